Context: an optimization exercise on an open-source flow, tuned for small area and few clock cycles. The choices shown serve that exercise and are no tape-out recipe. RTL that was checked went through simulation tests only; none was proved equivalent to the original. Runs are listed by start time; runs that overlapped did not see each other's results, and the first one shown may already differ from the original design. Some runs may be left out. An edit can pass the tests and still lose a function that they never use. The RTL of runs 8 to 10 was laid out without a check of its function. No activity file was given, so power comes from the tool's default toggle rates.

## design.v

```verilog
module crc16_step (
    input  wire [15:0] seed,
    input  wire [7:0]  data,
    output wire [15:0] next
);
    reg [15:0] table_rom [0:255];
    initial $readmemh("crc16_table.hex", table_rom);
    wire [7:0] idx = seed[15:8] ^ data;
    assign next = table_rom[idx] ^ {seed[7:0], 8'h00};
endmodule
module frame_tx (
    input  wire        clk,
    input  wire        rst,
    input  wire        start,
    input  wire [7:0]  opcode,
    input  wire [15:0] len,
    input  wire        pl_valid,
    input  wire [7:0]  pl_data,
    output reg         pl_ready,
    output reg         out_valid,
    output reg  [7:0]  out_data,
    output reg         out_last,
    input  wire        out_ready,
    output wire        busy,
    output reg         trunc
);
    localparam S_IDLE   = 4'd0,
               S_SYNC_H = 4'd1,
               S_SYNC_L = 4'd2,
               S_OPC    = 4'd3,
               S_LEN_H  = 4'd4,
               S_LEN_L  = 4'd5,
               S_PAY    = 4'd6,
               S_CRC_H  = 4'd7,
               S_CRC_L  = 4'd8,
               S_DRAIN  = 4'd9;
    reg [3:0]  state;
    reg [7:0]  op_r;
    reg [15:0] len_in;     
    reg [15:0] len_fr;     
    reg [15:0] cnt;        
    reg [15:0] crc;
    assign busy = (state != S_IDLE);
    wire load = !out_valid || out_ready;
    reg  [7:0]  crc_byte;
    wire [15:0] crc_next;
    crc16_step u_step (.seed(crc), .data(crc_byte), .next(crc_next));
    wire trunc_now = (opcode == 8'h01) && (len > 16'd1024);
    always @(*) begin
        case (state)
            S_OPC:   crc_byte = op_r;
            S_LEN_H: crc_byte = len_fr[15:8];
            S_LEN_L: crc_byte = len_fr[7:0];
            default: crc_byte = pl_data;
        endcase
    end
    always @(*) begin
        case (state)
            S_PAY:   pl_ready = load;
            S_DRAIN: pl_ready = 1'b1;
            default: pl_ready = 1'b0;
        endcase
    end
    always @(posedge clk) begin
        if (rst) begin
            state     <= S_IDLE;
            op_r      <= 8'h00;
            len_in    <= 16'd0;
            len_fr    <= 16'd0;
            cnt       <= 16'd0;
            crc       <= 16'hFFFF;
            out_valid <= 1'b0;
            out_data  <= 8'h00;
            out_last  <= 1'b0;
            trunc     <= 1'b0;
        end else begin
            if (load)
                out_valid <= 1'b0;
            case (state)
                S_IDLE: begin
                    if (start) begin
                        op_r   <= opcode;
                        len_in <= len;
                        len_fr <= trunc_now ? 16'd1024 : len;
                        trunc  <= trunc_now;
                        cnt    <= 16'd0;
                        crc    <= 16'hFFFF;
                        state  <= S_SYNC_H;
                    end
                end
                S_SYNC_H: if (load) begin
                    out_valid <= 1'b1; out_data <= 8'hAB; out_last <= 1'b0;
                    state <= S_SYNC_L;
                end
                S_SYNC_L: if (load) begin
                    out_valid <= 1'b1; out_data <= 8'hCD; out_last <= 1'b0;
                    state <= S_OPC;
                end
                S_OPC: if (load) begin
                    out_valid <= 1'b1; out_data <= op_r; out_last <= 1'b0;
                    crc <= crc_next;
                    state <= S_LEN_H;
                end
                S_LEN_H: if (load) begin
                    out_valid <= 1'b1; out_data <= len_fr[15:8]; out_last <= 1'b0;
                    crc <= crc_next;
                    state <= S_LEN_L;
                end
                S_LEN_L: if (load) begin
                    out_valid <= 1'b1; out_data <= len_fr[7:0]; out_last <= 1'b0;
                    crc <= crc_next;
                    state <= (len_fr == 16'd0) ? S_CRC_H : S_PAY;
                end
                S_PAY: if (load && pl_valid) begin
                    out_valid <= 1'b1; out_data <= pl_data; out_last <= 1'b0;
                    crc <= crc_next;
                    cnt <= cnt + 16'd1;
                    if (cnt + 16'd1 == len_fr)
                        state <= S_CRC_H;
                end
                S_CRC_H: if (load) begin
                    out_valid <= 1'b1; out_data <= crc[15:8]; out_last <= 1'b0;
                    state <= S_CRC_L;
                end
                S_CRC_L: if (load) begin
                    out_valid <= 1'b1; out_data <= crc[7:0]; out_last <= 1'b1;
                    state <= (len_in != len_fr) ? S_DRAIN : S_IDLE;
                end
                S_DRAIN: if (pl_valid) begin
                    cnt <= cnt + 16'd1;
                    if (cnt + 16'd1 == len_in)
                        state <= S_IDLE;
                end
                default: state <= S_IDLE;
            endcase
        end
    end
endmodule
module frame_rx (
    input  wire        clk,
    input  wire        rst,
    input  wire        start,
    input  wire [7:0]  expect_op,
    input  wire        abort,
    input  wire        in_valid,
    input  wire [7:0]  in_data,
    input  wire        in_last,
    output wire        in_ready,
    output reg         pl_valid,
    output reg  [7:0]  pl_data,
    output reg         busy,
    output reg         done,
    output reg  [1:0]  err,
    output reg         sync_ok,
    output reg         len_ok,
    output reg  [15:0] plen,
    output reg  [16:0] n,
    output reg  [15:0] crc
);
    localparam [16:0] RX_MAX = 17'd65542;
    localparam [1:0] E_OK       = 2'd0,
                     E_SHORT    = 2'd1,
                     E_CHECKSUM = 2'd2,
                     E_OPCODE   = 2'd3;
    reg [7:0]  exp_r;
    reg [7:0]  op_r;
    reg [15:0] len_r;
    reg [7:0]  b1;        
    reg [7:0]  b2;        
    reg        sync_hi;   
    reg        sync_lo;   
    assign in_ready = busy && (n != RX_MAX);
    wire        take = in_valid && in_ready && !abort;
    wire [15:0] crc_next;
    crc16_step u_step (.seed(crc), .data(b2), .next(crc_next));
    wire [16:0] n1        = n + 17'd1;       
    wire [16:0] body_len  = n - 17'd6;       
    wire [15:0] rx_crc    = {b1, in_data};
    wire [15:0] crc_fold  = (n >= 17'd4) ? crc_next : crc;
    wire        sync_end  = sync_hi && ((n == 17'd1) ? (in_data == 8'hCD) : sync_lo);
    wire [16:0] pl_idx    = n - 17'd7;
    always @(posedge clk) begin
        if (rst) begin
            busy     <= 1'b0;
            done     <= 1'b0;
            err      <= E_OK;
            sync_ok  <= 1'b0;
            len_ok   <= 1'b0;
            plen     <= 16'd0;
            n        <= 17'd0;
            crc      <= 16'hFFFF;
            exp_r    <= 8'h00;
            op_r     <= 8'h00;
            len_r    <= 16'd0;
            b1       <= 8'h00;
            b2       <= 8'h00;
            sync_hi  <= 1'b0;
            sync_lo  <= 1'b0;
            pl_valid <= 1'b0;
            pl_data  <= 8'h00;
        end else begin
            pl_valid <= 1'b0;
            if (abort) begin
                busy    <= 1'b0;
                done    <= 1'b0;
                err     <= E_OK;
                sync_ok <= 1'b0;
                len_ok  <= 1'b0;
                plen    <= 16'd0;
                n       <= 17'd0;
            end else if (start && !busy) begin
                exp_r   <= expect_op;
                busy    <= 1'b1;
                done    <= 1'b0;
                err     <= E_OK;
                sync_ok <= 1'b0;
                len_ok  <= 1'b0;
                plen    <= 16'd0;
                n       <= 17'd0;
                crc     <= 16'hFFFF;
                sync_hi <= 1'b0;
                sync_lo <= 1'b0;
            end else if (take) begin
                n  <= n1;
                b1 <= in_data;
                b2 <= b1;
                case (n)
                    17'd0: sync_hi    <= (in_data == 8'hAB);
                    17'd1: sync_lo    <= (in_data == 8'hCD);
                    17'd2: op_r       <= in_data;
                    17'd3: len_r[15:8] <= in_data;
                    17'd4: len_r[7:0]  <= in_data;
                    default: ;
                endcase
                crc <= crc_fold;
                if (n >= 17'd7 && pl_idx < {1'b0, len_r}) begin
                    pl_valid <= 1'b1;
                    pl_data  <= b2;
                end
                if (in_last) begin
                    busy    <= 1'b0;
                    done    <= 1'b1;
                    sync_ok <= (n >= 17'd1) && sync_end;
                    if (n < 17'd6) begin
                        err    <= E_SHORT;
                        len_ok <= 1'b0;
                        plen   <= 16'd0;
                    end else begin
                        len_ok <= ({1'b0, len_r} == body_len);
                        if (crc_fold != rx_crc) begin
                            err  <= E_CHECKSUM;
                            plen <= 16'd0;
                        end else if (op_r != exp_r) begin
                            err  <= E_OPCODE;
                            plen <= 16'd0;
                        end else begin
                            err  <= E_OK;
                            plen <= ({1'b0, len_r} < body_len) ? len_r : body_len[15:0];
                        end
                    end
                end
            end
        end
    end
endmodule
module frame_codec (
    input  wire        clk,
    input  wire        rst,
    input  wire        tx_start,
    input  wire [7:0]  tx_opcode,
    input  wire [15:0] tx_len,
    input  wire        tx_pl_valid,
    input  wire [7:0]  tx_pl_data,
    output wire        tx_pl_ready,
    output wire        tx_out_valid,
    output wire [7:0]  tx_out_data,
    output wire        tx_out_last,
    input  wire        tx_out_ready,
    output wire        tx_busy,
    output wire        tx_trunc,
    input  wire        rx_start,
    input  wire [7:0]  rx_expect,
    input  wire        rx_abort,
    input  wire        rx_in_valid,
    input  wire [7:0]  rx_in_data,
    input  wire        rx_in_last,
    output wire        rx_in_ready,
    output wire        rx_pl_valid,
    output wire [7:0]  rx_pl_data,
    output wire        rx_busy,
    output wire        rx_done,
    output wire [1:0]  rx_err,
    output wire        rx_sync_ok,
    output wire        rx_len_ok,
    output wire [15:0] rx_plen,
    output wire [16:0] rx_n,
    output wire [15:0] rx_crc
);
    frame_tx u_tx (
        .clk(clk), .rst(rst),
        .start(tx_start), .opcode(tx_opcode), .len(tx_len),
        .pl_valid(tx_pl_valid), .pl_data(tx_pl_data), .pl_ready(tx_pl_ready),
        .out_valid(tx_out_valid), .out_data(tx_out_data), .out_last(tx_out_last),
        .out_ready(tx_out_ready),
        .busy(tx_busy), .trunc(tx_trunc)
    );
    frame_rx u_rx (
        .clk(clk), .rst(rst),
        .start(rx_start), .expect_op(rx_expect), .abort(rx_abort),
        .in_valid(rx_in_valid), .in_data(rx_in_data), .in_last(rx_in_last),
        .in_ready(rx_in_ready),
        .pl_valid(rx_pl_valid), .pl_data(rx_pl_data),
        .busy(rx_busy), .done(rx_done), .err(rx_err),
        .sync_ok(rx_sync_ok), .len_ok(rx_len_ok), .plen(rx_plen),
        .n(rx_n), .crc(rx_crc)
    );
endmodule
```

## crc16_table.hex

```
0000
1021
2042
3063
4084
50a5
60c6
70e7
8108
9129
a14a
b16b
c18c
d1ad
e1ce
f1ef
1231
0210
3273
2252
52b5
4294
72f7
62d6
9339
8318
b37b
a35a
d3bd
c39c
f3ff
e3de
2462
3443
0420
1401
64e6
74c7
44a4
5485
a56a
b54b
8528
9509
e5ee
f5cf
c5ac
d58d
3653
2672
1611
0630
76d7
66f6
5695
46b4
b75b
a77a
9719
8738
f7df
e7fe
d79d
c7bc
48c4
58e5
6886
78a7
0840
1861
2802
3823
c9cc
d9ed
e98e
f9af
8948
9969
a90a
b92b
5af5
4ad4
7ab7
6a96
1a71
0a50
3a33
2a12
dbfd
cbdc
fbbf
eb9e
9b79
8b58
bb3b
ab1a
6ca6
7c87
4ce4
5cc5
2c22
3c03
0c60
1c41
edae
fd8f
cdec
ddcd
ad2a
bd0b
8d68
9d49
7e97
6eb6
5ed5
4ef4
3e13
2e32
1e51
0e70
ff9f
efbe
dfdd
cffc
bf1b
af3a
9f59
8f78
9188
81a9
b1ca
a1eb
d10c
c12d
f14e
e16f
1080
00a1
30c2
20e3
5004
4025
7046
6067
83b9
9398
a3fb
b3da
c33d
d31c
e37f
f35e
02b1
1290
22f3
32d2
4235
5214
6277
7256
b5ea
a5cb
95a8
8589
f56e
e54f
d52c
c50d
34e2
24c3
14a0
0481
7466
6447
5424
4405
a7db
b7fa
8799
97b8
e75f
f77e
c71d
d73c
26d3
36f2
0691
16b0
6657
7676
4615
5634
d94c
c96d
f90e
e92f
99c8
89e9
b98a
a9ab
5844
4865
7806
6827
18c0
08e1
3882
28a3
cb7d
db5c
eb3f
fb1e
8bf9
9bd8
abbb
bb9a
4a75
5a54
6a37
7a16
0af1
1ad0
2ab3
3a92
fd2e
ed0f
dd6c
cd4d
bdaa
ad8b
9de8
8dc9
7c26
6c07
5c64
4c45
3ca2
2c83
1ce0
0cc1
ef1f
ff3e
cf5d
df7c
af9b
bfba
8fd9
9ff8
6e17
7e36
4e55
5e74
2e93
3eb2
0ed1
1ef0
```

## run.sh

```bash
#!/bin/bash
# synth_recipe.tcl (not shown) runs the flow's synth.tcl, then flattens the netlist and writes it again
# the make line also repeats each setting of config.mk as NAME=value (left out here)
make -C /OpenROAD-flow-scripts/flow DESIGN_CONFIG=/design/flow/config.mk WORK_HOME=/design/flow/orfs CLKGATE_MAP_FILE= SYNTH_SCRIPT=/design/flow/synth_recipe.tcl finish
```

## config.mk

```make
export PLATFORM = sky130hd
export DESIGN_NAME = frame_codec
export DESIGN_NICKNAME = frame_codec
export VERILOG_FILES = /design/flow/design.v
export SDC_FILE = /design/flow/constraint.sdc
export NUM_CORES = 4
export LEC_CHECK = 0
export CAP_MARGIN = 20
export CORE_MARGIN = 2
export CORE_UTILIZATION = 40
export SLEW_MARGIN = 20
```

## constraint.sdc

```tcl
create_clock -name core_clock -period 5.0 [get_ports {clk}]
set_input_delay 1.0000 -clock core_clock [delete_from_list [all_inputs] [get_ports {clk}]]
set_output_delay 1.0000 -clock core_clock [all_outputs]
set_load 0.01 [all_outputs]
```

==> results.sh, run 1 <==
export IMPL_cp_slowest_cell="dfxtp_1"
export IMPL_drtPass1Iterations=6
export IMPL_worst_path_buf_inv=1
export IMPL_worstHoldPathCells=2
export IMPL_drc=0
export IMPL_crit_fanout=19
export IMPL_setup_violations=0
export IMPL_synth_area_leaders="dfxtp_1, xnor2_1, nand2_1"
export IMPL_drive_gt1_frac=0.0744
export IMPL_tightest_slew_ps=1140
export IMPL_synth_edf_count=0
export IMPL_layout_commonest_cell="nand2_1"
export IMPL_ys_ff_latch=201
export IMPL_syn_area_per_cell_sq_um=8.05
export IMPL_seq_area_frac_synth=0.332
export IMPL_post_route_min_period_ps=3930
export IMPL_row_count=63
export IMPL_cts_setup_buffers=0
export IMPL_cap_violations=0
export IMPL_htree_levels=1
export IMPL_power_density_nw_per_um2=373
export IMPL_numPortBuffers=134
export IMPL_period_share=0.785
export IMPL_cpLargestDelayFamily="simple AND/OR/NAND/NOR gates"
export IMPL_async_flop_share=0
export IMPL_grt_ovfl_total=0
export IMPL_layout_common_cells="nand2_1, dfxtp_1, a21oi_1"
export IMPL_grt_max_degree=71
export IMPL_dieArea_sq_um=31700
export IMPL_placement_cell_area_sq_um=13600
export IMPL_wl_per_cell_um=19.1
export IMPL_grt_pass1_vias=10400
export IMPL_syn_cell_area_sq_um=12100
export IMPL_diodes=0
export IMPL_pin_count=135
export IMPL_clk_latency_ps=540
export IMPL_cp_data_arrival_time_ps=2930
export IMPL_start_kind="register"
export IMPL_postCtsResizedCells=0
export IMPL_r2r_cells=13
export IMPL_initial_utilization=0.408
export IMPL_p_leak_nw=5.17
export IMPL_crit_cells=5
export IMPL_dieWidth_um=178
export IMPL_via_per_inst=5.60
export IMPL_wirelength_mm=37.8
export IMPL_finClkSkew_ps=22.7
export IMPL_cts_buffer_depth=3
export IMPL_post_dp_hpwl_mm=27.7
export IMPL_drtIter0Drc=988
export IMPL_min_path_type="register to register"
export IMPL_root_buffer="clkbuf_16"
export IMPL_hold_viol_final=0
export IMPL_cpPeakStageDelay_ps=670
export IMPL_end_kind="output pin"
export IMPL_synth_top_area_cell="dfxtp_1"
export IMPL_nNetsFinal=1669
export IMPL_cp_cell_sequence="nor2b_1, nand2_1, nor2_1, a21o_1, clkdlybuf4s50_1"
export IMPL_grt_pass1_wl_mm=59.3
export IMPL_vias=11100
export IMPL_cp_required_ps=4000
export IMPL_stdcell_area_sq_um=14500
export IMPL_area_delta_synth_final_pct=19.2
export IMPL_vdd_drop_max_uv=250
export IMPL_maxSlewViolCount=0
export IMPL_timing_slew_headroom=0.232
export IMPL_grtUsageTotal=0.236
export IMPL_hold_buffers=0
export IMPL_max_freq_mhz=255
export IMPL_outcome="timing/DRC/antenna clean"
export IMPL_die_y_um=178
export IMPL_crit_type="register to output pin"
export IMPL_fill_cells=2870
export IMPL_antenna_found_initial=0
export IMPL_cts_buffers=25
export IMPL_dp_cells=1935
export IMPL_rsz0062_at_grt="no"
export IMPL_synth_nets=1603
export IMPL_core_area_sq_um=29700
export IMPL_globalplace_congestion=0.927
export IMPL_clock_sinks=201
export IMPL_antenna_left=0
export IMPL_yosysUniqueCellTypes=87
export IMPL_path_clk_slew_ps=60
export IMPL_synth_main_ff_cell="dfxtp_1"
export IMPL_ys_warnings_count=3
export IMPL_setup_tns_final_ps=0
export IMPL_cts_tree="built"
export IMPL_p_total_mw=5.40
export IMPL_postSynthCellCount=1507
export IMPL_synth_top_area_frac=0.332
export IMPL_final_cells=1975
sequential cells by signal (all words and copies together) (netlist names), 16 cells and up:
name	flops
u_tx.crc	16
u_rx.plen	16
u_tx.len_fr	16
u_tx.cnt	16
u_tx.len_in	16
u_rx.n	17
u_rx.crc	16
u_rx.len_r	16
layer usage:
metal	global-route usage	routed length, um
met5	0	0
met4	0.0840	1320
met3	0.0322	2060
met2	0.392	17600
met1	0.314	16700
synthesized netlist by cell type, types with 14 or more instances:
master / n
a21o_1: 14
nand3_1: 60
o21ai_0: 59
mux2i_1: 30
xnor2_1: 105
nor2_1: 103
nand4_1: 20
inv_1: 32
buf_2: 19
nand2_1: 213
clkbuf_1: 78
or3_1: 17
nor4_1: 17
xor2_1: 59
nor3_1: 50
a21oi_1: 135
o31ai_1: 16
ha_1: 39
dfxtp_1: 201
nor2b_1: 19
where the power goes:
part | leakage (nW) | internal, mW | switching (mW) | total (mW)
sequential | 1.63 | 1.78 | 0.278 | 2.05
combinational | 3.12 | 0.670 | 0.782 | 1.45
clock | 0.415 | 1.17 | 0.720 | 1.89
area by class of cell:
cell class              instances  area (sq um)  share of cell area
clock buffers                  30           684              0.0474
multi-input cells            1162          7510               0.520
well taps                     390           488              0.0338
clock inverters                 9           156              0.0108
inverters                      33           124             0.00857
repair buffers                150          1460               0.101
flip-flops and latches        201          4020               0.278
worst min-delay path, stage by stage, from the launching register on:
cell and delay (ps):
dfxtp_1 310, nand2_1 50, o21ai_1 50
metrics by stage:
| stage | utilization | hold WS, ps | setup slack (ps) |
|---|---|---|---|
| 5_1_grt | 0.486 | 475 | 811 |
| 6_report | 0.486 | 449 | 1070 |
| 3_3_place_gp | 0.457 | 441 | 1140 |
| 2_1_floorplan | - | 436 | 1600 |
| 3_5_place_dp | 0.457 | 446 | 1050 |
| 4_1_cts | 0.486 | 454 | 1080 |
final timing paths:
check | startpoint | endpoint | slack, ps
worst max-delay path | u_tx.state[2]$_SDFFE_PP0P_ | tx_pl_ready | 1070
worst min-delay path | u_rx.plen[2]$_SDFFE_PP0P_ | u_rx.plen[2]$_SDFFE_PP0P_ | 450
worst max register to register | u_rx.n[2]$_SDFFE_PP0P_ | u_rx.plen[3]$_SDFFE_PP0P_ | 1120
worst min register to register | u_rx.plen[2]$_SDFFE_PP0P_ | u_rx.plen[2]$_SDFFE_PP0P_ | 450
kinds of logic (layout without fill, tap and decap cells):
group           Yosys count  count (layout)  synth area share
simple gates            590             590             0.242
compound gates          319             319             0.168
flops                   201             201             0.332
xor+xnor                171             171             0.131
buf+inv                 144             222            0.0501
mux                      43              43            0.0368
fa+ha+maj                39              39            0.0402
Testbench counts, summed over its fixed seeds: cycles 114,484.
==> run 2, diff against run 1 <==
==> design.v (replaced) <==
module crc16_step (
    input  wire [15:0] seed,
    input  wire [7:0]  data,
    output wire [15:0] next
);
    wire [7:0]  d = seed[15:8] ^ data;
    wire [7:0]  t = d ^ {4'h0, d[7:4]};
    wire [15:0] tab = {t[3:0], 12'h000} ^ {3'b000, t, 5'h00} ^ {8'h00, t};
    assign next = tab ^ {seed[7:0], 8'h00};
endmodule
module frame_tx (
    input  wire        clk,
    input  wire        rst,
    input  wire        start,
    input  wire [7:0]  opcode,
    input  wire [15:0] len,
    input  wire        pl_valid,
    input  wire [7:0]  pl_data,
    output wire        pl_ready,
    output reg         out_valid,
    output reg  [7:0]  out_data,
    output reg         out_last,
    input  wire        out_ready,
    output wire        busy,
    output reg         trunc
);
    localparam [3:0] S_IDLE  = 4'd0,
                     S_SYNC_H = 4'd1,
                     S_SYNC_L = 4'd2,
                     S_OPC   = 4'd3,
                     S_LEN_H = 4'd4,
                     S_LEN_L = 4'd5,
                     S_PAY   = 4'd6,
                     S_CRC_H = 4'd7,
                     S_CRC_L = 4'd8,
                     S_DRAIN = 4'd9;
    reg [3:0]  state;
    reg [15:0] rem;
    reg [9:0]  k;
    reg [15:0] crc;
    assign busy = (state != S_IDLE);
    wire load  = !out_valid || out_ready;
    wire go    = (state == S_IDLE) && start;
    wire trunc_now = (opcode == 8'h01) && (len > 16'd1024);
    assign pl_ready = ((state == S_PAY) && load) || (state == S_DRAIN);
    wire take = pl_valid && pl_ready;
    wire rem_z = (rem == 16'd0);
    wire rem_1 = (rem == 16'd1);
    wire [7:0] cl = crc[7:0];
    wire [7:0] tt = {cl[7:5] ^ cl[2:0], cl[4:0]};
    wire [7:0] op_rec = ~{tt[7:4], tt[3:0] ^ tt[7:4]};
    reg [7:0] obyte;
    always @(*) begin
        case (state)
            S_SYNC_L: obyte = 8'hCD;
            S_OPC:    obyte = op_rec;
            S_LEN_H:  obyte = trunc ? 8'h04 : rem[15:8];
            S_LEN_L:  obyte = trunc ? 8'h00 : rem[7:0];
            S_PAY:    obyte = pl_data;
            S_CRC_H:  obyte = crc[15:8];
            S_CRC_L:  obyte = crc[15:8];
            default:  obyte = 8'hAB;
        endcase
    end
    wire [15:0] crc_next;
    crc16_step u_step (.seed(go ? 16'hFFFF : crc), .data(go ? opcode : obyte), .next(crc_next));
    wire fold = go || (load && (state == S_LEN_H || state == S_LEN_L || state == S_CRC_H ||
                                (state == S_PAY && pl_valid)));
    always @(posedge clk) begin
        if (fold)
            crc <= crc_next;
        if (go)
            rem <= len;
        else if (take)
            rem <= rem - 16'd1;
        if (rst)
            k <= 10'd0;
        else if (take && trunc && state == S_PAY)
            k <= k + 10'd1;
        if (load) begin
            out_data <= obyte;
            out_last <= (state == S_CRC_L);
        end
    end
    always @(posedge clk) begin
        if (rst) begin
            state     <= S_IDLE;
            out_valid <= 1'b0;
            trunc     <= 1'b0;
        end else begin
            if (load)
                out_valid <= 1'b0;
            case (state)
                S_IDLE: if (start) begin
                    trunc <= trunc_now;
                    if (load) begin
                        out_valid <= 1'b1;
                        state <= S_SYNC_L;
                    end else
                        state <= S_SYNC_H;
                end
                S_SYNC_H: if (load) begin out_valid <= 1'b1; state <= S_SYNC_L; end
                S_SYNC_L: if (load) begin out_valid <= 1'b1; state <= S_OPC; end
                S_OPC:    if (load) begin out_valid <= 1'b1; state <= S_LEN_H; end
                S_LEN_H:  if (load) begin out_valid <= 1'b1; state <= S_LEN_L; end
                S_LEN_L:  if (load) begin
                    out_valid <= 1'b1;
                    state <= rem_z ? S_CRC_H : S_PAY;
                end
                S_PAY: if (load && pl_valid) begin
                    out_valid <= 1'b1;
                    if (trunc ? (k == 10'd1023) : rem_1)
                        state <= S_CRC_H;
                end
                S_CRC_H: if (load) begin out_valid <= 1'b1; state <= S_CRC_L; end
                S_CRC_L: if (load) begin
                    out_valid <= 1'b1;
                    state <= rem_z ? S_IDLE : S_DRAIN;
                end
                S_DRAIN: if (pl_valid && rem_1) state <= S_IDLE;
                default: state <= S_IDLE;
            endcase
        end
    end
endmodule
module frame_rx (
    input  wire        clk,
    input  wire        rst,
    input  wire        start,
    input  wire [7:0]  expect_op,
    input  wire        abort,
    input  wire        in_valid,
    input  wire [7:0]  in_data,
    input  wire        in_last,
    output wire        in_ready,
    output reg         pl_valid,
    output wire [7:0]  pl_data,
    output reg         busy,
    output reg         done,
    output reg  [1:0]  err,
    output wire        sync_ok,
    output wire        len_ok,
    output reg  [15:0] plen,
    output reg  [16:0] n,
    output reg  [15:0] crc
);
    reg [7:0]  exp_r;
    reg        op_ok;     
    reg        sync;      
    reg [15:0] len_r;
    reg [7:0]  b1;        
    reg [7:0]  b2;        
    assign in_ready = busy;
    assign pl_data  = b2;
    wire take = in_valid && busy && !abort;
    wire [15:0] crc_next;
    crc16_step u_step (.seed(crc), .data(b2), .next(crc_next));
    wire [16:0] idx = n - (done ? 17'd7 : 17'd6);
    wire        idx_lt = idx < {1'b0, len_r};
    wire        short  = (n < 17'd7);
    assign sync_ok = sync && (n >= 17'd2);
    assign len_ok  = (idx == {1'b0, len_r});
    always @(*) begin
        if (short)                err = 2'd1;
        else if (crc != {b2, b1}) err = 2'd2;
        else if (!op_ok)          err = 2'd3;
        else                      err = 2'd0;
        plen = (err != 2'd0) ? 16'd0 : idx_lt ? idx[15:0] : len_r;
    end
    always @(posedge clk) begin
        if (start && !busy && !abort) begin
            exp_r <= expect_op;
            n     <= 17'd0;
            crc   <= 16'hFFFF;
        end else if (take) begin
            n  <= n + 17'd1;
            b1 <= in_data;
            b2 <= b1;
            if (n >= 17'd4)
                crc <= crc_next;
            if (n == 17'd0) sync  <= (in_data == 8'hAB);
            if (n == 17'd1) sync  <= sync && (in_data == 8'hCD);
            if (n == 17'd2) op_ok <= (in_data == exp_r);
            if (n == 17'd4) len_r <= {b1, in_data};
        end
    end
    always @(posedge clk) begin
        if (rst) begin
            busy     <= 1'b0;
            done     <= 1'b0;
            pl_valid <= 1'b0;
        end else begin
            pl_valid <= take && !in_last && idx_lt;
            if (abort) begin
                busy <= 1'b0;
                done <= 1'b0;
            end else if (start && !busy) begin
                busy <= 1'b1;
                done <= 1'b0;
            end else if (take && in_last) begin
                busy <= 1'b0;
                done <= 1'b1;
            end
        end
    end
endmodule
module frame_codec (
    input  wire        clk,
    input  wire        rst,
    input  wire        tx_start,
    input  wire [7:0]  tx_opcode,
    input  wire [15:0] tx_len,
    input  wire        tx_pl_valid,
    input  wire [7:0]  tx_pl_data,
    output wire        tx_pl_ready,
    output wire        tx_out_valid,
    output wire [7:0]  tx_out_data,
    output wire        tx_out_last,
    input  wire        tx_out_ready,
    output wire        tx_busy,
    output wire        tx_trunc,
    input  wire        rx_start,
    input  wire [7:0]  rx_expect,
    input  wire        rx_abort,
    input  wire        rx_in_valid,
    input  wire [7:0]  rx_in_data,
    input  wire        rx_in_last,
    output wire        rx_in_ready,
    output wire        rx_pl_valid,
    output wire [7:0]  rx_pl_data,
    output wire        rx_busy,
    output wire        rx_done,
    output wire [1:0]  rx_err,
    output wire        rx_sync_ok,
    output wire        rx_len_ok,
    output wire [15:0] rx_plen,
    output wire [16:0] rx_n,
    output wire [15:0] rx_crc
);
    frame_tx u_tx (
        .clk(clk), .rst(rst),
        .start(tx_start), .opcode(tx_opcode), .len(tx_len),
        .pl_valid(tx_pl_valid), .pl_data(tx_pl_data), .pl_ready(tx_pl_ready),
        .out_valid(tx_out_valid), .out_data(tx_out_data), .out_last(tx_out_last),
        .out_ready(tx_out_ready),
        .busy(tx_busy), .trunc(tx_trunc)
    );
    frame_rx u_rx (
        .clk(clk), .rst(rst),
        .start(rx_start), .expect_op(rx_expect), .abort(rx_abort),
        .in_valid(rx_in_valid), .in_data(rx_in_data), .in_last(rx_in_last),
        .in_ready(rx_in_ready),
        .pl_valid(rx_pl_valid), .pl_data(rx_pl_data),
        .busy(rx_busy), .done(rx_done), .err(rx_err),
        .sync_ok(rx_sync_ok), .len_ok(rx_len_ok), .plen(rx_plen),
        .n(rx_n), .crc(rx_crc)
    );
endmodule
removed: crc16_table.hex
==> run 2 against run 1 <==
Against the previous run: sequential share of layout area up 6.6 points; still clean on timing, DRC and antenna; highest routed layer unchanged; wire length fell by 45%; via count fell by 42%; synthesized cell count shrank 46%; flip-flop and latch count is 66 lower.
==> results.sh, run 2 <==
export IMPL_outcome="timing/DRC/antenna clean"
export IMPL_post_dp_hpwl_mm=15.4
export IMPL_wl_per_cell_um=16.9
export IMPL_clock_sinks=135
export IMPL_synth_main_ff_cell="edfxtp_1"
export IMPL_cts_tree="built"
export IMPL_intPower_mw=2.86
export IMPL_root_buffer="clkbuf_16"
export IMPL_seq_power_share=0.394
export IMPL_path_clk_slew_ps=50
export IMPL_drtIter0Drc=479
export IMPL_pre_cts_ws_ps=95.9
export IMPL_crit_start="u_rx.n[0]$_SDFFE_PP0P_"
export IMPL_grt_ovfl_total=0
export IMPL_post_route_min_period_ps=4820
export IMPL_cts_buffers=17
export IMPL_postSynthCellCount=810
export IMPL_end_kind="output pin"
export IMPL_p_leak_nw=3.81
export IMPL_worst_slack_ps=182
export IMPL_diodes=0
export IMPL_stdcell_area_sq_um=10300
export IMPL_largest_reg_flops=17
export IMPL_yosysUniqueCellTypes=78
export IMPL_grtUsageTotal=0.203
export IMPL_core_area_sq_um=19300
export IMPL_drc=0
export IMPL_synth_most_common_cell="edfxtp_1"
export IMPL_synth_top_area_frac=0.318
export IMPL_numPortBuffers=134
export IMPL_synth_top_area_cell="edfxtp_1"
export IMPL_clk_latency_ps=420
export IMPL_async_flop_share=0
export IMPL_r2r_slack_ps=1920
export IMPL_synth_area_leaders="edfxtp_1, dfxtp_1, xnor2_1"
export IMPL_crit_end="rx_plen[6]"
export IMPL_tightest_slew_ps=928
export IMPL_fill_cells=1781
export IMPL_sw_frac_of_total=0.322
export IMPL_max_freq_mhz=208
export IMPL_finClkSkew_ps=11.2
export IMPL_cp_required_ps=4000
export IMPL_layout_common_cells="clkdlybuf4s50_1, edfxtp_1, nand2_1"
export IMPL_min_path_type="register to register"
export IMPL_initial_utilization=0.406
export IMPL_start_kind="register"
export IMPL_r2r_end="u_rx.pl_valid$_SDFF_PP0_"
export IMPL_seq_area_frac_synth=0.450
export IMPL_hold_viol_final=0
export IMPL_vias=6455
export IMPL_power_density_nw_per_um2=412
export IMPL_antenna_found_initial=0
export IMPL_area_delta_synth_final_pct=30.6
export IMPL_cp_data_arrival_time_ps=3820
export IMPL_syn_area_per_cell_sq_um=9.69
export IMPL_whs_ps=487
export IMPL_crit_fanout=7
export IMPL_grt_max_degree=34
export IMPL_ys_ff_latch=135
export IMPL_setup_violations=0
export IMPL_p_total_mw=4.22
export IMPL_synth_edf_count=83
export IMPL_grt_pass1_wl_mm=32.4
export IMPL_dieWidth_um=144
export IMPL_vdd_drop_max_uv=261
export IMPL_nNetsFinal=1032
export IMPL_top_register="u_rx.n"
export IMPL_globalplace_congestion=0.905
export IMPL_worstHoldStart="u_tx.k[9]$_SDFFE_PP0P_"
export IMPL_cap_violations=0
export IMPL_drtPass1Iterations=4
export IMPL_ys_warnings_count=2
export IMPL_antenna_left=0
export IMPL_synth_common_cells="edfxtp_1, nand2_1, xnor2_1, nor2_1, dfxtp_1"
export IMPL_layout_commonest_cell="clkdlybuf4s50_1"
export IMPL_period_share=0.964
export IMPL_die_y_um=144
export IMPL_timing_slew_headroom=0.365
export IMPL_syn_cell_area_sq_um=7850
export IMPL_power_frac_comb=0.324
export IMPL_dieArea_sq_um=20800
export IMPL_row_count=51
export IMPL_switchingPower_mw=1.36
export IMPL_grt_pass1_vias=6060
export IMPL_placement_cell_area_sq_um=9570
export IMPL_reg2reg_from="u_rx.n[0]$_SDFFE_PP0P_"
export IMPL_wirelength_mm=20.8
export IMPL_via_per_inst=5.25
export IMPL_r2r_cells=16
export IMPL_htree_levels=4
export IMPL_pin_count=135
export IMPL_cts_buffer_depth=2
export IMPL_crit_type="register to output pin"
export IMPL_drive_gt1_frac=0.111
export IMPL_power_frac_clock=0.282
export IMPL_maxSlewViolCount=0
export IMPL_synth_nets=891
## run 2: worst min path at each step
stage                             end  slack (ps)  depth (start not counted)
2_1_floorplan  u_tx.k[6]$_SDFFE_PP0P_         460                          2
5_1_grt        u_tx.k[8]$_SDFFE_PP0P_         530                          2
3_5_place_dp   u_tx.k[6]$_SDFFE_PP0P_         480                          2
6_report       u_tx.k[9]$_SDFFE_PP0P_         490                          2
3_3_place_gp   u_tx.k[6]$_SDFFE_PP0P_         470                          2
4_1_cts        u_tx.k[6]$_SDFFE_PP0P_         490                          2
## run 2: what timing repair did
item	4_1_cts	5_1_grt
endpoints found under the setup margin	16	16
setup buffers	4	1
pin swaps	5	9
hold buffers	0	0
resized for setup	21	30
## run 2: final cells by class
type	count	area [sq um]	area share
Multi-Input combinational cell	597	4140	0.404
Timing Repair Buffer	167	1570	0.153
Tap cell	265	332	0.0323
Clock buffer	25	487	0.0475
Sequential cell	135	3530	0.345
Inverter	33	124	0.0121
Clock inverter	7	70.1	0.00684
## run 2: worst max-delay path, stage by stage, from the launching register on
cell and delay, ps:
dfxtp_1 310, inv_1 80, ha_1 150, inv_1 50
ha_2 190, a21oi_4 180, nand2b_1 120, nor2_1 140
xor2_1 200, ha_1 280, a21o_1 160, a21o_1 180
a21oi_2 150, a21oi_2 80, o31ai_2 250, buf_4 210
buf_4 130, a21oi_1 70, nor3_2 180, dlygate4sd2_1 300
## run 2: metal layers
metal  GRT usage  vias to the layer above  part of all wire
li1            -                     3192                 -
met1       0.270                     3032              0.45
met2       0.335                      203              0.48
met3      0.0401                       28             0.051
met4      0.0619                        0             0.017
met5           0                        -                 0
## run 2: power groups by stage
| stage | logic (mW) | clock network (mW) | registers [mW] |
|---|---|---|---|
| 3_5_place_dp | 1.36 | 0 | 1.69 |
| 4_1_cts | 1.37 | 1.21 | 1.67 |
| 2_1_floorplan | 1.02 | 0 | 1.63 |
| 5_1_grt | 1.52 | 1.26 | 1.69 |
| 3_3_place_gp | 1.36 | 0 | 1.68 |
| 6_report | 1.37 | 1.19 | 1.66 |
## run 2: cells by family after synthesis
family,Yosys count,share of synthesized area
and+or+nand+nor,289,0.193
AOI/OAI and AO/OA,156,0.127
buffers and inverters,78,0.0389
DFF,135,0.450
adders and majority gates,24,0.0383
xor gates and xnor gates,112,0.131
muxes,16,0.0223
## run 2: stage by stage
step	TNS (ps)	instances	utilization
global route	-55.7	1229	0.530
CTS	0	1228	0.526
finish	0	1229	0.530
detailed placement	0	1192	0.495
global placement	0	1192	0.495
floorplan	0	810	-
Testbench counts for the RTL of run 2, summed over its fixed seeds: cycles 114,164.
==> run 3, diff against run 2 <==
--- a/design.v
+++ b/design.v
@@ -144,10 +144,9 @@
     output reg  [16:0] n,
     output reg  [15:0] crc
 );
-    reg [7:0]  exp_r;
     reg        op_ok;     
     reg        sync;      
-    reg [15:0] len_r;
+    reg [15:0] len_r;     
     reg [7:0]  b1;        
     reg [7:0]  b2;        
     assign in_ready = busy;
@@ -169,7 +168,7 @@
     end
     always @(posedge clk) begin
         if (start && !busy && !abort) begin
-            exp_r <= expect_op;
+            len_r[7:0] <= expect_op;
             n     <= 17'd0;
             crc   <= 16'hFFFF;
         end else if (take) begin
@@ -180,7 +179,7 @@
                 crc <= crc_next;
             if (n == 17'd0) sync  <= (in_data == 8'hAB);
             if (n == 17'd1) sync  <= sync && (in_data == 8'hCD);
-            if (n == 17'd2) op_ok <= (in_data == exp_r);
+            if (n == 17'd2) op_ok <= (in_data == len_r[7:0]);
             if (n == 17'd4) len_r <= {b1, in_data};
         end
     end
==> run 3 against run 2 <==
Against the previous run: flip-flop and latch count decreased by 8; clock-buffer cell count fell by 8; now fails the layout checks on negative setup slack; critical path type unchanged; largest cell class unchanged; cell count shrank 1.6%.
==> results.sh, run 3 <==
export IMPL_hold_viol_final=0
export IMPL_synth_area_leaders="edfxtp_1, dfxtp_1, xnor2_1"
export IMPL_r2r_end="u_rx.pl_valid$_SDFF_PP0_"
export IMPL_switchingPower_mw=1.48
export IMPL_grt_pass1_vias=6082
export IMPL_synth_edf_count=75
export IMPL_pin_count=135
export IMPL_timing_slew_headroom=0.266
export IMPL_via_per_inst=5.42
export IMPL_period_share=1.03
export IMPL_globalplace_congestion=0.851
export IMPL_p_leak_nw=3.92
export IMPL_cap_violations=0
export IMPL_setup_tns_final_ps=-1740
export IMPL_vias=6556
export IMPL_area_delta_synth_final_pct=35.5
export IMPL_cp_required_ps=4000
export IMPL_worstHoldPathCells=2
export IMPL_reg2reg_from="u_rx.n[0]$_SDFFE_PP0P_"
export IMPL_synth_nets=884
export IMPL_htree_levels=4
export IMPL_postSynthCellCount=803
export IMPL_diodes=0
export IMPL_grt_ovfl_total=0
export IMPL_outcome="complete, but fails checks"
export IMPL_sw_frac_of_total=0.344
export IMPL_synth_top_area_cell="edfxtp_1"
export IMPL_cp_data_arrival_time_ps=4170
export IMPL_wirelength_mm=20.9
export IMPL_grt_max_degree=40
export IMPL_vdd_drop_max_uv=275
export IMPL_antenna_found_initial=0
export IMPL_crit_start="u_rx.n[0]$_SDFFE_PP0P_"
export IMPL_maxSlewViolCount=0
export IMPL_end_kind="output pin"
export IMPL_tightest_slew_ps=1100
export IMPL_die_y_um=142
export IMPL_seq_area_frac_synth=0.431
export IMPL_yosysUniqueCellTypes=73
export IMPL_drc=0
export IMPL_post_dp_hpwl_mm=15.7
export IMPL_dieArea_sq_um=20200
export IMPL_power_density_nw_per_um2=417
export IMPL_synth_top_area_frac=0.295
export IMPL_power_frac_comb=0.335
export IMPL_p_total_mw=4.31
export IMPL_initial_utilization=0.408
export IMPL_start_kind="register"
export IMPL_wl_per_cell_um=17.3
export IMPL_path_clk_slew_ps=60
export IMPL_async_flop_share=0
export IMPL_dieWidth_um=142
export IMPL_cts_tree="built"
export IMPL_ys_ff_latch=127
export IMPL_intPower_mw=2.83
export IMPL_core_area_sq_um=18700
export IMPL_cts_buffers=17
export IMPL_ys_warnings_count=2
export IMPL_min_path_type="register to register"
export IMPL_clk_latency_ps=420
export IMPL_syn_cell_area_sq_um=7640
export IMPL_cts_buffer_depth=2
export IMPL_synth_main_ff_cell="edfxtp_1"
export IMPL_antenna_left=0
export IMPL_worst_slack_ps=-167
export IMPL_synth_common_cells="nand2_1, edfxtp_1, xnor2_1, nor2_1, dfxtp_1"
export IMPL_power_frac_clock=0.290
export IMPL_numPortBuffers=134
export IMPL_seq_power_share=0.375
export IMPL_clock_sinks=127
export IMPL_grt_pass1_wl_mm=32.7
export IMPL_top_register="u_rx.n"
export IMPL_post_route_min_period_ps=5170
export IMPL_grtUsageTotal=0.209
export IMPL_r2r_cells=19
export IMPL_max_freq_mhz=194
export IMPL_layout_commonest_cell="clkdlybuf4s50_1"
export IMPL_fin_util=0.553
export IMPL_drive_gt1_frac=0.163
export IMPL_failed_checks="negative setup slack"
export IMPL_layout_common_cells="clkdlybuf4s50_1, nand2_1, edfxtp_1"
export IMPL_largest_reg_flops=17
export IMPL_r2r_slack_ps=1340
export IMPL_drtIter0Drc=368
export IMPL_synth_most_common_cell="nand2_1"
export IMPL_rsz0062_at_grt="yes"
export IMPL_drtPass1Iterations=4
export IMPL_finClkSkew_ps=15.9
export IMPL_crit_fanout=8
export IMPL_crit_type="register to output pin"
export IMPL_row_count=50
export IMPL_crit_end="rx_plen[12]"
export IMPL_nNetsFinal=1043
export IMPL_setup_violations=16
export IMPL_root_buffer="clkbuf_16"
export IMPL_syn_area_per_cell_sq_um=9.51
==> run 3: final cells by class <==
| class | instances | area, sq um |
|---|---|---|
| clock buffer | 17 | 425 |
| clock inverter | 15 | 169 |
| fill | 1681 | 8360 |
| inverter | 28 | 108 |
| multi-input combinational | 605 | 4380 |
| sequential | 127 | 3300 |
| tap | 234 | 293 |
| timing repair buffer | 183 | 1680 |
==> run 3: critical path, cell delays in order (launching register included) <==
cell and delay [ps]:
dfxtp_2 320, inv_2 70, ha_4 130, inv_4 30
ha_4 160, a21oi_4 150, nor3b_4 200, nand2b_1 110
nor4_2 170, xor2_1 290, ha_1 300, a21o_1 180
a21o_1 150, a21o_1 190, a211oi_2 250, buf_4 160
o21bai_4 60, buf_6 150, buf_16 150, nor4_4 280
a211oi_2 60, buf_2 180
==> run 3: kinds of logic after synthesis <==
| family | synth area share |
|---|---|
| AO/OA/AOI/OAI | 0.130 |
| AND/OR/NAND/NOR | 0.200 |
| XOR/XNOR | 0.141 |
| buffers and inverters | 0.0387 |
| multiplexers | 0.0200 |
| adder cells (fa/ha/maj) | 0.0393 |
| flip-flops | 0.431 |
==> run 3: repair_timing <==
item / 4_1_cts / 5_1_grt
hold endpoints to repair: 0 / 0
cloned: 2 / 0
setup buffers: 3 / 5
pin swaps: 18 / 13
resized for setup: 112 / 18
hold buffers: 0 / 0
endpoints found under the setup margin: 16 / 17
==> run 3: metal layers <==
layer,wire [um],global-route usage,vias up,part of all wire
met5,0,0,-,0
met4,422,0.0653,0,0.020
met3,1000,0.0363,33,0.048
met2,10100,0.342,202,0.48
met1,9450,0.282,3104,0.45
li1,-,-,3217,-
==> run 3: worst min-delay path by stage <==
stage,startpoint,end,slack [ps]
2_1_floorplan,u_rx.b1[1]$_DFFE_PP_,u_rx.b2[1]$_DFFE_PP_,470
3_3_place_gp,u_rx.b1[1]$_DFFE_PP_,u_rx.len_r[9]$_DFFE_PP_,480
4_1_cts,u_tx.k[1]$_SDFFE_PP0P_,u_tx.k[1]$_SDFFE_PP0P_,500
3_5_place_dp,u_tx.k[1]$_SDFFE_PP0P_,u_tx.k[1]$_SDFFE_PP0P_,490
6_report,u_tx.k[1]$_SDFFE_PP0P_,u_tx.k[1]$_SDFFE_PP0P_,490
5_1_grt,u_rx.b1[0]$_DFFE_PP_,u_rx.len_r[8]$_DFFE_PP_,530
==> run 3: power groups by stage <==
stage	Sequential [mW]	Combinational [mW]	Clock, mW
global placement	1.64	1.42	0
CTS	1.62	1.45	1.28
finish	1.62	1.45	1.25
floorplan	1.59	1.04	0
global route	1.65	1.59	1.33
detailed placement	1.64	1.44	0
==> run 3: stage by stage <==
step	setup slack [ps]	instance area, sq um	hold slack [ps]	std cells
5_1_grt	-399	10300	531	1209
6_report	-167	10300	493	1209
3_3_place_gp	-207	9380	484	1167
4_1_cts	-179	10200	498	1204
2_1_floorplan	128	7640	466	803
3_5_place_dp	-299	9380	489	1167
Testbench counts for the RTL of run 3, summed over its fixed seeds: cycles 114,164.
==> run 4, diff against run 3 <==
==> flow/run.sh (new file) <==
#!/bin/bash
cp standard.sh standard.sh.txt
export BUFFER_PORTS_ARGS="-buffer_cell sky130_fd_sc_hd__buf_1"
bash standard.sh > standard.log 2>&1
==> standard.sh (new file) <==
#!/bin/bash
# synth_recipe.tcl (not shown) runs the flow's synth.tcl, then flattens the netlist and writes it again
# the make line also repeats each setting of config.mk as NAME=value (left out here)
make -C /OpenROAD-flow-scripts/flow DESIGN_CONFIG=/design/flow/config.mk WORK_HOME=/design/flow/orfs CLKGATE_MAP_FILE= SYNTH_SCRIPT=/design/flow/synth_recipe.tcl "${@:-finish}"
removed: run.sh
==> run 4 against run 3 <==
Against the previous run: still fails the layout checks on negative setup slack; first-iteration DRC count increased by 13%; critical path depth decreased by 3; clock skew decreased by 5.6 ps; via count decreased by 2.8%; non-clock buffer count decreased by 17; cell count decreased by 1.4%; highest routed layer unchanged.
==> results.sh, run 4 <==
export IMPL_power_density_nw_per_um2=455
export IMPL_timing_slew_headroom=0.354
export IMPL_cts_tree="built"
export IMPL_synth_main_ff_cell="edfxtp_1"
export IMPL_post_dp_hpwl_mm=15.1
export IMPL_min_path_type="register to register"
export IMPL_outcome="complete, but fails checks"
export IMPL_power_frac_comb=0.316
export IMPL_seq_area_frac_synth=0.431
export IMPL_period_share=1.02
export IMPL_antenna_found_initial=0
export IMPL_grt_pass1_vias=5986
export IMPL_globalplace_congestion=0.860
export IMPL_cts_buffers=17
export IMPL_vias=6372
export IMPL_cp_cell_sequence="inv_2, ha_4, inv_4, ha_4, a21oi_4, nor3b_4, nand2b_1, nor4_2, xor2_1, ha_1, a21o_1, a21o_1, a21o_1, a211oi_2, o21bai_2, or4_4, a21oi_2, buf_2"
export IMPL_wl_per_cell_um=17.1
export IMPL_drtPass1Iterations=5
export IMPL_htree_levels=4
export IMPL_hold_buffers=0
export IMPL_tightest_slew_ps=969
export IMPL_drive_gt1_frac=0.136
export IMPL_core_area_sq_um=18700
export IMPL_drc=0
export IMPL_synth_top_area_frac=0.295
export IMPL_synth_nets=884
export IMPL_largest_reg_flops=17
export IMPL_layout_common_cells="buf_1, nand2_1, edfxtp_1"
export IMPL_cts_buffer_depth=2
export IMPL_end_kind="output pin"
export IMPL_worst_slack_ps=-123
export IMPL_worst_path_buf_inv=3
export IMPL_setup_violations=16
export IMPL_pre_cts_ws_ps=43.6
export IMPL_grtUsageTotal=0.203
export IMPL_syn_area_per_cell_sq_um=9.51
export IMPL_failed_checks="negative setup slack"
export IMPL_synth_area_leaders="edfxtp_1, dfxtp_1, xnor2_1"
export IMPL_pin_count=135
export IMPL_crit_start="u_rx.n[0]$_SDFFE_PP0P_"
export IMPL_crit_type="register to output pin"
export IMPL_postSynthCellCount=803
export IMPL_start_kind="register"
export IMPL_max_freq_mhz=195
export IMPL_path_clk_slew_ps=60
export IMPL_p_leak_nw=3.50
export IMPL_yosysUniqueCellTypes=73
export IMPL_cpPeakStageDelay_ps=540
export IMPL_initial_utilization=0.408
export IMPL_power_frac_clock=0.298
export IMPL_vdd_drop_max_uv=410
export IMPL_synth_common_cells="nand2_1, edfxtp_1, xnor2_1, nor2_1, dfxtp_1"
export IMPL_grt_pass1_wl_mm=31.9
export IMPL_wirelength_mm=20.4
export IMPL_root_buffer="clkbuf_16"
export IMPL_reg2reg_from="u_rx.n[0]$_SDFFE_PP0P_"
export IMPL_row_count=50
export IMPL_top_register="u_rx.n"
export IMPL_via_per_inst=5.35
export IMPL_dieWidth_um=142
export IMPL_worstHoldStart="u_rx.b1[1]$_DFFE_PP_"
export IMPL_fill_cells=1800
export IMPL_drtIter0Drc=417
export IMPL_crit_fanout=3
export IMPL_cp_data_arrival_time_ps=4120
export IMPL_crit_path_frequent_cell="a21o_1"
export IMPL_cap_violations=0
export IMPL_synth_top_area_cell="edfxtp_1"
export IMPL_post_route_min_period_ps=5120
export IMPL_layout_commonest_cell="buf_1"
export IMPL_sw_frac_of_total=0.356
export IMPL_synth_edf_count=75
export IMPL_async_flop_share=0
export IMPL_maxSlewViolCount=0
export IMPL_setup_tns_final_ps=-1240
export IMPL_cp_slowest_cell="or4_4"
export IMPL_rsz0062_at_grt="yes"
export IMPL_syn_cell_area_sq_um=7640
export IMPL_numPortBuffers=134
export IMPL_whs_ps=504
export IMPL_die_y_um=142
export IMPL_grt_ovfl_total=0
export IMPL_finClkSkew_ps=10.3
export IMPL_clk_latency_ps=430
export IMPL_grt_max_degree=40
export IMPL_cp_required_ps=4000
export IMPL_hold_viol_final=0
export IMPL_intPower_mw=2.73
export IMPL_dieArea_sq_um=20200
export IMPL_seq_power_share=0.385
export IMPL_cpLargestDelayFamily="simple AND/OR/NAND/NOR gates"
export IMPL_area_delta_synth_final_pct=21.7
export IMPL_clock_sinks=127
export IMPL_diodes=0
export IMPL_ys_ff_latch=127
export IMPL_ys_warnings_count=2
export IMPL_switchingPower_mw=1.51
export IMPL_nNetsFinal=1026
export IMPL_antenna_left=0
export IMPL_synth_most_common_cell="nand2_1"
-- run 4: cell counts after synthesis --
No cell type changed its count.
-- run 4: worst paths after layout --
kind,cells past startpoint,endpoint,slack [ps]
setup / recovery,18,rx_plen[0],-120
hold / removal,0,u_rx.b2[1]$_DFFE_PP_,500
setup reg to reg,20,u_rx.pl_valid$_SDFF_PP0_,1230
hold reg to reg,0,u_rx.b2[1]$_DFFE_PP_,500
-- run 4: cell families (layout without fill, tap and decap cells) --
| kind of cell | after synthesis | in the layout | synth area share |
|---|---|---|---|
| AOI/OAI and AO/OA | 147 | 147 | 0.130 |
| xor gates and xnor gates | 117 | 117 | 0.141 |
| adders and majority gates | 24 | 24 | 0.0393 |
| buffers and inverters | 71 | 226 | 0.0387 |
| DFF | 127 | 127 | 0.431 |
| muxes | 15 | 15 | 0.0200 |
| and+or+nand+nor | 302 | 302 | 0.200 |
-- run 4: routing by layer --
layer  part of all wire  up-vias  global-route usage
met5                  0        -                   0
met4              0.015        0              0.0616
met3              0.050       23              0.0340
met2               0.49      195               0.346
met1               0.45     2989               0.265
li1                   -     3165                   -
-- run 4: timing repair --
item	in CTS	in global routing
gates cloned	0	1
resized for setup	18	40
setup buffers	4	9
pin swaps	2	20
endpoints found under the setup margin	16	16
-- run 4: layout make-up --
type | count | area [sq um] | area share
timing repair buffer | 166 | 774 | 0.0833
tap | 234 | 293 | 0.0315
inverter | 28 | 108 | 0.0116
multi-input combinational | 605 | 4220 | 0.454
sequential | 127 | 3300 | 0.354
clock buffer | 18 | 450 | 0.0484
clock inverter | 14 | 160 | 0.0172
-- run 4: worst reg2reg max path: cells and delay by family, from the launching register on --
| family | cells | cell delay, ps |
|---|---|---|
| simple gates | 5 | 980 |
| flops | 1 | 320 |
| compound gates | 6 | 1020 |
| buf+inv | 5 | 550 |
| fa+ha+maj | 3 | 560 |
| xor+xnor | 1 | 230 |
-- run 4: power groups by stage --
stage	registers, mW	logic (mW)	clock network [mW]
floorplan	1.59	1.04	0
global placement	1.65	1.32	0
detailed placement	1.65	1.33	0
CTS	1.63	1.34	1.29
global route	1.66	1.49	1.33
finish	1.63	1.34	1.26
-- run 4: through the flow --
step	instance area [sq um]	instances	total power, mW	utilization
6_report	9300	1192	4.23	0.497
5_1_grt	9300	1192	4.48	0.497
4_1_cts	9080	1182	4.27	0.485
3_5_place_dp	8390	1146	2.98	0.448
3_3_place_gp	8390	1146	2.97	0.448
2_1_floorplan	7640	803	2.63	-
==> run 5, diff against run 4 <==
--- a/design.v
+++ b/design.v
@@ -157,14 +157,16 @@
     wire [16:0] idx = n - (done ? 17'd7 : 17'd6);
     wire        idx_lt = idx < {1'b0, len_r};
     wire        short  = (n < 17'd7);
+    reg         lt_r;     
+    reg         eq_r;     
     assign sync_ok = sync && (n >= 17'd2);
-    assign len_ok  = (idx == {1'b0, len_r});
+    assign len_ok  = eq_r;
     always @(*) begin
         if (short)                err = 2'd1;
         else if (crc != {b2, b1}) err = 2'd2;
         else if (!op_ok)          err = 2'd3;
         else                      err = 2'd0;
-        plen = (err != 2'd0) ? 16'd0 : idx_lt ? idx[15:0] : len_r;
+        plen = (err != 2'd0) ? 16'd0 : lt_r ? idx[15:0] : len_r;
     end
     always @(posedge clk) begin
         if (start && !busy && !abort) begin
@@ -177,6 +179,8 @@
             b2 <= b1;
             if (n >= 17'd4)
                 crc <= crc_next;
+            lt_r <= idx_lt;
+            eq_r <= (idx == {1'b0, len_r});
             if (n == 17'd0) sync  <= (in_data == 8'hAB);
             if (n == 17'd1) sync  <= sync && (in_data == 8'hCD);
             if (n == 17'd2) op_ok <= (in_data == len_r[7:0]);
==> run.sh (new file) <==
#!/bin/bash
# synth_recipe.tcl (not shown) runs the flow's synth.tcl, then flattens the netlist and writes it again
# the make line also repeats each setting of config.mk as NAME=value (left out here)
make -C /OpenROAD-flow-scripts/flow DESIGN_CONFIG=/design/flow/config.mk WORK_HOME=/design/flow/orfs CLKGATE_MAP_FILE= SYNTH_SCRIPT=/design/flow/synth_recipe.tcl finish
removed: flow/run.sh
removed: standard.sh
==> run 5 against run 4 <==
Against the previous run: critical endpoint is now rx_plen[13]; highest routed layer unchanged; utilization is 2.6 points higher; setup slack better by 640 ps; non-clock buffer count is 26 lower; area after synthesis is 1.5% higher; largest cell class unchanged; global-route usage is 0.086 points higher; clock power is 6% lower; die area is 1.4% higher; now clean on timing, DRC and antenna; sequential power is 2% higher; clock-buffer cell count is 1 higher; sequential share of layout area is 1.4 points lower; register-to-register slack worse by 50 ps.
==> results.sh, run 5 <==
export IMPL_cpPeakStageDelay_ps=590
export IMPL_nNetsFinal=1015
export IMPL_cts_setup_buffers=0
export IMPL_switchingPower_mw=1.56
export IMPL_grt_max_degree=33
export IMPL_timing_slew_headroom=0.294
export IMPL_synth_edf_count=77
export IMPL_htree_levels=4
export IMPL_clock_sinks=129
export IMPL_p_leak_nw=3.73
export IMPL_synth_most_common_cell="nand2_1"
export IMPL_worst_path_buf_inv=1
export IMPL_synth_common_cells="nand2_1, nor2_1, edfxtp_1, xnor2_1, dfxtp_1"
export IMPL_vdd_drop_max_uv=264
export IMPL_multi_input_area_sq_um=4100
export IMPL_synth_main_ff_cell="edfxtp_1"
export IMPL_synth_nets=897
export IMPL_sw_frac_of_total=0.354
export IMPL_seqCellArea_sq_um=3350
export IMPL_drtPass1Iterations=5
export IMPL_layout_commonest_cell="clkdlybuf4s50_1"
export IMPL_synth_top_area_frac=0.298
export IMPL_seq_power_share=0.379
export IMPL_maxSlewViolCount=0
export IMPL_cts_buffer_depth=2
export IMPL_cpLargestDelayFamily="simple AND/OR/NAND/NOR gates"
export IMPL_die_y_um=143
export IMPL_wirelength_mm=20.3
export IMPL_end_kind="output pin"
export IMPL_final_cells=1207
export IMPL_setup_tns_final_ps=0
export IMPL_synth_top_area_cell="edfxtp_1"
export IMPL_pin_count=135
export IMPL_path_clk_slew_ps=60
export IMPL_wl_per_cell_um=16.8
export IMPL_layout_common_cells="clkdlybuf4s50_1, nand2_1, nor2_1"
export IMPL_period_share=0.897
export IMPL_drtIter0Drc=441
export IMPL_initial_utilization=0.412
export IMPL_globalplace_congestion=0.880
export IMPL_drc=0
export IMPL_power_density_nw_per_um2=447
export IMPL_hold_buffers=0
export IMPL_post_dp_hpwl_mm=15.3
export IMPL_max_freq_mhz=223
export IMPL_worst_slack_ps=516
export IMPL_ys_warnings_count=2
export IMPL_via_per_inst=5.18
export IMPL_drive_gt1_frac=0.0612
export IMPL_r2r_slack_ps=1180
export IMPL_syn_cell_area_sq_um=7750
export IMPL_ys_ff_latch=129
export IMPL_crit_fanout=16
export IMPL_yosysUniqueCellTypes=75
export IMPL_postSynthCellCount=816
export IMPL_diodes=0
export IMPL_largest_reg_flops=17
export IMPL_finClkSkew_ps=8.62
export IMPL_synth_area_leaders="edfxtp_1, dfxtp_1, xnor2_1"
export IMPL_power_frac_comb=0.351
export IMPL_cts_buffers=17
export IMPL_row_count=50
export IMPL_cp_cell_sequence="xnor2_1, nand4_1, nor4_1, nand3_1, a311oi_1, clkdlybuf4s50_1"
export IMPL_cp_required_ps=4000
export IMPL_cap_violations=0
export IMPL_dieWidth_um=143
export IMPL_syn_area_per_cell_sq_um=9.50
export IMPL_cp_slowest_cell="clkdlybuf4s50_1"
export IMPL_core_area_sq_um=18800
export IMPL_start_kind="register"
export IMPL_vias=6248
export IMPL_whs_ps=491
export IMPL_crit_type="register to output pin"
export IMPL_power_frac_clock=0.270
export IMPL_antenna_found_initial=0
export IMPL_min_path_type="register to register"
export IMPL_dp_cells=1175
export IMPL_root_buffer="clkbuf_16"
export IMPL_p_total_mw=4.40
export IMPL_area_delta_synth_final_pct=27.2
export IMPL_antenna_left=0
export IMPL_cts_tree="built"
export IMPL_postCtsResizedCells=0
export IMPL_clk_latency_ps=420
export IMPL_setup_violations=0
export IMPL_tightest_slew_ps=1060
export IMPL_async_flop_share=0
export IMPL_outcome="timing/DRC/antenna clean"
export IMPL_grt_ovfl_total=0
export IMPL_numPortBuffers=134
export IMPL_top_register="u_rx.n"
export IMPL_cp_data_arrival_time_ps=3480
export IMPL_grt_pass1_vias=5862
export IMPL_dieArea_sq_um=20500
export IMPL_rsz0062_at_grt="no"
export IMPL_grt_pass1_wl_mm=32.1
export IMPL_hold_viol_final=0
export IMPL_intPower_mw=2.84
export IMPL_seq_area_frac_synth=0.433
export IMPL_pre_cts_ws_ps=913
export IMPL_grtUsageTotal=0.204
export IMPL_post_route_min_period_ps=4480
export IMPL_fill_cells=1743
[run 5: final timing paths]
path | startpoint | endpoint | depth (start not counted)
hold reg to reg | u_tx.k[9]$_SDFFE_PP0P_ | u_tx.k[9]$_SDFFE_PP0P_ | 2
hold / removal | u_tx.k[9]$_SDFFE_PP0P_ | u_tx.k[9]$_SDFFE_PP0P_ | 2
setup reg to reg | u_rx.n[0]$_SDFFE_PP0P_ | u_rx.lt_r$_DFFE_PP_ | 17
setup / recovery | u_rx.b2[7]$_DFFE_PP_ | rx_plen[13] | 6
[run 5: power by group through the flow]
| stage | sequential [mW] | clock [mW] | combinational [mW] |
|---|---|---|---|
| after floorplan | 1.63 | 0 | 1.15 |
| after global placement | 1.69 | 0 | 1.53 |
| after detailed placement | 1.69 | 0 | 1.54 |
| after CTS | 1.67 | 1.21 | 1.55 |
| after global routing | 1.70 | 1.26 | 1.71 |
| final | 1.67 | 1.19 | 1.55 |
[run 5: per-stage QoR]
step                 util  cell area, sq um
global route        0.523              9860
finish              0.523              9860
CTS                 0.523              9850
floorplan               -              7750
global placement    0.494              9290
detailed placement  0.494              9290
[run 5: final cells by class]
cell class / instances / area share
inverter: 34 / 0.0129
clock buffer: 19 / 0.0471
sequential: 129 / 0.340
timing repair buffer: 140 / 0.141
clock inverter: 13 / 0.00977
multi-input combinational: 612 / 0.416
tap: 260 / 0.0330
[run 5: worst min-delay path: stages (launching register included)]
cell and delay (ps):
dfxtp_1 320, o21ai_0 70, a21oi_1 60
[run 5: cell families (layout without fill, tap and decap cells)]
logic type | count (synthesis) | after routing | synth area share
AO/OA/AOI/OAI | 136 | 136 | 0.121
XOR/XNOR | 115 | 115 | 0.132
adder cells (fa/ha/maj) | 24 | 24 | 0.0387
buffers and inverters | 75 | 206 | 0.0399
flip-flops | 129 | 129 | 0.433
multiplexers | 29 | 29 | 0.0376
AND/OR/NAND/NOR | 308 | 308 | 0.199
[run 5: metal layers]
layer | routed length, um | track usage
met1 | 9420 | 0.272
met4 | 242 | 0.0542
met5 | 0 | 0
met3 | 986 | 0.0416
met2 | 9650 | 0.337
Testbench counts for the RTL of run 5, summed over its fixed seeds: cycles 114,164.
==> run 6, diff against run 5 <==
==> flow/run.sh (new file) <==
#!/bin/bash
cp standard.sh standard.sh.txt
export BUFFER_PORTS_ARGS="-buffer_cell sky130_fd_sc_hd__buf_1"
bash standard.sh > standard.log 2>&1
==> standard.sh (new file) <==
#!/bin/bash
# synth_recipe.tcl (not shown) runs the flow's synth.tcl, then flattens the netlist and writes it again
# the make line also repeats each setting of config.mk as NAME=value (left out here)
make -C /OpenROAD-flow-scripts/flow DESIGN_CONFIG=/design/flow/config.mk WORK_HOME=/design/flow/orfs CLKGATE_MAP_FILE= SYNTH_SCRIPT=/design/flow/synth_recipe.tcl "${@:-finish}"
removed: run.sh
==> run 6 against run 5 <==
Against the previous run: combinational power fell by 7%; sequential share of layout area grew 3.0 points; design area decreased by 8.1%; critical path type unchanged; utilization is 4.2 points lower; clock-buffer cell count decreased by 1.
==> results.sh, run 6 <==
export IMPL_setup_tns_final_ps=0
export IMPL_setup_violations=0
export IMPL_layout_commonest_cell="buf_1"
export IMPL_cp_data_arrival_time_ps=3140
export IMPL_via_per_inst=5.19
export IMPL_post_dp_hpwl_mm=15.0
export IMPL_area_delta_synth_final_pct=16.9
export IMPL_power_density_nw_per_um2=487
export IMPL_ys_ff_latch=129
export IMPL_finClkSkew_ps=9.03
export IMPL_fill_cells=1842
export IMPL_row_count=50
export IMPL_yosysUniqueCellTypes=75
export IMPL_cts_tree="built"
export IMPL_worst_slack_ps=862
export IMPL_tightest_slew_ps=1010
export IMPL_synth_comb_area_leader="simple AND/OR/NAND/NOR gates"
export IMPL_period_share=0.828
export IMPL_maxSlewViolCount=0
export IMPL_async_flop_share=0
export IMPL_drtIter0Drc=331
export IMPL_antenna_left=0
export IMPL_postSynthCellCount=816
export IMPL_grt_pass1_vias=6009
export IMPL_synth_compound_area_frac=0.121
export IMPL_grt_ovfl_total=0
export IMPL_numPortBuffers=134
export IMPL_wl_per_cell_um=16.6
export IMPL_synth_common_cells="nand2_1, nor2_1, edfxtp_1, xnor2_1, dfxtp_1"
export IMPL_pre_cts_ws_ps=1320
export IMPL_synth_adder_area_share=0.0387
export IMPL_seq_area_frac_synth=0.433
export IMPL_core_area_sq_um=18800
export IMPL_min_path_type="register to register"
export IMPL_path_clk_slew_ps=70
export IMPL_nNetsFinal=1016
export IMPL_synth_top_area_frac=0.298
export IMPL_cts_buffers=17
export IMPL_cp_required_ps=4000
export IMPL_globalplace_congestion=0.852
export IMPL_drtPass1Iterations=5
export IMPL_synth_xor_area_share=0.132
export IMPL_crit_type="register to output pin"
export IMPL_wirelength_mm=20.0
export IMPL_diodes=0
export IMPL_synth_most_common_cell="nand2_1"
export IMPL_rsz0062_at_grt="no"
export IMPL_clock_sinks=129
export IMPL_syn_area_per_cell_sq_um=9.50
export IMPL_layout_common_cells="buf_1, nand2_1, nor2_1"
export IMPL_syn_cell_area_sq_um=7750
export IMPL_synth_nets=897
export IMPL_postCtsResizedCells=0
export IMPL_start_kind="register"
export IMPL_end_kind="output pin"
export IMPL_synth_area_leaders="edfxtp_1, dfxtp_1, xnor2_1"
export IMPL_grtUsageTotal=0.201
export IMPL_hold_viol_final=0
export IMPL_grt_pass1_wl_mm=31.8
export IMPL_synthMuxAreaShare=0.0376
export IMPL_synth_top_area_cell="edfxtp_1"
export IMPL_ys_warnings_count=2
export IMPL_die_y_um=143
export IMPL_cap_violations=0
export IMPL_clk_latency_ps=430
export IMPL_crit_fanout=16
export IMPL_post_route_min_period_ps=4140
export IMPL_cts_setup_buffers=0
export IMPL_htree_levels=4
export IMPL_grt_max_degree=32
export IMPL_synth_edf_count=77
export IMPL_dieArea_sq_um=20500
export IMPL_antenna_found_initial=0
export IMPL_vias=6266
export IMPL_p_leak_nw=3.40
export IMPL_cts_buffer_depth=2
export IMPL_initial_utilization=0.412
export IMPL_vdd_drop_max_uv=305
export IMPL_drive_gt1_frac=0.0612
export IMPL_timing_slew_headroom=0.327
export IMPL_synth_main_ff_cell="edfxtp_1"
export IMPL_largest_reg_flops=17
export IMPL_yosys_area_share_simple=0.199
export IMPL_outcome="timing/DRC/antenna clean"
export IMPL_pin_count=135
export IMPL_top_register="u_rx.n"
export IMPL_whs_ps=490
export IMPL_root_buffer="clkbuf_16"
export IMPL_hold_buffers=0
export IMPL_drc=0
export IMPL_dieWidth_um=143
export IMPL_max_freq_mhz=242
run 6: critical path, cell delays in order (launching register included):
cell and delay [ps]:
edfxtp_1 410, xnor2_1 410, nand4_1 150, nor4_1 610, nand3_1 520, a311oi_1 420
buf_1 180
run 6: path summary, 6_finish.rpt:
kind                               start                     end  slack (ps)  cells after the start
setup / recovery    u_rx.b2[6]$_DFFE_PP_             rx_plen[13]         860                      6
hold / removal    u_tx.k[9]$_SDFFE_PP0P_  u_tx.k[9]$_SDFFE_PP0P_         490                      2
setup reg to reg  u_rx.n[0]$_SDFFE_PP0P_     u_rx.lt_r$_DFFE_PP_        1350                     17
hold reg to reg   u_tx.k[9]$_SDFFE_PP0P_  u_tx.k[9]$_SDFFE_PP0P_         490                      2
run 6: power breakdown:
part           switching [mW]  internal, mW  leakage [nW]
logic                   0.826         0.614          1.96
registers               0.226          1.46          1.14
clock network           0.524         0.755         0.298
run 6: area by class of cell:
| cell class | instances | area (sq um) | share of cell area |
|---|---|---|---|
| multi-input cells | 612 | 4100 | 0.452 |
| flip-flops and latches | 129 | 3350 | 0.370 |
| repair buffers | 141 | 556 | 0.0613 |
| clock inverters | 14 | 171 | 0.0189 |
| well taps | 260 | 325 | 0.0359 |
| clock buffers | 18 | 429 | 0.0474 |
| inverters | 34 | 128 | 0.0141 |
run 6: stage by stage:
stage	total power, mW	instance area [sq um]	util	instances
2_1_floorplan	2.79	7750	-	816
4_1_cts	4.44	9050	0.481	1208
3_3_place_gp	3.14	8450	0.449	1176
3_5_place_dp	3.15	8450	0.449	1176
6_report	4.41	9060	0.481	1208
5_1_grt	4.67	9060	0.481	1208
run 6: routing by layer:
| layer | track usage | up-vias | part of all wire |
|---|---|---|---|
| met5 | 0 | - | 0 |
| met4 | 0.0464 | 0 | 0.0081 |
| met3 | 0.0453 | 15 | 0.057 |
| met2 | 0.348 | 189 | 0.49 |
| met1 | 0.257 | 2919 | 0.44 |
| li1 | - | 3143 | - |
run 6: kinds of logic after synthesis:
logic type      count (synthesis)
compound gates                136
xor+xnor                      115
fa+ha+maj                      24
buf+inv                        75
flops                         129
mux                            29
simple gates                  308
==> run 7, diff against run 6 <==
--- a/config.mk
+++ b/config.mk
@@ -8,4 +8,5 @@
 export CAP_MARGIN = 20
 export CORE_MARGIN = 2
 export CORE_UTILIZATION = 40
+export CTS_BUF_LIST = sky130_fd_sc_hd__clkbuf_8
 export SLEW_MARGIN = 20
==> run 7 against run 6 <==
Against the previous run: total power down 7.6%; clock skew up 3.1 ps; sequential share of layout area up 0.80 points; first-iteration DRC count up 11%; clock-buffer cell count down 1; wire length down 0.73%; flip-flop and latch count unchanged; still clean; combinational power about the same.
==> results.sh, run 7 <==
export IMPL_core_area_sq_um=18800
export IMPL_path_clk_slew_ps=90
export IMPL_htree_levels=4
export IMPL_wl_met3_mm=1.05
export IMPL_cp_required_ps=4000
export IMPL_grt_pass1_wl_mm=31.5
export IMPL_cts_buffers=17
export IMPL_antenna_found_initial=0
export IMPL_area_delta_synth_final_pct=14.4
export IMPL_hold_viol_final=0
export IMPL_setup_violations=0
export IMPL_synth_main_ff_cell="edfxtp_1"
export IMPL_cp_slowest_cell="nor4_1"
export IMPL_row_count=50
export IMPL_syn_cell_area_sq_um=7750
export IMPL_timing_slew_headroom=0.327
export IMPL_die_y_um=143
export IMPL_post_route_min_period_ps=4140
export IMPL_root_buffer="clkbuf_8"
export IMPL_postSynthCellCount=816
export IMPL_end_kind="output pin"
export IMPL_drive_gt1_frac=0.0612
export IMPL_cp_cell_sequence="xnor2_1, nand4_1, nor4_1, nand3_1, a311oi_1, buf_1"
export IMPL_nNetsFinal=1016
export IMPL_hold_buffers=0
export IMPL_grt_pass1_vias=5955
export IMPL_top_register="u_rx.n"
export IMPL_dr_max_layer_used="met4"
export IMPL_ys_ff_latch=129
export IMPL_crit_fanout=16
export IMPL_pre_cts_ws_ps=1320
export IMPL_drc=0
export IMPL_clk_latency_ps=450
export IMPL_vias=6274
export IMPL_seq_area_frac_synth=0.433
export IMPL_ys_warnings_count=2
export IMPL_max_freq_mhz=241
export IMPL_grt_ovfl_total=0
export IMPL_largest_reg_flops=17
export IMPL_outcome="timing/DRC/antenna clean"
export IMPL_numPortBuffers=134
export IMPL_period_share=0.829
export IMPL_initial_utilization=0.412
export IMPL_postCtsResizedCells=0
export IMPL_met2WireLength_mm=9.76
export IMPL_clock_sinks=129
export IMPL_synth_area_leaders="edfxtp_1, dfxtp_1, xnor2_1"
export IMPL_cts_tree="built"
export IMPL_antenna_left=0
export IMPL_drtIter0Drc=368
export IMPL_vdd_drop_max_uv=297
export IMPL_finClkSkew_ps=12.1
export IMPL_maxSlewViolCount=0
export IMPL_cts_setup_buffers=0
export IMPL_drtPass1Iterations=5
export IMPL_crit_type="register to output pin"
export IMPL_synth_nets=897
export IMPL_synth_edf_count=77
export IMPL_dieWidth_um=143
export IMPL_synth_common_cells="nand2_1, nor2_1, edfxtp_1, xnor2_1, dfxtp_1"
export IMPL_synth_top_area_frac=0.298
export IMPL_rsz0062_at_grt="no"
export IMPL_power_density_nw_per_um2=459
export IMPL_min_path_type="register to register"
export IMPL_pin_count=135
export IMPL_cts_buffer_depth=2
export IMPL_setup_tns_final_ps=0
export IMPL_cap_violations=0
export IMPL_syn_area_per_cell_sq_um=9.50
export IMPL_post_dp_hpwl_mm=15.0
export IMPL_worst_slack_ps=855
export IMPL_wl_met1_mm=8.85
export IMPL_synth_most_common_cell="nand2_1"
export IMPL_fin_util=0.471
export IMPL_async_flop_share=0
export IMPL_grt_max_degree=32
export IMPL_synth_top_area_cell="edfxtp_1"
export IMPL_wl_per_cell_um=16.5
export IMPL_globalplace_congestion=0.852
export IMPL_dieArea_sq_um=20500
export IMPL_grtUsageTotal=0.199
export IMPL_yosysUniqueCellTypes=75
export IMPL_via_per_inst=5.19
export IMPL_wirelength_mm=19.9
export IMPL_stdcell_area_sq_um=8870
export IMPL_layout_common_cells="buf_1, nand2_1, nor2_1"
export IMPL_diodes=0
export IMPL_start_kind="register"
export IMPL_p_leak_nw=3.32
export IMPL_tightest_slew_ps=1010
export IMPL_cpPeakStageDelay_ps=590
export IMPL_layout_commonest_cell="buf_1"
export IMPL_cp_data_arrival_time_ps=3140
export IMPL_placement_cell_area_sq_um=8450
==> run 7: cell counts after synthesis <==
Identical to the previous run, type by type.
==> run 7: final cells by class <==
type                    count  area [sq um]
clock buffers              17           234
clock inverters            15           175
fillers                  1860          9960
inverters                  34           128
multi-input cells         612          4100
flip-flops and latches    129          3350
well taps                 260           325
repair buffers            141           556
==> run 7: critical path, delay by kind of cell, from the launching register on <==
kind,cells,cell delay (ps)
AND/OR/NAND/NOR,3,1260
flip-flops,1,420
AO/OA/AOI/OAI,1,420
XOR/XNOR,1,410
buffers and inverters,1,180
==> run 7: path summary, 6_finish.rpt <==
check | slack [ps] | start | depth (start not counted) | end
setup / recovery | 860 | u_rx.b2[6]$_DFFE_PP_ | 6 | rx_plen[13]
setup reg to reg | 1360 | u_rx.n[0]$_SDFFE_PP0P_ | 17 | u_rx.lt_r$_DFFE_PP_
hold reg to reg | 500 | u_tx.k[9]$_SDFFE_PP0P_ | 2 | u_tx.k[9]$_SDFFE_PP0P_
hold / removal | 500 | u_tx.k[9]$_SDFFE_PP0P_ | 2 | u_tx.k[9]$_SDFFE_PP0P_
==> run 7: per-layer routing <==
metal / up-vias / GRT usage
li1: 3141 / -
met1: 2916 / 0.255
met2: 194 / 0.342
met3: 23 / 0.0429
met4: 0 / 0.0511
met5: - / 0
==> run 7: kinds of logic (layout without fill, tap and decap cells) <==
group,count (synthesis),after routing,synth area share
buffers and inverters,75,207,0.0399
flip-flops,129,129,0.433
AND/OR/NAND/NOR,308,308,0.199
adder cells (fa/ha/maj),24,24,0.0387
AO/OA/AOI/OAI,136,136,0.121
multiplexers,29,29,0.0376
XOR/XNOR,115,115,0.132
==> run 7: per-stage QoR <==
| stage | total power [mW] | cells | hold WS, ps |
|---|---|---|---|
| after CTS | 4.11 | 1208 | 500 |
| final | 4.07 | 1208 | 504 |
| after detailed placement | 3.15 | 1176 | 487 |
| after global routing | 4.33 | 1208 | 526 |
| after global placement | 3.14 | 1176 | 475 |
| after floorplan | 2.79 | 816 | 458 |
==> run 7: report_power, final <==
part	switching [mW]	leakage, nW	internal, mW
Combinational	0.830	1.96	0.614
Clock	0.478	0.214	0.462
Sequential	0.227	1.14	1.46
==> run 8, diff against run 7 <==
--- a/design.v
+++ b/design.v
@@ -19,26 +19,27 @@
     output wire        pl_ready,
     output reg         out_valid,
     output reg  [7:0]  out_data,
-    output reg         out_last,
+    output wire        out_last,
     input  wire        out_ready,
     output wire        busy,
     output reg         trunc
 );
     localparam [3:0] S_IDLE  = 4'd0,
                      S_SYNC_H = 4'd1,
-                     S_SYNC_L = 4'd2,
-                     S_OPC   = 4'd3,
-                     S_LEN_H = 4'd4,
-                     S_LEN_L = 4'd5,
-                     S_PAY   = 4'd6,
-                     S_CRC_H = 4'd7,
-                     S_CRC_L = 4'd8,
-                     S_DRAIN = 4'd9;
+                     S_DRAIN = 4'd2,
+                     S_SYNC_L = 4'd3,
+                     S_OPC   = 4'd4,
+                     S_LEN_H = 4'd5,
+                     S_LEN_L = 4'd6,
+                     S_PAY   = 4'd7,
+                     S_CRC_H = 4'd8,
+                     S_CRC_L = 4'd9;
     reg [3:0]  state;
     reg [15:0] rem;
     reg [9:0]  k;
     reg [15:0] crc;
     assign busy = (state != S_IDLE);
+    assign out_last = (state < 4'd3);
     wire load  = !out_valid || out_ready;
     wire go    = (state == S_IDLE) && start;
     wire trunc_now = (opcode == 8'h01) && (len > 16'd1024);
@@ -77,10 +78,8 @@
             k <= 10'd0;
         else if (take && trunc && state == S_PAY)
             k <= k + 10'd1;
-        if (load) begin
+        if (load)
             out_data <= obyte;
-            out_last <= (state == S_CRC_L);
-        end
     end
     always @(posedge clk) begin
         if (rst) begin
@@ -159,7 +158,8 @@
     wire        short  = (n < 17'd7);
     reg         lt_r;     
     reg         eq_r;     
-    assign sync_ok = sync && (n >= 17'd2);
+    wire   sync2   = ({b2, b1} == 16'hABCD);
+    assign sync_ok = (n == 17'd2) ? sync2 : (sync && (n > 17'd2));
     assign len_ok  = eq_r;
     always @(*) begin
         if (short)                err = 2'd1;
@@ -181,8 +181,7 @@
                 crc <= crc_next;
             lt_r <= idx_lt;
             eq_r <= (idx == {1'b0, len_r});
-            if (n == 17'd0) sync  <= (in_data == 8'hAB);
-            if (n == 17'd1) sync  <= sync && (in_data == 8'hCD);
+            if (n == 17'd2) sync  <= sync2;
             if (n == 17'd2) op_ok <= (in_data == len_r[7:0]);
             if (n == 17'd4) len_r <= {b1, in_data};
         end
--- a/config.mk
+++ b/config.mk
@@ -9,4 +9,6 @@
 export CORE_MARGIN = 2
 export CORE_UTILIZATION = 40
 export CTS_BUF_LIST = sky130_fd_sc_hd__clkbuf_8
+export CTS_CLUSTER_DIAMETER = 100
+export CTS_CLUSTER_SIZE = 30
 export SLEW_MARGIN = 20
==> run 8 against run 7 <==
Against the previous run: synthesized cell count shrank 2.3%; critical path type unchanged; non-clock buffer count shrank 3; register-to-register slack better by 430 ps; wire length shrank 1.9%; maximum frequency is 1.1% lower; worst hold slack improved by 14 ps.
==> results.sh, run 8 <==
export IMPL_cap_violations=0
export IMPL_syn_area_per_cell_sq_um=9.53
export IMPL_power_frac_comb=0.348
export IMPL_r2r_end="u_tx.crc[6]$_DFFE_PP_"
export IMPL_vias=6128
export IMPL_timing_slew_headroom=0.284
export IMPL_synth_common_cells="nand2_1, nor2_1, edfxtp_1, xnor2_1, xor2_1"
export IMPL_dieArea_sq_um=20100
export IMPL_area_delta_synth_final_pct=13.9
export IMPL_row_count=50
export IMPL_cts_setup_buffers=0
export IMPL_worstHoldStart="u_rx.crc[11]$_SDFFE_PP1P_"
export IMPL_layout_common_cells="buf_1, nand2_1, nor2_1"
export IMPL_grt_pass1_wl_mm=30.8
export IMPL_ys_ff_latch=128
export IMPL_cp_data_arrival_time_ps=3190
export IMPL_root_buffer="clkbuf_8"
export IMPL_antenna_left=0
export IMPL_globalplace_congestion=0.854
export IMPL_worstHoldPathCells=2
export IMPL_multi_input_area_sq_um=3950
export IMPL_cts_tree="built"
export IMPL_reg2reg_from="u_tx.state[3]$_SDFFE_PP0P_"
export IMPL_nNetsFinal=995
export IMPL_top_register="u_rx.n"
export IMPL_tightest_slew_ps=1070
export IMPL_period_share=0.838
export IMPL_sw_frac_of_total=0.370
export IMPL_setup_violations=0
export IMPL_setup_tns_final_ps=0
export IMPL_layout_commonest_cell="buf_1"
export IMPL_wl_per_cell_um=16.8
export IMPL_dieWidth_um=142
export IMPL_hold_buffers=0
export IMPL_numPortBuffers=134
export IMPL_core_area_sq_um=18600
export IMPL_post_route_min_period_ps=4190
export IMPL_drive_gt1_frac=0.0550
export IMPL_intPower_mw=2.57
export IMPL_pin_count=135
export IMPL_seqCellArea_sq_um=3320
export IMPL_cts_buffers=17
export IMPL_power_frac_clock=0.233
export IMPL_wirelength_mm=19.5
export IMPL_largest_reg_flops=17
export IMPL_drtIter0Drc=383
export IMPL_ys_warnings_count=2
export IMPL_grt_max_degree=51
export IMPL_seq_area_frac_synth=0.438
export IMPL_diodes=0
export IMPL_cts_buffer_depth=2
export IMPL_crit_fanout=10
export IMPL_synth_top_area_frac=0.301
export IMPL_max_freq_mhz=239
export IMPL_end_kind="output pin"
export IMPL_outcome="timing/DRC/antenna clean"
export IMPL_maxSlewViolCount=0
export IMPL_r2r_slack_ps=1790
export IMPL_fill_cells=1872
export IMPL_cp_required_ps=4000
export IMPL_postCtsResizedCells=0
export IMPL_min_path_type="register to register"
export IMPL_start_kind="register"
export IMPL_initial_utilization=0.407
export IMPL_path_clk_slew_ps=80
export IMPL_seq_power_share=0.419
export IMPL_clock_sinks=128
export IMPL_r2r_cells=7
export IMPL_synth_main_ff_cell="edfxtp_1"
export IMPL_drc=0
export IMPL_synth_top_area_cell="edfxtp_1"
export IMPL_postSynthCellCount=797
export IMPL_drtPass1Iterations=5
export IMPL_synth_edf_count=76
export IMPL_hold_viol_final=0
export IMPL_post_dp_hpwl_mm=14.5
export IMPL_p_leak_nw=3.18
export IMPL_syn_cell_area_sq_um=7590
export IMPL_async_flop_share=0
export IMPL_antenna_found_initial=0
export IMPL_placement_cell_area_sq_um=8230
export IMPL_synth_area_leaders="edfxtp_1, dfxtp_1, xnor2_1"
export IMPL_grt_ovfl_total=0
export IMPL_clk_latency_ps=440
export IMPL_yosysUniqueCellTypes=80
export IMPL_switchingPower_mw=1.51
export IMPL_grtUsageTotal=0.197
export IMPL_rsz0062_at_grt="no"
export IMPL_finClkSkew_ps=15.3
export IMPL_vdd_drop_max_uv=331
export IMPL_die_y_um=142
export IMPL_power_density_nw_per_um2=472
export IMPL_synth_most_common_cell="nand2_1"
export IMPL_grt_pass1_vias=5806
export IMPL_via_per_inst=5.27
export IMPL_synth_nets=877
export IMPL_crit_type="register to output pin"
export IMPL_stdcell_area_sq_um=8650
export IMPL_htree_levels=4
export IMPL_holdPathEnd="u_rx.crc[11]$_SDFFE_PP1P_"
[run 8: changes by cell type after synthesis, sizes merged, moves of 6 or more]
cell	previous run	this run
xnor2	73	67
xor2	42	53
a21oi	29	16
mux2i	28	21
nand2b	10	4
nor2	80	88
[run 8: layout make-up]
class	count	area share
clock buffers	18	0.0286
well taps	234	0.0339
repair buffers	138	0.0616
flip-flops and latches	128	0.384
multi-input cells	594	0.457
inverters	36	0.0156
clock inverters	14	0.0192
[run 8: worst max-delay path by stage]
stage                           start          to  slack, ps  cells past startpoint
2_1_floorplan  u_rx.n[3]$_SDFFE_PP0P_  rx_sync_ok       1470                      8
3_3_place_gp   u_rx.n[3]$_SDFFE_PP0P_  rx_sync_ok       1330                      8
3_5_place_dp   u_rx.n[3]$_SDFFE_PP0P_  rx_sync_ok       1290                      8
4_1_cts        u_rx.n[3]$_SDFFE_PP0P_  rx_sync_ok        780                      8
5_1_grt        u_rx.n[3]$_SDFFE_PP0P_  rx_sync_ok        690                      8
6_report       u_rx.n[3]$_SDFFE_PP0P_  rx_sync_ok        810                      8
[run 8: cell families (layout without fill, tap and decap cells)]
group / Yosys count / in the layout / synth area share
flops: 128 / 128 / 0.438
xor+xnor: 122 / 122 / 0.145
compound gates: 125 / 125 / 0.110
buf+inv: 75 / 206 / 0.0420
mux: 23 / 23 / 0.0307
fa+ha+maj: 23 / 23 / 0.0379
simple gates: 301 / 301 / 0.197
[run 8: critical path, stage by stage, from the launching register on]
cell and delay [ps]:
dfxtp_1 420, or4_4 580, or3_4 370, or4b_4 540, or2_4 280, nand2b_1 160, o21ai_2 130, a22o_2 130
buf_1 140
[run 8: power groups by stage]
stage	sequential, mW	clock [mW]	combinational, mW
finish	1.71	0.950	1.42
global route	1.74	1.01	1.58
CTS	1.71	0.976	1.42
detailed placement	1.73	0	1.40
global placement	1.73	0	1.40
floorplan	1.63	0	1.14
[run 8: through the flow]
stage                     worst slack, ps  power (mW)  utilization  cells  hold WS, ps
after floorplan                      1470        2.77            -    797          472
after global placement               1330        3.13        0.442   1130          496
after detailed placement             1290        3.13        0.442   1130          505
after CTS                             785        4.10        0.464   1162          518
after global routing                  695        4.33        0.464   1162          547
final                                 811        4.08        0.464   1162          519
[run 8: metal layers]
layer  wire length [um]  share of wire  up-vias  track usage
met5                  0              0        -            0
met4                268          0.014        0       0.0579
met3                913          0.047       23       0.0337
met2               8980           0.46      179        0.313
met1               9340           0.48     2859        0.275
li1                   -              -     3067            -
==> run 9, diff against run 8 <==
==> flow/run.sh (replaced) <==
#!/bin/bash
# The standard layout with two changes:
#  - synthesis maps the logic with an area-oriented ABC script (flow/abc_area.script);
#    registers are mapped before ABC runs, so they are the standard synthesis's;
#  - the port buffers are plain buf_1 cells.
set -euo pipefail
W=$PWD
{ echo "proc abc {args} { set i [lsearch \$args -script]; if {\$i >= 0} { lset args [expr {\$i+1}] $W/flow/abc_area.script }; yosys abc {*}\$args }"
  cat synth_recipe.tcl; } > my_synth.tcl
sed "s#SYNTH_SCRIPT=[^ ]*#SYNTH_SCRIPT=$W/my_synth.tcl#" standard.sh > my_standard.sh
export BUFFER_PORTS_ARGS="-buffer_cell sky130_fd_sc_hd__buf_1"
bash my_standard.sh > standard.log 2>&1
==> flow/abc_area.script (new file) <==
strash; ifraig; scorr; dc2; strash; &get -n; &dch -f; &nf -R 1000 -a -p; &put
--- a/config.mk
+++ b/config.mk
@@ -8,7 +8,4 @@
 export CAP_MARGIN = 20
 export CORE_MARGIN = 2
 export CORE_UTILIZATION = 40
-export CTS_BUF_LIST = sky130_fd_sc_hd__clkbuf_8
-export CTS_CLUSTER_DIAMETER = 100
-export CTS_CLUSTER_SIZE = 30
 export SLEW_MARGIN = 20
==> run 9 against run 8 <==
Against the previous run: cell count down 2.1%; sequential share of layout area rose by 1.2 points; critical path type unchanged; utilization is 2.4 points higher; largest power group unchanged; first-iteration DRC count rose by 22%; total power rose by 7.3%; highest routed layer unchanged; register-to-register slack lost 230 ps; clock-buffer cell count is 1 lower.
==> results.sh, run 9 <==
export IMPL_outcome="timing/DRC/antenna clean"
export IMPL_grt_pass1_wl_mm=29.6
export IMPL_period_share=0.840
export IMPL_setup_tns_final_ps=0
export IMPL_vias=6118
export IMPL_worstHoldStart="u_tx.k[9]$_SDFFE_PP0P_"
export IMPL_crit_fanout=15
export IMPL_start_kind="register"
export IMPL_whs_ps=468
export IMPL_via_per_inst=5.38
export IMPL_syn_area_per_cell_sq_um=9.43
export IMPL_top_register="u_rx.n"
export IMPL_cp_data_arrival_time_ps=3200
export IMPL_fill_cells=1656
export IMPL_grt_max_degree=31
export IMPL_final_cells=1138
export IMPL_seq_area_frac_synth=0.476
export IMPL_synth_edf_count=76
export IMPL_htree_levels=4
export IMPL_largest_reg_flops=17
export IMPL_layout_commonest_cell="buf_1"
export IMPL_grt_ovfl_total=0
export IMPL_synth_nets=821
export IMPL_drtPass1Iterations=5
export IMPL_drtIter0Drc=467
export IMPL_syn_cell_area_sq_um=6990
export IMPL_seqCellArea_sq_um=3320
export IMPL_synth_area_leaders="edfxtp_1, dfxtp_1, xor2_1"
export IMPL_max_freq_mhz=238
export IMPL_hold_buffers=0
export IMPL_worst_slack_ps=802
export IMPL_cts_buffers=17
export IMPL_root_buffer="clkbuf_16"
export IMPL_dieWidth_um=136
export IMPL_cts_tree="built"
export IMPL_crit_type="register to output pin"
export IMPL_timing_slew_headroom=0.379
export IMPL_synth_common_cells="nand2_1, nor2_1, edfxtp_1, dfxtp_1, a21oi_1"
export IMPL_postCtsResizedCells=0
export IMPL_power_density_nw_per_um2=523
export IMPL_area_delta_synth_final_pct=20.0
export IMPL_synth_main_ff_cell="edfxtp_1"
export IMPL_numPortBuffers=134
export IMPL_async_flop_share=0
export IMPL_multi_input_area_sq_um=3540
export IMPL_tightest_slew_ps=931
export IMPL_dp_cells=1106
export IMPL_pre_cts_ws_ps=1260
export IMPL_reg2reg_from="u_rx.n[0]$_SDFFE_PP0P_"
export IMPL_p_leak_nw=2.93
export IMPL_pin_count=135
export IMPL_wl_per_cell_um=16.6
export IMPL_synth_top_area_cell="edfxtp_1"
export IMPL_cp_required_ps=4000
export IMPL_initial_utilization=0.407
export IMPL_drc=0
export IMPL_finClkSkew_ps=8.66
export IMPL_path_clk_slew_ps=50
export IMPL_grt_pass1_vias=5674
export IMPL_clk_latency_ps=420
export IMPL_p_total_mw=4.38
export IMPL_cts_buffer_depth=2
export IMPL_synth_most_common_cell="nand2_1"
export IMPL_setup_violations=0
export IMPL_globalplace_congestion=0.893
export IMPL_r2r_end="u_rx.lt_r$_DFFE_PP_"
export IMPL_placement_cell_area_sq_um=7820
export IMPL_r2r_cells=14
export IMPL_core_area_sq_um=17200
export IMPL_cap_violations=0
export IMPL_drive_gt1_frac=0.0416
export IMPL_worstHoldPathCells=1
export IMPL_holdPathEnd="u_tx.k[9]$_SDFFE_PP0P_"
export IMPL_layout_common_cells="buf_1, nand2_1, nor2_1"
export IMPL_post_dp_hpwl_mm=14.1
export IMPL_antenna_left=0
export IMPL_rsz0062_at_grt="no"
export IMPL_synth_top_area_frac=0.327
export IMPL_hold_viol_final=0
export IMPL_maxSlewViolCount=0
export IMPL_stdcell_area_sq_um=8380
export IMPL_postSynthCellCount=741
export IMPL_vdd_drop_max_uv=522
export IMPL_nNetsFinal=980
export IMPL_post_route_min_period_ps=4200
export IMPL_grtUsageTotal=0.209
export IMPL_ys_ff_latch=128
export IMPL_r2r_slack_ps=1560
export IMPL_antenna_found_initial=0
export IMPL_yosysUniqueCellTypes=44
export IMPL_dieArea_sq_um=18500
export IMPL_wirelength_mm=18.9
export IMPL_fin_util=0.488
export IMPL_end_kind="output pin"
export IMPL_ys_warnings_count=2
export IMPL_row_count=48
export IMPL_clock_sinks=128
export IMPL_min_path_type="register to register"
export IMPL_diodes=0
export IMPL_cts_setup_buffers=0
export IMPL_die_y_um=136
run 9: worst max-delay path, cell delays in order, from the launching register on:
cell and delay [ps]:
edfxtp_1 430, xor2_1 220, or4_1 530, nor4_1 220, and4b_1 280, and2_0 200, nand2_1 350, a211oi_1 370
buf_1 180
run 9: area by class of cell:
cell class / instances / area share
well taps: 225 / 0.0336
clock buffers: 17 / 0.0508
clock inverters: 15 / 0.0145
repair buffers: 141 / 0.0663
inverters: 35 / 0.0157
multi-input cells: 577 / 0.423
flip-flops and latches: 128 / 0.397
run 9: how the worst max path moves through the flow:
stage                              start                 endpoint  slack, ps  depth (start not counted)
CTS                 u_rx.b2[6]$_DFFE_PP_               rx_plen[4]        800                          8
global route        u_rx.b2[6]$_DFFE_PP_               rx_plen[8]        520                          8
detailed placement  u_rx.b2[6]$_DFFE_PP_               rx_plen[4]       1260                          8
finish              u_rx.b2[6]$_DFFE_PP_               rx_plen[4]        800                          8
floorplan                    rx_in_valid  u_rx.n[16]$_SDFFE_PP0P_       1410                         14
global placement    u_rx.b2[6]$_DFFE_PP_              rx_plen[11]       1400                          9
run 9: cells by family after synthesis:
family                     synth area share
AOI/OAI and AO/OA                     0.148
xor gates and xnor gates              0.110
adders and majority gates            0.0412
buffers and inverters                0.0199
DFF                                   0.476
muxes                               0.00573
and+or+nand+nor                       0.199
run 9: layer usage:
metal	track usage	share of wire	up-vias	wire length [um]
li1	-	-	3049	-
met1	0.276	0.46	2835	8750
met2	0.338	0.46	207	8710
met3	0.0436	0.057	27	1080
met4	0.0752	0.020	0	385
met5	0	0	-	0
run 9: where the power goes:
part	switching, mW	internal (mW)
sequential	0.215	1.53
clock	0.471	0.677
combinational	0.910	0.578
total	1.60	2.78
==> run 10, diff against run 9 <==
--- a/flow/run.sh
+++ b/flow/run.sh
@@ -9,4 +9,5 @@
   cat synth_recipe.tcl; } > my_synth.tcl
 sed "s#SYNTH_SCRIPT=[^ ]*#SYNTH_SCRIPT=$W/my_synth.tcl#" standard.sh > my_standard.sh
 export BUFFER_PORTS_ARGS="-buffer_cell sky130_fd_sc_hd__buf_1"
+export CTS_ARGS="-sink_clustering_enable -repair_clock_nets -buf_list sky130_fd_sc_hd__clkbuf_8 -sink_clustering_size 32 -sink_clustering_max_diameter 150 -dont_use_dummy_load"
 bash my_standard.sh > standard.log 2>&1
==> run 10 against run 9 <==
Against the previous run: via count fell by 0.31%; clock-buffer cell count did not move; critical path depth did not move; clock power fell by 43%; area after synthesis did not move; total power fell by 11%; non-clock buffer count did not move; synthesized cell count did not move; highest routed layer unchanged; flip-flop and latch count did not move.
==> results.sh, run 10 <==
export IMPL_nNetsFinal=980
export IMPL_finClkSkew_ps=26.7
export IMPL_cts_tree="built"
export IMPL_synth_area_leaders="edfxtp_1, dfxtp_1, xor2_1"
export IMPL_maxSlewViolCount=0
export IMPL_seq_area_frac_synth=0.476
export IMPL_htree_levels=4
export IMPL_vdd_drop_max_uv=517
export IMPL_clk_latency_ps=450
export IMPL_antenna_left=0
export IMPL_synth_common_cells="nand2_1, nor2_1, edfxtp_1, dfxtp_1, a21oi_1"
export IMPL_drtPass1Iterations=5
export IMPL_seq_power_share=0.448
export IMPL_wirelength_mm=18.8
export IMPL_wl_per_cell_um=16.7
export IMPL_cp_cell_sequence="xor2_1, or4_1, nor4_1, and4b_1, and2_0, nand2_1, a211oi_1, buf_1"
export IMPL_grt_max_degree=31
export IMPL_synth_top_area_frac=0.327
export IMPL_die_y_um=136
export IMPL_async_flop_share=0
export IMPL_layout_common_cells="buf_1, nand2_1, nor2_1"
export IMPL_via_per_inst=5.43
export IMPL_grtUsageTotal=0.207
export IMPL_ys_ff_latch=128
export IMPL_tightest_slew_ps=927
export IMPL_cap_violations=0
export IMPL_top_register="u_rx.n"
export IMPL_crit_fanout=15
export IMPL_drive_gt1_frac=0.0290
export IMPL_row_count=48
export IMPL_dieArea_sq_um=18500
export IMPL_timing_slew_headroom=0.382
export IMPL_globalplace_congestion=0.893
export IMPL_sw_frac_of_total=0.381
export IMPL_placement_cell_area_sq_um=7820
export IMPL_switchingPower_mw=1.48
export IMPL_layout_commonest_cell="buf_1"
export IMPL_cts_buffer_depth=2
export IMPL_start_kind="register"
export IMPL_p_leak_nw=2.80
export IMPL_cpPeakStageDelay_ps=540
export IMPL_vias=6099
export IMPL_crit_type="register to output pin"
export IMPL_power_density_nw_per_um2=482
export IMPL_drtIter0Drc=470
export IMPL_diodes=0
export IMPL_min_path_type="register to register"
export IMPL_period_share=0.840
export IMPL_hold_viol_final=0
export IMPL_intPower_mw=2.40
export IMPL_cp_required_ps=4000
export IMPL_setup_violations=0
export IMPL_syn_area_per_cell_sq_um=9.43
export IMPL_power_frac_clock=0.168
export IMPL_worstHoldStart="u_tx.k[9]$_SDFFE_PP0P_"
export IMPL_synth_main_ff_cell="edfxtp_1"
export IMPL_core_area_sq_um=17200
export IMPL_dp_cells=1106
export IMPL_end_kind="output pin"
export IMPL_cts_setup_buffers=0
export IMPL_grt_pass1_vias=5609
export IMPL_synth_nets=821
export IMPL_numPortBuffers=134
export IMPL_root_buffer="clkbuf_8"
export IMPL_postCtsResizedCells=0
export IMPL_initial_utilization=0.407
export IMPL_postSynthCellCount=741
export IMPL_cp_data_arrival_time_ps=3200
export IMPL_dieWidth_um=136
export IMPL_yosysUniqueCellTypes=44
export IMPL_hold_buffers=0
export IMPL_area_delta_synth_final_pct=15.5
export IMPL_cp_slowest_cell="or4_1"
export IMPL_path_clk_slew_ps=60
export IMPL_drc=0
export IMPL_synth_most_common_cell="nand2_1"
export IMPL_syn_cell_area_sq_um=6990
export IMPL_max_freq_mhz=238
export IMPL_fill_cells=1695
export IMPL_crit_start="u_rx.b2[6]$_DFFE_PP_"
export IMPL_antenna_found_initial=0
export IMPL_stdcell_area_sq_um=8070
export IMPL_post_dp_hpwl_mm=14.1
export IMPL_grt_ovfl_total=0
export IMPL_post_route_min_period_ps=4200
export IMPL_synth_edf_count=76
export IMPL_ys_warnings_count=2
export IMPL_reg2reg_from="u_rx.n[0]$_SDFFE_PP0P_"
export IMPL_clock_sinks=128
export IMPL_grt_pass1_wl_mm=29.3
export IMPL_cts_buffers=17
export IMPL_rsz0062_at_grt="no"
export IMPL_largest_reg_flops=17
export IMPL_outcome="timing/DRC/antenna clean"
export IMPL_synth_top_area_cell="edfxtp_1"
export IMPL_power_frac_comb=0.384
export IMPL_pin_count=135
export IMPL_setup_tns_final_ps=0
export IMPL_final_cells=1123
[run 10: cell counts after synthesis]
Identical to the previous run, type by type.
[run 10: power groups by stage]
| stage | clock, mW | sequential (mW) | combinational (mW) |
|---|---|---|---|
| 5_1_grt | 0.703 | 1.76 | 1.68 |
| 2_1_floorplan | 0 | 1.71 | 1.10 |
| 3_3_place_gp | 0 | 1.76 | 1.48 |
| 3_5_place_dp | 0 | 1.75 | 1.48 |
| 4_1_cts | 0.667 | 1.74 | 1.49 |
| 6_report | 0.653 | 1.74 | 1.49 |
[run 10: critical path: cells and delay by family, from the launching register on]
kind,cells,cell delay (ps)
DFF,1,430
xor gates and xnor gates,1,220
and+or+nand+nor,5,1540
buffers and inverters,1,180
AOI/OAI and AO/OA,1,380
[run 10: cell type report]
cell class,count,area (sq um),area share
Sequential cell,128,3320,0.412
Tap cell,225,282,0.0349
Clock buffer,17,234,0.0290
Multi-Input combinational cell,577,3540,0.439
Inverter,35,131,0.0163
Timing Repair Buffer,141,556,0.0689
[run 10: per-stage QoR]
step / utilization / hold slack [ps] / setup WS (ps) / power (mW)
after global placement: 0.455 / 448 / 1400 / 3.23
after global routing: 0.470 / 514 / 497 / 4.15
after CTS: 0.469 / 474 / 787 / 3.89
final: 0.470 / 473 / 802 / 3.89
after floorplan: - / 426 / 1410 / 2.81
after detailed placement: 0.455 / 457 / 1260 / 3.24
[run 10: kinds of logic (layout without fill, tap and decap cells)]
family	Yosys count	count (layout)	share of synthesized area
AO/OA/AOI/OAI	164	164	0.148
flip-flops	128	128	0.476
buffers and inverters	36	193	0.0199
AND/OR/NAND/NOR	298	298	0.199
adder cells (fa/ha/maj)	23	23	0.0412
multiplexers	4	4	0.00573
XOR/XNOR	88	88	0.110
[run 10: routing by layer]
layer,global-route usage,share of wire,vias to the layer above
li1,-,-,3029
met1,0.276,0.46,2834
met2,0.332,0.46,209
met3,0.0425,0.059,27
met4,0.0752,0.021,0
met5,0,0,-
[run 10: path summary, 6_finish.rpt]
path	depth (start not counted)	slack [ps]	end
min	1	470	u_tx.k[9]$_SDFFE_PP0P_
max reg2reg	14	1570	u_rx.lt_r$_DFFE_PP_
max	8	800	rx_plen[4]
min reg2reg	1	470	u_tx.k[9]$_SDFFE_PP0P_
==> run 11, diff against run 10 <==
--- a/design.v
+++ b/design.v
@@ -47,14 +47,11 @@
     wire take = pl_valid && pl_ready;
     wire rem_z = (rem == 16'd0);
     wire rem_1 = (rem == 16'd1);
-    wire [7:0] cl = crc[7:0];
-    wire [7:0] tt = {cl[7:5] ^ cl[2:0], cl[4:0]};
-    wire [7:0] op_rec = ~{tt[7:4], tt[3:0] ^ tt[7:4]};
     reg [7:0] obyte;
     always @(*) begin
         case (state)
             S_SYNC_L: obyte = 8'hCD;
-            S_OPC:    obyte = op_rec;
+            S_OPC:    obyte = crc[15:8];
             S_LEN_H:  obyte = trunc ? 8'h04 : rem[15:8];
             S_LEN_L:  obyte = trunc ? 8'h00 : rem[7:0];
             S_PAY:    obyte = pl_data;
@@ -64,11 +61,13 @@
         endcase
     end
     wire [15:0] crc_next;
-    crc16_step u_step (.seed(go ? 16'hFFFF : crc), .data(go ? opcode : obyte), .next(crc_next));
-    wire fold = go || (load && (state == S_LEN_H || state == S_LEN_L || state == S_CRC_H ||
-                                (state == S_PAY && pl_valid)));
-    always @(posedge clk) begin
-        if (fold)
+    crc16_step u_step (.seed(crc), .data((state == S_OPC) ? 8'hFF : obyte), .next(crc_next));
+    wire fold = load && (state == S_OPC || state == S_LEN_H || state == S_LEN_L ||
+                         state == S_CRC_H || (state == S_PAY && pl_valid));
+    always @(posedge clk) begin
+        if (go)
+            crc <= {opcode, 8'hFF};
+        else if (fold)
             crc <= crc_next;
         if (go)
             rem <= len;
@@ -154,33 +153,33 @@
     wire [15:0] crc_next;
     crc16_step u_step (.seed(crc), .data(b2), .next(crc_next));
     wire [16:0] idx = n - (done ? 17'd7 : 17'd6);
-    wire        idx_lt = idx < {1'b0, len_r};
+    wire        idx_eq = (idx == {1'b0, len_r});
     wire        short  = (n < 17'd7);
-    reg         lt_r;     
-    reg         eq_r;     
+    reg         past;
+    wire        pl_next = !idx[16] && !idx_eq && !past;
     wire   sync2   = ({b2, b1} == 16'hABCD);
     assign sync_ok = (n == 17'd2) ? sync2 : (sync && (n > 17'd2));
-    assign len_ok  = eq_r;
+    assign len_ok  = idx_eq;
     always @(*) begin
         if (short)                err = 2'd1;
         else if (crc != {b2, b1}) err = 2'd2;
         else if (!op_ok)          err = 2'd3;
         else                      err = 2'd0;
-        plen = (err != 2'd0) ? 16'd0 : lt_r ? idx[15:0] : len_r;
+        plen = (err != 2'd0) ? 16'd0 : past ? len_r : idx[15:0];
     end
     always @(posedge clk) begin
         if (start && !busy && !abort) begin
             len_r[7:0] <= expect_op;
             n     <= 17'd0;
             crc   <= 16'hFFFF;
+            past  <= 1'b0;
         end else if (take) begin
             n  <= n + 17'd1;
             b1 <= in_data;
             b2 <= b1;
             if (n >= 17'd4)
                 crc <= crc_next;
-            lt_r <= idx_lt;
-            eq_r <= (idx == {1'b0, len_r});
+            if (idx_eq) past <= 1'b1;
             if (n == 17'd2) sync  <= sync2;
             if (n == 17'd2) op_ok <= (in_data == len_r[7:0]);
             if (n == 17'd4) len_r <= {b1, in_data};
@@ -192,7 +191,7 @@
             done     <= 1'b0;
             pl_valid <= 1'b0;
         end else begin
-            pl_valid <= take && !in_last && idx_lt;
+            pl_valid <= take && !in_last && pl_next;
             if (abort) begin
                 busy <= 1'b0;
                 done <= 1'b0;
--- a/flow/run.sh
+++ b/flow/run.sh
@@ -9,5 +9,5 @@
   cat synth_recipe.tcl; } > my_synth.tcl
 sed "s#SYNTH_SCRIPT=[^ ]*#SYNTH_SCRIPT=$W/my_synth.tcl#" standard.sh > my_standard.sh
 export BUFFER_PORTS_ARGS="-buffer_cell sky130_fd_sc_hd__buf_1"
-export CTS_ARGS="-sink_clustering_enable -repair_clock_nets -buf_list sky130_fd_sc_hd__clkbuf_8 -sink_clustering_size 32 -sink_clustering_max_diameter 150 -dont_use_dummy_load"
+export CTS_ARGS="-sink_clustering_enable -repair_clock_nets -dont_use_dummy_load -sink_clustering_size 32 -sink_clustering_max_diameter 150 -buf_list sky130_fd_sc_hd__clkbuf_8"
 bash my_standard.sh > standard.log 2>&1
--- a/config.mk
+++ b/config.mk
@@ -7,5 +7,5 @@
 export LEC_CHECK = 0
 export CAP_MARGIN = 20
 export CORE_MARGIN = 2
-export CORE_UTILIZATION = 40
+export CORE_UTILIZATION = 65
 export SLEW_MARGIN = 20
==> run 11 against run 10 <==
Against the previous run: critical path type unchanged; clock power shrank 3.4%; synthesized cell count shrank 3.2%; critical endpoint is now rx_len_ok; critical path depth grew 9; clock-buffer cell count is the same; design area shrank 6.0%; non-clock buffer count shrank 1; still clean; cell count shrank 10%.
==> results.sh, run 11 <==
export IMPL_top_register="u_rx.n"
export IMPL_dp_cells=989
export IMPL_grt_max_degree=28
export IMPL_timing_slew_headroom=0.308
export IMPL_setup_tns_final_ps=0
export IMPL_diodes=0
export IMPL_vias=6181
export IMPL_finClkSkew_ps=31.0
export IMPL_final_cells=1006
export IMPL_cts_buffer_depth=2
export IMPL_wirelength_mm=17.5
export IMPL_cp_slowest_cell="dfxtp_1"
export IMPL_grt_pass1_vias=5957
export IMPL_dieArea_sq_um=11000
export IMPL_outcome="timing/DRC/antenna clean"
export IMPL_grtUsageTotal=0.320
export IMPL_pin_count=135
export IMPL_fill_cells=724
export IMPL_nNetsFinal=939
export IMPL_seq_area_frac_synth=0.482
export IMPL_p_leak_nw=2.81
export IMPL_drtPass1Iterations=7
export IMPL_largest_reg_flops=17
export IMPL_vdd_drop_max_uv=370
export IMPL_grt_pass1_wl_mm=27.8
export IMPL_crit_fanout=7
export IMPL_period_share=0.921
export IMPL_grt_ovfl_total=0
export IMPL_yosysUniqueCellTypes=50
export IMPL_drc=0
export IMPL_seqCellArea_sq_um=3200
export IMPL_reg2reg_from="u_tx.state[1]$_SDFFE_PP0P_"
export IMPL_cp_required_ps=4000
export IMPL_synth_area_leaders="edfxtp_1, dfxtp_1, xor2_1"
export IMPL_clk_latency_ps=440
export IMPL_worst_path_buf_inv=3
export IMPL_async_flop_share=0
export IMPL_synth_common_cells="nand2_1, nor2_1, edfxtp_1, dfxtp_1, a21oi_1"
export IMPL_drive_gt1_frac=0.0275
export IMPL_antenna_left=0
export IMPL_crit_start="u_rx.n[0]$_SDFFE_PP0P_"
export IMPL_end_kind="output pin"
export IMPL_worstHoldStart="u_tx.crc[0]$_SDFFE_PP1P_"
export IMPL_synth_main_ff_cell="edfxtp_1"
export IMPL_start_kind="register"
export IMPL_post_dp_hpwl_mm=13.1
export IMPL_max_freq_mhz=217
export IMPL_wl_per_cell_um=17.4
export IMPL_core_area_sq_um=9860
export IMPL_cts_tree="built"
export IMPL_numPortBuffers=134
export IMPL_postSynthCellCount=717
export IMPL_cp_cell_sequence="clkinv_1, ha_1, clkinv_1, ha_1, a21oi_1, nand2_1, or2_0, xor2_1, nand2_1, o21ai_0, a221oi_1, nand3b_1, nor4b_1, nand4b_1, nand4b_1, nor2_1, buf_1"
export IMPL_crit_type="register to output pin"
export IMPL_setup_violations=0
export IMPL_synth_top_area_frac=0.298
export IMPL_initial_utilization=0.673
export IMPL_antenna_found_initial=0
export IMPL_cpLargestDelayFamily="simple AND/OR/NAND/NOR gates"
export IMPL_die_y_um=105
export IMPL_synth_most_common_cell="nand2_1"
export IMPL_globalplace_congestion=1.02
export IMPL_maxSlewViolCount=0
export IMPL_syn_cell_area_sq_um=6640
export IMPL_synth_nets=781
export IMPL_layout_commonest_cell="buf_1"
export IMPL_dieWidth_um=105
export IMPL_drtIter0Drc=461
export IMPL_layout_common_cells="buf_1, nand2_1, nor2_1"
export IMPL_cp_data_arrival_time_ps=3600
export IMPL_rsz0062_at_grt="no"
export IMPL_path_clk_slew_ps=80
export IMPL_power_density_nw_per_um2=419
export IMPL_cts_buffers=17
export IMPL_clock_sinks=127
export IMPL_ys_ff_latch=127
export IMPL_hold_buffers=0
export IMPL_htree_levels=4
export IMPL_min_path_type="register to register"
export IMPL_synth_edf_count=66
export IMPL_cap_violations=0
export IMPL_row_count=36
export IMPL_tightest_slew_ps=1010
export IMPL_multi_input_area_sq_um=3370
export IMPL_area_delta_synth_final_pct=14.2
export IMPL_hold_viol_final=0
export IMPL_ys_warnings_count=2
export IMPL_root_buffer="clkbuf_8"
export IMPL_post_route_min_period_ps=4600
export IMPL_syn_area_per_cell_sq_um=9.26
export IMPL_cpPeakStageDelay_ps=350
export IMPL_synth_top_area_cell="edfxtp_1"
export IMPL_via_per_inst=6.14
run 11: changes by cell type in the layout (fill, tap and decap cells not counted), sizes merged, moves of 5 or more:
cell    before  now
a211oi      17   12
a21oi       50   55
a22oi        3    9
and3        13   19
clkinv      35   17
dfxtp       52   61
edfxtp      76   66
ha          23    7
nand2b       8    3
nand3       17    8
nor3        25   34
nor4        18   11
o21ai       38   47
xor2        46   41
run 11: stage by stage:
stage | hold slack, ps | area (sq um) | worst slack, ps | util | power (mW)
final | 478 | 7580 | 397 | 0.769 | 3.18
after global placement | 455 | 7350 | 931 | 0.745 | 2.49
after CTS | 478 | 7580 | 351 | 0.769 | 3.17
after detailed placement | 463 | 7350 | 849 | 0.745 | 2.54
after global routing | 500 | 7580 | 13.5 | 0.769 | 3.35
after floorplan | 442 | 6640 | 1160 | - | 2.23
run 11: worst reg2reg max path: stages, from the launching register on:
cell	delay [ps]
dfxtp_1	390
nor2_1	180
nand2_1	110
o21ai_0	770
a222oi_1	260
o21ai_0	210
nor2_1	110
xnor2_1	380
xnor2_1	270
xor2_1	180
o21ai_0	110
run 11: what timing repair did:
action / 4_1_cts / 5_1_grt
setup buffers: 0 / 0
resized for setup: 0 / 1
endpoints found under the setup margin: 0 / 1
run 11: metal layers:
metal | share of wire | up-vias | routed length [um] | GRT usage
met3 | 0.081 | 41 | 1410 | 0.0755
met2 | 0.50 | 330 | 8680 | 0.555
met5 | 0 | - | 0 | 0
li1 | - | 2955 | - | -
met1 | 0.39 | 2855 | 6860 | 0.382
met4 | 0.030 | 0 | 522 | 0.130
run 11: worst paths after layout:
path	depth (start not counted)	slack [ps]	endpoint
worst max-delay path	17	400	rx_len_ok
worst min-delay path	1	480	u_tx.crc[0]$_SDFFE_PP1P_
worst max register to register	10	1760	u_tx.crc[13]$_DFFE_PP_
worst min register to register	1	480	u_tx.crc[0]$_SDFFE_PP1P_
run 11: logic make-up after synthesis:
group           synth area share
compound gates             0.165
xor+xnor                   0.107
fa+ha+maj                 0.0132
buf+inv                   0.0107
flops                      0.482
mux                      0.00905
simple gates               0.213
run 11: where the power goes:
part,switching [mW],internal (mW),total [mW],leakage [nW]
sequential,0.180,1.35,1.53,1.12
combinational,0.636,0.386,1.02,1.57
clock,0.333,0.298,0.631,0.122
run 11: final cells by class:
class | instances | area share
Timing Repair Buffer | 140 | 0.0723
Sequential cell | 127 | 0.422
Inverter | 17 | 0.00841
Multi-Input combinational cell | 572 | 0.444
Tap cell | 133 | 0.0219
Clock buffer | 17 | 0.0309
Testbench counts for the RTL of run 11, summed over its fixed seeds: cycles 114,164.
==> run 12, diff against run 11 <==
--- a/flow/run.sh
+++ b/flow/run.sh
@@ -9,5 +9,5 @@
   cat synth_recipe.tcl; } > my_synth.tcl
 sed "s#SYNTH_SCRIPT=[^ ]*#SYNTH_SCRIPT=$W/my_synth.tcl#" standard.sh > my_standard.sh
 export BUFFER_PORTS_ARGS="-buffer_cell sky130_fd_sc_hd__buf_1"
-export CTS_ARGS="-sink_clustering_enable -repair_clock_nets -dont_use_dummy_load -sink_clustering_size 32 -sink_clustering_max_diameter 150 -buf_list sky130_fd_sc_hd__clkbuf_8"
+export CTS_ARGS="-sink_clustering_enable -repair_clock_nets -dont_use_dummy_load -sink_clustering_size 32 -sink_clustering_max_diameter 150 -buf_list sky130_fd_sc_hd__clkbuf_4"
 bash my_standard.sh > standard.log 2>&1
--- a/config.mk
+++ b/config.mk
@@ -8,4 +8,5 @@
 export CAP_MARGIN = 20
 export CORE_MARGIN = 2
 export CORE_UTILIZATION = 65
+export PLACE_DENSITY = 0.8
 export SLEW_MARGIN = 20
==> run 12 against run 11 <==
Against the previous run: sequential power hardly changed; die area stayed put; flip-flop and latch count stayed put; critical path type unchanged; global-route usage is 0.51 points lower; highest routed layer unchanged; sequential share of layout area is 0.60 points higher; clock skew is 5.7 ps higher; via count is 0.52% lower; largest power group unchanged.
==> results.sh, run 12 <==
export IMPL_dieArea_sq_um=11000
export IMPL_ys_warnings_count=2
export IMPL_synth_main_ff_cell="edfxtp_1"
export IMPL_synth_edf_count=66
export IMPL_finClkSkew_ps=36.7
export IMPL_via_per_inst=6.11
export IMPL_clock_sinks=127
export IMPL_synth_area_leaders="edfxtp_1, dfxtp_1, xor2_1"
export IMPL_dieWidth_um=105
export IMPL_top_register="u_rx.n"
export IMPL_synth_common_cells="nand2_1, nor2_1, edfxtp_1, dfxtp_1, a21oi_1"
export IMPL_die_y_um=105
export IMPL_grt_pass1_wl_mm=27.5
export IMPL_wl_met3_mm=1.24
export IMPL_tightest_slew_ps=967
export IMPL_cts_setup_buffers=0
export IMPL_vdd_drop_max_uv=425
export IMPL_crit_fanout=7
export IMPL_drtPass1Iterations=8
export IMPL_wirelength_mm=17.4
export IMPL_antenna_left=0
export IMPL_end_kind="output pin"
export IMPL_postSynthCellCount=717
export IMPL_largest_reg_flops=17
export IMPL_worst_path_buf_inv=3
export IMPL_initial_utilization=0.673
export IMPL_cts_tree="built"
export IMPL_core_area_sq_um=9860
export IMPL_post_dp_hpwl_mm=13.1
export IMPL_area_delta_synth_final_pct=12.6
export IMPL_row_count=36
export IMPL_outcome="timing/DRC/antenna clean"
export IMPL_drc=0
export IMPL_dr_max_layer_used="met4"
export IMPL_cts_buffer_depth=2
export IMPL_diodes=0
export IMPL_met2WireLength_mm=8.86
export IMPL_timing_slew_headroom=0.348
export IMPL_fill_cells=767
export IMPL_worst_slack_ps=297
export IMPL_cp_slowest_cell="or3b_1"
export IMPL_numPortBuffers=134
export IMPL_setup_violations=0
export IMPL_layout_commonest_cell="buf_1"
export IMPL_cp_cell_sequence="clkinv_1, ha_1, clkinv_1, ha_1, a21oi_1, or3b_1, a21boi_1, o21ai_0, a221oi_1, nand3b_1, nor4b_1, nand4b_1, nand4b_1, nor2_1, buf_1"
export IMPL_p_leak_nw=2.76
export IMPL_pin_count=135
export IMPL_htree_levels=4
export IMPL_post_route_min_period_ps=4700
export IMPL_min_path_type="register to register"
export IMPL_cp_data_arrival_time_ps=3700
export IMPL_cp_required_ps=4000
export IMPL_wl_met1_mm=6.86
export IMPL_cap_violations=0
export IMPL_period_share=0.941
export IMPL_hold_viol_final=0
export IMPL_wl_per_cell_um=17.2
export IMPL_cpLargestDelayFamily="simple AND/OR/NAND/NOR gates"
export IMPL_cts_buffers=17
export IMPL_ys_ff_latch=127
export IMPL_globalplace_congestion=0.919
export IMPL_cpPeakStageDelay_ps=380
export IMPL_synth_top_area_frac=0.298
export IMPL_grt_max_degree=28
export IMPL_grt_ovfl_total=0
export IMPL_async_flop_share=0
export IMPL_antenna_found_initial=0
export IMPL_max_freq_mhz=213
export IMPL_syn_area_per_cell_sq_um=9.26
export IMPL_yosysUniqueCellTypes=50
export IMPL_rsz0062_at_grt="no"
export IMPL_path_clk_slew_ps=100
export IMPL_grt_pass1_vias=5685
export IMPL_drtIter0Drc=400
export IMPL_drive_gt1_frac=0.0275
export IMPL_root_buffer="clkbuf_4"
export IMPL_layout_common_cells="buf_1, nand2_1, nor2_1"
export IMPL_power_density_nw_per_um2=403
export IMPL_clk_latency_ps=510
export IMPL_crit_type="register to output pin"
export IMPL_pre_cts_ws_ps=815
export IMPL_synth_most_common_cell="nand2_1"
export IMPL_maxSlewViolCount=0
export IMPL_seq_area_frac_synth=0.482
export IMPL_nNetsFinal=939
export IMPL_vias=6149
export IMPL_grtUsageTotal=0.315
export IMPL_syn_cell_area_sq_um=6640
export IMPL_setup_tns_final_ps=0
export IMPL_start_kind="register"
export IMPL_synth_nets=781
export IMPL_synth_top_area_cell="edfxtp_1"
run 12: cell counts after synthesis:
No cell type changed its count.
run 12: final cells by class:
type,instances,area [sq um],share of cell area
multi-input combinational,572,3370,0.450
sequential,127,3200,0.428
timing repair buffer,140,548,0.0733
tap,133,166,0.0223
clock buffer,17,128,0.0171
inverter,17,63.8,0.00853
run 12: worst reg2reg max path: stages (launching register included):
cell,delay (ps)
dfxtp_1,380
nor2_1,200
nand2_1,120
o21ai_0,780
a221oi_1,220
o21ai_0,180
nor2_1,100
xnor2_1,470
xnor2_1,270
o21ai_0,280
nand2_1,90
run 12: through the flow:
step | std cells | hold WS (ps) | utilization | cell area [sq um] | power [mW]
2_1_floorplan | 717 | 442 | - | 6640 | 2.23
3_3_place_gp | 989 | 456 | 0.745 | 7350 | 2.50
3_5_place_dp | 989 | 478 | 0.745 | 7350 | 2.53
4_1_cts | 1006 | 494 | 0.758 | 7480 | 3.00
5_1_grt | 1006 | 510 | 0.758 | 7480 | 3.19
6_report | 1006 | 496 | 0.758 | 7480 | 3.01
run 12: what timing repair did:
action                     4_1_cts  5_1_grt
resized for setup                0        1
setup endpoints to repair        0        1
hold buffers                     0        0
run 12: cell families after synthesis:
family,Yosys count,share of synthesized area
and+or+nand+nor,300,0.213
buffers and inverters,18,0.0107
DFF,127,0.482
AOI/OAI and AO/OA,178,0.165
adders and majority gates,7,0.0132
muxes,6,0.00905
xor gates and xnor gates,81,0.107
run 12: metal layers:
metal / up-vias / track usage
met3: 36 / 0.0624
met2: 292 / 0.554
li1: 2946 / -
met5: - / 0
met1: 2875 / 0.380
met4: 0 / 0.120
run 12: power breakdown:
group          switching [mW]  internal [mW]
Clock                   0.315          0.155
Combinational           0.632          0.386
Sequential              0.183           1.34
run 12: path summary, 6_finish.rpt:
kind,from,slack [ps],to,cells past startpoint
hold / removal,u_tx.crc[7]$_SDFFE_PP1P_,500,u_tx.crc[7]$_SDFFE_PP1P_,2
setup reg to reg,u_tx.state[1]$_SDFFE_PP0P_,1690,u_tx.crc[15]$_DFFE_PP_,10
setup / recovery,u_rx.n[0]$_SDFFE_PP0P_,300,rx_len_ok,15
hold reg to reg,u_tx.crc[7]$_SDFFE_PP1P_,500,u_tx.crc[7]$_SDFFE_PP1P_,2
==> run 13, diff against run 12 <==
==> flow/abc_area.script (replaced) <==
strash; &get -n; &deepsyn -T 30; &put; strash; &get -n; &dch -f; &nf -R 1000 -a -p; &put
==> run 13 against run 12 <==
Against the previous run: combinational power is essentially flat; via count shrank 3.1%; sequential share of layout area grew 0.61 points; sequential power is essentially flat; synthesized cell count shrank 3.9%; die area shrank 1.7%; global-route usage grew 1.1 points; clock power grew 0.8%; clock-buffer cell count is the same; design area shrank 1.4%; critical path depth shrank 1; critical path type unchanged; largest cell class unchanged; largest power group unchanged.
==> results.sh, run 13 <==
export IMPL_outcome="timing/DRC/antenna clean"
export IMPL_p_leak_nw=2.57
export IMPL_core_area_sq_um=9770
export IMPL_crit_type="register to output pin"
export IMPL_nNetsFinal=913
export IMPL_synth_main_ff_cell="edfxtp_1"
export IMPL_synth_edf_count=66
export IMPL_grtUsageTotal=0.326
export IMPL_synth_common_cells="nor2_1, edfxtp_1, nand2_1, dfxtp_1, xnor2_1"
export IMPL_globalplace_congestion=0.939
export IMPL_post_route_min_period_ps=4610
export IMPL_area_delta_synth_final_pct=13.1
export IMPL_hold_viol_final=0
export IMPL_syn_area_per_cell_sq_um=9.46
export IMPL_cp_required_ps=4000
export IMPL_max_freq_mhz=217
export IMPL_synth_nets=753
export IMPL_setup_tns_final_ps=0
export IMPL_crit_fanout=7
export IMPL_hold_buffers=0
export IMPL_root_buffer="clkbuf_4"
export IMPL_syn_cell_area_sq_um=6520
export IMPL_synth_compound_area_frac=0.146
export IMPL_dieWidth_um=104
export IMPL_via_per_inst=6.08
export IMPL_setup_violations=0
export IMPL_synth_adder_area_share=0.0134
export IMPL_largest_reg_flops=17
export IMPL_min_path_type="register to register"
export IMPL_wl_per_cell_um=17.7
export IMPL_maxSlewViolCount=0
export IMPL_cp_data_arrival_time_ps=3610
export IMPL_htree_levels=4
export IMPL_period_share=0.922
export IMPL_yosysUniqueCellTypes=46
export IMPL_start_kind="register"
export IMPL_drtIter0Drc=358
export IMPL_synth_area_leaders="edfxtp_1, dfxtp_1, xnor2_1"
export IMPL_grt_ovfl_total=0
export IMPL_cap_violations=0
export IMPL_diodes=0
export IMPL_layout_common_cells="buf_1, nor2_1, edfxtp_1"
export IMPL_async_flop_share=0
export IMPL_synth_comb_area_leader="simple AND/OR/NAND/NOR gates"
export IMPL_layout_commonest_cell="buf_1"
export IMPL_rsz0062_at_grt="no"
export IMPL_power_density_nw_per_um2=408
export IMPL_path_clk_slew_ps=90
export IMPL_drive_gt1_frac=0.0307
export IMPL_clk_latency_ps=550
export IMPL_pin_count=135
export IMPL_grt_pass1_vias=5642
export IMPL_cpPeakStageDelay_ps=430
export IMPL_grt_max_degree=27
export IMPL_p_total_mw=3.01
export IMPL_r2r_end="u_tx.crc[6]$_SDFFE_PP1P_"
export IMPL_worstHoldPathCells=1
export IMPL_tightest_slew_ps=940
export IMPL_synth_xor_area_share=0.106
export IMPL_ys_ff_latch=127
export IMPL_drtPass1Iterations=5
export IMPL_yosys_area_share_simple=0.215
export IMPL_holdPathEnd="u_tx.k[9]$_SDFFE_PP0P_"
export IMPL_seq_area_frac_synth=0.491
export IMPL_synthMuxAreaShare=0.0152
export IMPL_top_register="u_rx.n"
export IMPL_post_dp_hpwl_mm=13.3
export IMPL_synth_top_area_cell="edfxtp_1"
export IMPL_cp_cell_sequence="clkinv_1, ha_1, clkinv_1, ha_1, a21oi_1, nand2b_1, nor2b_1, nand2_1, o31ai_1, nand2_1, a21oi_1, nand3_1, nor4_1, buf_1"
export IMPL_reg2reg_from="u_tx.state[2]$_SDFFE_PP0P_"
export IMPL_r2r_slack_ps=1310
export IMPL_cts_buffer_depth=2
export IMPL_row_count=36
export IMPL_antenna_found_initial=0
export IMPL_r2r_cells=11
export IMPL_finClkSkew_ps=20.3
export IMPL_numPortBuffers=134
export IMPL_vias=5956
export IMPL_end_kind="output pin"
export IMPL_postSynthCellCount=689
export IMPL_wirelength_mm=17.4
export IMPL_ys_warnings_count=2
export IMPL_cts_tree="built"
export IMPL_postCtsResizedCells=0
export IMPL_cts_setup_buffers=0
export IMPL_cp_slowest_cell="nor4_1"
export IMPL_dieArea_sq_um=10800
export IMPL_synth_top_area_frac=0.304
export IMPL_worstHoldStart="u_tx.k[9]$_SDFFE_PP0P_"
export IMPL_antenna_left=0
export IMPL_synth_most_common_cell="nor2_1"
export IMPL_initial_utilization=0.667
export IMPL_grt_pass1_wl_mm=27.7
export IMPL_cts_buffers=17
export IMPL_drc=0
export IMPL_vdd_drop_max_uv=383
export IMPL_fill_cells=758
export IMPL_die_y_um=104
export IMPL_timing_slew_headroom=0.371
export IMPL_clock_sinks=127
## run 13: worst max-delay path by stage
stage / slack, ps / startpoint / cells past startpoint / to
2_1_floorplan: 1280 / rx_in_valid / 12 / u_rx.n[16]$_SDFFE_PP0P_
3_3_place_gp: 1130 / tx_out_ready / 16 / u_tx.state[3]$_SDFFE_PP0P_
3_5_place_dp: 930 / tx_out_ready / 16 / u_tx.state[2]$_SDFFE_PP0P_
4_1_cts: 470 / u_rx.n[0]$_SDFFE_PP0P_ / 14 / rx_len_ok
5_1_grt: 80 / u_rx.n[0]$_SDFFE_PP0P_ / 14 / rx_len_ok
6_report: 390 / u_rx.n[0]$_SDFFE_PP0P_ / 14 / rx_len_ok
## run 13: layer usage
metal	share of wire	vias to the layer above	track usage	routed length (um)
met4	0.029	0	0.134	497
met1	0.40	2764	0.399	6870
met3	0.075	41	0.0614	1300
met2	0.50	292	0.568	8700
met5	0	-	0	0
li1	-	2859	-	-
## run 13: critical path, delay by kind of cell, from the launching register on
kind                       cells  cell delay, ps
AOI/OAI and AO/OA              3             700
adders and majority gates      2             370
buffers and inverters          3             400
DFF                            1             380
and+or+nand+nor                6            1220
## run 13: where the power goes
group	internal, mW	switching [mW]
registers	1.36	0.189
clock network	0.155	0.320
logic	0.363	0.625
total	1.88	1.13
## run 13: kinds of logic (layout without fill, tap and decap cells)
| group | after synthesis | in the layout |
|---|---|---|
| buffers and inverters | 21 | 179 |
| AOI/OAI and AO/OA | 153 | 153 |
| DFF | 127 | 127 |
| adders and majority gates | 7 | 7 |
| xor gates and xnor gates | 79 | 79 |
| and+or+nand+nor | 293 | 293 |
| muxes | 9 | 9 |
## run 13: layout make-up
type,count,area [sq um],area share
multi-input combinational,541,3240,0.439
sequential,127,3200,0.434
timing repair buffer,142,563,0.0764
tap,133,166,0.0226
clock buffer,17,128,0.0173
inverter,20,75.1,0.0102
## run 13: per-stage QoR
stage               utilization  setup WS [ps]  hold slack, ps  instance area, sq um  cells
floorplan                     -           1280             427                  6520    689
global placement          0.741           1130             451                  7240    963
detailed placement        0.741            934             457                  7240    963
CTS                       0.754            467             470                  7370    980
global route              0.754           78.0             490                  7370    980
finish                    0.754            389             465                  7370    980
==> run 14, diff against run 13 <==
--- a/flow/run.sh
+++ b/flow/run.sh
@@ -1,8 +1,10 @@
 #!/bin/bash
-# The standard layout with two changes:
+# The standard layout (standard.sh, its make targets and synth_recipe.tcl) with three changes:
 #  - synthesis maps the logic with an area-oriented ABC script (flow/abc_area.script);
 #    registers are mapped before ABC runs, so they are the standard synthesis's;
-#  - the port buffers are plain buf_1 cells.
+#  - the port buffers are plain buf_1 cells;
+#  - clock tree synthesis uses clkbuf_4 buffers and no dummy loads.
+# Each tool's output goes to the ORFS logs under orfs/logs, make's to standard.log.
 set -euo pipefail
 W=$PWD
 { echo "proc abc {args} { set i [lsearch \$args -script]; if {\$i >= 0} { lset args [expr {\$i+1}] $W/flow/abc_area.script }; yosys abc {*}\$args }"
==> run 14 against run 13 <==
Against the previous run: cell count stayed put; worst hold slack stayed put; synthesized cell count stayed put; design area stayed put; maximum frequency stayed put; non-clock buffer count stayed put; clock skew stayed put; flip-flop and latch count stayed put; register-to-register slack hardly changed; sequential share of layout area stayed put; critical endpoint unchanged; via count stayed put; still clean.
==> results.sh, run 14 <==
export IMPL_post_dp_hpwl_mm=13.3
export IMPL_grtUsageTotal=0.326
export IMPL_cts_buffers=17
export IMPL_dieWidth_um=104
export IMPL_power_density_nw_per_um2=408
export IMPL_layout_commonest_cell="buf_1"
export IMPL_tightest_slew_ps=940
export IMPL_p_leak_nw=2.57
export IMPL_drive_gt1_frac=0.0307
export IMPL_wirelength_mm=17.4
export IMPL_worst_slack_ps=389
export IMPL_nNetsFinal=913
export IMPL_cap_violations=0
export IMPL_ys_warnings_count=2
export IMPL_antenna_found_initial=0
export IMPL_synth_top_area_frac=0.304
export IMPL_initial_utilization=0.667
export IMPL_path_clk_slew_ps=90
export IMPL_yosysUniqueCellTypes=46
export IMPL_drtPass1Iterations=5
export IMPL_globalplace_congestion=0.939
export IMPL_cpLargestDelayFamily="simple AND/OR/NAND/NOR gates"
export IMPL_grt_pass1_wl_mm=27.7
export IMPL_setup_tns_final_ps=0
export IMPL_setup_violations=0
export IMPL_grt_ovfl_total=0
export IMPL_seqCellArea_sq_um=3200
export IMPL_end_kind="output pin"
export IMPL_vias=5956
export IMPL_hold_buffers=0
export IMPL_pin_count=135
export IMPL_power_frac_clock=0.158
export IMPL_via_per_inst=6.08
export IMPL_cts_tree="built"
export IMPL_intPower_mw=1.88
export IMPL_fill_cells=758
export IMPL_power_frac_comb=0.328
export IMPL_timing_slew_headroom=0.371
export IMPL_core_area_sq_um=9770
export IMPL_grt_pass1_vias=5642
export IMPL_postSynthCellCount=689
export IMPL_diodes=0
export IMPL_synth_edf_count=66
export IMPL_min_path_type="register to register"
export IMPL_synth_area_leaders="edfxtp_1, dfxtp_1, xnor2_1"
export IMPL_sw_frac_of_total=0.377
export IMPL_synth_common_cells="nor2_1, edfxtp_1, nand2_1, dfxtp_1, xnor2_1"
export IMPL_pre_cts_ws_ps=934
export IMPL_async_flop_share=0
export IMPL_multi_input_area_sq_um=3240
export IMPL_row_count=36
export IMPL_seq_power_share=0.514
export IMPL_maxSlewViolCount=0
export IMPL_synth_top_area_cell="edfxtp_1"
export IMPL_drc=0
export IMPL_area_delta_synth_final_pct=13.1
export IMPL_largest_reg_flops=17
export IMPL_outcome="timing/DRC/antenna clean"
export IMPL_vdd_drop_max_uv=383
export IMPL_ys_ff_latch=127
export IMPL_dieArea_sq_um=10800
export IMPL_worst_path_buf_inv=3
export IMPL_cpPeakStageDelay_ps=430
export IMPL_post_route_min_period_ps=4610
export IMPL_crit_fanout=7
export IMPL_period_share=0.922
export IMPL_top_register="u_rx.n"
export IMPL_cp_required_ps=4000
export IMPL_cts_setup_buffers=0
export IMPL_cts_buffer_depth=2
export IMPL_hold_viol_final=0
export IMPL_rsz0062_at_grt="no"
export IMPL_cp_slowest_cell="nor4_1"
export IMPL_finClkSkew_ps=20.3
export IMPL_syn_cell_area_sq_um=6520
export IMPL_numPortBuffers=134
export IMPL_start_kind="register"
export IMPL_cp_cell_sequence="clkinv_1, ha_1, clkinv_1, ha_1, a21oi_1, nand2b_1, nor2b_1, nand2_1, o31ai_1, nand2_1, a21oi_1, nand3_1, nor4_1, buf_1"
export IMPL_postCtsResizedCells=0
export IMPL_switchingPower_mw=1.13
export IMPL_drtIter0Drc=358
export IMPL_die_y_um=104
export IMPL_wl_per_cell_um=17.7
export IMPL_clock_sinks=127
export IMPL_htree_levels=4
export IMPL_syn_area_per_cell_sq_um=9.46
export IMPL_cp_data_arrival_time_ps=3610
export IMPL_crit_type="register to output pin"
export IMPL_synth_most_common_cell="nor2_1"
export IMPL_layout_common_cells="buf_1, nor2_1, edfxtp_1"
export IMPL_root_buffer="clkbuf_4"
export IMPL_clk_latency_ps=550
export IMPL_seq_area_frac_synth=0.491
export IMPL_antenna_left=0
export IMPL_synth_main_ff_cell="edfxtp_1"
export IMPL_synth_nets=753
export IMPL_max_freq_mhz=217
export IMPL_fin_util=0.754
export IMPL_grt_max_degree=27
## run 14: worst paths after layout
kind	from	end	slack [ps]	depth (start not counted)
setup reg to reg	u_tx.state[2]$_SDFFE_PP0P_	u_tx.crc[6]$_SDFFE_PP1P_	1310	11
hold reg to reg	u_tx.k[9]$_SDFFE_PP0P_	u_tx.k[9]$_SDFFE_PP0P_	460	1
hold / removal	u_tx.k[9]$_SDFFE_PP0P_	u_tx.k[9]$_SDFFE_PP0P_	460	1
setup / recovery	u_rx.n[0]$_SDFFE_PP0P_	rx_len_ok	390	14
## run 14: logic make-up (layout without fill, tap and decap cells)
family	Yosys count	after routing	synth area share
AO/OA/AOI/OAI	153	153	0.146
AND/OR/NAND/NOR	293	293	0.215
flip-flops	127	127	0.491
multiplexers	9	9	0.0152
adder cells (fa/ha/maj)	7	7	0.0134
buffers and inverters	21	179	0.0127
XOR/XNOR	79	79	0.106
## run 14: layout make-up
class | count | share of cell area
inverters | 20 | 0.0102
multi-input cells | 541 | 0.439
well taps | 133 | 0.0226
clock buffers | 17 | 0.0173
flip-flops and latches | 127 | 0.434
repair buffers | 142 | 0.0764
## run 14: metrics by stage
stage	power [mW]	cells	hold WS, ps	area (sq um)
global route	3.20	980	490	7370
finish	3.01	980	465	7370
CTS	3.00	980	470	7370
floorplan	2.22	689	427	6520
detailed placement	2.54	963	457	7240
global placement	2.50	963	451	7240
## run 14: metal layers
metal	vias up	wire length, um	GRT usage
met3	41	1300	0.0614
met2	292	8700	0.568
met1	2764	6870	0.399
met4	0	497	0.134
li1	2859	-	-
met5	-	0	0
## run 14: power groups by stage
stage	logic [mW]	clock network [mW]	registers, mW
2_1_floorplan	0.695	0	1.52
3_3_place_gp	0.940	0	1.56
3_5_place_dp	0.968	0	1.57
4_1_cts	0.976	0.484	1.54
5_1_grt	1.10	0.524	1.57
6_report	0.988	0.475	1.55
==> run 15, diff against run 14 <==
==> flow/run.sh (replaced) <==
#!/bin/bash
# The standard layout (standard.sh, its make targets and synth_recipe.tcl) with three changes:
#  - synthesis maps the logic with an area-oriented ABC script (flow/abc_area.script);
#    registers are mapped before ABC runs, so they are the standard synthesis's;
#  - the port buffers, and the buffers synthesis puts on pass-through wires, are plain buf_1 cells;
#  - clock tree synthesis uses clkbuf_4 buffers and no dummy loads.
# Each tool's output goes to the ORFS logs under orfs/logs, make's to standard.log.
set -euo pipefail
W=$PWD
{ echo "proc abc {args} { set i [lsearch \$args -script]; if {\$i >= 0} { lset args [expr {\$i+1}] $W/flow/abc_area.script }; yosys abc {*}\$args }"
  cat synth_recipe.tcl; } > my_synth.tcl
sed "s#SYNTH_SCRIPT=[^ ]*#SYNTH_SCRIPT=$W/my_synth.tcl 'MIN_BUF_CELL_AND_PORTS=sky130_fd_sc_hd__buf_1 A X'#" standard.sh > my_standard.sh
export BUFFER_PORTS_ARGS="-buffer_cell sky130_fd_sc_hd__buf_1"
export CTS_ARGS="-sink_clustering_enable -repair_clock_nets -dont_use_dummy_load -sink_clustering_size 32 -sink_clustering_max_diameter 150 -buf_list sky130_fd_sc_hd__clkbuf_4"
bash my_standard.sh > standard.log 2>&1
--- a/config.mk
+++ b/config.mk
@@ -8,5 +8,6 @@
 export CAP_MARGIN = 20
 export CORE_MARGIN = 2
 export CORE_UTILIZATION = 65
+export GPL_TIMING_DRIVEN = 0
 export PLACE_DENSITY = 0.8
 export SLEW_MARGIN = 20
==> run 15 against run 14 <==
Against the previous run: worst hold slack better by 3.9 ps; via count increased by 1.4%; utilization shrank 0.23 points; synthesized cell count unchanged; setup slack got worse by 24 ps; critical path depth is 6 lower; combinational power is essentially flat; sequential share of layout area is 0.13 points higher; flip-flop and latch count unchanged; sequential power about the same; largest power group unchanged.
==> results.sh, run 15 <==
export IMPL_outcome="timing/DRC/antenna clean"
export IMPL_core_area_sq_um=9770
export IMPL_tightest_slew_ps=1030
export IMPL_p_leak_nw=2.54
export IMPL_grt_max_degree=25
export IMPL_die_y_um=104
export IMPL_synth_main_ff_cell="edfxtp_1"
export IMPL_layout_commonest_cell="buf_1"
export IMPL_pin_count=135
export IMPL_ys_ff_latch=127
export IMPL_seq_area_frac_synth=0.492
export IMPL_crit_type="register to output pin"
export IMPL_cts_buffer_depth=2
export IMPL_synth_nets=753
export IMPL_drc=0
export IMPL_grt_pass1_wl_mm=27.8
export IMPL_ys_warnings_count=2
export IMPL_clock_sinks=127
export IMPL_syn_area_per_cell_sq_um=9.46
export IMPL_via_per_inst=6.20
export IMPL_diodes=0
export IMPL_numPortBuffers=134
export IMPL_area_delta_synth_final_pct=12.8
export IMPL_min_path_type="register to register"
export IMPL_post_dp_hpwl_mm=13.4
export IMPL_finClkSkew_ps=33.7
export IMPL_maxSlewViolCount=0
export IMPL_cts_setup_buffers=0
export IMPL_clk_latency_ps=550
export IMPL_dieArea_sq_um=10800
export IMPL_cts_buffers=17
export IMPL_synth_most_common_cell="nor2_1"
export IMPL_postSynthCellCount=689
export IMPL_fill_cells=740
export IMPL_path_clk_slew_ps=100
export IMPL_synth_area_leaders="edfxtp_1, dfxtp_1, xnor2_1"
export IMPL_antenna_left=0
export IMPL_period_share=0.927
export IMPL_dieWidth_um=104
export IMPL_grt_pass1_vias=5556
export IMPL_drive_gt1_frac=0.0262
export IMPL_globalplace_congestion=0.909
export IMPL_cts_tree="built"
export IMPL_synth_common_cells="nor2_1, edfxtp_1, nand2_1, dfxtp_1, xnor2_1"
export IMPL_p_total_mw=3.01
export IMPL_postCtsResizedCells=0
export IMPL_cp_required_ps=4000
export IMPL_synth_top_area_cell="edfxtp_1"
export IMPL_vias=6042
export IMPL_start_kind="register"
export IMPL_yosysUniqueCellTypes=46
export IMPL_top_register="u_rx.n"
export IMPL_root_buffer="clkbuf_4"
export IMPL_wl_per_cell_um=18.2
export IMPL_end_kind="output pin"
export IMPL_htree_levels=4
export IMPL_initial_utilization=0.667
export IMPL_drtIter0Drc=499
export IMPL_antenna_found_initial=0
export IMPL_synth_top_area_frac=0.304
export IMPL_row_count=36
export IMPL_timing_slew_headroom=0.309
export IMPL_cp_data_arrival_time_ps=3640
export IMPL_grt_ovfl_total=0
export IMPL_hold_buffers=0
export IMPL_syn_cell_area_sq_um=6520
export IMPL_nNetsFinal=907
export IMPL_hold_viol_final=0
export IMPL_post_route_min_period_ps=4640
export IMPL_vdd_drop_max_uv=412
export IMPL_async_flop_share=0
export IMPL_crit_fanout=16
export IMPL_drtPass1Iterations=5
export IMPL_grtUsageTotal=0.328
export IMPL_setup_tns_final_ps=0
export IMPL_power_density_nw_per_um2=410
export IMPL_max_freq_mhz=216
export IMPL_synth_edf_count=66
export IMPL_layout_common_cells="buf_1, nor2_1, edfxtp_1"
export IMPL_largest_reg_flops=17
export IMPL_wirelength_mm=17.7
export IMPL_setup_violations=0
export IMPL_cap_violations=0
[run 15: cell count changes after synthesis]
cell	previous run	this run
buf_1	0	1
buf_4	1	0
[run 15: report_power, final]
group,internal [mW],switching [mW]
combinational,0.357,0.628
clock,0.155,0.324
sequential,1.36,0.188
total,1.87,1.14
[run 15: final timing paths]
path	from	endpoint	slack, ps	cells past startpoint
min reg2reg	u_tx.k[9]$_SDFFE_PP0P_	u_tx.k[9]$_SDFFE_PP0P_	470	1
max	u_rx.b2[7]$_DFFE_PP_	rx_plen[2]	360	8
max reg2reg	u_rx.busy$_SDFFE_PP0P_	u_rx.n[16]$_SDFFE_PP0P_	1090	12
min	u_tx.k[9]$_SDFFE_PP0P_	u_tx.k[9]$_SDFFE_PP0P_	470	1
[run 15: area by class of cell]
class | instances | area, sq um | share of cell area
multi-input combinational | 541 | 3260 | 0.443
sequential | 127 | 3200 | 0.436
timing repair buffer | 135 | 518 | 0.0705
tap | 133 | 166 | 0.0226
clock buffer | 17 | 128 | 0.0174
inverter | 20 | 75.1 | 0.0102
buffer | 1 | 3.75 | 0.000511
[run 15: kinds of logic (layout without fill, tap and decap cells)]
kind of cell / after synthesis / after routing / share of synthesized area
multiplexers: 9 / 9 / 0.0152
AO/OA/AOI/OAI: 153 / 153 / 0.146
buffers and inverters: 21 / 173 / 0.0121
flip-flops: 127 / 127 / 0.492
AND/OR/NAND/NOR: 293 / 293 / 0.215
adder cells (fa/ha/maj): 7 / 7 / 0.0134
XOR/XNOR: 79 / 79 / 0.106
[run 15: per-stage QoR]
stage                util  setup WS (ps)  cells  hold slack (ps)  area (sq um)
finish              0.752            365    974              469          7350
global route        0.752         -0.405    974              481          7350
CTS                 0.751            269    974              465          7340
detailed placement  0.738            324    957              447          7210
global placement    0.735            560    956              438          7190
floorplan               -           1280    689              427          6520
[run 15: routing by layer]
| layer | track usage | wire, um | vias to the layer above |
|---|---|---|---|
| met2 | 0.563 | 8920 | 291 |
| met4 | 0.137 | 589 | 0 |
| met1 | 0.404 | 7050 | 2859 |
| li1 | - | - | 2843 |
| met5 | 0 | 0 | - |
| met3 | 0.0689 | 1140 | 49 |
[run 15: worst max-delay path, stage by stage (launching register included)]
cell and delay (ps):
edfxtp_1 450, xnor2_1 500, nand4_1 150, nor3_1 410
and2_0 250, nand2_1 90, nor2_1 750, a22o_1 320
buf_1 170
==> run 16, diff against run 15 <==
==> flow/abc_area.script (replaced) <==
strash; &get -n; &deepsyn -T 120; &put; strash; &get -n; &dch -f; &nf -R 1000 -a -p; &put
==> run 16 against run 15 <==
Against the previous run: still clean on timing, DRC and antenna; maximum frequency decreased by 2.9%; critical path depth rose by 7; design area increased by 0.14%; total power decreased by 0.80%.
==> results.sh, run 16 <==
export IMPL_outcome="timing/DRC/antenna clean"
export IMPL_die_y_um=104
export IMPL_grt_ovfl_total=0
export IMPL_setup_violations=0
export IMPL_synth_top_area_cell="edfxtp_1"
export IMPL_row_count=36
export IMPL_reg2reg_from="u_tx.state[1]$_SDFFE_PP0P_"
export IMPL_antenna_left=0
export IMPL_globalplace_congestion=0.930
export IMPL_cap_violations=0
export IMPL_r2r_cells=13
export IMPL_diodes=0
export IMPL_maxSlewViolCount=0
export IMPL_final_cells=986
export IMPL_via_per_inst=6.28
export IMPL_synth_area_leaders="edfxtp_1, dfxtp_1, xnor2_1"
export IMPL_crit_end="rx_len_ok"
export IMPL_ys_ff_latch=127
export IMPL_grt_max_degree=24
export IMPL_dieArea_sq_um=10900
export IMPL_start_kind="register"
export IMPL_pre_cts_ws_ps=493
export IMPL_grt_pass1_vias=5807
export IMPL_layout_commonest_cell="buf_1"
export IMPL_postCtsResizedCells=0
export IMPL_setup_tns_final_ps=0
export IMPL_finClkSkew_ps=30.3
export IMPL_grt_util_met3=0.0639
export IMPL_timing_slew_headroom=0.331
export IMPL_grt_pass1_wl_mm=27.8
export IMPL_whs_ps=469
export IMPL_cts_setup_buffers=0
export IMPL_crit_fanout=7
export IMPL_synth_common_cells="nor2_1, nand2_1, edfxtp_1, dfxtp_1, xnor2_1"
export IMPL_clk_latency_ps=520
export IMPL_dieWidth_um=104
export IMPL_async_flop_share=0
export IMPL_r2r_end="u_tx.state[2]$_SDFFE_PP0P_"
export IMPL_root_buffer="clkbuf_4"
export IMPL_r2r_slack_ps=1080
export IMPL_p_leak_nw=2.53
export IMPL_hold_buffers=0
export IMPL_htree_levels=4
export IMPL_layout_common_cells="buf_1, nor2_1, nand2_1"
export IMPL_min_path_type="register to register"
export IMPL_synth_adder_area_share=0.0134
export IMPL_cts_buffer_depth=2
export IMPL_crit_cells=15
export IMPL_synth_most_common_cell="nor2_1"
export IMPL_drtPass1Iterations=6
export IMPL_drtIter0Drc=413
export IMPL_post_route_min_period_ps=4770
export IMPL_largest_reg_flops=17
export IMPL_grtUsageTotal=0.322
export IMPL_drive_gt1_frac=0.0234
export IMPL_crit_type="register to output pin"
export IMPL_end_kind="output pin"
export IMPL_worst_path_buf_inv=3
export IMPL_multi_input_area_sq_um=3310
export IMPL_core_area_sq_um=9770
export IMPL_cp_required_ps=4000
export IMPL_seq_area_frac_synth=0.489
export IMPL_synth_xor_area_share=0.102
export IMPL_tightest_slew_ps=1000
export IMPL_drc=0
export IMPL_cp_cell_sequence="clkinv_1, ha_1, clkinv_1, ha_1, a21oi_1, nand2b_1, nor2_1, xnor2_1, xnor2_1, nor4_1, o2111ai_1, a2111oi_0, nand2_1, nor2_1, buf_1"
export IMPL_max_freq_mhz=210
export IMPL_cp_slowest_cell="dfxtp_1"
export IMPL_worst_slack_ps=227
export IMPL_use_met2=0.546
export IMPL_yosys_area_share_simple=0.232
export IMPL_cts_tree="built"
export IMPL_pin_count=135
export IMPL_crit_start="u_rx.n[0]$_SDFFE_PP0P_"
export IMPL_placement_cell_area_sq_um=7230
export IMPL_syn_area_per_cell_sq_um=9.34
export IMPL_period_share=0.955
export IMPL_yosysUniqueCellTypes=50
export IMPL_synth_top_area_frac=0.303
export IMPL_power_density_nw_per_um2=406
export IMPL_dp_cells=969
export IMPL_wl_per_cell_um=17.6
export IMPL_syn_cell_area_sq_um=6550
export IMPL_antenna_found_initial=0
export IMPL_vdd_drop_max_uv=375
export IMPL_cp_data_arrival_time_ps=3770
export IMPL_synth_edf_count=66
export IMPL_synth_compound_area_frac=0.155
export IMPL_postSynthCellCount=701
export IMPL_wirelength_mm=17.3
export IMPL_fill_cells=782
export IMPL_synth_main_ff_cell="edfxtp_1"
export IMPL_vias=6197
export IMPL_cpPeakStageDelay_ps=490
export IMPL_hold_viol_final=0
export IMPL_numPortBuffers=134
export IMPL_met1_usage=0.392
export IMPL_cts_buffers=17
export IMPL_grt_busiest_layer="met2"
export IMPL_initial_utilization=0.670
export IMPL_nNetsFinal=919
export IMPL_clock_sinks=127
export IMPL_ys_warnings_count=2
export IMPL_seqCellArea_sq_um=3200
export IMPL_top_register="u_rx.n"
export IMPL_stdcell_area_sq_um=7360
export IMPL_cpLargestDelayFamily="simple AND/OR/NAND/NOR gates"
export IMPL_synth_comb_area_leader="simple AND/OR/NAND/NOR gates"
export IMPL_rsz0062_at_grt="no"
export IMPL_synthMuxAreaShare=0.00306
export IMPL_area_delta_synth_final_pct=12.4
export IMPL_post_dp_hpwl_mm=13.1
export IMPL_path_clk_slew_ps=80
export IMPL_synth_nets=765
run 16: how the worst min path moves through the flow:
stage | start | endpoint | slack [ps] | cells after the start
2_1_floorplan | u_tx.k[9]$_SDFFE_PP0P_ | u_tx.k[9]$_SDFFE_PP0P_ | 430 | 1
3_3_place_gp | u_tx.k[9]$_SDFFE_PP0P_ | u_tx.k[9]$_SDFFE_PP0P_ | 440 | 1
3_5_place_dp | u_tx.k[9]$_SDFFE_PP0P_ | u_tx.k[9]$_SDFFE_PP0P_ | 460 | 1
4_1_cts | u_tx.k[9]$_SDFFE_PP0P_ | u_tx.k[9]$_SDFFE_PP0P_ | 470 | 1
5_1_grt | u_tx.k[9]$_SDFFE_PP0P_ | u_tx.k[9]$_SDFFE_PP0P_ | 490 | 1
6_report | u_tx.k[9]$_SDFFE_PP0P_ | u_tx.k[9]$_SDFFE_PP0P_ | 470 | 1
run 16: power by group:
group          switching (mW)  internal [mW]  total, mW
Clock                   0.314          0.155      0.469
Combinational           0.626          0.353      0.979
Sequential              0.195           1.35       1.54
run 16: cells by family after synthesis:
logic type / after synthesis
AO/OA/AOI/OAI: 157
AND/OR/NAND/NOR: 321
XOR/XNOR: 76
buffers and inverters: 11
adder cells (fa/ha/maj): 7
flip-flops: 127
multiplexers: 2
run 16: routing by layer:
| metal | vias up | share of wire |
|---|---|---|
| li1 | 2896 | - |
| met1 | 2927 | 0.38 |
| met2 | 315 | 0.50 |
| met3 | 59 | 0.079 |
| met4 | 0 | 0.037 |
| met5 | - | 0 |
run 16: metrics by stage:
| stage | util | total power [mW] |
|---|---|---|
| 2_1_floorplan | - | 2.21 |
| 3_3_place_gp | 0.739 | 2.48 |
| 3_5_place_dp | 0.740 | 2.51 |
| 4_1_cts | 0.753 | 2.97 |
| 5_1_grt | 0.753 | 3.16 |
| 6_report | 0.753 | 2.99 |
run 16: worst reg2reg max path: cells and delay by family (launching register included):
family | cells | cell delay (ps)
compound gates | 2 | 750
flops | 1 | 720
simple gates | 11 | 2340
run 16: cell type report:
cell class              count  area share
clock buffers              17      0.0173
repair buffers            135      0.0694
flip-flops and latches    127       0.435
inverters                  10     0.00510
plain buffers               1    0.000510
multi-input cells         563       0.450
well taps                 133      0.0226

## afterwards: timing with drivers on the ports
How much do the figures lean on ideal ports? The routed layouts below were timed once more, with nothing changed but the port constraints.
Step 1, drivers: a clkbuf_16 drives clk and a buf_2 each remaining input, both assumed.
Step 2 adds t to the input delays and takes it off the output delays; t is the mean of the earliest and latest rising clock arrival at the registers after step 1. Input paths then give back, and output paths get back, about the clock's delay inside the block.
Three values: no drivers, after step 1, after step 2; two values: the first two.
run | t (ns) | setup slack, ns | slew at the worst register clock pin (ns) | cell pins on the clock port's net
run 1 | 0.581 | 1.073 / 1.021 / 1.005 | 0.06 / 0.06 | 1
run 2 | 0.458 | 0.182 / 0.138 / 0.596 | 0.06 / 0.06 | 1
run 3 | 0.456 | -0.167 / -0.206 / 0.250 | 0.07 / 0.07 | 1
run 4 | 0.468 | -0.123 / -0.169 / 0.299 | 0.07 / 0.07 | 1
run 5 | 0.465 | 0.516 / 0.471 / 0.901 | 0.06 / 0.06 | 1
run 6 | 0.471 | 0.862 / 0.814 / 1.285 | 0.07 / 0.07 | 1
run 7 | 0.487 | 0.855 / 0.815 / 1.302 | 0.09 / 0.09 | 1
run 8 | 0.471 | 0.811 / 0.774 / 1.244 | 0.08 / 0.08 | 1
run 9 | 0.457 | 0.802 / 0.758 / 1.215 | 0.06 / 0.06 | 1
run 10 | 0.480 | 0.802 / 0.762 / 1.242 | 0.09 / 0.09 | 1
run 11 | 0.465 | 0.397 / 0.362 / 0.826 | 0.08 / 0.08 | 1
run 12 | 0.528 | 0.297 / 0.262 / 0.790 | 0.11 / 0.11 | 1
run 13 | 0.575 | 0.389 / 0.357 / 0.888 | 0.10 / 0.10 | 1
run 14 | 0.575 | 0.389 / 0.357 / 0.888 | 0.10 / 0.10 | 1
run 15 | 0.573 | 0.365 / 0.330 / 0.328 | 0.12 / 0.12 | 1
run 16 | 0.538 | 0.227 / 0.195 / 0.400 | 0.11 / 0.11 | 1
The setup slack of run 1, which loses most, moves by -0.052 ns with the drivers and by -0.068 ns with both steps.
